This is an optimization exercise on Yosys and OpenROAD, whose aim is small area, a short achievable clock period and few clock cycles, not a production implementation. At most, simulation tests tie the RTL to the original design; equivalence was not proved. The runs stand in the order in which they began. Some may have run side by side, so a run need not build on the results above it, and the first need not be the original design. Not every run is shown, and edits may drop behaviour that the tests do not exercise. Function not checked in runs 3, 4, 12 and 13: the RTL went through the layout flow alone. Power figures rest on the tool's default switching activity, not on a simulated workload.

`flow/config.mk`:
```
export PLATFORM = sky130hd
export DESIGN_NAME = hist_norm
export DESIGN_NICKNAME = hist_norm
export VERILOG_FILES = /design/flow/design.v
export SDC_FILE = /design/flow/constraint.sdc
export NUM_CORES = 4
export LEC_CHECK = 0
export CAP_MARGIN = 20
export CORE_MARGIN = 2
export CORE_UTILIZATION = 40
export SLEW_MARGIN = 20
```
`flow/constraint.sdc`:
```
create_clock -name core_clock -period 10.0 [get_ports {clk}]
set_input_delay 2.0000 -clock core_clock [delete_from_list [all_inputs] [get_ports {clk}]]
set_output_delay 2.0000 -clock core_clock [all_outputs]
set_load 0.01 [all_outputs]
```
`flow/design.v`:
```
module hist_norm (
    input  wire        clk,
    input  wire        rst,           
    input  wire        start,         
    output wire        busy,
    output wire        done,          
    output reg  [7:0]  err_code,      
    output reg  [8:0]  err_info,      
    output reg  [8:0]  alpha,         
    output reg  [7:0]  imax_o,        
    output reg         fallback,      
    output wire        raw_rd,
    output wire [8:0]  raw_addr,
    input  wire [31:0] raw_rdata,
    output wire        f_rd,
    output wire [7:0]  f_raddr,
    input  wire [11:0] f_rdata,
    output wire        f_we,
    output wire [7:0]  f_waddr,
    output wire [11:0] f_wdata
);
    localparam LOG2M = 11;
    localparam [20:0] M = 21'd1 << LOG2M;
    localparam [3:0] S_IDLE    = 4'd0,
                     S_P1      = 4'd1,
                     S_P1_LAST = 4'd2,
                     S_CHECK   = 4'd3,
                     S_P2_RD   = 4'd4,
                     S_P2_LD   = 4'd5,
                     S_P2_DIV  = 4'd6,
                     S_P2_WR   = 4'd7,
                     S_FIX     = 4'd8,
                     S_FB_SCAN = 4'd9,
                     S_FB_LAST = 4'd10,
                     S_FB_WR   = 4'd11,
                     S_DONE    = 4'd12;
    reg [3:0]  state;
    reg [8:0]  cnt;           
    reg        p1_vld;        
    reg [8:0]  p1_idx;
    reg [40:0] total;
    reg [8:0]  hi;
    reg [31:0] maxv;
    reg [8:0]  imax;
    reg [7:0]  sym;
    reg        czero;
    reg [44:0] rem;           
    reg [52:0] dsh;           
    reg [3:0]  qbit;
    reg [11:0] q;
    reg [19:0] fsum;
    reg [11:0] fimax;
    reg [19:0] ndec;          
    reg [7:0]  scan;
    reg        fb_vld;
    reg [7:0]  fb_idx;
    reg [11:0] fbmax;
    reg [7:0]  fbk;
    wire [11:0] f_val = czero ? 12'd0 : ((q == 12'd0) ? 12'd1 : q);
    wire signed [21:0] resid  = $signed({1'b0, M}) - $signed({2'b00, fsum});
    wire signed [21:0] fixed  = $signed({10'd0, fimax}) + resid;
    wire        fix_ok = (fixed >= 22'sd1);
    wire [52:0] rem_ext = {8'd0, rem};
    wire        q_take  = rem_ext >= dsh;
    assign busy = (state != S_IDLE) && (state != S_DONE);
    assign done = (state == S_DONE);
    assign raw_rd   = (state == S_P1) || (state == S_P2_RD);
    assign raw_addr = (state == S_P1) ? cnt : {1'b0, sym};
    assign f_rd    = (state == S_FB_SCAN);
    assign f_raddr = scan;
    assign f_we    = (state == S_P2_WR) || ((state == S_FIX) && fix_ok) || (state == S_FB_WR);
    assign f_waddr = (state == S_P2_WR) ? sym : (state == S_FIX) ? imax[7:0] : fbk;
    assign f_wdata = (state == S_P2_WR) ? f_val :
                     (state == S_FIX)   ? fixed[11:0] : (fbmax - 12'd1);
    always @(posedge clk) begin
        if (rst) begin
            state  <= S_IDLE;
            p1_vld <= 1'b0;
            fb_vld <= 1'b0;
        end else begin
            p1_vld <= (state == S_P1);
            p1_idx <= cnt;
            if (p1_vld) begin
                total <= total + {9'd0, raw_rdata};
                if (raw_rdata != 32'd0)
                    hi <= p1_idx;
                if (raw_rdata > maxv) begin
                    maxv <= raw_rdata;
                    imax <= p1_idx;
                end
            end
            fb_vld <= (state == S_FB_SCAN);
            fb_idx <= scan;
            if (fb_vld && (f_rdata > fbmax)) begin
                fbmax <= f_rdata;
                fbk   <= fb_idx;
            end
            case (state)
            S_IDLE, S_DONE: begin
                if (start) begin
                    cnt   <= 9'd0;
                    total <= 41'd0;
                    hi    <= 9'd0;
                    maxv  <= 32'd0;
                    imax  <= 9'd0;
                    state <= S_P1;
                end else begin
                    state <= S_IDLE;
                end
            end
            S_P1: begin
                cnt <= cnt + 9'd1;
                if (cnt == 9'd511)
                    state <= S_P1_LAST;
            end
            S_P1_LAST: state <= S_CHECK;    
            S_CHECK: begin
                if (total == 41'd0) begin
                    err_code <= 8'h05;
                    err_info <= 9'd0;
                    state    <= S_DONE;
                end else if (hi[8]) begin
                    err_code <= 8'h06;
                    err_info <= hi;
                    state    <= S_DONE;
                end else begin
                    sym   <= 8'd0;
                    fsum  <= 20'd0;
                    state <= S_P2_RD;
                end
            end
            S_P2_RD: state <= S_P2_LD;
            S_P2_LD: begin
                czero <= (raw_rdata == 32'd0);
                rem   <= {1'b0, raw_rdata, 12'd0} + {4'd0, total};
                dsh   <= {total, 12'd0};           
                qbit  <= 4'd11;
                q     <= 12'd0;
                state <= (raw_rdata == 32'd0) ? S_P2_WR : S_P2_DIV;
            end
            S_P2_DIV: begin
                if (q_take) begin
                    rem     <= rem - dsh[44:0];
                    q[qbit] <= 1'b1;
                end
                dsh  <= dsh >> 1;
                qbit <= qbit - 4'd1;
                if (qbit == 4'd0)
                    state <= S_P2_WR;
            end
            S_P2_WR: begin
                fsum <= fsum + {8'd0, f_val};
                if ({1'b0, sym} == imax)
                    fimax <= f_val;
                sym <= sym + 8'd1;
                state <= (sym == 8'd255) ? S_FIX : S_P2_RD;
            end
            S_FIX: begin
                err_code <= 8'h00;
                err_info <= 9'd0;
                alpha    <= hi + 9'd1;
                imax_o   <= imax[7:0];
                if (fix_ok) begin
                    fallback <= 1'b0;
                    state    <= S_DONE;
                end else begin
                    fallback <= 1'b1;
                    ndec     <= fsum - M[19:0];
                    scan     <= 8'd0;
                    fbmax    <= 12'd0;
                    state    <= S_FB_SCAN;
                end
            end
            S_FB_SCAN: begin
                scan <= scan + 8'd1;
                if (scan == 8'd255)
                    state <= S_FB_LAST;
            end
            S_FB_LAST: state <= S_FB_WR;
            S_FB_WR: begin
                ndec  <= ndec - 20'd1;
                scan  <= 8'd0;
                fbmax <= 12'd0;
                state <= (ndec == 20'd1) ? S_DONE : S_FB_SCAN;
            end
            default: state <= S_IDLE;
            endcase
        end
    end
endmodule
```
`flow/run.sh`:
```
#!/bin/bash
# synth_recipe.tcl (not shown) runs the flow's synth.tcl, then flattens the netlist and writes it again
# the make line also repeats each setting of config.mk as NAME=value (left out here)
make -C /OpenROAD-flow-scripts/flow DESIGN_CONFIG=/design/flow/config.mk WORK_HOME=/design/flow/orfs CLKGATE_MAP_FILE= SYNTH_SCRIPT=/design/flow/synth_recipe.tcl finish
```
==> reports/results.ini, run 1 <==
[outcome]
outcome = timing/DRC/antenna clean

[grt]
grt_overflow_total = 0
track_usage_pct = 21.7
grt_pass1_wl_um = 110000
grt_max_degree = 83
grt_pass1_vias = 19589
antenna_found_initial = 0

[drt]
first_iter_violations = 1371
routed_via_density = 5.75
wire_per_inst_um = 20.2
dr.pass1.iters = 5
ant_nets = 0
drc = 0
routed_wl_um = 70000
routed-via-count = 19928

[floorplanning]
die_h_um = 253
core_um2 = 61500
ios = 124
die_width_um = 253
rows = 91
dieArea_um2 = 63900
start_util_pct = 40.3

[timing]
period_minus_slack_ns = 7.42
worst_pin_slew_ns = 0.985
finalSetupViolCount = 0
tns_ns = 0
finalClockSkew_ns = 0.0196
fin_crit_sh_pct = 74.2
hold_viol_final = 0
rsz0062_at_grt = no
maxSlewHeadroom_pct = 34.3
drv_slew = 0
max_freq_mhz = 135

[cts]
cts.repair.resized = 0
cts_hold_buffers = 0
clockRootBuffer = clkbuf_16
cts_buffer_depth = 3
cts_tree = built
clkTransAtPathRegs_ns = 0.06
h-tree-depth = 2
cts.sink_count = 356
post_cts_buffers = 0
clk_latency_ns = 0.58
cts_buffers = 43

[yosys]
synthArstFlopShare_pct = 0
synthesis.area_um2 = 24700
ys_types = 85
yosysWarningCount = 1
syn_inst = 2561
synth_top_flop_cell = edfxtp_1
synth.avg_cell_area_um2 = 9.66
ys_seq_elements = 356
synth-edff-count = 350
synth_seq_area_share_pct = 43.0

[cells_and_area]
layout_common_cells = 350 x edfxtp_1, 224 x nand2_1, 209 x nor2_1, 194 x ha_1, 177 x o21ai_0
layout_commonest_cell = edfxtp_1
area_growth_pct = 13.6
nets = 2887
diodes = 0
fill_cells = 5847
drive_gt1_share_pct = 5.35

[pwr]
p_leak_nw = 10.8
power_mw = 5.19
p_per_area_nw_per_um2 = 184
ir_drop_mv = 0.134

[worst_setup_path]
start_kind = flop
crit_type = flop to primary output
critical_path_required_ns = 8.00
worstPathArrival_ns = 5.42
crit_path_end_kind = primary output
cp_max_fo = 6

[place]
port-buffer-count = 118
dp_hpwl_um = 51700
gp_congestion = 0.926

[min_path]
hold_path.class = flop to flop

[job]
maxCapViolations = 0

## path summary, 6_finish.rpt
path	slack, ns	cells after the start	end	startpoint
min	0.42	0	fbk[5]	fb_idx[5]
max reg2reg	4.88	14	fbmax[1]	fsum[0]
max	2.58	15	f_we	fsum[0]
min reg2reg	0.42	0	fbk[5]	fb_idx[5]
## synthesized netlist by cell type, types with 6 or more instances
library cell / instances / area (µm²)
edfxtp_1: 350 / 10500
nand2_1: 225 / 845
nor2_1: 211 / 792
ha_1: 194 / 2430
o21ai_0: 178 / 891
a21oi_1: 173 / 866
inv_1: 151 / 567
xnor2_1: 117 / 1020
nand3_1: 88 / 440
a21o_1: 77 / 578
xor2_1: 77 / 674
clkbuf_1: 76 / 285
nor3_1: 54 / 270
mux2i_1: 51 / 510
o31ai_1: 44 / 330
nor4_1: 40 / 250
nor2b_1: 37 / 231
nand4_1: 32 / 200
and3_1: 31 / 194
a31oi_1: 27 / 169
a211oi_1: 26 / 195
o21a_1: 23 / 173
and2_1: 20 / 125
nand2b_1: 20 / 125
buf_1: 16 / 60.1
o21bai_1: 15 / 113
or3_1: 13 / 81.3
o31a_1: 12 / 105
or2_2: 12 / 75.1
nor2_2: 11 / 68.8
a41oi_1: 8 / 70.1
a221oi_1: 7 / 61.3
a22o_1: 7 / 61.3
and4_1: 7 / 61.3
mux2_2: 7 / 78.8
nor3b_1: 7 / 52.6
or4_1: 7 / 52.6
buf_2: 6 / 30.0
dfxtp_1: 6 / 120
nand3b_1: 6 / 45.0
o211ai_1: 6 / 45.0
## routing by layer
metal,track usage (%),vias to the layer above,wire length (µm)
met5,0,-,0
met4,6.02,0,1750
met3,3.12,109,4140
met2,35.5,578,32600
met1,30.0,9646,31500
li1,-,9595,-
## critical path: stages, from the launching register on
cell and delay, ns:
edfxtp_1 0.48, or4_1 0.63, or2_2 0.36, nor2_1 0.15, xnor2_1 0.16, ha_1 0.34, a211oi_1 0.32, o21ai_0 0.17
a221oi_1 0.65, a211oi_1 0.11, a21oi_1 0.18, xnor2_1 0.13, a31oi_4 0.32, nand2_1 0.13, nand3_1 0.14, clkdlybuf4s50_1 0.59
## report_power, final
part           total [mW]  switching, mW  leakage, nW  internal (mW)
combinational        1.49          0.880         6.74          0.612
clock                1.62          0.654        0.690          0.962
sequential           2.08          0.200         3.39           1.88
## cell type report
cell class	count	area (µm²)	share of cell area [%]
Multi-Input combinational cell	1953	13200	46.9
Sequential cell	356	10600	37.8
Timing Repair Buffer	136	1320	4.71
Clock buffer	54	1140	4.05
Tap cell	790	988	3.51
Inverter	151	569	2.02
Clock inverter	25	285	1.01
## metrics by stage
stage / cells / utilization (%) / worst slack (ns) / cell area, µm² / hold WS, ns
finish: 3465 / 45.7 / 2.58 / 28100 / 0.421
global route: 3465 / 45.7 / 2.29 / 28100 / 0.427
CTS: 3465 / 45.7 / 2.50 / 28100 / 0.423
detailed placement: 3386 / 43.4 / 3.14 / 26700 / 0.408
global placement: 3385 / 43.4 / 3.24 / 26700 / 0.400
floorplan: 2565 / - / 1.86 / 24800 / 0.400
## kinds of logic (layout without fill, tap and decap cells)
| logic type | after synthesis | in the layout | synth area share (%) |
|---|---|---|---|
| AND/OR/NAND/NOR | 829 | 829 | 16.2 |
| AO/OA/AOI/OAI | 668 | 668 | 17.3 |
| flip-flops | 356 | 356 | 43.0 |
| buffers and inverters | 256 | 366 | 4.05 |
| adder cells (fa/ha/maj) | 199 | 199 | 10.2 |
| XOR/XNOR | 194 | 194 | 6.87 |
| multiplexers | 58 | 58 | 2.38 |
| other | 1 | 5 | 0.0152 |
## flip-flops by register name (all words and copies together) (netlist names), 3 cells and up
signal and flops:
rem 45, sym 8, total 41, imax 9, maxv 32, q 12
scan 8, cnt 9, fsum 20, err_code 3, hi 9, imax_o 8
p1_idx 9, fb_idx 8, fbmax 12, qbit 4, fbk 8, ndec 20
fimax 12, err_info 9, alpha 9, dsh 53, state 4
Testbench counts, summed over its fixed seeds: cycles 234,624.
==> run 2: changes to the inputs <==
==> flow/design.v (replaced) <==
module hist_norm (
    input  wire        clk,
    input  wire        rst,           
    input  wire        start,         
    output wire        busy,
    output wire        done,          
    output wire [7:0]  err_code,      
    output wire [8:0]  err_info,      
    output wire [8:0]  alpha,         
    output wire [7:0]  imax_o,        
    output reg         fallback,      
    output wire        raw_rd,
    output wire [8:0]  raw_addr,
    input  wire [31:0] raw_rdata,
    output wire        f_rd,
    output wire [7:0]  f_raddr,
    input  wire [11:0] f_rdata,
    output wire        f_we,
    output wire [7:0]  f_waddr,
    output wire [11:0] f_wdata
);
    localparam [3:0] S_IDLE = 4'd0,
                     S_P1   = 4'd1,     
                     S_P1E  = 4'd2,     
                     S_P2   = 4'd3,     
                     S_FX1  = 4'd4,     
                     S_FX2  = 4'd5,     
                     S_FX3  = 4'd6,     
                     S_WR   = 4'd7,     
                     S_FBS  = 4'd8,     
                     S_FBE  = 4'd9,     
                     S_FBW  = 4'd10,    
                     S_DONE = 4'd11;
    reg [3:0]  state;
    reg [8:0]  a;             
    reg [8:0]  p;             
    reg        rv;            
    reg        pv;            
    reg [31:0] din;           
    reg        dv;            
    reg [39:0] total;         
    reg [5:0]  mt;            
    reg        nz;            
    reg [8:0]  hi1;           
    reg [7:0]  imax;
    reg        e5, e6;
    reg [40:0] y;             
    reg [11:0] q;             
    reg [3:0]  j;             
    reg        bsy;           
    reg        nzc;           
    reg        more;          
    reg        we;
    reg [7:0]  waddr;
    reg [11:0] fval;
    reg [12:0] resid;         
    assign busy = (state != S_IDLE) && (state != S_DONE);
    assign done = (state == S_DONE);
    assign err_code = {5'd0, e5 | e6, e6, e5};
    assign err_info = {e6, imax & {8{e6}}};
    assign alpha    = hi1;
    assign imax_o   = imax;
    assign f_we    = we;
    assign f_waddr = waddr;
    assign f_wdata = fval;
    assign f_rd    = (state == S_FX1) || (state == S_FBS);
    assign f_raddr = a[7:0];
    assign raw_addr = {~a[8], a[7:0] ^ {8{~a[8]}}};
    assign raw_rd   = (state == S_P1) ||
                      ((state == S_P2) && more && !rv && (!dv || !bsy || (j[3:1] == 3'd0)));
    wire        din_nz = |din;
    reg  [4:0]  mc;
    integer     k;
    always @* begin
        mc = 5'd0;
        for (k = 0; k < 32; k = k + 1)
            if (din[k]) mc = k[4:0];
    end
    wire [5:0]  sdiff = mt - {1'b0, mc};
    wire [3:0]  sh    = (state != S_P2) ? 4'd0 : (sdiff > 6'd12) ? 4'd12 : sdiff[3:0];
    wire [3:0]  j0    = din_nz ? (4'd12 - sh) : 4'd0;
    wire [40:0] yload = {9'd0, din} << sh;
    wire [41:0] ydiff = {1'b0, y} - {2'b00, total};
    wire        qbit  = !ydiff[41];
    wire [40:0] ynext = qbit ? {ydiff[39:0], 1'b0} : {y[39:0], 1'b0};
    wire        rnd   = qbit | (nzc && (q == 12'd0));
    wire [11:0] fnew  = q + {11'd0, rnd};
    wire        last  = bsy && (j == 4'd0);
    wire        load  = (state == S_P2) && dv && (!bsy || last);
    wire        gt    = din > y[31:0];
    reg  [5:0]  mtn;
    always @* begin
        mtn = 6'd0;
        for (k = 0; k < 40; k = k + 1)
            if (total[k]) mtn = k[5:0];
    end
    wire [12:0] fixed = {1'b0, din[11:0]} + resid;
    always @(posedge clk) begin
        if (rst) begin
            state <= S_IDLE;
            we    <= 1'b0;
            rv    <= 1'b0;
            pv    <= 1'b0;
        end else begin
            we <= 1'b0;
            rv <= raw_rd || f_rd;
            if (rv)
                din <= (state == S_P1 || state == S_P2) ? raw_rdata : {20'd0, f_rdata};
            if (we && (state == S_P2))
                resid <= resid - {1'b0, fval};
            case (state)
            S_IDLE, S_DONE: begin
                if (start) begin
                    a      <= 9'd0;
                    p      <= 9'd0;
                    pv     <= 1'b0;
                    total  <= 40'd0;
                    y      <= 41'd0;
                    imax   <= 8'd0;
                    nz     <= 1'b0;
                    e5     <= 1'b0;
                    e6     <= 1'b0;
                    fval   <= 12'd0;
                    resid  <= 13'd2048;
                    state  <= S_P1;
                end else begin
                    state <= S_IDLE;
                end
            end
            S_P1: begin
                a  <= a + 9'd1;
                pv <= rv;
                if (pv) begin
                    p <= p + 9'd1;
                    if (!p[8]) begin
                        if (din_nz) begin
                            e6    <= 1'b1;
                            imax  <= ~p[7:0];
                            state <= S_DONE;
                        end
                    end else begin
                        total <= total + {8'd0, din};
                        if (din_nz) begin
                            nz  <= 1'b1;
                            hi1 <= {1'b0, p[7:0]} + 9'd1;
                        end
                        if (gt) begin
                            y    <= {9'd0, din};
                            imax <= p[7:0];
                        end
                        if (!din_nz && nz) begin
                            we    <= 1'b1;
                            waddr <= p[7:0];
                        end
                        if (p[7:0] == 8'd255)
                            state <= S_P1E;
                    end
                end
            end
            S_P1E: begin
                pv <= 1'b0;
                if (!nz) begin
                    e5    <= 1'b1;
                    state <= S_DONE;
                end else begin
                    mt    <= mtn;
                    a     <= 9'h100;
                    p     <= 9'h1FF;
                    dv    <= 1'b0;
                    bsy   <= 1'b0;
                    more  <= 1'b1;
                    state <= S_P2;
                end
            end
            S_P2: begin
                if (raw_rd) begin
                    a    <= a + 9'd1;
                    more <= ({1'b0, a[7:0]} + 9'd1) < hi1;
                end
                if (rv)
                    dv <= 1'b1;
                else if (load)
                    dv <= 1'b0;
                if (bsy) begin
                    y <= ynext;
                    q <= {q[10:0], qbit};
                    j <= j - 4'd1;
                end
                if (last) begin
                    fval  <= fnew;
                    we    <= 1'b1;
                    waddr <= p[7:0];
                    bsy   <= 1'b0;
                end
                if (load) begin
                    y   <= yload;
                    q   <= 12'd0;
                    j   <= j0;
                    nzc <= din_nz;
                    p   <= p + 9'd1;
                    bsy <= 1'b1;
                end
                if (!more && !rv && !dv && !bsy) begin
                    a     <= {1'b0, imax};
                    state <= S_FX1;
                end
            end
            S_FX1: state <= S_FX2;
            S_FX2: state <= S_FX3;
            S_FX3: begin
                fval  <= fixed[11:0];
                waddr <= a[7:0];
                if (!fixed[12] && (fixed != 13'd0)) begin
                    fallback <= 1'b0;
                    we       <= 1'b1;
                    state    <= S_WR;
                end else begin
                    fallback <= 1'b1;
                    a        <= 9'd0;
                    p        <= 9'd0;
                    pv       <= 1'b0;
                    y        <= 41'd0;
                    state    <= S_FBS;
                end
            end
            S_WR: state <= S_DONE;
            S_FBS: begin
                a  <= a + 9'd1;
                pv <= rv;
                if (pv) begin
                    p <= p + 9'd1;
                    if (gt) begin
                        y     <= {9'd0, din};
                        waddr <= p[7:0];
                    end
                    if (p[7:0] == 8'd255)
                        state <= S_FBE;
                end
            end
            S_FBE: begin
                fval  <= y[11:0] - 12'd1;
                we    <= 1'b1;
                resid <= resid + 13'd1;
                state <= S_FBW;
            end
            S_FBW: begin
                a     <= 9'd0;
                p     <= 9'd0;
                pv    <= 1'b0;
                y     <= 41'd0;
                state <= (resid == 13'd0) ? S_DONE : S_FBS;
            end
            default: state <= S_IDLE;
            endcase
        end
    end
endmodule
==> reports/results.ini, run 2 <==
[floorplanning]
dieArea_um2 = 51000
ios = 124
rows = 81
core_um2 = 48700
start_util_pct = 40.4
die_width_um = 226
die_h_um = 226

[place]
placedInstanceArea_um2 = 21400
port-buffer-count = 118
gp_congestion = 0.914
dp_worst_setup_slack_ns = 3.58
dp_hpwl_um = 49200

[drt]
dr.pass1.iters = 6
wl_met2_um = 30500
ant_nets = 0
routed-via-count = 18271
drc = 0
wire_per_inst_um = 22.1
dr_wl_met3_um = 5360
top_layer_used = met5
first_iter_violations = 1796
routed_wl_um = 66000
wl_met1_um = 28500
routed_via_density = 6.12

[timing]
tns_ns = 0
worst_pin_slew_ns = 1.12
finalClockSkew_ns = 0.0120
period_minus_slack_ns = 6.57
maxSlewHeadroom_pct = 25.0
drv_slew = 0
hold_viol_final = 0
timing.final.ws_setup_ns = 3.43
rsz0062_at_grt = no
fin_crit_sh_pct = 65.7
max_freq_mhz = 152
finalSetupViolCount = 0

[yosys]
syn_inst = 2239
yosysTopAreaCell = edfxtp_1
synthArstFlopShare_pct = 0
yosysWarningCount = 1
synth_top_area_share_pct = 32.2
ys_types = 86
ys_seq_elements = 218
synthMostInstantiatedCell = edfxtp_1
synth_top_flop_cell = edfxtp_1
yosys-top-cells-count = 211 x edfxtp_1, 200 x nor2_1, 151 x ha_1
synth_seq_area_share_pct = 32.9
synth-edff-count = 211
synth.avg_cell_area_um2 = 8.79
synth_area_leaders = edfxtp_1 32%, ha_1 9.6%, nor2_1 3.8%, a21oi_1 3.6%, xnor2_1 3.3%
synthesis.area_um2 = 19700

[cts]
clockRootBuffer = clkbuf_16
h-tree-depth = 1
clk_latency_ns = 0.57
post_cts_buffers = 0
clkTransAtPathRegs_ns = 0.06
cts_buffer_depth = 3
cts.sink_count = 218
cts_hold_buffers = 0
cts_tree = built
cts_buffers = 27
cts.repair.resized = 0

[min_path]
min_to = a[7]
hold_path.class = flop to flop
hold_depth = 1
hp-start = imax[7]

[grt]
grt_overflow_total = 0
antenna_found_initial = 1
track_usage_pct = 25.4
grt_pass1_wl_um = 101000
grt_max_degree = 44
grt_pass1_vias = 17774

[cells_and_area]
layout_commonest_cell = edfxtp_1
largest-register = y
fill_cells = 4805
reg_top3 = y (41), total (40), din (32)
largest_reg_flops = 41
drive_gt1_share_pct = 5.73
layout_common_cells = 211 x edfxtp_1, 198 x nor2_1, 151 x ha_1, 150 x inv_1, 143 x nand2_1
diodes = 0
final_area_um2 = 22300
nets = 2504
area_growth_pct = 13.2

[pwr]
p_leak_nw = 8.66
p_per_area_nw_per_um2 = 268
ir_drop_mv = 0.150

[worst_setup_path]
reg2reg_to = y[32]
rr_worst_depth = 21
cp_max_fo = 32
crit_path_end_kind = flop
start_kind = flop
worstPathArrival_ns = 6.88
reg2reg_slack_ns = 3.43
critical_path_required_ns = 10.32
crit_type = flop to flop
rr_startpoint = din[7]

[job]
maxCapViolations = 0

[outcome]
outcome = timing/DRC/antenna clean

## run 2: cell count changes after synthesis, sizes merged, moves of 24 or more
cell    previous run  this run
a211oi            27        72
ha               194       151
a21oi            173       144
o21ai            180       128
o31ai             46        17
edfxtp           350       211
xor2              77        49
xnor2            117        74
nand2            225       145
nor3              54        78
## run 2: worst max-delay path by stage
stage                       from    end  cells past startpoint
final                     din[7]  y[32]                     21
after global routing      din[7]  y[32]                     21
after CTS                 din[7]  y[32]                     21
after detailed placement  din[7]  y[32]                     21
after global placement    din[7]  y[32]                     21
after floorplan           din[0]   y[0]                     11
## run 2: power breakdown
part / switching, mW / total, mW / internal, mW
clock: 0.400 / 0.980 / 0.580
combinational: 1.95 / 3.29 / 1.35
sequential: 0.339 / 1.70 / 1.36
total: 2.68 / 5.97 / 3.29
## run 2: area by class of cell
| cell class | count | area, µm² | share of cell area, % |
|---|---|---|---|
| clock buffers | 37 | 723 | 3.25 |
| clock inverters | 12 | 138 | 0.618 |
| inverters | 151 | 567 | 2.54 |
| multi-input cells | 1757 | 12100 | 54.5 |
| repair buffers | 146 | 1410 | 6.33 |
| well taps | 664 | 831 | 3.73 |
| flip-flops and latches | 218 | 6480 | 29.1 |
## run 2: critical path, stage by stage (launching register included)
cell and delay (ns):
edfxtp_1 0.66, nor2_1 0.24, o31ai_1 0.10, a211oi_1 0.35, o31ai_1 0.12, a211oi_1 0.29, o31ai_1 0.11, a311oi_1 0.31
nor3_1 0.08, nor3_1 0.31, fa_1 0.37, and3_1 0.19, o21ai_1 0.07, a311oi_2 0.31, a21o_1 0.51, and2_1 0.21
buf_4 0.37, inv_1 0.58, a2111oi_0 0.57, a21o_1 0.15, o32ai_1 0.09, a311o_1 0.33
## run 2: cells by family (layout without fill, tap and decap cells)
| group | Yosys count | after routing | share of synthesized area (%) |
|---|---|---|---|
| compound gates | 684 | 684 | 23.9 |
| xor+xnor | 123 | 123 | 5.47 |
| fa+ha+maj | 156 | 156 | 10.1 |
| buf+inv | 268 | 346 | 5.73 |
| flops | 218 | 218 | 32.9 |
| mux | 70 | 70 | 4.09 |
| other cells | 1 | 5 | 0.0190 |
| simple gates | 719 | 719 | 17.8 |
## run 2: per-layer routing
layer | track usage, % | vias to the layer above
met3 | 3.89 | 130
li1 | - | 8568
met5 | 0 | -
met2 | 42.8 | 771
met4 | 6.88 | 2
met1 | 33.9 | 8800
## run 2: metrics by stage
step	hold slack, ns	util [%]	std cells	power, mW
finish	0.616	45.7	2985	5.97
global route	0.640	45.7	2985	6.39
CTS	0.599	45.7	2984	5.95
detailed placement	0.587	43.9	2935	4.95
global placement	0.588	43.9	2935	4.89
floorplan	0.536	-	2243	3.93
Testbench counts for the RTL of run 2, summed over its fixed seeds: cycles 99,329.
==> run 3: changes to the inputs <==
==> flow/design.v (replaced) <==
module hist_norm (
    input  wire        clk,
    input  wire        rst,           
    input  wire        start,         
    output reg         busy,
    output reg         done,          
    output wire [7:0]  err_code,      
    output reg  [8:0]  err_info,      
    output wire [8:0]  alpha,         
    output wire [7:0]  imax_o,        
    output reg         fallback,      
    output reg         raw_rd,
    output wire [8:0]  raw_addr,
    input  wire [31:0] raw_rdata,
    output reg         f_rd,
    output wire [7:0]  f_raddr,
    input  wire [11:0] f_rdata,
    output wire        f_we,
    output wire [7:0]  f_waddr,
    output wire [11:0] f_wdata
);
    localparam [3:0] S_IDLE = 4'd0,
                     S_P1   = 4'd1,     
                     S_P1E  = 4'd2,     
                     S_P2   = 4'd3,     
                     S_FX1  = 4'd4,     
                     S_FX2  = 4'd5,     
                     S_FX3  = 4'd6,     
                     S_WR   = 4'd7,     
                     S_FBS  = 4'd8,     
                     S_FBE  = 4'd9,     
                     S_FBW  = 4'd10,    
                     S_DONE = 4'd11;
    reg [3:0]  state, ns;
    reg [8:0]  a;             
    reg [8:0]  p;             
    reg        rv;            
    reg        pv;            
    reg [31:0] din;           
    reg        dnz;           
    reg [4:0]  dmsb;          
    reg        dv;            
    reg [39:0] total;         
    reg [5:0]  mt;            
    reg        nz;            
    reg [8:0]  hi1;           
    reg [7:0]  imax;
    reg [2:0]  ec;            
    reg [40:0] y;             
    reg [11:0] q;             
    reg [3:0]  j;             
    reg        bsy;           
    reg        nzc;           
    reg        more;          
    reg        we;
    reg [7:0]  waddr;
    reg [11:0] fval;
    reg [12:0] resid;         
    assign err_code = {5'd0, ec};
    assign alpha    = hi1;
    assign imax_o   = imax;
    assign raw_addr = a;
    assign f_raddr  = a[7:0];
    assign f_we     = we;
    assign f_waddr  = waddr;
    assign f_wdata  = fval;
    wire [5:0]  sdiff = mt - {1'b0, dmsb};
    wire [3:0]  sh    = (sdiff > 6'd12) ? 4'd12 : sdiff[3:0];
    wire [3:0]  j0    = dnz ? (4'd12 - sh) : 4'd0;
    wire [40:0] yload = {9'd0, din} << sh;
    wire [41:0] ydiff = {1'b0, y} - {2'b00, total};
    wire        qbit  = !ydiff[41];
    wire [40:0] ynext = qbit ? {ydiff[39:0], 1'b0} : {y[39:0], 1'b0};
    wire        rnd   = qbit | (nzc && (q == 12'd0));
    wire [11:0] fnew  = q + {11'd0, rnd};
    wire        last  = bsy && (j == 4'd0);
    wire        load  = (state == S_P2) && dv && (!bsy || last);
    wire        gt    = din > y[31:0];
    wire        more_n = raw_rd ? (({1'b0, a[7:0]} + 9'd1) < hi1) : more;
    wire        dv_n   = rv || (dv && !load);
    wire        bsy_n  = load || (bsy && !last);
    wire [3:0]  j_n    = load ? j0 : (j - 4'd1);
    reg  [5:0]  mtn;
    reg  [4:0]  rmsb;
    integer     k;
    always @* begin
        mtn = 6'd0;
        for (k = 0; k < 40; k = k + 1)
            if (total[k]) mtn = k[5:0];
        rmsb = 5'd0;
        for (k = 0; k < 32; k = k + 1)
            if (raw_rdata[k]) rmsb = k[4:0];
    end
    wire [12:0] fixed = {1'b0, din[11:0]} + resid;
    wire        fixok = !fixed[12] && (fixed != 13'd0);
    always @* begin
        ns = state;
        case (state)
        S_IDLE, S_DONE: ns = start ? S_P1 : S_IDLE;
        S_P1: begin
            if (pv && p == 9'd511 && (nz || dnz))
                ns = S_DONE;
            else if (pv && p == 9'd255)
                ns = S_P1E;
        end
        S_P1E: ns = nz ? S_P2 : S_DONE;
        S_P2:  if (!more && !rv && !dv && !bsy) ns = S_FX1;
        S_FX1: ns = S_FX2;
        S_FX2: ns = S_FX3;
        S_FX3: ns = fixok ? S_WR : S_FBS;
        S_WR:  ns = S_DONE;
        S_FBS: if (pv && p[7:0] == 8'd255) ns = S_FBE;
        S_FBE: ns = S_FBW;
        S_FBW: ns = (resid == 13'd0) ? S_DONE : S_FBS;
        default: ns = S_IDLE;
        endcase
    end
    always @(posedge clk) begin
        if (rst) begin
            state  <= S_IDLE;
            busy   <= 1'b0;
            done   <= 1'b0;
            raw_rd <= 1'b0;
            f_rd   <= 1'b0;
            we     <= 1'b0;
            rv     <= 1'b0;
            pv     <= 1'b0;
        end else begin
            state  <= ns;
            busy   <= (ns != S_IDLE) && (ns != S_DONE);
            done   <= (ns == S_DONE);
            raw_rd <= (ns == S_P1) || ((state == S_P1E) && nz) ||
                      ((state == S_P2) && more_n && !raw_rd && (!dv_n || !bsy_n || (j_n[3:1] == 3'd0)));
            f_rd   <= (ns == S_FX1) || (ns == S_FBS);
            we     <= 1'b0;
            rv     <= raw_rd || f_rd;
            if (rv) begin
                din  <= (state == S_P1 || state == S_P2) ? raw_rdata : {20'd0, f_rdata};
                dnz  <= |raw_rdata;
                dmsb <= rmsb;
            end
            if (we && (state == S_P2))
                resid <= resid - {1'b0, fval};
            if (raw_rd || f_rd)
                a <= a + 9'd1;
            case (state)
            S_IDLE, S_DONE: begin
                a     <= 9'd256;
                p     <= 9'd256;
                pv    <= 1'b0;
                total <= 40'd0;
                y     <= 41'd0;
                nz    <= 1'b0;
                fval  <= 12'd0;
                resid <= 13'd2048;
            end
            S_P1: begin
                pv <= rv;
                if (!pv) begin
                    ec       <= 3'd0;
                    err_info <= 9'd0;
                end else begin
                    p <= p + 9'd1;
                    if (p[8]) begin
                        if (dnz)
                            err_info <= p;
                        if (p == 9'd511) begin
                            nz <= 1'b0;
                            if (nz || dnz)
                                ec <= 3'b110;
                        end else if (dnz) begin
                            nz <= 1'b1;
                        end
                    end else begin
                        total <= total + {8'd0, din};
                        if (dnz) begin
                            nz  <= 1'b1;
                            hi1 <= {1'b0, p[7:0]} + 9'd1;
                        end
                        if (gt) begin
                            y    <= {9'd0, din};
                            imax <= p[7:0];
                        end
                        if (!dnz && nz) begin
                            we    <= 1'b1;
                            waddr <= p[7:0];
                        end
                    end
                end
            end
            S_P1E: begin
                pv   <= 1'b0;
                mt   <= mtn;
                a    <= 9'd0;
                p    <= 9'h1FF;
                dv   <= 1'b0;
                bsy  <= 1'b0;
                more <= 1'b1;
                if (!nz)
                    ec <= 3'b101;
            end
            S_P2: begin
                more <= more_n;
                dv   <= dv_n;
                bsy  <= bsy_n;
                j    <= j_n;
                if (bsy) begin
                    y <= ynext;
                    q <= {q[10:0], qbit};
                end
                if (last) begin
                    fval  <= fnew;
                    we    <= 1'b1;
                    waddr <= p[7:0];
                end
                if (load) begin
                    y   <= yload;
                    q   <= 12'd0;
                    nzc <= dnz;
                    p   <= p + 9'd1;
                end
                if (ns == S_FX1)
                    a <= {1'b0, imax};
            end
            S_FX3: begin
                fval     <= fixed[11:0];
                waddr    <= imax;
                fallback <= !fixok;
                we       <= fixok;
                a        <= 9'd0;
                p        <= 9'd0;
                pv       <= 1'b0;
                y        <= 41'd0;
            end
            S_FBS: begin
                pv <= rv;
                if (pv) begin
                    p <= p + 9'd1;
                    if (gt) begin
                        y     <= {9'd0, din};
                        waddr <= p[7:0];
                    end
                end
            end
            S_FBE: begin
                fval  <= y[11:0] - 12'd1;
                we    <= 1'b1;
                resid <= resid + 13'd1;
            end
            S_FBW: begin
                a  <= 9'd0;
                p  <= 9'd0;
                pv <= 1'b0;
                y  <= 41'd0;
            end
            default: ;
            endcase
        end
    end
endmodule
--- a/flow/config.mk
+++ b/flow/config.mk
@@ -5,6 +5,7 @@
 export SDC_FILE = /design/flow/constraint.sdc
 export NUM_CORES = 4
 export LEC_CHECK = 0
+export ABC_CLOCK_PERIOD_IN_PS = 3000
 export CAP_MARGIN = 20
 export CORE_MARGIN = 2
 export CORE_UTILIZATION = 40
==> reports/results.ini, run 3 <==
[cells_and_area]
utilization_pct = 46.6
multi_input_area_um2 = 11800
fill_cells = 4740
seqCellArea_um2 = 7040
largest_reg_flops = 41
area_growth_pct = 14.9
largest-register = y
layout_common_cells = 227 x edfxtp_1, 201 x nor2_1, 174 x inv_1, 163 x nand2_1, 152 x ha_1
reg_top3 = y (41), total (40), din (32)
nets = 2507
layout_commonest_cell = edfxtp_1
drive_gt1_share_pct = 5.97
diodes = 0

[floorplanning]
rows = 81
core_um2 = 49000
start_util_pct = 40.5
die_h_um = 227
ios = 124
dieArea_um2 = 51400
die_width_um = 227

[timing]
finalSetupViolCount = 0
hold_viol_final = 0
max_freq_mhz = 212
rsz0062_at_grt = no
tns_ns = 0
drv_slew = 0
finalClockSkew_ns = 0.0187
maxSlewHeadroom_pct = 22.0
period_minus_slack_ns = 4.73
fin_crit_sh_pct = 47.3
worst_pin_slew_ns = 1.16

[drt]
drc = 0
wire_per_inst_um = 21.2
dr.pass1.iters = 9
first_iter_violations = 2019
routed-via-count = 17974
routed_wl_um = 63300
routed_via_density = 6.01
ant_nets = 0

[yosys]
synth_top_area_share_pct = 34.3
synth_seq_area_share_pct = 35.5
ys_seq_elements = 238
yosys-top-cells-count = 227 x edfxtp_1, 203 x nor2_1, 174 x inv_1
synth-edff-count = 227
yosysTopAreaCell = edfxtp_1
yosysWarningCount = 1
synth_area_leaders = edfxtp_1 34%, ha_1 9.6%, nor2_1 3.8%, a21oi_1 3.8%, inv_1 3.3%
synthArstFlopShare_pct = 0
syn_inst = 2213
synthMostInstantiatedCell = edfxtp_1
synthesis.area_um2 = 19800
synth_top_flop_cell = edfxtp_1
synth.avg_cell_area_um2 = 8.97
ys_types = 90

[cts]
cts.sink_count = 238
cts_tree = built
cts.repair.resized = 0
post_cts_buffers = 0
cts_hold_buffers = 0
clockRootBuffer = clkbuf_16
clkTransAtPathRegs_ns = 0.06
cts_buffer_depth = 3
h-tree-depth = 1
cts_buffers = 30
clk_latency_ns = 0.59

[place]
dp_hpwl_um = 48400
port-buffer-count = 118
gp_congestion = 0.915

[grt]
grt_overflow_total = 0
grt_max_degree = 52
grt_pass1_vias = 17493
grt_pass1_wl_um = 97700
track_usage_pct = 24.4
antenna_found_initial = 1

[job]
maxCapViolations = 0

[worst_setup_path]
crit_type = flop to flop
rr_startpoint = total[19]
worstPathArrival_ns = 5.05
slowest_stage = nor4_4
cp_slowest_stage_delay_ns = 0.52
rr_worst_depth = 16
cp_max_fo = 51
reg2reg_slack_ns = 5.27
start_kind = flop
crit_path_end_kind = flop
reg2reg_to = fval[6]
critical_path_required_ns = 10.32
path_cells = inv_1 -> ha_1 -> a21oi_1 -> a21boi_0 -> o21ai_0 -> a211oi_1 -> nor4_4 -> o31a_1 -> buf_4 -> nand2_1 -> ha_1 -> ha_1 -> nand3_1 -> nor2_1 -> xor2_1 -> a221o_1
critical_path.most_common_cell = ha_1

[min_path]
hold_depth = 0
hp-start = p[1]
min_to = imax[1]
hold_path.class = flop to flop

[pwr]
p_leak_nw = 9.02
ir_drop_mv = 0.132
p_per_area_nw_per_um2 = 182

[outcome]
outcome = timing/DRC/antenna clean

-- run 3: cell count changes in the layout (fill, tap and decap cells not counted), sizes merged, moves of 20 or more --
cell    previous run  this run
xnor2             74        54
inv              152       175
a211oi            72        34
o22ai              6        30
and3              48        23
o21ai            128       105
-- run 3: area by class of cell --
class                      count  area share, %
timing repair buffer         145           6.16
clock buffer                  34           3.45
inverter                     175           2.88
tap                          664           3.64
multi-input combinational   1713           51.9
clock inverter                22           1.06
sequential                   238           30.9
-- run 3: worst max-delay path: cells and delay by family (launching register included) --
family                   cells  cell delay (ns)
flip-flops                   1             0.44
buffers and inverters        2             0.59
XOR/XNOR                     1             0.14
AO/OA/AOI/OAI                6             1.61
adder cells (fa/ha/maj)      3             0.75
AND/OR/NAND/NOR              4             0.88
-- run 3: per-stage QoR --
step                      std cells  instance area (µm²)  hold slack [ns]  power, mW  setup WS [ns]
final                          2991                22800            0.575       4.15           5.27
after global routing           2991                22800            0.593       4.40           4.93
after CTS                      2990                22800            0.570       4.15           5.29
after detailed placement       2934                21700            0.560       3.00           5.09
after global placement         2934                21700            0.541       2.97           5.14
after floorplan                2217                19900            0.450       2.54           4.32
-- run 3: how the worst max path moves through the flow --
| stage | to | from | cells past startpoint | slack [ns] |
|---|---|---|---|---|
| floorplan | total[0] | rst | 2 | 4.32 |
| global placement | q[1] | rst | 6 | 5.14 |
| detailed placement | q[4] | rst | 6 | 5.09 |
| CTS | fval[6] | total[1] | 16 | 5.29 |
| global route | resid[12] | state[0] | 16 | 4.93 |
| finish | fval[6] | total[19] | 16 | 5.27 |
-- run 3: cells by family (layout without fill, tap and decap cells) --
logic type / count (synthesis) / in the layout / synth area share, %
xor+xnor: 114 / 114 / 5.03
flops: 238 / 238 / 35.5
other cells: 1 / 5 / 0.0189
compound gates: 643 / 643 / 22.2
mux: 76 / 76 / 3.94
fa+ha+maj: 158 / 158 / 10.1
simple gates: 717 / 717 / 17.7
buf+inv: 266 / 376 / 5.52
-- run 3: power breakdown --
part | internal (mW) | switching [mW] | leakage (nW) | total, mW
Clock | 0.670 | 0.464 | 0.468 | 1.13
Sequential | 1.25 | 0.142 | 2.23 | 1.39
Combinational | 0.659 | 0.966 | 6.32 | 1.62
-- run 3: metal layers --
layer	vias up	routed length [µm]	track usage (%)	part of all wire, %
met4	0	2250	8.06	3.6
met1	8589	28100	33.4	44
met3	145	4510	2.88	7.1
li1	8478	-	-	-
met2	762	28500	40.1	45
met5	-	0	0	0
==> run 4: changes to the inputs <==
--- a/flow/config.mk
+++ b/flow/config.mk
@@ -5,7 +5,6 @@
 export SDC_FILE = /design/flow/constraint.sdc
 export NUM_CORES = 4
 export LEC_CHECK = 0
-export ABC_CLOCK_PERIOD_IN_PS = 3000
 export CAP_MARGIN = 20
 export CORE_MARGIN = 2
 export CORE_UTILIZATION = 40
==> reports/results.ini, run 4 <==
[cells_and_area]
multi_input_area_um2 = 11800
seqCellArea_um2 = 7040
drive_gt1_share_pct = 5.97
area_growth_pct = 14.9
fill_cells = 4740
nets = 2507
reg_top3 = y (41), total (40), din (32)
layout_common_cells = 227 x edfxtp_1, 201 x nor2_1, 174 x inv_1, 163 x nand2_1, 152 x ha_1
final_area_um2 = 22800
diodes = 0
largest-register = y
largest_reg_flops = 41
layout_commonest_cell = edfxtp_1

[yosys]
ys_seq_elements = 238
yosysWarningCount = 1
synthArstFlopShare_pct = 0
yosysTopAreaCell = edfxtp_1
synth_top_area_share_pct = 34.3
synthMostInstantiatedCell = edfxtp_1
ys_types = 90
synth.avg_cell_area_um2 = 8.97
synth_top_flop_cell = edfxtp_1
syn_inst = 2213
yosys-top-cells-count = 227 x edfxtp_1, 203 x nor2_1, 174 x inv_1
synth_seq_area_share_pct = 35.5
synth-edff-count = 227
synth_area_leaders = edfxtp_1 34%, ha_1 9.6%, nor2_1 3.8%, a21oi_1 3.8%, inv_1 3.3%
synthesis.area_um2 = 19800

[grt]
grt_max_degree = 52
grt_pass1_wl_um = 97700
grt_overflow_total = 0
track_usage_pct = 24.4
grt_pass1_vias = 17493
antenna_found_initial = 1

[cts]
cts_buffer_depth = 3
clkTransAtPathRegs_ns = 0.06
cts.sink_count = 238
h-tree-depth = 1
clockRootBuffer = clkbuf_16
cts.repair.resized = 0
post_cts_buffers = 0
clk_latency_ns = 0.59
cts_hold_buffers = 0
cts_buffers = 30
cts_tree = built

[timing]
finalSetupViolCount = 0
finalClockSkew_ns = 0.0187
hold_viol_final = 0
fin_crit_sh_pct = 47.3
max_freq_mhz = 212
period_minus_slack_ns = 4.73
worst_pin_slew_ns = 1.16
timing.final.ws_setup_ns = 5.27
drv_slew = 0
rsz0062_at_grt = no
maxSlewHeadroom_pct = 22.0
tns_ns = 0

[worst_setup_path]
reg2reg_to = fval[6]
worstPathArrival_ns = 5.05
cp_slowest_stage_delay_ns = 0.52
reg2reg_slack_ns = 5.27
crit_type = flop to flop
critical_path_required_ns = 10.32
rr_startpoint = total[19]
crit_path_end_kind = flop
rr_worst_depth = 16
start_kind = flop
slowest_stage = nor4_4
path_cells = inv_1 -> ha_1 -> a21oi_1 -> a21boi_0 -> o21ai_0 -> a211oi_1 -> nor4_4 -> o31a_1 -> buf_4 -> nand2_1 -> ha_1 -> ha_1 -> nand3_1 -> nor2_1 -> xor2_1 -> a221o_1
cp_max_fo = 51
critical_path.most_common_cell = ha_1

[pwr]
p_leak_nw = 9.02
p_int_mw = 2.58
switching_share_pct = 37.9
seq_power_share_pct = 33.5
switchingPower_mw = 1.57
ir_drop_mv = 0.132
p_clk_share_pct = 27.3
comb_power_share_pct = 39.1
p_per_area_nw_per_um2 = 182

[drt]
ant_nets = 0
wire_per_inst_um = 21.2
routed_wl_um = 63300
dr.pass1.iters = 9
routed_via_density = 6.01
first_iter_violations = 2019
routed-via-count = 17974
drc = 0

[floorplanning]
dieArea_um2 = 51400
rows = 81
die_h_um = 227
die_width_um = 227
ios = 124
start_util_pct = 40.5
core_um2 = 49000

[min_path]
hold_depth = 0
hold_path.class = flop to flop
min_to = imax[1]
hp-start = p[1]

[job]
maxCapViolations = 0

[outcome]
outcome = timing/DRC/antenna clean

[place]
dp_worst_setup_slack_ns = 5.09
gp_congestion = 0.915
placedInstanceArea_um2 = 21700
port-buffer-count = 118
dp_hpwl_um = 48400

run 4: cell counts after synthesis:
Identical to the previous run, type by type.
run 4: worst max path at each step:
stage                          from         to  slack [ns]  cells past startpoint
after floorplan                 rst   total[0]        4.32                      2
after detailed placement        rst       q[4]        5.09                      6
after global routing       state[0]  resid[12]        4.93                     16
after CTS                  total[1]    fval[6]        5.29                     16
final                     total[19]    fval[6]        5.27                     16
after global placement          rst       q[1]        5.14                      6
run 4: layout make-up:
cell class / count / area share [%]
clock buffers: 34 / 3.45
clock inverters: 22 / 1.06
inverters: 175 / 2.88
multi-input cells: 1713 / 51.9
flip-flops and latches: 238 / 30.9
well taps: 664 / 3.64
repair buffers: 145 / 6.16
run 4: critical path: cells and delay by family (launching register included):
kind                     cells  cell delay [ns]
flip-flops                   1             0.44
adder cells (fa/ha/maj)      3             0.75
buffers and inverters        2             0.59
AND/OR/NAND/NOR              4             0.88
AO/OA/AOI/OAI                6             1.61
XOR/XNOR                     1             0.14
run 4: power by group through the flow:
stage / registers (mW) / clock network, mW / logic, mW
floorplan: 1.36 / 0 / 1.19
global placement: 1.40 / 0 / 1.56
detailed placement: 1.41 / 0 / 1.59
CTS: 1.39 / 1.15 / 1.60
global route: 1.41 / 1.19 / 1.80
finish: 1.39 / 1.13 / 1.62
run 4: stage by stage:
step / hold WS (ns) / util (%) / std cells / total power [mW]
after floorplan: 0.450 / - / 2217 / 2.54
after global placement: 0.541 / 44.4 / 2934 / 2.97
after detailed placement: 0.560 / 44.4 / 2934 / 3.00
after CTS: 0.570 / 46.5 / 2990 / 4.15
after global routing: 0.593 / 46.6 / 2991 / 4.40
final: 0.575 / 46.6 / 2991 / 4.15
run 4: per-layer routing:
metal	wire length, µm	GRT usage, %	share of wire, %	vias to the layer above
met4	2250	8.06	3.6	0
met2	28500	40.1	45	762
li1	-	-	-	8478
met3	4510	2.88	7.1	145
met1	28100	33.4	44	8589
met5	0	0	0	-
run 4: kinds of logic (layout without fill, tap and decap cells):
family	count (synthesis)	count (layout)	synth area share, %
AOI/OAI and AO/OA	643	643	22.2
xor gates and xnor gates	114	114	5.03
adders and majority gates	158	158	10.1
buffers and inverters	266	376	5.52
DFF	238	238	35.5
muxes	76	76	3.94
other	1	5	0.0189
and+or+nand+nor	717	717	17.7
==> run 5: changes to the inputs <==
==> flow/design.v (replaced) <==
module hist_norm (
    input  wire        clk,
    input  wire        rst,           
    input  wire        start,         
    output reg         busy,
    output reg         done,          
    output wire [7:0]  err_code,      
    output reg  [8:0]  err_info,      
    output wire [8:0]  alpha,         
    output wire [7:0]  imax_o,        
    output reg         fallback,      
    output reg         raw_rd,
    output wire [8:0]  raw_addr,
    input  wire [31:0] raw_rdata,
    output reg         f_rd,
    output wire [7:0]  f_raddr,
    input  wire [11:0] f_rdata,
    output wire        f_we,
    output wire [7:0]  f_waddr,
    output wire [11:0] f_wdata
);
    localparam [3:0] S_IDLE = 4'd0,
                     S_P1   = 4'd1,     
                     S_P1F  = 4'd2,     
                     S_P1E  = 4'd3,     
                     S_P2   = 4'd4,     
                     S_FX1  = 4'd5,     
                     S_FX2  = 4'd6,     
                     S_FX3  = 4'd7,     
                     S_FX4  = 4'd8,     
                     S_WR   = 4'd9,     
                     S_FBS  = 4'd10,    
                     S_FBE  = 4'd11,    
                     S_FBW  = 4'd12,    
                     S_DONE = 4'd13;
    reg [3:0]  state, ns;
    reg [8:0]  a;             
    reg [8:0]  p;             
    reg        rv;            
    reg        pv;            
    reg [31:0] din;           
    reg        dnz;           
    reg [4:0]  dmsb;          
    reg        dv;            
    reg        sv;            
    reg [3:0]  shq;           
    reg [3:0]  j0q;           
    reg [19:0] tlo, thi;      
    reg        tc;
    reg [5:0]  mt;            
    reg        nz;            
    reg [8:0]  hi1;           
    reg [7:0]  imax;
    reg [2:0]  ec;            
    reg [40:0] y;             
    reg [11:0] q;             
    reg [3:0]  j;             
    reg        bsy;           
    reg        nzc;           
    reg        more;          
    reg        we;
    reg [7:0]  waddr;
    reg [11:0] fval;
    reg [12:0] resid;         
    reg        fxok;          
    wire [39:0] total = {thi, tlo};
    assign err_code = {5'd0, ec};
    assign alpha    = hi1;
    assign imax_o   = imax;
    assign raw_addr = a;
    assign f_raddr  = a[7:0];
    assign f_we     = we;
    assign f_waddr  = waddr;
    assign f_wdata  = fval;
    wire [5:0]  sdiff = mt - {1'b0, dmsb};
    wire [3:0]  sh    = (sdiff > 6'd12) ? 4'd12 : sdiff[3:0];
    wire [40:0] yload = {9'd0, din} << shq;
    wire [41:0] ydiff = {1'b0, y} - {2'b00, total};
    wire        qbit  = !ydiff[41];
    wire [40:0] ynext = qbit ? {ydiff[39:0], 1'b0} : {y[39:0], 1'b0};
    wire [11:0] qp1   = q + 12'd1;
    wire        rnd   = qbit | (nzc && (q == 12'd0));
    wire [11:0] fnew  = rnd ? qp1 : q;
    wire        last  = bsy && (j == 4'd0);
    wire        load  = (state == S_P2) && sv && (!bsy || last);
    wire        gt    = din > y[31:0];
    wire [20:0] tlo_n = {1'b0, tlo} + {1'b0, din[19:0]};
    wire [19:0] thi_n = thi + {8'd0, din[31:20]} + {19'd0, tc};
    wire [19:0] thi_f = thi + {19'd0, tc};
    wire        more_n = raw_rd ? (({1'b0, a[7:0]} + 9'd1) < hi1) : more;
    wire        dv_n   = rv || (dv && !load);
    wire        bsy_n  = load || (bsy && !last);
    wire [3:0]  j_n    = load ? j0q : (j - 4'd1);
    wire        rd_p2  = (state == S_P2) && more_n && !raw_rd &&
                         (!dv_n || !bsy_n || (j_n[3:1] == 3'd0));
    reg  [5:0]  mtn;
    reg  [4:0]  rmsb;
    integer     k;
    always @* begin
        mtn = 6'd0;
        for (k = 0; k < 40; k = k + 1)
            if (total[k]) mtn = k[5:0];
        rmsb = 5'd0;
        for (k = 0; k < 32; k = k + 1)
            if (raw_rdata[k]) rmsb = k[4:0];
    end
    wire [12:0] fixed     = {1'b0, din[11:0]} + resid;
    wire [12:0] resid_dec = resid - {1'b0, fval};
    wire [12:0] resid_inc = resid + 13'd1;
    always @* begin
        ns = state;
        case (state)
        S_IDLE, S_DONE: ns = start ? S_P1 : S_IDLE;
        S_P1: begin
            if (pv && p == 9'd511 && (nz || dnz))
                ns = S_DONE;
            else if (pv && p == 9'd255)
                ns = S_P1F;
        end
        S_P1F: ns = S_P1E;
        S_P1E: ns = nz ? S_P2 : S_DONE;
        S_P2:  if (!more && !rv && !dv && !bsy) ns = S_FX1;
        S_FX1: ns = S_FX2;
        S_FX2: ns = S_FX3;
        S_FX3: ns = S_FX4;
        S_FX4: ns = fxok ? S_WR : S_FBS;
        S_WR:  ns = S_DONE;
        S_FBS: if (pv && p[7:0] == 8'd255) ns = S_FBE;
        S_FBE: ns = S_FBW;
        S_FBW: ns = (resid == 13'd0) ? S_DONE : S_FBS;
        default: ns = S_IDLE;
        endcase
    end
    always @(posedge clk) begin
        if (rst) begin
            state  <= S_IDLE;
            busy   <= 1'b0;
            done   <= 1'b0;
            raw_rd <= 1'b0;
            f_rd   <= 1'b0;
            we     <= 1'b0;
            rv     <= 1'b0;
            pv     <= 1'b0;
        end else begin
            state  <= ns;
            busy   <= (ns != S_IDLE) && (ns != S_DONE);
            done   <= (ns == S_DONE);
            raw_rd <= (ns == S_P1) || ((state == S_P1E) && nz) || rd_p2;
            f_rd   <= (ns == S_FX1) || (ns == S_FBS);
            rv     <= raw_rd || f_rd;
            we     <= ((state == S_P1) && pv && !p[8] && !dnz && nz) ||
                      ((state == S_P2) && last) || ((state == S_FX4) && fxok) || (state == S_FBE);
            case (state)
            S_P1, S_FBS: pv <= rv;
            default:     pv <= 1'b0;
            endcase
        end
    end
    always @(posedge clk) begin
        if (rv) begin
            din  <= (state == S_P1 || state == S_P2) ? raw_rdata : {20'd0, f_rdata};
            dnz  <= |raw_rdata;
            dmsb <= rmsb;
        end
        shq <= sh;
        j0q <= dnz ? (4'd12 - sh) : 4'd0;
        if (raw_rd || f_rd)
            a <= a + 9'd1;
        case (state)
        S_IDLE, S_DONE: begin
            a     <= 9'd256;
            p     <= 9'd256;
            tlo   <= 20'd0;
            thi   <= 20'd0;
            tc    <= 1'b0;
            y     <= 41'd0;
            nz    <= 1'b0;
            fval  <= 12'd0;
            resid <= 13'd2048;
        end
        S_P1: begin
            if (!pv) begin
                ec       <= 3'd0;
                err_info <= 9'd0;
            end else begin
                p <= p + 9'd1;
                if (p[8]) begin
                    if (dnz)
                        err_info <= p;
                    if (p == 9'd511) begin
                        nz <= 1'b0;
                        if (nz || dnz)
                            ec <= 3'b110;
                    end else if (dnz) begin
                        nz <= 1'b1;
                    end
                end else begin
                    {tc, tlo} <= tlo_n;
                    thi       <= thi_n;
                    if (dnz) begin
                        nz  <= 1'b1;
                        hi1 <= {1'b0, p[7:0]} + 9'd1;
                    end
                    if (gt) begin
                        y    <= {9'd0, din};
                        imax <= p[7:0];
                    end
                    if (!dnz)
                        waddr <= p[7:0];
                end
            end
        end
        S_P1F: begin
            thi <= thi_f;
            tc  <= 1'b0;
        end
        S_P1E: begin
            mt   <= mtn;
            a    <= 9'd0;
            p    <= 9'h1FF;
            dv   <= 1'b0;
            sv   <= 1'b0;
            bsy  <= 1'b0;
            more <= 1'b1;
            if (!nz)
                ec <= 3'b101;
        end
        S_P2: begin
            more <= more_n;
            dv   <= dv_n;
            sv   <= dv_n && !rv;
            bsy  <= bsy_n;
            j    <= j_n;
            if (we)
                resid <= resid_dec;
            if (bsy) begin
                y <= ynext;
                q <= {q[10:0], qbit};
            end
            if (last) begin
                fval  <= fnew;
                waddr <= p[7:0];
            end
            if (load) begin
                y   <= yload;
                q   <= 12'd0;
                nzc <= dnz;
                p   <= p + 9'd1;
            end
            if (ns == S_FX1)
                a <= {1'b0, imax};
        end
        S_FX3: begin
            fval  <= fixed[11:0];
            waddr <= imax;
            fxok  <= !fixed[12] && (fixed != 13'd0);
        end
        S_FX4: begin
            fallback <= !fxok;
            a        <= 9'd0;
            p        <= 9'd0;
            y        <= 41'd0;
        end
        S_FBS: begin
            if (pv) begin
                p <= p + 9'd1;
                if (gt) begin
                    y     <= {9'd0, din};
                    waddr <= p[7:0];
                end
            end
        end
        S_FBE: begin
            fval  <= y[11:0] - 12'd1;
            resid <= resid_inc;
        end
        S_FBW: begin
            a <= 9'd0;
            p <= 9'd0;
            y <= 41'd0;
        end
        default: ;
        endcase
    end
endmodule
==> reports/results.ini, run 5 <==
[grt]
grt_pass1_wl_um = 88100
grt_pass1_vias = 16109
antenna_found_initial = 0
grt_overflow_total = 0
track_usage_pct = 22.1
grt_max_degree = 72

[floorplanning]
ios = 124
core_um2 = 47700
die_width_um = 224
start_util_pct = 40.5
die_h_um = 224
dieArea_um2 = 50100
rows = 80

[yosys]
synth_top_area_share_pct = 34.3
synth-edff-count = 221
synth_area_leaders = edfxtp_1 34%, ha_1 9.9%, a21oi_1 4.5%, nor2_1 3.6%, xnor2_1 3.6%
yosysWarningCount = 1
synth.avg_cell_area_um2 = 9.10
synth_seq_area_share_pct = 37.2
yosysTopAreaCell = edfxtp_1
syn_inst = 2127
synthArstFlopShare_pct = 0
synthMostInstantiatedCell = edfxtp_1
synth_top_flop_cell = edfxtp_1
ys_seq_elements = 249
synthesis.area_um2 = 19300
ys_types = 81
yosys-top-cells-count = 221 x edfxtp_1, 187 x nor2_1, 174 x a21oi_1

[timing]
maxSlewHeadroom_pct = 24.0
rsz0062_at_grt = no
drv_slew = 0
finalClockSkew_ns = 0.0209
tns_ns = 0
hold_viol_final = 0
period_minus_slack_ns = 5.15
max_freq_mhz = 194
worst_pin_slew_ns = 1.13
fin_crit_sh_pct = 51.5
finalSetupViolCount = 0

[cells_and_area]
nets = 2405
largest_reg_flops = 41
largest-register = y
layout_common_cells = 221 x edfxtp_1, 185 x nor2_1, 174 x a21oi_1, 170 x nand2_1, 154 x inv_1
diodes = 0
reg_top3 = y (41), din (32)
layout_commonest_cell = edfxtp_1
area_growth_pct = 14.0
drive_gt1_share_pct = 6.30
final_area_um2 = 22100

[place]
port-buffer-count = 118
dp_hpwl_um = 42300
gp_congestion = 0.894
placedInstanceArea_um2 = 21000

[worst_setup_path]
rr_worst_depth = 13
path_cells = ha_1 -> nor3_1 -> nor3_2 -> a21o_2 -> a21oi_2 -> o31a_1 -> o31a_1 -> o31a_2 -> o31ai_4 -> buf_4 -> mux2_1 -> a32oi_1 -> o21ai_1
crit_path_end_kind = flop
worstPathArrival_ns = 5.47
cp_max_fo = 71
crit_type = flop to flop
cp_slowest_stage_delay_ns = 0.70
critical_path_required_ns = 10.31
start_kind = flop
critical_path.most_common_cell = o31a_1
slowest_stage = buf_4

[job]
maxCapViolations = 0

[cts]
cts.repair.resized = 0
cts.sink_count = 249
post_cts_buffers = 0
cts_buffers = 30
clockRootBuffer = clkbuf_16
h-tree-depth = 1
cts_hold_buffers = 0
cts_tree = built
clkTransAtPathRegs_ns = 0.07
cts_buffer_depth = 3
clk_latency_ns = 0.58

[drt]
first_iter_violations = 1596
routed_via_density = 5.83
wire_per_inst_um = 19.8
drc = 0
ant_nets = 0
dr.pass1.iters = 6
routed_wl_um = 56300
routed-via-count = 16528

[min_path]
hold_depth = 2
hold_path.class = flop to flop

[pwr]
ir_drop_mv = 0.144
p_leak_nw = 8.68
p_per_area_nw_per_um2 = 164

[outcome]
outcome = timing/DRC/antenna clean

==> run 5: cell count changes after synthesis, sizes merged, moves of 18 or more <==
cell    change
and2       -22
nand2b     +18
a21oi      +23
or3        -18
inv        -20
mux2i      -34
mux4       +20
o21ai      +38
nor2b      +27
a222oi     -19
xnor2      +26
==> run 5: where the power goes <==
part	internal (mW)	leakage [nW]	switching, mW
clock network	0.674	0.492	0.485
registers	1.23	2.45	0.101
logic	0.470	5.74	0.662
==> run 5: cells by family (layout without fill, tap and decap cells) <==
family / Yosys count / count (layout) / synth area share, %
xor gates and xnor gates: 134 / 134 / 6.07
adders and majority gates: 160 / 160 / 10.6
buffers and inverters: 254 / 344 / 5.36
and+or+nand+nor: 689 / 689 / 17.2
DFF: 249 / 249 / 37.2
other: 1 / 5 / 0.0194
AOI/OAI and AO/OA: 571 / 571 / 18.5
muxes: 69 / 69 / 5.02
==> run 5: worst max-delay path, delay by kind of cell (launching register included) <==
family	cells	cell delay (ns)
compound gates	8	2.43
fa+ha+maj	1	0.41
buf+inv	1	0.70
flops	1	0.51
mux	1	0.40
simple gates	2	0.35
==> run 5: final cells by class <==
cell class                 count  area (µm²)
fill                        4551       25700
tap                          615         769
clock inverter                23         259
multi-input combinational   1628       11200
sequential                   249        7200
inverter                     157         589
timing repair buffer         132        1290
clock buffer                  32         779
==> run 5: stage by stage <==
stage | total power [mW] | utilization (%) | hold WS [ns] | instances | worst slack (ns)
floorplan | 2.18 | - | 0.406 | 2131 | 5.91
global placement | 2.43 | 44.0 | 0.509 | 2781 | 5.10
detailed placement | 2.46 | 44.0 | 0.523 | 2781 | 4.96
CTS | 3.63 | 46.1 | 0.539 | 2836 | 4.92
global route | 3.82 | 46.2 | 0.569 | 2836 | 4.50
finish | 3.62 | 46.2 | 0.534 | 2836 | 4.85
==> run 5: worst paths after layout <==
kind | from | end | slack, ns
setup / recovery | y[5] | y[39] | 4.85
hold / removal | imax[0] | a[0] | 0.53
setup reg to reg | y[5] | y[39] | 4.85
hold reg to reg | imax[0] | a[0] | 0.53
==> run 5: per-layer routing <==
metal  vias up  wire length [µm]  track usage, %
met3        81              4100            2.68
met4         0              1140            5.78
met2       621             25700            36.7
met5         -                 0               0
li1       7906                 -               -
met1      7920             25300            30.5
Testbench counts for the RTL of run 5, summed over its fixed seeds: cycles 100,164.
==> run 6: changes to the inputs <==
==> flow/flow/run.sh (new file) <==
#!/bin/bash
set -euo pipefail
export SETUP_SLACK_MARGIN=6.4
export BUFFER_PORTS_ARGS="-buffer_cell sky130_fd_sc_hd__buf_2"
bash standard.sh > flow_make.log 2>&1
==> flow/standard.sh (new file) <==
#!/bin/bash
# synth_recipe.tcl (not shown) runs the flow's synth.tcl, then flattens the netlist and writes it again
# the make line also repeats each setting of config.mk as NAME=value (left out here)
make -C /OpenROAD-flow-scripts/flow DESIGN_CONFIG=/design/flow/config.mk WORK_HOME=/design/flow/orfs CLKGATE_MAP_FILE= SYNTH_SCRIPT=/design/flow/synth_recipe.tcl "${@:-finish}"
removed: flow/run.sh
==> reports/results.ini, run 6 <==
[outcome]
outcome = timing/DRC/antenna clean

[pwr]
p_int_mw = 2.59
seq_power_share_pct = 32.6
p_leak_nw = 9.40
comb_power_share_pct = 40.7
switchingPower_mw = 1.48
ir_drop_mv = 0.113
switching_share_pct = 36.5
p_clk_share_pct = 26.7
p_per_area_nw_per_um2 = 175

[cts]
cts_buffer_depth = 3
clockRootBuffer = clkbuf_16
clk_latency_ns = 0.58
cts_buffers = 29
cts.sink_count = 249
h-tree-depth = 1
cts_tree = built
clkTransAtPathRegs_ns = 0.06

[yosys]
yosysTopAreaCell = edfxtp_1
synth-compound-area-share_pct = 18.5
yosysWarningCount = 1
synthAdderAreaFrac_pct = 10.6
synth_comb_area_leader = compound AO/OA/AOI/OAI gates
ys_seq_elements = 249
yosys-top-cells-count = 221 x edfxtp_1, 187 x nor2_1, 174 x a21oi_1
synth-edff-count = 221
synth_top_area_share_pct = 34.3
synthesis.area_um2 = 19300
synth_seq_area_share_pct = 37.2
synth_area_leaders = edfxtp_1 34%, ha_1 9.9%, a21oi_1 4.5%, nor2_1 3.6%, xnor2_1 3.6%
syn_inst = 2127
synth_top_flop_cell = edfxtp_1
yosys-mux-area-fraction_pct = 5.02
synth.avg_cell_area_um2 = 9.10
ys_types = 81
synth-xor-area-share_pct = 6.07
synthArstFlopShare_pct = 0
yosys.area_share.simple_pct = 17.2
synthMostInstantiatedCell = edfxtp_1

[grt]
track_usage_pct = 23.3
grt_pass1_vias = 16357
grt_pass1_wl_um = 91900
antenna_found_initial = 1
grt_max_degree = 56
grt_overflow_total = 0

[timing]
rsz0062_at_grt = yes
period_minus_slack_ns = 3.84
finalSetupViolCount = 0
drv_slew = 0
max_freq_mhz = 261
fin_crit_sh_pct = 38.4
maxSlewHeadroom_pct = 16.1
hold_viol_final = 0
tns_ns = 0
finalClockSkew_ns = 0.0141
hold_ws_ns = 0.525
worst_pin_slew_ns = 1.25

[place]
gp_congestion = 0.893
dp_hpwl_um = 41000
port-buffer-count = 118

[floorplanning]
dieArea_um2 = 50100
start_util_pct = 40.5
ios = 124
die_width_um = 224
core_um2 = 47700
die_h_um = 224
rows = 80

[worst_setup_path]
start_kind = flop
cp_max_fo = 5
critical_path_required_ns = 10.31
worstPathArrival_ns = 4.15
crit_type = flop to flop
crit_path_end_kind = flop

[cells_and_area]
diodes = 0
largest_reg_flops = 41
reg_top3 = y (41), din (32)
drive_gt1_share_pct = 20.2
largest-register = y
area_growth_pct = 19.9
nets = 2488
layout_commonest_cell = edfxtp_1
layout_common_cells = 221 x edfxtp_1, 167 x nor2_1, 165 x nand2_1, 149 x inv_1, 145 x ha_1
utilization_pct = 48.6

[job]
maxCapViolations = 0

[drt]
ant_nets = 0
routed_via_density = 5.93
wire_per_inst_um = 20.9
routed-via-count = 17307
dr.pass1.iters = 7
first_iter_violations = 1586
drc = 0
routed_wl_um = 61000

[min_path]
hold_path.class = flop to flop

## run 6: changes by cell type in the layout (fill, tap and decap cells not counted), moves of 20 or more
cell and change:
buf_4 +48, o21ai_0 -20, buf_2 +119, a21oi_1 -35, a21oi_2 +27, clkdlybuf4s50_1 -118
## run 6: timing repair
| action | CTS | global route |
|---|---|---|
| setup buffers | 28 | 36 |
| pin swaps | 24 | 28 |
| hold buffers | 0 | 0 |
| endpoints found under the setup margin | 220 | 121 |
| gates cloned | 17 | 4 |
| gates resized for setup | 110 | 124 |
## run 6: cell families (layout without fill, tap and decap cells)
logic type,count (synthesis),after routing
AND/OR/NAND/NOR,689,689
AO/OA/AOI/OAI,571,578
adder cells (fa/ha/maj),160,160
flip-flops,249,249
buffers and inverters,254,420
multiplexers,69,69
other,1,5
XOR/XNOR,134,134
## run 6: final cells by class
| class | count | area, µm² |
|---|---|---|
| clock buffer | 34 | 786 |
| clock inverter | 20 | 176 |
| fill | 4402 | 24600 |
| inverter | 157 | 597 |
| multi-input combinational | 1635 | 12000 |
| sequential | 249 | 7220 |
| tap | 615 | 769 |
| timing repair buffer | 208 | 1600 |
| timing repair inverter | 1 | 5.00 |
## run 6: worst max-delay path, stage by stage (launching register included)
cell and delay, ns:
edfxtp_1 0.48, ha_1 0.40, o21ai_1 0.14, nor3_4 0.19
a21o_4 0.17, a21oi_4 0.06, o31a_1 0.34, o31a_1 0.26
buf_6 0.13, o31a_4 0.31, o31ai_4 0.27, buf_6 0.17
buf_12 0.13, buf_12 0.12, buf_16 0.14, o21ai_1 0.06
a21oi_1 0.14, nor3_1 0.06
## run 6: through the flow
stage | total power, mW | instances | setup WS [ns] | cell area [µm²]
after floorplan | 2.18 | 2131 | 6.37 | 19400
after global placement | 2.42 | 2780 | 4.91 | 20400
after detailed placement | 2.45 | 2780 | 4.73 | 20400
after CTS | 3.85 | 2879 | 6.13 | 22300
after global routing | 4.26 | 2919 | 6.03 | 23200
final | 4.07 | 2919 | 6.16 | 23200
## run 6: final timing paths
kind	start	end	slack (ns)	depth (start not counted)
max	y[6]	y[38]	6.16	17
min reg2reg	imax[5]	a[5]	0.53	2
min	imax[5]	a[5]	0.53	2
max reg2reg	y[6]	y[38]	6.16	17
## run 6: metal layers
layer	global-route usage (%)	part of all wire [%]
met5	0	0.021
met4	7.72	3.7
met3	2.92	8.2
met2	37.5	45
met1	32.4	43
## run 6: power groups by stage
stage / logic (mW) / clock network (mW) / registers [mW]
2_1_floorplan: 0.883 / 0 / 1.30
3_3_place_gp: 1.08 / 0 / 1.35
3_5_place_dp: 1.10 / 0 / 1.35
4_1_cts: 1.42 / 1.10 / 1.32
5_1_grt: 1.78 / 1.14 / 1.34
6_report: 1.66 / 1.08 / 1.33
==> run 7: changes to the inputs <==
--- a/flow/design.v
+++ b/flow/design.v
@@ -5,7 +5,7 @@
     output reg         busy,
     output reg         done,          
     output wire [7:0]  err_code,      
-    output reg  [8:0]  err_info,      
+    output wire [8:0]  err_info,      
     output wire [8:0]  alpha,         
     output wire [7:0]  imax_o,        
     output reg         fallback,      
@@ -33,6 +33,8 @@
                      S_FBE  = 4'd11,    
                      S_FBW  = 4'd12,    
                      S_DONE = 4'd13;
+    localparam SEGW = 5;                
+    localparam NSEG = 8;                
     reg [3:0]  state, ns;
     reg [8:0]  a;             
     reg [8:0]  p;             
@@ -45,26 +47,28 @@
     reg        sv;            
     reg [3:0]  shq;           
     reg [3:0]  j0q;           
-    reg [19:0] tlo, thi;      
-    reg        tc;
+    reg [39:0] total;         
+    reg [NSEG-1:1] tcy;       
     reg [5:0]  mt;            
     reg        nz;            
     reg [8:0]  hi1;           
-    reg [7:0]  imax;
+    reg [7:0]  imax;          
     reg [2:0]  ec;            
-    reg [40:0] y;             
+    reg [41:0] w;             
     reg [11:0] q;             
     reg [3:0]  j;             
     reg        bsy;           
     reg        nzc;           
     reg        more;          
+    reg        rp;            
+    reg        rb;            
     reg        we;
     reg [7:0]  waddr;
     reg [11:0] fval;
     reg [12:0] resid;         
     reg        fxok;          
-    wire [39:0] total = {thi, tlo};
     assign err_code = {5'd0, ec};
+    assign err_info = {ec[1], imax & {8{ec[1]}}};
     assign alpha    = hi1;
     assign imax_o   = imax;
     assign raw_addr = a;
@@ -73,20 +77,31 @@
     assign f_waddr  = waddr;
     assign f_wdata  = fval;
     wire [5:0]  sdiff = mt - {1'b0, dmsb};
-    wire [3:0]  sh    = (sdiff > 6'd12) ? 4'd12 : sdiff[3:0];
-    wire [40:0] yload = {9'd0, din} << shq;
-    wire [41:0] ydiff = {1'b0, y} - {2'b00, total};
-    wire        qbit  = !ydiff[41];
-    wire [40:0] ynext = qbit ? {ydiff[39:0], 1'b0} : {y[39:0], 1'b0};
-    wire [11:0] qp1   = q + 12'd1;
-    wire        rnd   = qbit | (nzc && (q == 12'd0));
-    wire [11:0] fnew  = rnd ? qp1 : q;
+    wire [3:0]  sh    = (sdiff > 6'd11) ? 4'd11 : sdiff[3:0];
+    wire [41:0] wload = {10'd0, din} << shq;
+    wire        wneg  = w[41];
+    wire [42:0] wop   = {1'b0, total, 2'b00} ^ {43{~wneg}};
+    wire [42:0] wsum  = {w[40:0], 1'b0, 1'b1} + {wop[42:1], ~wneg};
+    wire [41:0] wnext = wsum[42:1];
+    wire        qbit  = !wnext[41];
     wire        last  = bsy && (j == 4'd0);
     wire        load  = (state == S_P2) && sv && (!bsy || last);
-    wire        gt    = din > y[31:0];
-    wire [20:0] tlo_n = {1'b0, tlo} + {1'b0, din[19:0]};
-    wire [19:0] thi_n = thi + {8'd0, din[31:20]} + {19'd0, tc};
-    wire [19:0] thi_f = thi + {19'd0, tc};
+    wire        gt    = din > w[31:0];
+    reg  [39:0] tsum;
+    reg  [NSEG:1] tco;
+    integer     s, b;
+    reg         c;
+    always @* begin
+        for (s = 0; s < NSEG; s = s + 1) begin
+            c = (s == 0) ? 1'b0 : tcy[s];
+            for (b = s * SEGW; b < (s + 1) * SEGW; b = b + 1) begin
+                tsum[b] = total[b] ^ (b < 32 ? din[b] : 1'b0) ^ c;
+                c = (total[b] & (b < 32 ? din[b] : 1'b0)) |
+                    (c & (total[b] ^ (b < 32 ? din[b] : 1'b0)));
+            end
+            tco[s + 1] = c;
+        end
+    end
     wire        more_n = raw_rd ? (({1'b0, a[7:0]} + 9'd1) < hi1) : more;
     wire        dv_n   = rv || (dv && !load);
     wire        bsy_n  = load || (bsy && !last);
@@ -117,9 +132,9 @@
             else if (pv && p == 9'd255)
                 ns = S_P1F;
         end
-        S_P1F: ns = S_P1E;
+        S_P1F: if (p == 9'd256 + NSEG - 2) ns = S_P1E;
         S_P1E: ns = nz ? S_P2 : S_DONE;
-        S_P2:  if (!more && !rv && !dv && !bsy) ns = S_FX1;
+        S_P2:  if (!more && !rv && !dv && !bsy && !rp && !we) ns = S_FX1;
         S_FX1: ns = S_FX2;
         S_FX2: ns = S_FX3;
         S_FX3: ns = S_FX4;
@@ -141,52 +156,52 @@
             we     <= 1'b0;
             rv     <= 1'b0;
             pv     <= 1'b0;
+            rp     <= 1'b0;
         end else begin
             state  <= ns;
             busy   <= (ns != S_IDLE) && (ns != S_DONE);
             done   <= (ns == S_DONE);
-            raw_rd <= (ns == S_P1) || ((state == S_P1E) && nz) || rd_p2;
+            raw_rd <= (ns == S_P1) || (ns == S_P1F) || ((state == S_P1E) && nz) || rd_p2;
             f_rd   <= (ns == S_FX1) || (ns == S_FBS);
             rv     <= raw_rd || f_rd;
+            rp     <= (state == S_P2) && last;
             we     <= ((state == S_P1) && pv && !p[8] && !dnz && nz) ||
-                      ((state == S_P2) && last) || ((state == S_FX4) && fxok) || (state == S_FBE);
+                      rp || ((state == S_FX4) && fxok) || (state == S_FBE);
             case (state)
-            S_P1, S_FBS: pv <= rv;
-            default:     pv <= 1'b0;
+            S_P1, S_P1F, S_FBS: pv <= rv;
+            default:            pv <= 1'b0;
             endcase
         end
     end
     always @(posedge clk) begin
         if (rv) begin
-            din  <= (state == S_P1 || state == S_P2) ? raw_rdata : {20'd0, f_rdata};
+            din  <= (state == S_P1 || state == S_P1F || state == S_P2) ? raw_rdata : {20'd0, f_rdata};
             dnz  <= |raw_rdata;
             dmsb <= rmsb;
         end
         shq <= sh;
-        j0q <= dnz ? (4'd12 - sh) : 4'd0;
+        j0q <= dnz ? (4'd12 - sh) : 4'd1;
         if (raw_rd || f_rd)
             a <= a + 9'd1;
         case (state)
         S_IDLE, S_DONE: begin
             a     <= 9'd256;
             p     <= 9'd256;
-            tlo   <= 20'd0;
-            thi   <= 20'd0;
-            tc    <= 1'b0;
-            y     <= 41'd0;
+            total <= 40'd0;
+            tcy   <= {(NSEG-1){1'b0}};
+            w     <= 42'd0;
             nz    <= 1'b0;
             fval  <= 12'd0;
             resid <= 13'd2048;
         end
         S_P1: begin
             if (!pv) begin
-                ec       <= 3'd0;
-                err_info <= 9'd0;
+                ec <= 3'd0;
             end else begin
                 p <= p + 9'd1;
                 if (p[8]) begin
                     if (dnz)
-                        err_info <= p;
+                        imax <= p[7:0];
                     if (p == 9'd511) begin
                         nz <= 1'b0;
                         if (nz || dnz)
@@ -195,14 +210,14 @@
                         nz <= 1'b1;
                     end
                 end else begin
-                    {tc, tlo} <= tlo_n;
-                    thi       <= thi_n;
+                    total <= tsum;
+                    tcy   <= tco[NSEG-1:1];
                     if (dnz) begin
                         nz  <= 1'b1;
                         hi1 <= {1'b0, p[7:0]} + 9'd1;
                     end
                     if (gt) begin
-                        y    <= {9'd0, din};
+                        w    <= {10'd0, din};
                         imax <= p[7:0];
                     end
                     if (!dnz)
@@ -211,8 +226,9 @@
             end
         end
         S_P1F: begin
-            thi <= thi_f;
-            tc  <= 1'b0;
+            p     <= p + 9'd1;
+            total <= tsum;
+            tcy   <= tco[NSEG-1:1];
         end
         S_P1E: begin
             mt   <= mtn;
@@ -234,15 +250,18 @@
             if (we)
                 resid <= resid_dec;
             if (bsy) begin
-                y <= ynext;
+                w <= wnext;
                 q <= {q[10:0], qbit};
             end
             if (last) begin
-                fval  <= fnew;
+                fval  <= q;
+                rb    <= qbit | (nzc && (q == 12'd0));
                 waddr <= p[7:0];
             end
+            if (rp)
+                fval <= fval + {11'd0, rb};
             if (load) begin
-                y   <= yload;
+                w   <= wload;
                 q   <= 12'd0;
                 nzc <= dnz;
                 p   <= p + 9'd1;
@@ -259,25 +278,25 @@
             fallback <= !fxok;
             a        <= 9'd0;
             p        <= 9'd0;
-            y        <= 41'd0;
+            w        <= 42'd0;
         end
         S_FBS: begin
             if (pv) begin
                 p <= p + 9'd1;
                 if (gt) begin
-                    y     <= {9'd0, din};
+                    w     <= {10'd0, din};
                     waddr <= p[7:0];
                 end
             end
         end
         S_FBE: begin
-            fval  <= y[11:0] - 12'd1;
+            fval  <= w[11:0] - 12'd1;
             resid <= resid_inc;
         end
         S_FBW: begin
             a <= 9'd0;
             p <= 9'd0;
-            y <= 41'd0;
+            w <= 42'd0;
         end
         default: ;
         endcase
==> reports/results.ini, run 7 <==
[cts]
clk_latency_ns = 0.60
cts.sink_count = 249
clockRootBuffer = clkbuf_16
clkTransAtPathRegs_ns = 0.06
cts_hold_buffers = 0
cts_buffers = 31
h-tree-depth = 1
cts_tree = built
cts_buffer_depth = 3

[floorplanning]
die_h_um = 222
die_width_um = 222
rows = 79
start_util_pct = 40.7
dieArea_um2 = 49300
ios = 124
core_um2 = 46800

[place]
port-buffer-count = 118
gp_congestion = 0.959
dp_cells = 2702
dp_hpwl_um = 42200
dp_worst_setup_slack_ns = 5.95

[pwr]
p_per_area_nw_per_um2 = 160
p_leak_nw = 8.79
ir_drop_mv = 0.132

[drt]
routed_via_density = 5.74
ant_nets = 0
dr.pass1.iters = 5
first_iter_violations = 1311
routed-via-count = 15839
wire_per_inst_um = 20.9
drc = 0
routed_wl_um = 57800

[worst_setup_path]
critical_path_required_ns = 8.00
rr_startpoint = state[3]
reg2reg_to = resid[12]
rr_worst_depth = 16
crit_type = flop to primary output
worstPathArrival_ns = 1.51
reg2reg_slack_ns = 6.52
start_kind = flop
cp_max_fo = 10
crit_path_end_kind = primary output

[timing]
max_freq_mhz = 285
timing.final.ws_setup_ns = 6.49
finalClockSkew_ns = 0.0188
finalSetupViolCount = 0
tns_ns = 0
worst_pin_slew_ns = 1.08
maxSlewHeadroom_pct = 27.7
rsz0062_at_grt = yes
period_minus_slack_ns = 3.51
hold_viol_final = 0
drv_slew = 0
fin_crit_sh_pct = 35.1

[outcome]
outcome = timing/DRC/antenna clean

[yosys]
synthMostInstantiatedCell = edfxtp_1
synth_seq_area_share_pct = 37.8
ys_types = 80
yosys-top-cells-count = 220 x edfxtp_1, 203 x nor2_1, 198 x nand2_1
synthArstFlopShare_pct = 0
synth.avg_cell_area_um2 = 9.30
syn_inst = 2047
synthesis.area_um2 = 19000
yosysWarningCount = 1
yosysTopAreaCell = edfxtp_1
synth_top_area_share_pct = 34.7
synth_area_leaders = edfxtp_1 35%, ha_1 8.5%, xnor2_1 4.6%, nor2_1 4.0%, nand2_1 3.9%
synth_top_flop_cell = edfxtp_1
synth-edff-count = 220
ys_seq_elements = 249

[min_path]
hp-start = imax[0]
hold_depth = 2
hold_path.class = flop to flop
min_to = a[0]

[grt]
grt_pass1_wl_um = 88400
grt_overflow_total = 0
grt_pass1_vias = 15449
grt_max_degree = 54
antenna_found_initial = 0
track_usage_pct = 22.9

[cells_and_area]
nets = 2339
reg_top3 = w (42), total (40), din (32)
drive_gt1_share_pct = 12.2
layout_commonest_cell = edfxtp_1
largest-register = w
area_growth_pct = 12.2
layout_common_cells = 220 x edfxtp_1, 201 x nor2_1, 198 x nand2_1, 141 x inv_1, 129 x ha_1
fin_cells = 2760
largest_reg_flops = 42

[job]
maxCapViolations = 0

-- run 7: changes by cell type after synthesis, moves of 21 or more --
cell      before  now
o21ai_0      105  129
a21oi_1      174  122
fa_1           7   34
ha_1         153  129
nand2b_1      35   14
o21ai_1       38    4
nand2_1      170  198
-- run 7: worst max path at each step --
stage | from | to | slack, ns | depth (start not counted)
2_1_floorplan | state[0] | tcy[1] | 6.55 | 4
5_1_grt | state[3] | resid[12] | 6.31 | 16
3_3_place_gp | state[0] | resid[12] | 6.01 | 14
4_1_cts | state[3] | resid[12] | 6.42 | 16
6_report | ec[1] | err_info[0] | 6.49 | 2
3_5_place_dp | state[0] | resid[12] | 5.95 | 14
-- run 7: logic make-up after synthesis --
| family | after synthesis | synth area share [%] |
|---|---|---|
| fa+ha+maj | 163 | 12.1 |
| compound gates | 497 | 16.7 |
| mux | 70 | 4.77 |
| flops | 249 | 37.8 |
| xor+xnor | 149 | 6.86 |
| simple gates | 674 | 16.6 |
| other cells | 1 | 0.0197 |
| buf+inv | 244 | 5.29 |
-- run 7: report_power, final --
| group | switching (mW) | internal (mW) | leakage [nW] |
|---|---|---|---|
| combinational | 0.539 | 0.381 | 5.78 |
| clock | 0.479 | 0.730 | 0.531 |
| sequential | 0.0933 | 1.20 | 2.48 |
| total | 1.11 | 2.32 | 8.79 |
-- run 7: worst max-delay path, stage by stage, from the launching register on --
cell      delay (ns)
edfxtp_1        0.55
and2_1          0.24
buf_2           0.13
-- run 7: per-layer routing --
metal  track usage [%]  part of all wire (%)
met5                 0                     0
met4              7.93                   3.5
met1              31.2                    44
met3              4.66                   7.5
met2              36.1                    45
-- run 7: what timing repair did --
action	in CTS	in global routing
endpoints found under the setup margin	55	56
resized for setup	10	18
setup buffers	0	1
hold endpoints to repair	0	0
pin swaps	0	2
-- run 7: cell type report --
| type | count | area [µm²] |
|---|---|---|
| Tap cell | 607 | 759 |
| Clock buffer | 36 | 805 |
| Clock inverter | 20 | 269 |
| Antenna cell | 1 | 2.50 |
| Inverter | 147 | 558 |
| Fill cell | 4497 | 25400 |
| Timing Repair Buffer | 142 | 796 |
| Multi-Input combinational cell | 1558 | 11000 |
| Sequential cell | 249 | 7190 |
-- run 7: stage by stage --
stage / power, mW / instance area, µm² / utilization (%) / hold slack, ns
6_report: 3.43 / 21400 / 45.7 / 0.552
5_1_grt: 3.59 / 21400 / 45.7 / 0.598
4_1_cts: 3.43 / 21300 / 45.5 / 0.561
3_5_place_dp: 2.21 / 20200 / 43.1 / 0.545
3_3_place_gp: 2.20 / 20200 / 43.1 / 0.520
2_1_floorplan: 1.95 / 19100 / - / 0.487
Testbench counts for the RTL of run 7, summed over its fixed seeds: cycles 100,952.
==> run 8: changes to the inputs <==
--- a/flow/design.v
+++ b/flow/design.v
@@ -31,8 +31,9 @@
                      S_WR   = 4'd9,     
                      S_FBS  = 4'd10,    
                      S_FBE  = 4'd11,    
-                     S_FBW  = 4'd12,    
-                     S_DONE = 4'd13;
+                     S_FBD  = 4'd12,    
+                     S_FBW  = 4'd13,    
+                     S_DONE = 4'd14;
     localparam SEGW = 5;                
     localparam NSEG = 8;                
     reg [3:0]  state, ns;
@@ -102,7 +103,9 @@
             tco[s + 1] = c;
         end
     end
-    wire        more_n = raw_rd ? (({1'b0, a[7:0]} + 9'd1) < hi1) : more;
+    wire [8:0]  a_inc  = a + 9'd1;
+    wire [8:0]  p_inc  = p + 9'd1;
+    wire        more_n = raw_rd ? (a_inc < hi1) : more;
     wire        dv_n   = rv || (dv && !load);
     wire        bsy_n  = load || (bsy && !last);
     wire [3:0]  j_n    = load ? j0q : (j - 4'd1);
@@ -119,9 +122,13 @@
         for (k = 0; k < 32; k = k + 1)
             if (raw_rdata[k]) rmsb = k[4:0];
     end
-    wire [12:0] fixed     = {1'b0, din[11:0]} + resid;
-    wire [12:0] resid_dec = resid - {1'b0, fval};
-    wire [12:0] resid_inc = resid + 13'd1;
+    wire        rfix  = (state == S_FX3);
+    wire [12:0] radd  = rfix ? {1'b0, din[11:0]} :
+                        (state == S_FBD) ? 13'd0 : ~{1'b0, fval};
+    wire [13:0] rsum  = {resid, 1'b1} + {radd, !rfix};
+    wire [12:0] rnew  = rsum[13:1];
+    wire [11:0] fadd  = (state == S_FBD) ? 12'hFFF : {11'd0, rb};
+    wire [11:0] fnew  = fval + fadd;
     always @* begin
         ns = state;
         case (state)
@@ -141,7 +148,8 @@
         S_FX4: ns = fxok ? S_WR : S_FBS;
         S_WR:  ns = S_DONE;
         S_FBS: if (pv && p[7:0] == 8'd255) ns = S_FBE;
-        S_FBE: ns = S_FBW;
+        S_FBE: ns = S_FBD;
+        S_FBD: ns = S_FBW;
         S_FBW: ns = (resid == 13'd0) ? S_DONE : S_FBS;
         default: ns = S_IDLE;
         endcase
@@ -166,7 +174,7 @@
             rv     <= raw_rd || f_rd;
             rp     <= (state == S_P2) && last;
             we     <= ((state == S_P1) && pv && !p[8] && !dnz && nz) ||
-                      rp || ((state == S_FX4) && fxok) || (state == S_FBE);
+                      rp || ((state == S_FX4) && fxok) || (state == S_FBD);
             case (state)
             S_P1, S_P1F, S_FBS: pv <= rv;
             default:            pv <= 1'b0;
@@ -181,8 +189,10 @@
         end
         shq <= sh;
         j0q <= dnz ? (4'd12 - sh) : 4'd1;
+        j   <= j_n;
+        q   <= load ? 12'd0 : {q[10:0], qbit};
         if (raw_rd || f_rd)
-            a <= a + 9'd1;
+            a <= a_inc;
         case (state)
         S_IDLE, S_DONE: begin
             a     <= 9'd256;
@@ -198,7 +208,7 @@
             if (!pv) begin
                 ec <= 3'd0;
             end else begin
-                p <= p + 9'd1;
+                p <= p_inc;
                 if (p[8]) begin
                     if (dnz)
                         imax <= p[7:0];
@@ -214,7 +224,7 @@
                     tcy   <= tco[NSEG-1:1];
                     if (dnz) begin
                         nz  <= 1'b1;
-                        hi1 <= {1'b0, p[7:0]} + 9'd1;
+                        hi1 <= p_inc;
                     end
                     if (gt) begin
                         w    <= {10'd0, din};
@@ -226,7 +236,7 @@
             end
         end
         S_P1F: begin
-            p     <= p + 9'd1;
+            p     <= p_inc;
             total <= tsum;
             tcy   <= tco[NSEG-1:1];
         end
@@ -246,33 +256,29 @@
             dv   <= dv_n;
             sv   <= dv_n && !rv;
             bsy  <= bsy_n;
-            j    <= j_n;
             if (we)
-                resid <= resid_dec;
-            if (bsy) begin
+                resid <= rnew;
+            if (bsy)
                 w <= wnext;
-                q <= {q[10:0], qbit};
-            end
             if (last) begin
                 fval  <= q;
                 rb    <= qbit | (nzc && (q == 12'd0));
                 waddr <= p[7:0];
             end
             if (rp)
-                fval <= fval + {11'd0, rb};
+                fval <= fnew;
             if (load) begin
                 w   <= wload;
-                q   <= 12'd0;
                 nzc <= dnz;
-                p   <= p + 9'd1;
+                p   <= p_inc;
             end
             if (ns == S_FX1)
                 a <= {1'b0, imax};
         end
         S_FX3: begin
-            fval  <= fixed[11:0];
+            fval  <= rnew[11:0];
             waddr <= imax;
-            fxok  <= !fixed[12] && (fixed != 13'd0);
+            fxok  <= !rnew[12] && (rnew != 13'd0);
         end
         S_FX4: begin
             fallback <= !fxok;
@@ -282,16 +288,17 @@
         end
         S_FBS: begin
             if (pv) begin
-                p <= p + 9'd1;
+                p <= p_inc;
                 if (gt) begin
                     w     <= {10'd0, din};
                     waddr <= p[7:0];
                 end
             end
         end
-        S_FBE: begin
-            fval  <= w[11:0] - 12'd1;
-            resid <= resid_inc;
+        S_FBE: fval <= w[11:0];
+        S_FBD: begin
+            fval  <= fnew;
+            resid <= rnew;
         end
         S_FBW: begin
             a <= 9'd0;
--- a/flow/config.mk
+++ b/flow/config.mk
@@ -7,5 +7,6 @@
 export LEC_CHECK = 0
 export CAP_MARGIN = 20
 export CORE_MARGIN = 2
-export CORE_UTILIZATION = 40
+export CORE_UTILIZATION = 65
+export PLACE_DENSITY = 0.75
 export SLEW_MARGIN = 20
==> reports/results.ini, run 8 <==
[pwr]
ir_drop_mv = 0.183
p_leak_nw = 9.00
p_per_area_nw_per_um2 = 176

[timing]
worst_pin_slew_ns = 1.14
fin_crit_sh_pct = 35.8
rsz0062_at_grt = yes
period_minus_slack_ns = 3.58
finalSetupViolCount = 0
maxSlewHeadroom_pct = 23.9
drv_slew = 0
hold_viol_final = 0
tns_ns = 0
finalClockSkew_ns = 0.0155
max_freq_mhz = 280

[floorplanning]
die_h_um = 173
ios = 124
dieArea_um2 = 29900
rows = 61
core_um2 = 27900
die_width_um = 173
start_util_pct = 66.3

[worst_setup_path]
cp_max_fo = 17
start_kind = flop
crit_type = flop to flop
reg2reg_slack_ns = 6.42
worstPathArrival_ns = 3.86
critical_path_required_ns = 10.29
crit_path_end_kind = flop

[cells_and_area]
fill_cells = 2019
area_growth_pct = 13.0
layout_common_cells = 204 x edfxtp_1, 197 x nand2_1, 173 x nor2_1, 150 x inv_1, 134 x ha_1
drive_gt1_share_pct = 14.2
largest-register = w
largest_reg_flops = 42
diodes = 0
reg_top3 = w (42), total (40), din (32)
fin_cells = 2504
nets = 2321
layout_commonest_cell = edfxtp_1

[min_path]
hold_path.class = flop to flop

[yosys]
ys_types = 85
yosysTopAreaCell = edfxtp_1
synth_area_leaders = edfxtp_1 33%, ha_1 9.2%, dfxtp_1 4.9%, nand2_1 4.1%, fa_1 3.7%
synthArstFlopShare_pct = 0
yosysWarningCount = 1
synthesis.area_um2 = 18500
synth-edff-count = 204
synth_top_flop_cell = edfxtp_1
synth_top_area_share_pct = 33.1
synthMostInstantiatedCell = edfxtp_1
syn_inst = 1993
synth_seq_area_share_pct = 37.9
synth.avg_cell_area_um2 = 9.30
ys_seq_elements = 249
yosys-top-cells-count = 204 x edfxtp_1, 201 x nand2_1, 176 x nor2_1

[drt]
dr.pass1.iters = 5
wire_per_inst_um = 21.0
routed_via_density = 6.38
first_iter_violations = 1702
routed_wl_um = 52600
ant_nets = 0
routed-via-count = 15974
drc = 0

[grt]
grt_overflow_total = 0
grt_pass1_wl_um = 81300
antenna_found_initial = 0
grt_max_degree = 48
grt_pass1_vias = 15099
track_usage_pct = 34.0

[cts]
clkTransAtPathRegs_ns = 0.06
clk_latency_ns = 0.56
cts_tree = built
cts.sink_count = 249
clockRootBuffer = clkbuf_16
h-tree-depth = 1
cts_buffers = 28
cts_buffer_depth = 3

[place]
port-buffer-count = 118
gp_congestion = 1.01
dp_cells = 2421
dp_hpwl_um = 38000

[job]
maxCapViolations = 0

[outcome]
outcome = timing/DRC/antenna clean

==> run 8: cell count changes after synthesis, sizes merged, moves of 8 or more <==
cell and delta:
xnor2 -28, nor2 -27, dfxtp +16, edfxtp -16, nor3 -12, a21oi +11
a21o -10, inv +10, nand2b +10, buf -8, mux2i +8
==> run 8: power breakdown <==
group          switching (mW)  internal (mW)  total, mW  leakage, nW
Clock                   0.436          0.639       1.08        0.471
Sequential              0.137           1.26       1.39         2.44
Combinational           0.723          0.493       1.22         6.09
Total                    1.30           2.39       3.68         9.00
==> run 8: cell type report <==
cell class / count / area (µm²) / share of cell area (%)
clock buffer: 37 / 797 / 3.81
clock inverter: 15 / 166 / 0.795
inverter: 155 / 591 / 2.82
multi-input combinational: 1506 / 10800 / 51.7
sequential: 249 / 7040 / 33.6
tap: 378 / 473 / 2.26
timing repair buffer: 163 / 1040 / 4.98
timing repair inverter: 1 / 5.00 / 0.0239
==> run 8: worst paths after layout <==
check,from,end,depth (start not counted)
worst min-delay path,j[0],j[0],1
worst max-delay path,state[1],fval[11],16
worst min register to register,j[0],j[0],1
worst max register to register,state[1],fval[11],16
==> run 8: through the flow <==
stage	util, %	hold slack (ns)	total power [mW]	setup WS (ns)	cell area (µm²)
after global routing	75.0	0.484	3.86	6.33	20900
after floorplan	-	0.429	2.22	6.46	18600
after global placement	69.4	0.442	2.50	5.31	19400
final	75.0	0.469	3.68	6.42	20900
after CTS	73.4	0.467	3.62	6.31	20500
after detailed placement	69.5	0.458	2.53	5.22	19400
==> run 8: repair_timing <==
item / CTS / global route
pin swaps: 2 / 17
resized for setup: 18 / 45
gates cloned: 1 / 4
setup buffers: 5 / 21
hold endpoints to repair: 0 / 0
endpoints found under the setup margin: 97 / 78
hold buffers: 0 / 0
==> run 8: critical path, stage by stage, from the launching register on <==
cell	delay, ns
dfxtp_2	0.38
buf_12	0.17
nor2_4	0.06
nand3_4	0.18
buf_4	0.14
buf_4	0.11
nand2b_1	0.05
ha_1	0.25
a21o_1	0.22
a21oi_2	0.19
o21bai_1	0.12
a31oi_1	0.27
o22ai_1	0.17
o41a_1	0.34
xor2_1	0.15
a222oi_1	0.38
o21ai_1	0.12
==> run 8: cells by family (layout without fill, tap and decap cells) <==
family	after synthesis	in the layout	synth area share, %
other	1	5	0.0202
flip-flops	249	249	37.9
buffers and inverters	243	371	5.25
adder cells (fa/ha/maj)	170	170	12.9
AND/OR/NAND/NOR	647	648	16.7
multiplexers	68	68	4.30
AO/OA/AOI/OAI	493	493	17.2
XOR/XNOR	122	122	5.77
==> run 8: metal layers <==
| metal | GRT usage [%] | part of all wire (%) | vias up |
|---|---|---|---|
| met5 | 0 | 0 | - |
| met4 | 10.6 | 3.5 | 0 |
| met3 | 4.97 | 9.6 | 138 |
| met2 | 55.3 | 46 | 913 |
| met1 | 47.3 | 41 | 7552 |
| li1 | - | - | 7371 |
Testbench counts for the RTL of run 8, summed over its fixed seeds: cycles 100,952.
==> run 9: changes to the inputs <==
==> flow/flow/run.sh (replaced) <==
#!/bin/bash
set -euo pipefail
export SETUP_SLACK_MARGIN=6.8
export BUFFER_PORTS_ARGS="-buffer_cell sky130_fd_sc_hd__buf_2"
bash standard.sh > flow_make.log 2>&1
--- a/flow/config.mk
+++ b/flow/config.mk
@@ -7,6 +7,5 @@
 export LEC_CHECK = 0
 export CAP_MARGIN = 20
 export CORE_MARGIN = 2
-export CORE_UTILIZATION = 65
-export PLACE_DENSITY = 0.75
+export CORE_UTILIZATION = 40
 export SLEW_MARGIN = 20
==> reports/results.ini, run 9 <==
[drt]
routed_via_density = 5.76
routed-via-count = 16446
ant_nets = 0
dr.pass1.iters = 7
drc = 0
wire_per_inst_um = 21.1
first_iter_violations = 1522
routed_wl_um = 60100

[worst_setup_path]
crit_path_end_kind = flop
critical_path_required_ns = 10.34
start_kind = flop
cp_slowest_stage_delay_ns = 0.42
path_buf_inv = 5
path_cells = buf_6 -> buf_12 -> xnor2_2 -> ha_1 -> buf_4 -> nand3_1 -> a21oi_2 -> a211oi_4 -> a21oi_4 -> buf_6 -> o31ai_4 -> buf_4 -> o21ai_4 -> o21ai_2 -> xnor2_2 -> o2bb2ai_1
worstPathArrival_ns = 3.79
slowest_stage = edfxtp_1
crit_type = flop to flop
critPathTopFamily = compound AO/OA/AOI/OAI gates
cp_max_fo = 7

[cts]
cts_tree = built
clkTransAtPathRegs_ns = 0.07
clk_latency_ns = 0.59
cts.sink_count = 249
clockRootBuffer = clkbuf_16
cts_buffers = 29
h-tree-depth = 1
cts_buffer_depth = 3

[floorplanning]
die_width_um = 219
rows = 78
core_um2 = 45600
dieArea_um2 = 48100
die_h_um = 219
start_util_pct = 40.7
ios = 124

[timing]
max_freq_mhz = 290
finalClockSkew_ns = 0.0211
maxSlewHeadroom_pct = 28.5
period_minus_slack_ns = 3.45
fin_crit_sh_pct = 34.5
timing.final.ws_setup_ns = 6.55
rsz0062_at_grt = yes
tns_ns = 0
hold_ws_ns = 0.474
worst_pin_slew_ns = 1.07
finalSetupViolCount = 0
hold_viol_final = 0
drv_slew = 0

[grt]
track_usage_pct = 24.1
antenna_found_initial = 0
grt_pass1_wl_um = 90000
grt_max_degree = 48
grt_pass1_vias = 15935
grt_overflow_total = 0

[yosys]
synthArstFlopShare_pct = 0
synth.avg_cell_area_um2 = 9.30
synth-edff-count = 204
ys_types = 85
syn_inst = 1993
ys_seq_elements = 249
yosys-top-cells-count = 204 x edfxtp_1, 201 x nand2_1, 176 x nor2_1
synth_top_flop_cell = edfxtp_1
synth_area_leaders = edfxtp_1 33%, ha_1 9.2%, dfxtp_1 4.9%, nand2_1 4.1%, fa_1 3.7%
yosysTopAreaCell = edfxtp_1
synth_seq_area_share_pct = 37.9
synthesis.area_um2 = 18500
synth_top_area_share_pct = 33.1
yosysWarningCount = 1
synthMostInstantiatedCell = edfxtp_1

[place]
dp_worst_setup_slack_ns = 6.10
dp_cells = 2647
gp_congestion = 0.944
port-buffer-count = 118
dp_hpwl_um = 41400

[cells_and_area]
seqCellArea_um2 = 7050
multi_input_area_um2 = 11600
layout_commonest_cell = edfxtp_1
reg_top3 = w (42), total (40), din (32)
layout_common_cells = 204 x edfxtp_1, 187 x nand2_1, 169 x nor2_1, 150 x inv_1, 144 x buf_4
fin_cells = 2853
fill_cells = 4114
nets = 2450
diodes = 0
area_growth_pct = 25.5
largest_reg_flops = 42
largest-register = w
drive_gt1_share_pct = 24.9

[outcome]
outcome = timing/DRC/antenna clean

[pwr]
ir_drop_mv = 0.149
p_per_area_nw_per_um2 = 173
p_leak_nw = 9.95

[job]
maxCapViolations = 0

[min_path]
hold_path.class = flop to flop

-- run 9: kinds of logic (layout without fill, tap and decap cells) --
family	Yosys count	in the layout	share of synthesized area, %
xor+xnor	122	122	5.77
other cells	1	5	0.0202
mux	68	68	4.30
flops	249	249	37.9
fa+ha+maj	170	170	12.9
simple gates	647	648	16.7
buf+inv	243	498	5.25
compound gates	493	493	17.2
-- run 9: final cells by class --
class	count	area share [%]
inverter	155	2.55
timing repair buffer	292	9.87
tap	600	3.23
clock inverter	11	0.414
multi-input combinational	1506	50.0
clock buffer	40	3.57
sequential	249	30.3
-- run 9: timing repair --
item / CTS / global route
setup buffers: 85 / 59
hold buffers: 0 / 0
pin swaps: 67 / 79
gates resized for setup: 129 / 131
cloned: 7 / 3
endpoints found under the setup margin: 160 / 133
-- run 9: metrics by stage --
step	instance area [µm²]	util, %	power [mW]
final	23300	51.0	4.02
after global placement	19700	43.3	2.53
after CTS	22100	48.4	3.77
after detailed placement	19700	43.3	2.54
after floorplan	18600	-	2.22
after global routing	23300	51.0	4.22
-- run 9: power by group --
| group | switching (mW) | internal, mW | total (mW) |
|---|---|---|---|
| Clock | 0.448 | 0.605 | 1.05 |
| Combinational | 0.851 | 0.713 | 1.56 |
| Sequential | 0.150 | 1.26 | 1.41 |
-- run 9: final timing paths --
kind              cells after the start     to  startpoint  slack, ns
setup reg to reg                     16  w[41]       w[41]       6.55
setup / recovery                     16  w[41]       w[41]       6.55
hold / removal                        1   j[0]        j[0]       0.47
hold reg to reg                       1   j[0]        j[0]       0.47
-- run 9: metal layers --
layer	share of wire, %	wire length (µm)	up-vias	track usage (%)
met2	45	27300	740	38.6
met4	3.7	2200	0	7.82
met1	43	25800	7953	33.3
met3	7.9	4720	151	3.70
li1	-	-	7602	-
met5	0	0	-	0
==> run 10: changes to the inputs <==
==> flow/flow/run.sh (replaced) <==
#!/bin/bash
set -euo pipefail
export SETUP_SLACK_MARGIN=6.2
export BUFFER_PORTS_ARGS="-buffer_cell sky130_fd_sc_hd__buf_2"
bash standard.sh > flow_make.log 2>&1
==> reports/results.ini, run 10 <==
[outcome]
outcome = timing/DRC/antenna clean

[cells_and_area]
largest_reg_flops = 42
layout_commonest_cell = edfxtp_1
largest-register = w
utilization_pct = 45.9
area_growth_pct = 12.9
layout_common_cells = 204 x edfxtp_1, 201 x nand2_1, 173 x nor2_1, 151 x inv_1, 136 x ha_1
nets = 2302
reg_top3 = w (42), total (40), din (32)
drive_gt1_share_pct = 12.3

[timing]
worst_pin_slew_ns = 1.06
finalClockSkew_ns = 0.0217
hold_ws_ns = 0.469
timing.final.ws_setup_ns = 6.32
period_minus_slack_ns = 3.68
max_freq_mhz = 272
tns_ns = 0
drv_slew = 0
maxSlewHeadroom_pct = 29.6
rsz0062_at_grt = yes
fin_crit_sh_pct = 36.8
hold_viol_final = 0
finalSetupViolCount = 0

[yosys]
synthAdderAreaFrac_pct = 12.9
ys_seq_elements = 249
synth_top_flop_cell = edfxtp_1
synth_comb_area_leader = compound AO/OA/AOI/OAI gates
synthArstFlopShare_pct = 0
synth.avg_cell_area_um2 = 9.30
yosys-top-cells-count = 204 x edfxtp_1, 201 x nand2_1, 176 x nor2_1
synthMostInstantiatedCell = edfxtp_1
synth_top_area_share_pct = 33.1
yosys.area_share.simple_pct = 16.7
synth-xor-area-share_pct = 5.77
yosysTopAreaCell = edfxtp_1
synth-edff-count = 204
synth_area_leaders = edfxtp_1 33%, ha_1 9.2%, dfxtp_1 4.9%, nand2_1 4.1%, fa_1 3.7%
ys_types = 85
yosysWarningCount = 1
synth_seq_area_share_pct = 37.9
yosys-mux-area-fraction_pct = 4.30
syn_inst = 1993
synth-compound-area-share_pct = 17.2
synthesis.area_um2 = 18500

[floorplanning]
start_util_pct = 40.7
core_um2 = 45600
die_width_um = 219
rows = 78
ios = 124
die_h_um = 219
dieArea_um2 = 48100

[drt]
routed_wl_um = 53800
first_iter_violations = 1238
drc = 0
routed_via_density = 5.62
routed-via-count = 15215
dr.pass1.iters = 5
ant_nets = 0
wire_per_inst_um = 19.9

[cts]
clkTransAtPathRegs_ns = 0.06
cts_buffers = 30
cts_buffer_depth = 3
h-tree-depth = 1
cts_tree = built
clockRootBuffer = clkbuf_16
clk_latency_ns = 0.58
cts.sink_count = 249

[place]
port-buffer-count = 118
dp_hpwl_um = 40900
gp_congestion = 0.935
dp_worst_setup_slack_ns = 5.53

[worst_setup_path]
cp_slowest_stage_delay_ns = 0.66
path_cells = ha_1 -> nand4_1 -> nor4_1 -> o31ai_1 -> a31o_2 -> o21bai_1 -> a211oi_4 -> buf_6
rr_worst_depth = 8
slowest_stage = nor4_1
critPathTopFamily = compound AO/OA/AOI/OAI gates
start_kind = flop
crit_type = flop to flop
cp_max_fo = 42
path_buf_inv = 1
crit_cells = 8
critical_path_required_ns = 10.21
worstPathArrival_ns = 3.89
crit_path_end_kind = flop

[grt]
track_usage_pct = 22.4
grt_max_degree = 48
grt_pass1_wl_um = 83800
antenna_found_initial = 1
grt_overflow_total = 0
grt_pass1_vias = 14717

[pwr]
power_mw = 3.73
ir_drop_mv = 0.121
p_per_area_nw_per_um2 = 178
p_leak_nw = 8.88

[min_path]
hold_path.class = flop to flop
hold_depth = 2

[job]
maxCapViolations = 0

-- run 10: worst reg2reg max path: stages (launching register included) --
cell and delay, ns:
edfxtp_1 0.53, ha_1 0.38, nand4_1 0.16, nor4_1 0.66
o31ai_1 0.26, a31o_2 0.38, o21bai_1 0.22, a211oi_4 0.26
buf_6 0.43
-- run 10: final timing paths --
kind | end | slack [ns] | from
worst min-delay path | j[0] | 0.47 | j0q[0]
worst min register to register | j[0] | 0.47 | j0q[0]
worst max-delay path | w[15] | 6.32 | din[31]
worst max register to register | w[15] | 6.32 | din[31]
-- run 10: kinds of logic after synthesis --
kind of cell	count (synthesis)
xor gates and xnor gates	122
and+or+nand+nor	647
AOI/OAI and AO/OA	493
muxes	68
adders and majority gates	170
buffers and inverters	243
DFF	249
other	1
-- run 10: power breakdown --
| group | total [mW] | internal [mW] | switching (mW) |
|---|---|---|---|
| combinational | 1.14 | 0.468 | 0.677 |
| sequential | 1.40 | 1.26 | 0.139 |
| clock | 1.19 | 0.719 | 0.469 |
-- run 10: layout make-up --
type                       instances  area, µm²
fill                            4382      24700
multi-input combinational       1506      10700
sequential                       249       7030
timing repair buffer             143        821
clock buffer                      33        783
tap                              600        751
inverter                         155        584
clock inverter                    22        279
antenna                            1       2.50
-- run 10: per-stage QoR --
stage | area [µm²] | cells
global route | 20900 | 2708
CTS | 20800 | 2703
detailed placement | 19700 | 2647
finish | 20900 | 2709
global placement | 19700 | 2647
floorplan | 18600 | 1997
-- run 10: layer usage --
metal  GRT usage [%]  vias to the layer above  routed length [µm]
li1                -                     7332                   -
met1            32.1                     7236               24800
met2            36.0                      563               24000
met3            3.09                       84                3730
met4            5.07                        0                1240
met5               0                        -                   0
-- run 10: what timing repair did --
| item | CTS | global route |
|---|---|---|
| endpoints found under the setup margin | 66 | 22 |
| resized for setup | 7 | 17 |
| pin swaps | 1 | 1 |
| setup buffers | 0 | 4 |
| hold buffers | 0 | 0 |
| gates cloned | 1 | 0 |
==> run 11: changes to the inputs <==
==> flow/flow/run.sh (replaced) <==
#!/bin/bash
set -euo pipefail
export SETUP_SLACK_MARGIN=6.0
export BUFFER_PORTS_ARGS="-buffer_cell sky130_fd_sc_hd__buf_2"
bash standard.sh > flow_make.log 2>&1
==> reports/results.ini, run 11 <==
[yosys]
ys_types = 85
synthArstFlopShare_pct = 0
synth-edff-count = 204
synthesis.area_um2 = 18500
synth_top_area_share_pct = 33.1
ys_seq_elements = 249
yosysTopAreaCell = edfxtp_1
synth_top_flop_cell = edfxtp_1
synth_seq_area_share_pct = 37.9
syn_inst = 1993
yosys-top-cells-count = 204 x edfxtp_1, 201 x nand2_1, 176 x nor2_1
synth.avg_cell_area_um2 = 9.30
yosysWarningCount = 1
synthMostInstantiatedCell = edfxtp_1
synth_area_leaders = edfxtp_1 33%, ha_1 9.2%, dfxtp_1 4.9%, nand2_1 4.1%, fa_1 3.7%

[cells_and_area]
multi_input_area_um2 = 10600
layout_common_cells = 204 x edfxtp_1, 201 x nand2_1, 173 x nor2_1, 151 x inv_1, 136 x ha_1
largest-register = w
seqCellArea_um2 = 7030
area_growth_pct = 12.5
nets = 2298
reg_top3 = w (42), total (40), din (32)
largest_reg_flops = 42
final_area_um2 = 20800
fill_cells = 4388
drive_gt1_share_pct = 12.1
layout_commonest_cell = edfxtp_1

[drt]
ant_nets = 0
first_iter_violations = 1263
routed-via-count = 15164
wire_per_inst_um = 19.8
dr.pass1.iters = 6
routed_wl_um = 53600
drc = 0
routed_via_density = 5.61

[worst_setup_path]
worstPathArrival_ns = 4.01
critical_path_required_ns = 10.20
start_kind = flop
rr_startpoint = din[28]
reg2reg_slack_ns = 6.19
crit_path_end_kind = flop
crit_type = flop to flop
reg2reg_to = w[15]
path_cells = ha_1 -> nand4_1 -> nor4_1 -> o31ai_1 -> a31o_2 -> o21bai_1 -> a211oi_4 -> buf_4
rr_worst_depth = 8
cp_slowest_stage_delay_ns = 0.68
slowest_stage = nor4_1
cp_max_fo = 42

[cts]
cts_tree = built
cts.sink_count = 249
clkTransAtPathRegs_ns = 0.06
clk_latency_ns = 0.58
cts_buffer_depth = 3
cts_hold_buffers = 0
clockRootBuffer = clkbuf_16
cts_buffers = 30
h-tree-depth = 1

[floorplanning]
start_util_pct = 40.7
ios = 124
die_width_um = 219
dieArea_um2 = 48100
rows = 78
die_h_um = 219
core_um2 = 45600

[timing]
finalSetupViolCount = 0
hold_ws_ns = 0.459
max_freq_mhz = 262
tns_ns = 0
maxSlewHeadroom_pct = 28.7
fin_crit_sh_pct = 38.1
finalClockSkew_ns = 0.0199
drv_slew = 0
period_minus_slack_ns = 3.81
worst_pin_slew_ns = 1.07
hold_viol_final = 0
rsz0062_at_grt = yes

[pwr]
ir_drop_mv = 0.121
power_mw = 3.72
p_leak_nw = 8.85
p_per_area_nw_per_um2 = 178

[place]
dp_hpwl_um = 40900
port-buffer-count = 118
gp_congestion = 0.935
placedInstanceArea_um2 = 19700

[grt]
track_usage_pct = 22.4
grt_pass1_wl_um = 83800
antenna_found_initial = 1
grt_overflow_total = 0
grt_max_degree = 48
grt_pass1_vias = 14717

[outcome]
outcome = timing/DRC/antenna clean

[min_path]
min_to = j[2]
hold_depth = 2
hold_path.class = flop to flop
hp-start = j0q[2]

[job]
maxCapViolations = 0

==> run 11: cell types whose count changed in the layout (fill, tap and decap cells not counted), sizes merged <==
cell	before	now
buf	143	138
clkbuf	33	34
==> run 11: kinds of logic (layout without fill, tap and decap cells) <==
group	after synthesis	count (layout)	synth area share, %
simple gates	647	648	16.7
mux	68	68	4.30
fa+ha+maj	170	170	12.9
xor+xnor	122	122	5.77
compound gates	493	493	17.2
buf+inv	243	349	5.25
flops	249	249	37.9
other cells	1	6	0.0202
==> run 11: layout make-up <==
cell class	instances	area share (%)
inverter	155	2.80
multi-input combinational	1506	51.1
antenna	1	0.0120
clock inverter	22	1.34
clock buffer	33	3.76
tap	600	3.60
sequential	249	33.7
timing repair buffer	139	3.64
==> run 11: worst max-delay path by stage <==
stage | start | to | slack, ns | cells after the start
global placement | state[2] | fxok | 5.51 | 13
CTS | w[41] | rb | 6.04 | 12
floorplan | state[3] | fval[10] | 6.40 | 15
global route | state[3] | fxok | 5.95 | 15
finish | din[28] | w[15] | 6.19 | 8
detailed placement | state[2] | fxok | 5.53 | 14
==> run 11: through the flow <==
stage / cells / util, % / setup WS (ns)
after global routing: 2704 / 45.7 / 5.95
after floorplan: 1997 / - / 6.40
after CTS: 2703 / 45.6 / 6.04
after global placement: 2647 / 43.2 / 5.51
final: 2705 / 45.7 / 6.19
after detailed placement: 2647 / 43.2 / 5.53
==> run 11: worst max-delay path: cells and delay by family, from the launching register on <==
kind	cells	cell delay (ns)
compound gates	4	1.09
simple gates	2	0.84
buf+inv	1	0.58
flops	1	0.54
fa+ha+maj	1	0.37
==> run 11: power by group <==
part	internal (mW)	switching, mW	total [mW]
clock	0.719	0.468	1.19
combinational	0.464	0.672	1.14
sequential	1.26	0.138	1.39
==> run 11: timing repair <==
item                                    in CTS  in global routing
resized for setup                            4                  9
gates cloned                                 1                  0
endpoints found under the setup margin      11                 17
endpoints found under the hold margin        0                  0
pin swaps                                    1                  0
setup buffers                                0                  0
==> run 11: layer usage <==
layer  share of wire (%)  up-vias  track usage, %  wire length, µm
met3                 6.6       75            3.09             3560
met1                  47     7236            32.1            25000
met4                 2.1        0            5.07             1130
met5                   0        -               0                0
li1                    -     7320               -                -
met2                  45      533            36.0            24000
==> run 12: changes to the inputs <==
--- a/flow/design.v
+++ b/flow/design.v
@@ -38,12 +38,10 @@
     localparam NSEG = 8;                
     reg [3:0]  state, ns;
     reg [8:0]  a;             
-    reg [8:0]  p;             
     reg        rv;            
     reg        pv;            
     reg [31:0] din;           
     reg        dnz;           
-    reg [4:0]  dmsb;          
     reg        dv;            
     reg        sv;            
     reg [3:0]  shq;           
@@ -104,7 +102,8 @@
         end
     end
     wire [8:0]  a_inc  = a + 9'd1;
-    wire [8:0]  p_inc  = p + 9'd1;
+    wire [8:0]  p_inc  = a - 9'd1;          
+    wire [8:0]  p      = a - 9'd2;
     wire        more_n = raw_rd ? (a_inc < hi1) : more;
     wire        dv_n   = rv || (dv && !load);
     wire        bsy_n  = load || (bsy && !last);
@@ -112,15 +111,15 @@
     wire        rd_p2  = (state == S_P2) && more_n && !raw_rd &&
                          (!dv_n || !bsy_n || (j_n[3:1] == 3'd0));
     reg  [5:0]  mtn;
-    reg  [4:0]  rmsb;
+    reg  [4:0]  dmsb;
     integer     k;
     always @* begin
         mtn = 6'd0;
         for (k = 0; k < 40; k = k + 1)
             if (total[k]) mtn = k[5:0];
-        rmsb = 5'd0;
+        dmsb = 5'd0;
         for (k = 0; k < 32; k = k + 1)
-            if (raw_rdata[k]) rmsb = k[4:0];
+            if (din[k]) dmsb = k[4:0];
     end
     wire        rfix  = (state == S_FX3);
     wire [12:0] radd  = rfix ? {1'b0, din[11:0]} :
@@ -139,7 +138,7 @@
             else if (pv && p == 9'd255)
                 ns = S_P1F;
         end
-        S_P1F: if (p == 9'd256 + NSEG - 2) ns = S_P1E;
+        S_P1F: if (a == 9'd256 + NSEG) ns = S_P1E;
         S_P1E: ns = nz ? S_P2 : S_DONE;
         S_P2:  if (!more && !rv && !dv && !bsy && !rp && !we) ns = S_FX1;
         S_FX1: ns = S_FX2;
@@ -185,7 +184,6 @@
         if (rv) begin
             din  <= (state == S_P1 || state == S_P1F || state == S_P2) ? raw_rdata : {20'd0, f_rdata};
             dnz  <= |raw_rdata;
-            dmsb <= rmsb;
         end
         shq <= sh;
         j0q <= dnz ? (4'd12 - sh) : 4'd1;
@@ -196,7 +194,6 @@
         case (state)
         S_IDLE, S_DONE: begin
             a     <= 9'd256;
-            p     <= 9'd256;
             total <= 40'd0;
             tcy   <= {(NSEG-1){1'b0}};
             w     <= 42'd0;
@@ -208,7 +205,6 @@
             if (!pv) begin
                 ec <= 3'd0;
             end else begin
-                p <= p_inc;
                 if (p[8]) begin
                     if (dnz)
                         imax <= p[7:0];
@@ -236,18 +232,17 @@
             end
         end
         S_P1F: begin
-            p     <= p_inc;
             total <= tsum;
             tcy   <= tco[NSEG-1:1];
         end
         S_P1E: begin
             mt   <= mtn;
             a    <= 9'd0;
-            p    <= 9'h1FF;
             dv   <= 1'b0;
             sv   <= 1'b0;
             bsy  <= 1'b0;
             more <= 1'b1;
+            waddr <= 8'hFF;
             if (!nz)
                 ec <= 3'b101;
         end
@@ -263,14 +258,13 @@
             if (last) begin
                 fval  <= q;
                 rb    <= qbit | (nzc && (q == 12'd0));
-                waddr <= p[7:0];
+                waddr <= waddr + 8'd1;
             end
             if (rp)
                 fval <= fnew;
             if (load) begin
                 w   <= wload;
                 nzc <= dnz;
-                p   <= p_inc;
             end
             if (ns == S_FX1)
                 a <= {1'b0, imax};
@@ -283,12 +277,10 @@
         S_FX4: begin
             fallback <= !fxok;
             a        <= 9'd0;
-            p        <= 9'd0;
             w        <= 42'd0;
         end
         S_FBS: begin
             if (pv) begin
-                p <= p_inc;
                 if (gt) begin
                     w     <= {10'd0, din};
                     waddr <= p[7:0];
@@ -302,7 +294,6 @@
         end
         S_FBW: begin
             a <= 9'd0;
-            p <= 9'd0;
             w <= 42'd0;
         end
         default: ;
==> flow/flow/run.sh (replaced) <==
#!/bin/bash
set -euo pipefail
export SETUP_SLACK_MARGIN=6.6
export BUFFER_PORTS_ARGS="-buffer_cell sky130_fd_sc_hd__buf_2"
bash standard.sh > flow_make.log 2>&1
==> reports/results.ini, run 12 <==
[drt]
wire_per_inst_um = 22.0
routed_wl_um = 61000
routed_via_density = 5.87
top_layer_used = met4
wl_met1_um = 26600
ant_nets = 0
routed-via-count = 16288
first_iter_violations = 1801
dr_wl_met3_um = 4250
dr.pass1.iters = 5
wl_met2_um = 27900
drc = 0

[timing]
timing.final.ws_setup_ns = 6.08
fin_crit_sh_pct = 39.2
drv_slew = 0
hold_viol_final = 0
rsz0062_at_grt = yes
tns_ns = 0
hold_ws_ns = 0.472
worst_pin_slew_ns = 1.07
maxSlewHeadroom_pct = 28.6
max_freq_mhz = 255
period_minus_slack_ns = 3.92
finalClockSkew_ns = 0.0181
finalSetupViolCount = 0

[place]
dp_worst_setup_slack_ns = 5.46
dp_hpwl_um = 43200
gp_congestion = 0.941
dp_cells = 2634
port-buffer-count = 118
placedInstanceArea_um2 = 19600

[cells_and_area]
nets = 2375
reg_top3 = w (42), total (40), din (32)
largest-register = w
drive_gt1_share_pct = 21.6
layout_common_cells = 190 x edfxtp_1, 177 x nor2_1, 169 x nand2_1, 139 x inv_1, 120 x ha_1
area_growth_pct = 20.8
utilization_pct = 49.0
fin_cells = 2777
layout_commonest_cell = edfxtp_1
final_area_um2 = 22300
diodes = 0
largest_reg_flops = 42

[yosys]
yosys-top-cells-count = 190 x edfxtp_1, 185 x nor2_1, 172 x nand2_1
synth_top_flop_cell = edfxtp_1
synth.avg_cell_area_um2 = 9.24
yosysTopAreaCell = edfxtp_1
synthMostInstantiatedCell = edfxtp_1
synthArstFlopShare_pct = 0
synthAdderAreaFrac_pct = 13.1
synth-xor-area-share_pct = 6.84
synth-edff-count = 190
synth_comb_area_leader = compound AO/OA/AOI/OAI gates
synth_seq_area_share_pct = 35.8
synth_area_leaders = edfxtp_1 31%, ha_1 9.4%, dfxtp_1 4.9%, xnor2_1 4.7%, nor2_1 3.8%
ys_types = 77
synth_top_area_share_pct = 30.9
syn_inst = 1995
yosys.area_share.simple_pct = 16.1
synth-compound-area-share_pct = 18.1
synthesis.area_um2 = 18400
ys_seq_elements = 235
yosys-mux-area-fraction_pct = 4.46
yosysWarningCount = 1

[floorplanning]
die_h_um = 219
core_um2 = 45500
ios = 124
start_util_pct = 40.5
dieArea_um2 = 47800
die_width_um = 219
rows = 78

[pwr]
switching_share_pct = 36.7
seq_power_share_pct = 33.4
p_per_area_nw_per_um2 = 181
p_int_mw = 2.55
switchingPower_mw = 1.48
power_mw = 4.02
p_leak_nw = 9.15
comb_power_share_pct = 39.1
ir_drop_mv = 0.164
p_clk_share_pct = 27.5

[worst_setup_path]
crit_type = flop to flop
crit_path_end_kind = flop
critical_path_required_ns = 10.48
worstPathArrival_ns = 4.40
start_kind = flop
cp_max_fo = 4

[outcome]
outcome = timing/DRC/antenna clean

[cts]
cts_tree = built
cts_buffer_depth = 3
cts_buffers = 29
clockRootBuffer = clkbuf_16
cts_hold_buffers = 0
h-tree-depth = 1
clk_latency_ns = 0.59
cts.sink_count = 235
clkTransAtPathRegs_ns = 0.06

[grt]
antenna_found_initial = 0
grt_pass1_wl_um = 91700
grt_max_degree = 51
grt_overflow_total = 0
grt_pass1_vias = 15269
track_usage_pct = 24.8

[min_path]
hold_path.class = flop to flop

[job]
maxCapViolations = 0

==> run 12: path summary, 6_finish.rpt <==
check             slack, ns  cells past startpoint      to   start
hold reg to reg        0.47                      1    j[0]    j[0]
setup / recovery       6.08                     19  j0q[1]  din[4]
setup reg to reg       6.08                     19  j0q[1]  din[4]
hold / removal         0.47                      1    j[0]    j[0]
==> run 12: per-layer routing <==
layer | GRT usage [%] | vias to the layer above
met2 | 39.0 | 713
met1 | 34.8 | 7942
li1 | - | 7503
met4 | 8.74 | 0
met3 | 3.45 | 130
met5 | 0 | -
==> run 12: area by class of cell <==
class	instances	area (µm²)
fill	4363	23200
multi-input combinational	1515	11600
sequential	235	6640
timing repair buffer	226	1690
tap	600	751
clock buffer	32	737
inverter	146	566
clock inverter	21	243
timing repair inverter	2	12.5
==> run 12: kinds of logic after synthesis <==
logic type,count (synthesis)
adder cells (fa/ha/maj),173
AO/OA/AOI/OAI,513
other,1
multiplexers,60
flip-flops,235
buffers and inverters,249
AND/OR/NAND/NOR,620
XOR/XNOR,144
==> run 12: critical path: stages (launching register included) <==
cell	delay (ns)
edfxtp_1	0.44
inv_4	0.08
o211ai_1	0.10
a211oi_2	0.23
nor3_2	0.06
o311ai_2	0.33
a211oi_1	0.13
o31ai_1	0.29
a311oi_1	0.16
o31a_1	0.30
ha_1	0.29
nor2b_4	0.13
o21ai_2	0.14
a21boi_2	0.08
o21a_1	0.19
or3_4	0.34
nand3_4	0.11
nor2_4	0.06
ha_4	0.22
and2_1	0.14
==> run 12: repair_timing <==
action	in CTS	in global routing
setup buffers	44	39
gates resized for setup	75	137
setup endpoints to repair	157	113
cloned	4	2
pin swaps	16	63
==> run 12: power by group through the flow <==
stage          Combinational [mW]  Sequential [mW]  Clock (mW)
2_1_floorplan               0.994             1.30           0
3_3_place_gp                 1.27             1.37           0
3_5_place_dp                 1.29             1.37           0
4_1_cts                      1.38             1.34        1.12
5_1_grt                      1.72             1.36        1.16
6_report                     1.57             1.34        1.11
==> run 13: changes to the inputs <==
==> flow/flow/run.sh (replaced) <==
#!/bin/bash
set -euo pipefail
export SETUP_SLACK_MARGIN=6.4
export BUFFER_PORTS_ARGS="-buffer_cell sky130_fd_sc_hd__buf_2"
bash standard.sh > flow_make.log 2>&1
==> reports/results.ini, run 13 <==
[worst_setup_path]
cp_max_fo = 3
reg2reg_slack_ns = 5.99
endpoint = j0q[2]
start_kind = flop
rr_startpoint = din[4]
crit_start = din[4]
critical_path.most_common_cell = a211oi_2
slowest_stage = edfxtp_1
reg2reg_to = j0q[2]
path_cells = inv_2 -> o211ai_1 -> a211oi_2 -> nor3_2 -> o311ai_2 -> a211oi_2 -> o31ai_2 -> a311oi_1 -> o31a_1 -> ha_1 -> nor2b_4 -> o21ai_4 -> a21boi_2 -> o21a_1 -> or3_4 -> nand3_4 -> nor2_4 -> ha_4 -> xnor2_1 -> nor2_1
rr_worst_depth = 20
crit_path_end_kind = flop
worstPathArrival_ns = 4.46
crit_type = flop to flop
cp_slowest_stage_delay_ns = 0.42
critical_path_required_ns = 10.45

[place]
dp_cells = 2632
dp_worst_setup_slack_ns = 5.51
placedInstanceArea_um2 = 19600
port-buffer-count = 118
dp_hpwl_um = 44100
gp_congestion = 0.944

[cts]
cts_buffer_depth = 3
cts_hold_buffers = 0
cts_buffers = 30
clkTransAtPathRegs_ns = 0.06
clk_latency_ns = 0.59
clockRootBuffer = clkbuf_16
cts.sink_count = 235
cts_tree = built
h-tree-depth = 1

[timing]
drv_slew = 0
timing.final.ws_setup_ns = 5.99
rsz0062_at_grt = yes
maxSlewHeadroom_pct = 25.7
max_freq_mhz = 249
hold_ws_ns = 0.467
worst_pin_slew_ns = 1.10
finalSetupViolCount = 0
period_minus_slack_ns = 4.01
tns_ns = 0
hold_viol_final = 0
finalClockSkew_ns = 0.0276
fin_crit_sh_pct = 40.1

[yosys]
syn_inst = 1995
synth-edff-count = 190
synth_top_area_share_pct = 30.9
synthMostInstantiatedCell = edfxtp_1
synthArstFlopShare_pct = 0
synth_area_leaders = edfxtp_1 31%, ha_1 9.4%, dfxtp_1 4.9%, xnor2_1 4.7%, nor2_1 3.8%
synthesis.area_um2 = 18400
yosysTopAreaCell = edfxtp_1
ys_seq_elements = 235
synth_top_flop_cell = edfxtp_1
ys_types = 77
yosysWarningCount = 1
yosys-top-cells-count = 190 x edfxtp_1, 185 x nor2_1, 172 x nand2_1
synth.avg_cell_area_um2 = 9.24
synth_seq_area_share_pct = 35.8

[min_path]
hold_path.class = flop to flop
hold_depth = 1

[drt]
routed-via-count = 16218
routed_wl_um = 61300
dr.pass1.iters = 6
first_iter_violations = 1483
drc = 0
routed_via_density = 5.90
wire_per_inst_um = 22.3
ant_nets = 0

[cells_and_area]
seqCellArea_um2 = 6630
utilization_pct = 48.0
multi_input_area_um2 = 11500
diodes = 0
layout_common_cells = 190 x edfxtp_1, 176 x nor2_1, 170 x nand2_1, 140 x inv_1, 122 x ha_1
drive_gt1_share_pct = 18.9
nets = 2347
largest_reg_flops = 42
fill_cells = 4305
largest-register = w
final_area_um2 = 21800
fin_cells = 2750
layout_commonest_cell = edfxtp_1
reg_top3 = w (42), total (40), din (32)
area_growth_pct = 18.3

[floorplanning]
die_width_um = 219
dieArea_um2 = 47800
die_h_um = 219
core_um2 = 45500
start_util_pct = 40.5
rows = 78
ios = 124

[grt]
antenna_found_initial = 1
grt_max_degree = 50
grt_overflow_total = 0
track_usage_pct = 24.9
grt_pass1_wl_um = 92000
grt_pass1_vias = 15421

[pwr]
ir_drop_mv = 0.154
power_mw = 3.99
p_per_area_nw_per_um2 = 183
p_leak_nw = 8.95

[job]
maxCapViolations = 0

[outcome]
outcome = timing/DRC/antenna clean

## run 13: cell types whose count changed in the layout (fill, tap and decap cells not counted), moves of 5 or more
cell | previous run | this run
clkinvlp_4 | 5 | 0
buf_12 | 8 | 3
and2_1 | 24 | 30
and2_4 | 6 | 0
buf_6 | 13 | 6
buf_4 | 85 | 65
dfxtp_1 | 33 | 38
buf_2 | 112 | 118
o21ai_0 | 100 | 107
o21ai_1 | 9 | 4
## run 13: layout make-up
class / count / share of cell area, %
multi-input cells: 1515 / 52.8
flip-flops and latches: 235 / 30.4
repair buffers: 199 / 6.33
clock buffers: 39 / 3.83
well taps: 600 / 3.44
inverters: 146 / 2.52
clock inverters: 16 / 0.717
## run 13: worst max-delay path: cells and delay by family, from the launching register on
family	cells	cell delay [ns]
flip-flops	1	0.42
XOR/XNOR	1	0.16
buffers and inverters	1	0.08
AO/OA/AOI/OAI	10	2.00
AND/OR/NAND/NOR	6	0.79
adder cells (fa/ha/maj)	2	0.44
## run 13: worst min path at each step
stage / startpoint / end / slack (ns)
2_1_floorplan: j[0] / j[0] / 0.43
3_3_place_gp: j[0] / j[0] / 0.45
3_5_place_dp: j0q[2] / j[2] / 0.46
4_1_cts: j[0] / j[0] / 0.47
5_1_grt: q[4] / q[5] / 0.51
6_report: j[0] / j[0] / 0.47
## run 13: routing by layer
layer	part of all wire, %	GRT usage (%)	up-vias
met3	6.8	2.92	134
met1	43	34.4	7900
li1	-	-	7460
met4	4.1	9.77	2
met5	0.021	0	-
met2	46	39.7	722
## run 13: report_power, final
part / switching, mW / leakage, nW / internal [mW]
registers: 0.158 / 2.28 / 1.19
logic: 0.863 / 6.17 / 0.674
clock network: 0.443 / 0.496 / 0.661
## run 13: cell families after synthesis
kind of cell / Yosys count / synth area share [%]
compound gates: 513 / 18.1
xor+xnor: 144 / 6.84
fa+ha+maj: 173 / 13.1
buf+inv: 249 / 5.47
flops: 235 / 35.8
mux: 60 / 4.46
other cells: 1 / 0.0203
simple gates: 620 / 16.1
## run 13: what timing repair did
item | CTS | global route
gates cloned | 2 | 3
setup buffers | 22 | 35
resized for setup | 57 | 93
endpoints found under the setup margin | 90 | 71
pin swaps | 20 | 49
==> run 14: changes to the inputs <==
==> flow/design.v: back to that of run 8 <==
==> reports/results.ini, run 14 <==
[cells_and_area]
fill_cells = 4358
area_growth_pct = 14.4
utilization_pct = 46.5
largest-register = w
multi_input_area_um2 = 10800
seqCellArea_um2 = 7040
drive_gt1_share_pct = 14.1
largest_reg_flops = 42
final_area_um2 = 21200
layout_commonest_cell = edfxtp_1
nets = 2328
layout_common_cells = 204 x edfxtp_1, 200 x nand2_1, 174 x nor2_1, 150 x inv_1, 133 x ha_1
reg_top3 = w (42), total (40), din (32)

[grt]
antenna_found_initial = 2
grt_pass1_vias = 15050
track_usage_pct = 22.8
grt_overflow_total = 0
grt_pass1_wl_um = 85600
grt_max_degree = 48

[drt]
routed-via-count = 15488
wire_per_inst_um = 20.1
ant_nets = 0
drc = 0
routed_wl_um = 55100
dr.pass1.iters = 6
routed_via_density = 5.66
first_iter_violations = 1482

[timing]
finalSetupViolCount = 0
rsz0062_at_grt = yes
worst_pin_slew_ns = 1.06
tns_ns = 0
finalClockSkew_ns = 0.00924
hold_viol_final = 0
period_minus_slack_ns = 3.50
maxSlewHeadroom_pct = 29.0
fin_crit_sh_pct = 35.0
max_freq_mhz = 286
drv_slew = 0

[yosys]
yosys-top-cells-count = 204 x edfxtp_1, 201 x nand2_1, 176 x nor2_1
synthMostInstantiatedCell = edfxtp_1
synth.avg_cell_area_um2 = 9.30
ys_types = 85
synth-edff-count = 204
syn_inst = 1993
synthArstFlopShare_pct = 0
yosysWarningCount = 1
synth_top_flop_cell = edfxtp_1
ys_seq_elements = 249
synth_area_leaders = edfxtp_1 33%, ha_1 9.2%, dfxtp_1 4.9%, nand2_1 4.1%, fa_1 3.7%
yosysTopAreaCell = edfxtp_1
synthesis.area_um2 = 18500
synth_seq_area_share_pct = 37.9
synth_top_area_share_pct = 33.1

[cts]
cts_buffer_depth = 3
cts_tree = built
cts_buffers = 30
h-tree-depth = 1
clkTransAtPathRegs_ns = 0.06
cts.sink_count = 249
clockRootBuffer = clkbuf_16
clk_latency_ns = 0.57

[pwr]
ir_drop_mv = 0.141
p_leak_nw = 9.00
power_mw = 3.63
p_per_area_nw_per_um2 = 171

[floorplanning]
die_width_um = 219
start_util_pct = 40.7
rows = 78
die_h_um = 219
ios = 124
dieArea_um2 = 48100
core_um2 = 45600

[worst_setup_path]
rr_startpoint = w[41]
start_kind = flop
worstPathArrival_ns = 3.83
critical_path_required_ns = 10.33
reg2reg_slack_ns = 6.50
crit_type = flop to flop
cp_max_fo = 43
crit_path_end_kind = flop
rr_worst_depth = 13
reg2reg_to = w[33]

[min_path]
min_to = j[0]
hold_depth = 2
hold_path.class = flop to flop
hp-start = j0q[0]

[place]
gp_congestion = 0.931
placedInstanceArea_um2 = 19700
dp_hpwl_um = 40800
port-buffer-count = 118

[job]
maxCapViolations = 0

[outcome]
outcome = timing/DRC/antenna clean

==> run 14: cell count changes in the layout (fill, tap and decap cells not counted), moves of 20 or more <==
| cell | change |
|---|---|
| and2_1 | +27 |
| buf_4 | -25 |
| mux2i_1 | +20 |
| nand2_1 | +30 |
| nor2b_1 | -30 |
| o21ai_1 | +32 |
==> run 14: final cells by class <==
cell class / count / share of cell area [%]
Antenna cell: 2 / 0.0236
Sequential cell: 249 / 33.2
Timing Repair Buffer: 169 / 5.11
Clock buffer: 38 / 3.78
Tap cell: 600 / 3.54
Inverter: 155 / 2.78
Clock inverter: 18 / 0.543
Multi-Input combinational cell: 1506 / 51.0
==> run 14: what timing repair did <==
item	4_1_cts	5_1_grt
pin swaps	2	22
hold buffers	0	0
resized for setup	18	44
endpoints found under the setup margin	82	41
setup buffers	8	17
cloned	1	2
==> run 14: routing by layer <==
metal	wire (µm)	GRT usage [%]	part of all wire [%]
met1	25600	33.0	46
met4	1270	4.95	2.3
met5	0	0	0
met3	3590	2.72	6.5
met2	24700	36.6	45
==> run 14: worst max-delay path by stage <==
stage	startpoint	end	slack, ns	cells after the start
2_1_floorplan	din[17]	w[0]	6.46	10
3_3_place_gp	state[2]	fxok	5.59	12
3_5_place_dp	state[2]	fxok	5.51	12
4_1_cts	w[41]	rb	6.40	12
5_1_grt	state[0]	fxok	6.34	16
6_report	w[41]	w[33]	6.50	13
==> run 14: per-stage QoR <==
stage	hold WS (ns)	setup slack [ns]	instances
global placement	0.458	5.59	2649
detailed placement	0.456	5.51	2650
finish	0.470	6.50	2737
floorplan	0.429	6.46	1997
CTS	0.469	6.40	2715
global route	0.514	6.34	2735
==> run 14: logic make-up (layout without fill, tap and decap cells) <==
| group | count (synthesis) | count (layout) | share of synthesized area (%) |
|---|---|---|---|
| AOI/OAI and AO/OA | 493 | 493 | 17.2 |
| adders and majority gates | 170 | 170 | 12.9 |
| xor gates and xnor gates | 122 | 122 | 5.77 |
| other | 1 | 7 | 0.0202 |
| buffers and inverters | 243 | 380 | 5.25 |
| muxes | 68 | 68 | 4.30 |
| and+or+nand+nor | 647 | 648 | 16.7 |
| DFF | 249 | 249 | 37.9 |
==> run 14: worst max-delay path: stages, from the launching register on <==
cell      delay, ns
edfxtp_1       0.41
buf_12         0.20
xnor2_1        0.18
ha_1           0.37
a21oi_1        0.17
nand2_1        0.18
a211oi_4       0.26
buf_4          0.18
a21oi_4        0.10
o21ai_2        0.27
o31ai_4        0.10
nor3_4         0.34
o21ai_0        0.15
a211o_1        0.26
==> run 14: power by group <==
| part | total (mW) | leakage [nW] | internal (mW) | switching, mW |
|---|---|---|---|---|
| sequential | 1.40 | 2.44 | 1.26 | 0.139 |
| clock | 1.04 | 0.449 | 0.589 | 0.447 |
| combinational | 1.20 | 6.11 | 0.496 | 0.701 |
| total | 3.63 | 9.00 | 2.34 | 1.29 |
Testbench counts for the RTL of run 14, summed over its fixed seeds: cycles 100,952.
==> run 15: changes to the inputs <==
--- a/flow/config.mk
+++ b/flow/config.mk
@@ -8,4 +8,6 @@
 export CAP_MARGIN = 20
 export CORE_MARGIN = 2
 export CORE_UTILIZATION = 40
+export CTS_CLUSTER_DIAMETER = 80
+export CTS_CLUSTER_SIZE = 30
 export SLEW_MARGIN = 20
==> reports/results.ini, run 15 <==
[cells_and_area]
nets = 2331
final_area_um2 = 21100
layout_commonest_cell = edfxtp_1
multi_input_area_um2 = 10800
drive_gt1_share_pct = 14.6
fill_cells = 4370
reg_top3 = w (42), total (40), din (32)
layout_common_cells = 204 x edfxtp_1, 199 x nand2_1, 174 x nor2_1, 150 x inv_1, 133 x ha_1
utilization_pct = 46.3
largest_reg_flops = 42
largest-register = w
seqCellArea_um2 = 7040
area_growth_pct = 14.0

[worst_setup_path]
slowest_stage = a211o_1
path_cells = buf_12 -> nor2_4 -> nand3_4 -> buf_6 -> ha_4 -> nand2_2 -> o21ai_2 -> ha_4 -> nor2b_4 -> o21ai_2 -> nand2b_1 -> a31oi_2 -> a211o_1 -> buf_6 -> xor2_2 -> nand2_1 -> nor4b_2 -> a31oi_1
worstPathArrival_ns = 3.79
critical_path_required_ns = 10.29
cp_max_fo = 10
crit_type = flop to flop
rr_worst_depth = 18
crit_path_end_kind = flop
cp_slowest_stage_delay_ns = 0.38
start_kind = flop

[job]
maxCapViolations = 0

[timing]
maxSlewHeadroom_pct = 29.4
rsz0062_at_grt = yes
tns_ns = 0
finalClockSkew_ns = 0.0297
hold_viol_final = 0
drv_slew = 0
worst_pin_slew_ns = 1.06
fin_crit_sh_pct = 35.0
max_freq_mhz = 285
hold_ws_ns = 0.475
finalSetupViolCount = 0
period_minus_slack_ns = 3.50

[floorplanning]
start_util_pct = 40.7
die_h_um = 219
dieArea_um2 = 48100
rows = 78
ios = 124
core_um2 = 45600
die_width_um = 219

[grt]
grt_max_degree = 48
antenna_found_initial = 2
grt_pass1_wl_um = 84800
grt_pass1_vias = 14864
grt_overflow_total = 0
track_usage_pct = 22.6

[pwr]
ir_drop_mv = 0.112
p_leak_nw = 8.96
p_per_area_nw_per_um2 = 165

[yosys]
synth_seq_area_share_pct = 37.9
yosysTopAreaCell = edfxtp_1
synthesis.area_um2 = 18500
yosysWarningCount = 1
syn_inst = 1993
synth_top_flop_cell = edfxtp_1
ys_types = 85
yosys-top-cells-count = 204 x edfxtp_1, 201 x nand2_1, 176 x nor2_1
synth_top_area_share_pct = 33.1
synthArstFlopShare_pct = 0
synth_area_leaders = edfxtp_1 33%, ha_1 9.2%, dfxtp_1 4.9%, nand2_1 4.1%, fa_1 3.7%
synthMostInstantiatedCell = edfxtp_1
synth.avg_cell_area_um2 = 9.30
synth-edff-count = 204
ys_seq_elements = 249

[cts]
cts_hold_buffers = 0
cts_buffers = 19
cts_buffer_depth = 3
cts_tree = built
cts.sink_count = 249
h-tree-depth = 1
clk_latency_ns = 0.55
clkTransAtPathRegs_ns = 0.09
clockRootBuffer = clkbuf_16

[drt]
routed_via_density = 5.64
wl_met2_um = 24600
first_iter_violations = 1393
dr.pass1.iters = 6
wire_per_inst_um = 20.1
drc = 0
routed-via-count = 15392
ant_nets = 0
routed_wl_um = 54700
dr_wl_met3_um = 3220
wl_met1_um = 25700
top_layer_used = met4

[min_path]
hold_path.class = flop to flop
hold_depth = 2

[place]
port-buffer-count = 118
dp_hpwl_um = 40800
gp_congestion = 0.931
placedInstanceArea_um2 = 19700

[outcome]
outcome = timing/DRC/antenna clean

-- run 15: cell counts after synthesis --
Identical to the previous run, type by type.
-- run 15: path summary, 6_finish.rpt --
path	start	to	slack [ns]
min reg2reg	j0q[2]	j[2]	0.48
max reg2reg	state[0]	fxok	6.50
max	state[0]	fxok	6.50
min	j0q[2]	j[2]	0.48
-- run 15: cell families (layout without fill, tap and decap cells) --
logic type | after synthesis | count (layout) | synth area share [%]
compound gates | 493 | 493 | 17.2
xor+xnor | 122 | 122 | 5.77
fa+ha+maj | 170 | 170 | 12.9
buf+inv | 243 | 372 | 5.25
flops | 249 | 249 | 37.9
mux | 68 | 68 | 4.30
other cells | 1 | 6 | 0.0202
simple gates | 647 | 648 | 16.7
-- run 15: area by class of cell --
class                   count  share of cell area [%]
diodes                      1                  0.0118
clock buffers              19                    2.25
clock inverters            15                    1.12
inverters                 155                    2.80
multi-input cells        1506                    51.3
flip-flops and latches    249                    33.4
well taps                 600                    3.55
repair buffers            183                    5.65
-- run 15: layer usage --
| layer | global-route usage (%) | up-vias |
|---|---|---|
| met4 | 4.75 | 0 |
| met2 | 36.3 | 555 |
| met3 | 2.38 | 76 |
| li1 | - | 7369 |
| met5 | 0 | - |
| met1 | 32.9 | 7392 |
-- run 15: metrics by stage --
stage	worst slack (ns)	power (mW)	std cells
floorplan	6.46	2.22	1997
global placement	5.59	2.51	2649
finish	6.50	3.47	2728
detailed placement	5.51	2.54	2650
CTS	6.40	3.44	2692
global route	6.37	3.69	2727
-- run 15: critical path: cells and delay by family (launching register included) --
| family | cells | cell delay (ns) |
|---|---|---|
| simple gates | 7 | 1.07 |
| compound gates | 5 | 0.75 |
| buf+inv | 3 | 0.47 |
| fa+ha+maj | 2 | 0.44 |
| flops | 1 | 0.37 |
| xor+xnor | 1 | 0.17 |
-- run 15: report_power, final --
| group | leakage [nW] | total, mW | internal, mW | switching, mW |
|---|---|---|---|---|
| clock network | 0.341 | 0.878 | 0.399 | 0.479 |
| registers | 2.44 | 1.39 | 1.25 | 0.139 |
| logic | 6.18 | 1.20 | 0.501 | 0.702 |
-- run 15: timing repair --
action	in CTS	in global routing
endpoints found under the setup margin	83	24
gates cloned	1	2
resized for setup	20	45
pin swaps	2	23
setup buffers	7	32
==> run 16: changes to the inputs <==
==> flow/config.mk (replaced) <==
export PLATFORM = sky130hd
export DESIGN_NAME = hist_norm
export DESIGN_NICKNAME = hist_norm
export VERILOG_FILES = /design/flow/design.v
export SDC_FILE = /design/flow/constraint.sdc
export NUM_CORES = 4
export LEC_CHECK = 0
export CAP_MARGIN = 0
export CORE_MARGIN = 2
export CORE_UTILIZATION = 40
export SLEW_MARGIN = 0
==> reports/results.ini, run 16 <==
[worst_setup_path]
crit_cells = 12
reg2reg_slack_ns = 6.45
path_buf_inv = 1
critPathTopFamily = compound AO/OA/AOI/OAI gates
slowest_stage = edfxtp_1
worstPathArrival_ns = 3.86
reg2reg_to = w[33]
start_kind = flop
rr_worst_depth = 12
path_cells = clkbuf_16 -> xnor2_1 -> ha_1 -> and3_1 -> and3_4 -> a211oi_4 -> a21oi_4 -> o21ai_4 -> o31ai_4 -> nor3_4 -> o21ai_0 -> a211o_1
crit_type = flop to flop
crit_path_end_kind = flop
cp_max_fo = 22
critical_path_required_ns = 10.31
rr_startpoint = w[41]
cp_slowest_stage_delay_ns = 0.42

[cells_and_area]
largest-register = w
diodes = 0
largest_reg_flops = 42
nets = 2321
reg_top3 = w (42), total (40), din (32)
final_area_um2 = 21100
fill_cells = 4347
drive_gt1_share_pct = 13.7
area_growth_pct = 14.0
layout_common_cells = 204 x edfxtp_1, 201 x nand2_1, 174 x nor2_1, 150 x inv_1, 133 x ha_1
layout_commonest_cell = edfxtp_1

[timing]
rsz0062_at_grt = yes
period_minus_slack_ns = 3.55
finalSetupViolCount = 0
fin_crit_sh_pct = 35.5
tns_ns = 0
drv_slew = 0
max_freq_mhz = 282
worst_pin_slew_ns = 1.25
maxSlewHeadroom_pct = 16.4
finalClockSkew_ns = 0.0306
hold_viol_final = 0

[floorplanning]
start_util_pct = 40.7
core_um2 = 45600
die_width_um = 219
dieArea_um2 = 48100
rows = 78
die_h_um = 219
ios = 124

[drt]
ant_nets = 0
wire_per_inst_um = 20.2
first_iter_violations = 1329
routed_via_density = 5.67
top_layer_used = met4
wl_met2_um = 24300
wl_met1_um = 25200
routed_wl_um = 55100
drc = 0
dr.pass1.iters = 6
routed-via-count = 15455
dr_wl_met3_um = 3970

[grt]
grt_max_degree = 48
grt_overflow_total = 0
track_usage_pct = 22.7
antenna_found_initial = 2
grt_pass1_vias = 14994
grt_pass1_wl_um = 84900

[cts]
h-tree-depth = 1
cts_buffer_depth = 3
cts.sink_count = 249
cts_buffers = 29
clkTransAtPathRegs_ns = 0.06
cts_hold_buffers = 0
cts_tree = built
clockRootBuffer = clkbuf_16
clk_latency_ns = 0.58

[yosys]
ys_seq_elements = 249
yosysTopAreaCell = edfxtp_1
synth_seq_area_share_pct = 37.9
yosysWarningCount = 1
synth-edff-count = 204
syn_inst = 1993
synth.avg_cell_area_um2 = 9.30
synth_top_area_share_pct = 33.1
yosys-top-cells-count = 204 x edfxtp_1, 201 x nand2_1, 176 x nor2_1
synthArstFlopShare_pct = 0
ys_types = 85
synthesis.area_um2 = 18500
synthMostInstantiatedCell = edfxtp_1
synth_area_leaders = edfxtp_1 33%, ha_1 9.2%, dfxtp_1 4.9%, nand2_1 4.1%, fa_1 3.7%
synth_top_flop_cell = edfxtp_1

[pwr]
p_leak_nw = 8.95
p_per_area_nw_per_um2 = 173
ir_drop_mv = 0.127

[place]
dp_hpwl_um = 40700
port-buffer-count = 118
gp_congestion = 0.931
placedInstanceArea_um2 = 19700

[outcome]
outcome = timing/DRC/antenna clean

[min_path]
hp-start = j0q[0]
hold_depth = 2
min_to = j[0]
hold_path.class = flop to flop

[job]
maxCapViolations = 0

==> run 16: layout make-up <==
class                           instances  area, µm²  share of cell area, %
Sequential cell                       249       7040                   33.3
Clock buffer                           37        756                   3.58
Multi-Input combinational cell       1506      10800                   51.1
Clock inverter                         15        175                  0.829
Inverter                              155        591                   2.79
Tap cell                              600        751                   3.55
Timing Repair Buffer                  163       1030                   4.85
==> run 16: logic make-up (layout without fill, tap and decap cells) <==
group / after synthesis / in the layout / share of synthesized area (%)
muxes: 68 / 68 / 4.30
DFF: 249 / 249 / 37.9
AOI/OAI and AO/OA: 493 / 493 / 17.2
adders and majority gates: 170 / 170 / 12.9
xor gates and xnor gates: 122 / 122 / 5.77
other: 1 / 5 / 0.0202
and+or+nand+nor: 647 / 648 / 16.7
buffers and inverters: 243 / 370 / 5.25
==> run 16: repair_timing <==
| item | in CTS | in global routing |
|---|---|---|
| resized for setup | 17 | 34 |
| pin swaps | 3 | 19 |
| setup buffers | 8 | 12 |
| cloned | 1 | 3 |
| endpoints found under the setup margin | 83 | 25 |
==> run 16: worst max-delay path by stage <==
stage                     slack [ns]     start     to
after floorplan                 6.46   din[17]   w[0]
after global placement          5.59  state[2]   fxok
after detailed placement        5.52  state[2]   fxok
after CTS                       6.40  state[0]   fxok
after global routing            6.37     w[41]  w[33]
final                           6.45     w[41]  w[33]
==> run 16: metrics by stage <==
| stage | worst slack (ns) | power (mW) | instances | utilization (%) | hold WS (ns) |
|---|---|---|---|---|---|
| 4_1_cts | 6.40 | 3.62 | 2710 | 45.6 | 0.471 |
| 2_1_floorplan | 6.46 | 2.22 | 1997 | - | 0.429 |
| 3_5_place_dp | 5.52 | 2.53 | 2649 | 43.3 | 0.459 |
| 5_1_grt | 6.37 | 3.87 | 2725 | 46.4 | 0.503 |
| 6_report | 6.45 | 3.66 | 2725 | 46.4 | 0.470 |
| 3_3_place_gp | 5.59 | 2.51 | 2649 | 43.3 | 0.458 |
==> run 16: worst register-to-register path, stage by stage, from the launching register on <==
cell       delay, ns
edfxtp_1        0.42
clkbuf_16       0.25
xnor2_1         0.23
ha_1            0.30
and3_1          0.24
and3_4          0.19
a211oi_4        0.39
a21oi_4         0.16
o21ai_4         0.22
o31ai_4         0.12
nor3_4          0.35
o21ai_0         0.15
a211o_1         0.26
==> run 16: routing by layer <==
metal / up-vias / global-route usage [%]
met4: 0 / 6.33
met1: 7409 / 32.6
li1: 7357 / -
met2: 596 / 35.5
met3: 93 / 3.23
met5: - / 0
==> run 16: report_power, final <==
group          switching [mW]  internal [mW]
clock network           0.435          0.633
registers               0.138           1.26
logic                   0.704          0.496
==> run 17: changes to the inputs <==
==> flow/flow/run.sh (replaced) <==
#!/bin/bash
set -euo pipefail
export SETUP_SLACK_MARGIN=6.5
export BUFFER_PORTS_ARGS="-buffer_cell sky130_fd_sc_hd__buf_2"
bash standard.sh > flow_make.log 2>&1
--- a/flow/config.mk
+++ b/flow/config.mk
@@ -5,7 +5,7 @@
 export SDC_FILE = /design/flow/constraint.sdc
 export NUM_CORES = 4
 export LEC_CHECK = 0
-export CAP_MARGIN = 0
+export CAP_MARGIN = 20
 export CORE_MARGIN = 2
 export CORE_UTILIZATION = 40
-export SLEW_MARGIN = 0
+export SLEW_MARGIN = 20
==> reports/results.ini, run 17 <==
[place]
gp_congestion = 0.902
dp_worst_setup_slack_ns = 5.22
port-buffer-count = 118
placedInstanceArea_um2 = 19700
dp_hpwl_um = 40700

[floorplanning]
die_h_um = 219
core_um2 = 45600
start_util_pct = 40.7
ios = 124
rows = 78
die_width_um = 219
dieArea_um2 = 48100

[drt]
dr.pass1.iters = 5
routed-via-count = 15519
drc = 0
wire_per_inst_um = 20.3
routed_via_density = 5.67
routed_wl_um = 55600
first_iter_violations = 1329
ant_nets = 0

[timing]
worst_pin_slew_ns = 1.10
drv_slew = 0
timing.final.ws_setup_ns = 6.56
hold_viol_final = 0
period_minus_slack_ns = 3.44
maxSlewHeadroom_pct = 26.8
fin_crit_sh_pct = 34.4
finalSetupViolCount = 0
tns_ns = 0
finalClockSkew_ns = 0.0317
rsz0062_at_grt = yes
max_freq_mhz = 291
hold_ws_ns = 0.464

[cts]
h-tree-depth = 1
cts_buffers = 29
cts.sink_count = 249
clk_latency_ns = 0.58
cts_buffer_depth = 3
cts_tree = built
clkTransAtPathRegs_ns = 0.07
clockRootBuffer = clkbuf_16

[yosys]
ys_types = 85
synth_top_area_share_pct = 33.1
synth_seq_area_share_pct = 37.9
synthesis.area_um2 = 18500
synth.avg_cell_area_um2 = 9.30
synthMostInstantiatedCell = edfxtp_1
synth_top_flop_cell = edfxtp_1
yosysTopAreaCell = edfxtp_1
synth_area_leaders = edfxtp_1 33%, ha_1 9.2%, dfxtp_1 4.9%, nand2_1 4.1%, fa_1 3.7%
synth-edff-count = 204
yosysWarningCount = 1
ys_seq_elements = 249
syn_inst = 1993
synthArstFlopShare_pct = 0
yosys-top-cells-count = 204 x edfxtp_1, 201 x nand2_1, 176 x nor2_1

[cells_and_area]
diodes = 0
layout_common_cells = 204 x edfxtp_1, 200 x nand2_1, 172 x nor2_1, 150 x inv_1, 129 x ha_1
seqCellArea_um2 = 7040
reg_top3 = w (42), total (40), din (32)
area_growth_pct = 15.5
largest_reg_flops = 42
multi_input_area_um2 = 10900
nets = 2331
largest-register = w
fill_cells = 4340
drive_gt1_share_pct = 15.6
layout_commonest_cell = edfxtp_1
final_area_um2 = 21400

[worst_setup_path]
critical_path.most_common_cell = buf_4
cp_slowest_stage_delay_ns = 0.43
start_kind = flop
slowest_stage = edfxtp_1
cp_max_fo = 11
path_cells = buf_4 -> buf_6 -> xnor2_1 -> ha_1 -> and3_4 -> a211oi_4 -> a21oi_4 -> o21ai_4 -> o31ai_4 -> nor3_4 -> buf_4 -> xor2_1 -> o21ai_1
crit_path_end_kind = flop
crit_type = flop to flop
critical_path_required_ns = 10.30
worstPathArrival_ns = 3.74

[pwr]
p_per_area_nw_per_um2 = 175
p_leak_nw = 9.06
ir_drop_mv = 0.134

[job]
maxCapViolations = 0

[grt]
grt_overflow_total = 0
grt_max_degree = 48
grt_pass1_vias = 14823
antenna_found_initial = 0
track_usage_pct = 22.5
grt_pass1_wl_um = 83600

[outcome]
outcome = timing/DRC/antenna clean

[min_path]
hold_path.class = flop to flop

## run 17: cell counts after synthesis
No cell type changed its count.
## run 17: path summary, 6_finish.rpt
kind	endpoint	slack (ns)	cells after the start	startpoint
min	j[2]	0.46	2	j0q[2]
min reg2reg	j[2]	0.46	2	j0q[2]
max	w[29]	6.56	13	w[41]
max reg2reg	w[29]	6.56	13	w[41]
## run 17: repair_timing
item,CTS,global route
hold buffers,0,0
setup buffers,9,23
pin swaps,5,28
resized for setup,26,54
setup endpoints to repair,96,22
cloned,1,4
## run 17: through the flow
stage	util, %	std cells	power [mW]
finish	47.0	2735	3.76
global route	47.0	2735	3.95
floorplan	-	1997	2.22
global placement	43.2	2646	2.51
detailed placement	43.3	2646	2.53
CTS	45.9	2708	3.69
## run 17: critical path, delay by kind of cell (launching register included)
kind | cells | cell delay, ns
AO/OA/AOI/OAI | 5 | 0.92
XOR/XNOR | 2 | 0.40
adder cells (fa/ha/maj) | 1 | 0.34
buffers and inverters | 3 | 0.53
flip-flops | 1 | 0.43
AND/OR/NAND/NOR | 2 | 0.55
## run 17: cell families after synthesis
kind of cell | after synthesis | synth area share (%)
buf+inv | 243 | 5.25
flops | 249 | 37.9
other cells | 1 | 0.0202
fa+ha+maj | 170 | 12.9
compound gates | 493 | 17.2
xor+xnor | 122 | 5.77
simple gates | 647 | 16.7
mux | 68 | 4.30
## run 17: report_power, final
| part | internal [mW] | total (mW) | switching (mW) |
|---|---|---|---|
| clock | 0.659 | 1.12 | 0.464 |
| combinational | 0.520 | 1.23 | 0.715 |
| sequential | 1.26 | 1.40 | 0.142 |
| total | 2.43 | 3.76 | 1.32 |
## run 17: final cells by class
cell class	instances	share of cell area (%)
clock buffers	29	3.39
clock inverters	23	1.20
flip-flops and latches	249	32.9
well taps	600	3.51
repair buffers	173	5.17
multi-input cells	1506	51.1
inverters	155	2.75
## run 17: layer usage
metal	GRT usage [%]	share of wire, %	vias to the layer above
met4	5.29	2.5	0
met3	3.56	7.5	78
met1	31.9	46	7427
met2	36.0	44	625
li1	-	-	7389
met5	0	0	-

re-timing with driven ports:
The flow's constraints put no driver on any port. The routed layouts listed below were extracted and timed again, unchanged, in two steps. Step 1: set_driving_cell puts a clkbuf_16 on clk and a buf_2 on each other input, an assumption about the parent block. Step 2 times the ports against the registers' clock, not the clock port: input delays grow and output delays shrink by t, the midpoint of the rising clock arrivals with the driver on. Three values: no drivers, after step 1, after step 2; two values: the first two.
| run | shift t [ns] | setup slack, ns | hold WS [ns] |
|---|---|---|---|
| run 1 | 0.628 | 2.580 / 2.520 / 3.148 | 0.421 / 0.421 / 0.421 |
| run 2 | 0.615 | 3.433 / 3.433 / 3.433 | 0.616 / 0.616 / 0.616 |
| run 3 | 0.633 | 5.274 / 5.274 / 5.076 | 0.575 / 0.575 / 0.575 |
| run 4 | 0.633 | 5.274 / 5.274 / 5.076 | 0.575 / 0.575 / 0.575 |
| run 5 | 0.629 | 4.845 / 4.845 / 4.845 | 0.534 / 0.534 / 0.534 |
| run 6 | 0.629 | 6.164 / 6.164 / 6.042 | 0.525 / 0.525 / 0.525 |
| run 7 | 0.649 | 6.492 / 6.436 / 6.138 | 0.552 / 0.552 / 0.552 |
| run 8 | 0.608 | 6.423 / 6.423 / 6.120 | 0.469 / 0.469 / 0.469 |
| run 9 | 0.635 | 6.552 / 6.512 / 6.220 | 0.474 / 0.474 / 0.474 |
| run 10 | 0.629 | 6.323 / 6.323 / 6.154 | 0.469 / 0.469 / 0.469 |
| run 11 | 0.629 | 6.189 / 6.189 / 6.156 | 0.459 / 0.459 / 0.459 |
| run 12 | 0.639 | 6.080 / 6.080 / 6.080 | 0.472 / 0.472 / 0.472 |
| run 13 | 0.629 | 5.990 / 5.990 / 5.990 | 0.467 / 0.467 / 0.467 |
| run 14 | 0.627 | 6.500 / 6.495 / 6.222 | 0.470 / 0.470 / 0.470 |
| run 15 | 0.591 | 6.496 / 6.496 / 6.240 | 0.475 / 0.475 / 0.475 |
| run 16 | 0.617 | 6.454 / 6.454 / 6.209 | 0.470 / 0.470 / 0.470 |
| run 17 | 0.623 | 6.562 / 6.546 / 6.200 | 0.464 / 0.464 / 0.464 |
After both steps every run listed still meets setup and hold. For run 17, which loses most, drivers alone change the setup slack by -0.016 ns; drivers and shift together by -0.362 ns.
